Background: an optimization exercise with open tools, aiming at small area. Do not read the settings as production practice.
The RTL was checked by simulation tests, not by an equivalence proof against the original design.
The runs stand in the order in which they began. Some may have run side by side, so a run need not build on the results above it, and the first need not be the original design.
Some runs may be left out. An edit can pass the tests and still lose a function that they never use.
Power figures rest on the tool's default switching activity, not on a simulated workload.

[flow/run.sh]
#!/bin/bash
# synth_recipe.tcl (not shown) runs the flow's synth.tcl, then flattens the netlist and writes it again
# the make line also repeats each setting of config.mk as NAME=value (left out here)
make -C /OpenROAD-flow-scripts/flow DESIGN_CONFIG=/design/flow/config.mk WORK_HOME=/design/flow/orfs CLKGATE_MAP_FILE= SYNTH_SCRIPT=/design/flow/synth_recipe.tcl finish
[flow/config.mk]
export PLATFORM = sky130hd
export DESIGN_NAME = autowater_brt
export DESIGN_NICKNAME = autowater_brt
export VERILOG_FILES = /design/flow/design.v
export SDC_FILE = /design/flow/constraint.sdc
export NUM_CORES = 4
export LEC_CHECK = 0
export CAP_MARGIN = 20
export CORE_MARGIN = 2
export CORE_UTILIZATION = 40
export SLEW_MARGIN = 20
[flow/constraint.sdc]
create_clock -name core_clock -period 10.0 [get_ports {clk}]
set_input_delay 2.0000 -clock core_clock [delete_from_list [all_inputs] [get_ports {clk}]]
set_output_delay 2.0000 -clock core_clock [all_outputs]
set_load 0.01 [all_outputs]
[flow/design.v]
module aw_i2c_phy #(
    parameter integer QDIV = 4
) (
    input  wire       clk,
    input  wire       rst,
    input  wire       go,          
    input  wire [2:0] op,
    input  wire [7:0] tx_byte,
    input  wire       ack_bit,     
    input  wire       sda_in,
    output reg        busy,
    output reg        done,        
    output reg  [2:0] done_op,
    output reg  [7:0] rx_byte,     
    output reg        rx_ack,      
    output reg        scl_lo,
    output reg        sda_lo
);
    localparam [2:0] OP_START  = 3'd0;
    localparam [2:0] OP_RSTART = 3'd1;
    localparam [2:0] OP_STOP   = 3'd2;
    localparam [2:0] OP_TX     = 3'd3;
    localparam [2:0] OP_RX     = 3'd4;
    localparam [2:0] OP_ACK    = 3'd5;
    reg [2:0] cur_op;
    reg [3:0] bitcnt;      
    reg [1:0] qtr;         
    reg [7:0] div;         
    reg [7:0] txsh;        
    reg [7:0] rxsh;        
    reg       ackd;        
    reg [3:0] last_bit;
    always @(*) begin
        case (cur_op)
            OP_TX:   last_bit = 4'd8;
            OP_RX:   last_bit = 4'd7;
            default: last_bit = 4'd0;
        endcase
    end
    reg want_scl_lo, want_sda_lo;
    always @(*) begin
        want_scl_lo = 1'b1;
        want_sda_lo = 1'b0;
        case (cur_op)
            OP_START: begin
                want_scl_lo = (qtr == 2'd3);
                want_sda_lo = (qtr != 2'd0);
            end
            OP_RSTART: begin
                want_scl_lo = (qtr == 2'd0) || (qtr == 2'd3);
                want_sda_lo = (qtr == 2'd2) || (qtr == 2'd3);
            end
            OP_STOP: begin
                want_scl_lo = (qtr == 2'd0);
                want_sda_lo = (qtr == 2'd0) || (qtr == 2'd1);
            end
            OP_TX: begin
                want_scl_lo = (qtr == 2'd0) || (qtr == 2'd3);
                want_sda_lo = (bitcnt == 4'd8) ? 1'b0 : ~txsh[7 - bitcnt[2:0]];
            end
            OP_RX: begin
                want_scl_lo = (qtr == 2'd0) || (qtr == 2'd3);
                want_sda_lo = 1'b0;
            end
            OP_ACK: begin
                want_scl_lo = (qtr == 2'd0) || (qtr == 2'd3);
                want_sda_lo = ~ackd;
            end
            default: begin
                want_scl_lo = scl_lo;
                want_sda_lo = sda_lo;
            end
        endcase
    end
    wire qtr_end    = (div == QDIV[7:0] - 8'd1);
    wire sample_now = qtr_end && (qtr == 2'd2);
    wire bit_end    = qtr_end && (qtr == 2'd3);
    wire op_end     = bit_end && (bitcnt == last_bit);
    always @(posedge clk) begin
        if (rst) begin
            busy    <= 1'b0;
            done    <= 1'b0;
            done_op <= 3'd0;
            rx_byte <= 8'h00;
            rx_ack  <= 1'b0;
            scl_lo  <= 1'b0;
            sda_lo  <= 1'b0;
            cur_op  <= 3'd0;
            bitcnt  <= 4'd0;
            qtr     <= 2'd0;
            div     <= 8'd0;
            txsh    <= 8'h00;
            rxsh    <= 8'h00;
            ackd    <= 1'b0;
        end else begin
            done <= 1'b0;
            if (!busy) begin
                if (go) begin
                    busy   <= 1'b1;
                    cur_op <= op;
                    bitcnt <= 4'd0;
                    qtr    <= 2'd0;
                    div    <= 8'd0;
                    txsh   <= tx_byte;
                    ackd   <= ack_bit;
                end
            end else begin
                scl_lo <= want_scl_lo;
                sda_lo <= want_sda_lo;
                if (sample_now) begin
                    if (cur_op == OP_TX && bitcnt == 4'd8)
                        rx_ack <= sda_in;
                    if (cur_op == OP_RX)
                        rxsh <= {rxsh[6:0], sda_in};
                end
                if (qtr_end) begin
                    div <= 8'd0;
                    qtr <= qtr + 2'd1;
                end else begin
                    div <= div + 8'd1;
                end
                if (bit_end)
                    bitcnt <= bitcnt + 4'd1;
                if (op_end) begin
                    busy    <= 1'b0;
                    done    <= 1'b1;
                    done_op <= cur_op;
                    if (cur_op == OP_RX)
                        rx_byte <= rxsh;
                end
            end
        end
    end
endmodule
module aw_button_engine #(
    parameter [7:0]  MASK         = 8'hFF,
    parameter [7:0]  LONG_THRESH  = 8'd20,
    parameter [7:0]  VLONG_THRESH = 8'd60,
    parameter        VLONG_ENABLE = 1'b1,
    parameter [15:0] IDLE_THRESH  = 16'd1200
) (
    input  wire        clk,
    input  wire        rst,
    input  wire        tick,
    input  wire        sample,        
    input  wire [7:0]  btn_in,
    input  wire        relay_active,
    output reg  [7:0]  raw,
    output reg  [7:0]  pressed,
    output reg  [7:0]  upped,
    output reg  [7:0]  long_p,
    output reg  [7:0]  vlong_p,
    output reg  [7:0]  keep_long,
    output reg  [7:0]  keep_vlong,
    output reg  [7:0]  dur,
    output reg  [15:0] idle,
    output wire        idle_expired
);
    wire [7:0]  dur_t  = (tick && dur != 8'hFF) ? dur + 8'd1 : dur;
    wire [15:0] idle_t = tick ? idle + 16'd1 : idle;
    wire [7:0] b   = (~btn_in) & MASK;
    wire [7:0] chg = b ^ raw;
    assign idle_expired = (idle > IDLE_THRESH);
    always @(posedge clk) begin
        if (rst) begin
            raw        <= 8'h00;
            pressed    <= 8'h00;
            upped      <= 8'h00;
            long_p     <= 8'h00;
            vlong_p    <= 8'h00;
            keep_long  <= 8'h00;
            keep_vlong <= 8'h00;
            dur        <= 8'h00;
            idle       <= 16'h0000;
        end else begin
            dur  <= dur_t;
            idle <= idle_t;
            if (sample) begin
                pressed <= chg & b;
                upped   <= chg & ~b;
                raw     <= b;
                if (b == 8'h00) begin
                    dur        <= 8'h00;
                    keep_long  <= 8'h00;
                    keep_vlong <= 8'h00;
                    long_p     <= 8'h00;
                    vlong_p    <= 8'h00;
                end else if (VLONG_ENABLE && dur_t >= VLONG_THRESH) begin
                    if (keep_vlong == 8'h00) begin
                        vlong_p    <= b;
                        keep_vlong <= b;
                    end else begin
                        vlong_p <= 8'h00;
                    end
                    long_p <= 8'h00;
                end else if (dur_t >= LONG_THRESH) begin
                    if (keep_long == 8'h00) begin
                        long_p    <= b;
                        keep_long <= b;
                    end else begin
                        long_p <= 8'h00;
                    end
                    vlong_p <= 8'h00;
                end else begin
                    long_p  <= 8'h00;
                    vlong_p <= 8'h00;
                end
                if ((chg & ~b) != 8'h00 || relay_active)
                    idle <= 16'h0000;
            end
        end
    end
endmodule
module autowater_brt (
    input  wire        clk,
    input  wire        rst,
    input  wire        cmd_valid,
    input  wire [15:0] cmd,
    input  wire [7:0]  btn_in,
    input  wire        relay_active,
    input  wire        tick,
    input  wire        alarm_line,
    input  wire        sda_in,
    input  wire        scl_in,
    output wire        cmd_ready,
    output wire        busy,
    output wire [7:0]  res,
    output wire [71:0] g_out,
    output wire [7:0]  raw_out,
    output wire [7:0]  pressed_out,
    output wire [7:0]  upped_out,
    output wire [7:0]  long_out,
    output wire [7:0]  vlong_out,
    output wire [7:0]  keep_long_out,
    output wire [7:0]  keep_vlong_out,
    output wire [7:0]  dur_out,
    output wire [15:0] idle_out,
    output wire        idle_expired,
    output wire        pending_alarm,
    output wire        bus_idle,
    output wire [7:0]  bcon_out,
    output wire [7:0]  bstat_out,
    output wire        waiting_out,
    output wire [7:0]  cache_out,
    output wire        ill,
    output wire        sda_out_n,
    output wire        scl_out_n
);
    localparam [6:0]  RTC_ADDR           = 7'h51;
    localparam [15:0] RESTART_WAIT_TICKS = 16'd20;
    localparam [7:0]  CTRL1_RUN          = 8'h00;
    localparam [7:0]  CTRL1_STOP         = 8'h20;    
    localparam [7:0]  CTRL2_INIT         = 8'h00;
    localparam [7:0]  CLKOUT_INIT        = 8'h00;
    localparam [7:0]  AIE_MASK           = 8'h02;
    localparam [7:0]  AF_MASK            = 8'h08;
    localparam [7:0]  VL_MASK            = 8'h80;
    localparam [7:0]  ALARM_DISABLE      = 8'h80;
    localparam [7:0]  ALARM_SENTINEL     = 8'hFF;
    localparam [7:0] ADDR_W = {RTC_ADDR, 1'b0};
    localparam [7:0] ADDR_R = {RTC_ADDR, 1'b1};
    localparam [7:0] OP_SAMPLE   = 8'h10;
    localparam [7:0] OP_CLRPEND  = 8'h11;
    localparam [7:0] OP_START    = 8'h20;
    localparam [7:0] OP_RSTART   = 8'h21;
    localparam [7:0] OP_STOP     = 8'h22;
    localparam [7:0] OP_SEND     = 8'h23;
    localparam [7:0] OP_RECV     = 8'h24;
    localparam [7:0] OP_RDTIME   = 8'h30;
    localparam [7:0] OP_WRTIME   = 8'h31;
    localparam [7:0] OP_INIT     = 8'h32;
    localparam [7:0] OP_SETALARM = 8'h33;
    localparam [7:0] OP_STARTALM = 8'h34;
    localparam [7:0] OP_STOPALM  = 8'h35;
    localparam [7:0] OP_CLRAF    = 8'h36;
    localparam [7:0] OP_ENCBCD   = 8'h38;
    localparam [7:0] OP_DECBCD   = 8'h39;
    localparam [2:0] PHY_START  = 3'd0;
    localparam [2:0] PHY_RSTART = 3'd1;
    localparam [2:0] PHY_STOP   = 3'd2;
    localparam [2:0] PHY_TX     = 3'd3;
    localparam [2:0] PHY_RX     = 3'd4;
    localparam [2:0] PHY_ACK    = 3'd5;
    localparam [3:0] K_DONE     = 4'd0;
    localparam [3:0] K_START    = 4'd1;
    localparam [3:0] K_RSTART   = 4'd2;
    localparam [3:0] K_STOP     = 4'd3;
    localparam [3:0] K_SEND     = 4'd4;
    localparam [3:0] K_RECV     = 4'd5;
    localparam [3:0] K_BRRES    = 4'd6;    
    localparam [3:0] K_DECODE   = 4'd7;    
    localparam [3:0] K_LOADCNT  = 4'd8;    
    localparam [3:0] K_WAITCNT  = 4'd9;    
    localparam [3:0] K_VLTEST   = 4'd10;   
    localparam [3:0] K_CACHEMOD = 4'd11;   
    localparam [3:0] K_CACHEINI = 4'd12;   
    localparam [3:0] K_NOP      = 4'd13;
    function [7:0] enc_bcd;
        input [7:0] v;
        reg [15:0] prod;
        reg [7:0]  q;
        reg [7:0]  r;
        begin
            prod    = {8'h00, v} * 16'd205;
            q       = {3'b000, prod[15:11]};
            r       = v - q * 8'd10;
            enc_bcd = {q[3:0], r[3:0]};
        end
    endfunction
    function [7:0] dec_bcd;
        input [7:0] b;
        begin
            dec_bcd = {4'h0, b[7:4]} * 8'd10 + {4'h0, b[3:0]};
        end
    endfunction
    function [7:0] alm_byte;
        input [7:0] v;
        begin
            alm_byte = (v == ALARM_SENTINEL) ? ALARM_DISABLE : enc_bcd(v);
        end
    endfunction
    reg [7:0]  g [0:8];
    reg [7:0]  t [0:6];
    reg        busy_r;
    reg [7:0]  op_r;
    reg [7:0]  arg_r;
    reg [5:0]  step_r;
    reg [1:0]  ph_r;
    reg [7:0]  res_r;
    reg        ill_r;
    reg [7:0]  cache_r;
    reg [15:0] buscnt_r;
    reg        alarm_prev_r;
    reg        pending_r;
    reg        waiting_r;
    reg        p_start_r, p_rstart_r, p_stop_r, p_recv_r, p_ack_r, ackdt_r;
    reg        unread_r, tx_busy_r, ackstat_r;
    reg [7:0]  txbuf_r;
    reg [7:0]  rxbuf_r;
    reg        owned_r;
    wire       phy_busy, phy_done;
    wire [2:0] phy_done_op;
    wire [7:0] phy_rx_byte;
    wire       phy_rx_ack;
    wire       phy_scl_lo, phy_sda_lo;
    reg        phy_go;
    reg [2:0]  phy_op;
    always @(*) begin
        phy_go = 1'b0;
        phy_op = PHY_START;
        if (!phy_busy && !phy_done) begin
            if (p_start_r && !owned_r) begin
                phy_go = 1'b1; phy_op = PHY_START;
            end else if (p_rstart_r && owned_r) begin
                phy_go = 1'b1; phy_op = PHY_RSTART;
            end else if (p_stop_r && owned_r) begin
                phy_go = 1'b1; phy_op = PHY_STOP;
            end else if (tx_busy_r && owned_r && !p_start_r && !p_rstart_r &&
                         !p_stop_r && !p_recv_r && !p_ack_r) begin
                phy_go = 1'b1; phy_op = PHY_TX;
            end else if (p_recv_r && owned_r) begin
                phy_go = 1'b1; phy_op = PHY_RX;
            end else if (p_ack_r && owned_r) begin
                phy_go = 1'b1; phy_op = PHY_ACK;
            end
        end
    end
    aw_i2c_phy #(.QDIV(4)) u_phy (
        .clk     (clk),
        .rst     (rst),
        .go      (phy_go),
        .op      (phy_op),
        .tx_byte (txbuf_r),
        .ack_bit (ackdt_r),
        .sda_in  (sda_in),
        .busy    (phy_busy),
        .done    (phy_done),
        .done_op (phy_done_op),
        .rx_byte (phy_rx_byte),
        .rx_ack  (phy_rx_ack),
        .scl_lo  (phy_scl_lo),
        .sda_lo  (phy_sda_lo)
    );
    reg [3:0] l_kind;
    reg [7:0] l_byte;       
    reg       l_nack;       
    reg [2:0] l_tidx;       
    reg       l_prim;       
    always @(*) begin
        l_kind = K_DONE;
        l_byte = 8'h00;
        l_nack = 1'b0;
        l_tidx = 3'd0;
        l_prim = 1'b0;
        case (op_r)
            OP_START: begin
                l_prim = 1'b1;
                if (step_r == 6'd0) begin l_kind = K_START; l_byte = arg_r; end
            end
            OP_RSTART: begin
                l_prim = 1'b1;
                if (step_r == 6'd0) begin l_kind = K_RSTART; l_byte = arg_r; end
            end
            OP_STOP: begin
                l_prim = 1'b1;
                if (step_r == 6'd0) l_kind = K_STOP;
            end
            OP_SEND: begin
                l_prim = 1'b1;
                if (step_r == 6'd0) begin l_kind = K_SEND; l_byte = arg_r; end
            end
            OP_RECV: begin
                l_prim = 1'b1;
                if (step_r == 6'd0) begin l_kind = K_RECV; l_nack = arg_r[0]; end
            end
            OP_RDTIME: begin
                case (step_r)
                    6'd0:  begin l_kind = K_START;  l_byte = ADDR_W; end
                    6'd1:  begin l_kind = K_BRRES;  l_byte = 8'd13; end
                    6'd2:  begin l_kind = K_SEND;   l_byte = 8'h02; end
                    6'd3:  begin l_kind = K_RSTART; l_byte = ADDR_R; end
                    6'd4, 6'd5, 6'd6, 6'd7, 6'd8, 6'd9: begin
                        l_kind = K_RECV; l_tidx = step_r[2:0] - 3'd4;
                    end
                    6'd10: begin l_kind = K_RECV; l_nack = 1'b1; l_tidx = 3'd6; end
                    6'd11: l_kind = K_STOP;
                    6'd12: l_kind = K_DECODE;
                    6'd13: l_kind = K_STOP;
                    default: l_kind = K_DONE;
                endcase
            end
            OP_WRTIME: begin
                case (step_r)
                    6'd0:  begin l_kind = K_START; l_byte = ADDR_W; end
                    6'd1:  begin l_kind = K_SEND;  l_byte = 8'h00; end
                    6'd2:  begin l_kind = K_SEND;  l_byte = CTRL1_STOP; end
                    6'd3:  l_kind = K_STOP;
                    6'd4:  begin l_kind = K_START; l_byte = ADDR_W; end
                    6'd5:  begin l_kind = K_SEND;  l_byte = 8'h02; end
                    6'd6:  begin l_kind = K_SEND;  l_byte = enc_bcd(g[0]); end
                    6'd7:  begin l_kind = K_SEND;  l_byte = enc_bcd(g[1]); end
                    6'd8:  begin l_kind = K_SEND;  l_byte = enc_bcd(g[2]); end
                    6'd9:  begin l_kind = K_SEND;  l_byte = enc_bcd(g[3]); end
                    6'd10: begin l_kind = K_SEND;  l_byte = enc_bcd(g[4]); end
                    6'd11: begin l_kind = K_SEND;  l_byte = enc_bcd(g[5]); end
                    6'd12: begin l_kind = K_SEND;  l_byte = enc_bcd(g[6]); end
                    6'd13: l_kind = K_STOP;
                    6'd14: begin l_kind = K_START; l_byte = ADDR_W; end
                    6'd15: begin l_kind = K_SEND;  l_byte = 8'h00; end
                    6'd16: begin l_kind = K_SEND;  l_byte = CTRL1_RUN; end
                    6'd17: l_kind = K_STOP;
                    6'd18: l_kind = K_LOADCNT;
                    6'd19: l_kind = K_WAITCNT;
                    default: l_kind = K_DONE;
                endcase
            end
            OP_INIT: begin
                case (step_r)
                    6'd0:  begin l_kind = K_START;  l_byte = ADDR_W; end
                    6'd1:  begin l_kind = K_BRRES;  l_byte = 8'd31; end
                    6'd2:  begin l_kind = K_SEND;   l_byte = 8'h00; end
                    6'd3:  begin l_kind = K_RSTART; l_byte = ADDR_R; end
                    6'd4:  begin l_kind = K_RECV;   l_tidx = 3'd0; end
                    6'd5:  begin l_kind = K_RECV;   l_tidx = 3'd1; l_nack = 1'b1; end
                    6'd6:  l_kind = K_NOP;
                    6'd7:  l_kind = K_STOP;
                    6'd8:  l_kind = K_VLTEST;
                    6'd9:  begin l_kind = K_START;  l_byte = ADDR_W; end
                    6'd10: begin l_kind = K_SEND;   l_byte = 8'h00; end
                    6'd11: begin l_kind = K_SEND;   l_byte = CTRL1_STOP; end
                    6'd12: begin l_kind = K_SEND;   l_byte = CTRL2_INIT; end
                    6'd13: begin l_kind = K_SEND;   l_byte = enc_bcd(g[0]); end
                    6'd14: begin l_kind = K_SEND;   l_byte = enc_bcd(g[1]); end
                    6'd15: begin l_kind = K_SEND;   l_byte = enc_bcd(g[2]); end
                    6'd16: begin l_kind = K_SEND;   l_byte = enc_bcd(g[3]); end
                    6'd17: begin l_kind = K_SEND;   l_byte = enc_bcd(g[4]); end
                    6'd18: begin l_kind = K_SEND;   l_byte = enc_bcd(g[5]); end
                    6'd19: begin l_kind = K_SEND;   l_byte = enc_bcd(g[6]); end
                    6'd20, 6'd21, 6'd22, 6'd23: begin
                        l_kind = K_SEND; l_byte = ALARM_DISABLE;
                    end
                    6'd24: begin l_kind = K_SEND;   l_byte = CLKOUT_INIT; end
                    6'd25: l_kind = K_STOP;
                    6'd26: begin l_kind = K_START;  l_byte = ADDR_W; end
                    6'd27: begin l_kind = K_SEND;   l_byte = 8'h00; end
                    6'd28: begin l_kind = K_SEND;   l_byte = CTRL1_RUN; end
                    6'd29: l_kind = K_STOP;
                    6'd30: l_kind = K_CACHEINI;
                    6'd31: l_kind = K_STOP;
                    default: l_kind = K_DONE;
                endcase
            end
            OP_SETALARM: begin
                case (step_r)
                    6'd0: begin l_kind = K_START; l_byte = ADDR_W; end
                    6'd1: begin l_kind = K_SEND;  l_byte = 8'h09; end
                    6'd2: begin l_kind = K_SEND;  l_byte = alm_byte(g[7]); end
                    6'd3: begin l_kind = K_SEND;  l_byte = alm_byte(g[8]); end
                    6'd4: l_kind = K_STOP;
                    default: l_kind = K_DONE;
                endcase
            end
            OP_STARTALM, OP_STOPALM, OP_CLRAF: begin
                case (step_r)
                    6'd0: l_kind = K_CACHEMOD;
                    6'd1: begin l_kind = K_START; l_byte = ADDR_W; end
                    6'd2: begin l_kind = K_SEND;  l_byte = 8'h01; end
                    6'd3: begin l_kind = K_SEND;  l_byte = cache_r; end
                    6'd4: l_kind = K_STOP;
                    default: l_kind = K_DONE;
                endcase
            end
            default: l_kind = K_DONE;
        endcase
    end
    reg [7:0]  n_g [0:8];
    reg [7:0]  n_t [0:6];
    reg        n_busy;
    reg [7:0]  n_op;
    reg [7:0]  n_arg;
    reg [5:0]  n_step;
    reg [1:0]  n_ph;
    reg [7:0]  n_res;
    reg        n_ill;
    reg [7:0]  n_cache;
    reg [15:0] n_buscnt;
    reg        n_pending;
    reg        n_waiting;
    reg        n_p_start, n_p_rstart, n_p_stop, n_p_recv, n_p_ack, n_ackdt;
    reg        n_unread, n_tx_busy, n_ackstat;
    reg [7:0]  n_txbuf;
    reg [7:0]  n_rxbuf;
    reg        n_owned;
    reg        do_sample;
    reg        ret;         
    reg        r_nack;      
    reg [7:0]  r_val;       
    reg        e_bus_idle;
    integer    i;
    always @(*) begin
        for (i = 0; i < 9; i = i + 1) n_g[i] = g[i];
        for (i = 0; i < 7; i = i + 1) n_t[i] = t[i];
        n_busy     = busy_r;
        n_op       = op_r;
        n_arg      = arg_r;
        n_step     = step_r;
        n_ph       = ph_r;
        n_res      = res_r;
        n_ill      = ill_r;
        n_cache    = cache_r;
        n_buscnt   = buscnt_r;
        n_pending  = pending_r;
        n_waiting  = waiting_r;
        n_p_start  = p_start_r;
        n_p_rstart = p_rstart_r;
        n_p_stop   = p_stop_r;
        n_p_recv   = p_recv_r;
        n_p_ack    = p_ack_r;
        n_ackdt    = ackdt_r;
        n_unread   = unread_r;
        n_tx_busy  = tx_busy_r;
        n_ackstat  = ackstat_r;
        n_txbuf    = txbuf_r;
        n_rxbuf    = rxbuf_r;
        n_owned    = owned_r;
        do_sample  = 1'b0;
        ret        = 1'b0;
        r_nack     = 1'b0;
        r_val      = 8'h00;
        if (tick && n_buscnt != 16'h0000)
            n_buscnt = n_buscnt - 16'h0001;
        if (alarm_line != alarm_prev_r)
            n_pending = 1'b1;
        if (phy_done) begin
            case (phy_done_op)
                PHY_START: begin
                    n_p_start = 1'b0;
                    n_owned   = 1'b1;
                end
                PHY_RSTART: n_p_rstart = 1'b0;
                PHY_STOP: begin
                    n_p_stop = 1'b0;
                    n_owned  = 1'b0;
                end
                PHY_TX: begin
                    n_ackstat = phy_rx_ack;
                    n_tx_busy = 1'b0;
                    n_waiting = 1'b0;
                end
                PHY_RX: begin
                    n_rxbuf   = phy_rx_byte;
                    n_unread  = 1'b1;
                    n_p_recv  = 1'b0;
                    n_waiting = 1'b0;
                end
                PHY_ACK: n_p_ack = 1'b0;
                default: ;
            endcase
        end
        e_bus_idle = !n_p_start && !n_p_rstart && !n_p_stop && !n_p_recv &&
                     !n_p_ack && !n_unread;
        if (busy_r) begin
            case (l_kind)
                K_START, K_RSTART: begin
                    case (ph_r)
                        2'd0: if (e_bus_idle) begin
                            if (l_kind == K_START) n_p_start = 1'b1;
                            else                   n_p_rstart = 1'b1;
                            n_ph = 2'd1;
                        end
                        2'd1: if (e_bus_idle) begin
                            n_waiting = 1'b1;
                            n_txbuf   = l_byte;
                            n_tx_busy = 1'b1;
                            n_ph      = 2'd2;
                        end
                        default: if (!n_waiting) begin
                            ret    = 1'b1;
                            r_nack = n_ackstat;
                        end
                    endcase
                end
                K_SEND: begin
                    case (ph_r)
                        2'd0: if (e_bus_idle) begin
                            n_waiting = 1'b1;
                            n_txbuf   = l_byte;
                            n_tx_busy = 1'b1;
                            n_ph      = 2'd1;
                        end
                        default: if (!n_waiting) begin
                            ret    = 1'b1;
                            r_nack = n_ackstat;
                        end
                    endcase
                end
                K_STOP: begin
                    if (e_bus_idle) begin
                        n_p_stop = 1'b1;
                        ret      = 1'b1;
                    end
                end
                K_RECV: begin
                    case (ph_r)
                        2'd0: if (e_bus_idle) begin
                            n_p_recv = 1'b1;
                            n_ph     = 2'd1;
                        end
                        default: if (!n_p_recv) begin
                            r_val    = n_rxbuf;
                            n_unread = 1'b0;
                            n_ackdt  = l_nack;
                            n_p_ack  = 1'b1;
                            ret      = 1'b1;
                        end
                    endcase
                end
                K_BRRES: begin
                    if (res_r != 8'h00) n_step = l_byte[5:0];
                    else                n_step = step_r + 6'd1;
                end
                K_DECODE: begin
                    n_g[0] = dec_bcd(t[0] & 8'h7F);
                    n_g[1] = dec_bcd(t[1] & 8'h7F);
                    n_g[2] = dec_bcd(t[2] & 8'h3F);
                    n_g[3] = dec_bcd(t[3] & 8'h3F);
                    n_g[4] = dec_bcd(t[4] & 8'h07);
                    n_g[5] = dec_bcd(t[5] & 8'h1F);
                    n_g[6] = dec_bcd(t[6] & 8'hFF);
                    n_busy = 1'b0;
                end
                K_LOADCNT: begin
                    n_buscnt = RESTART_WAIT_TICKS;
                    n_step   = step_r + 6'd1;
                end
                K_WAITCNT: begin
                    if (n_buscnt == 16'h0000) n_busy = 1'b0;
                end
                K_VLTEST: begin
                    if ((t[1] & VL_MASK) == 8'h00) begin
                        n_cache = t[1];
                        n_busy  = 1'b0;
                    end else begin
                        n_step = step_r + 6'd1;
                    end
                end
                K_CACHEMOD: begin
                    case (op_r)
                        OP_STARTALM: n_cache = cache_r | AIE_MASK;
                        OP_STOPALM:  n_cache = cache_r & ~AIE_MASK;
                        default:     n_cache = cache_r & ~AF_MASK;
                    endcase
                    n_step = step_r + 6'd1;
                end
                K_CACHEINI: begin
                    n_cache = CTRL2_INIT;
                    n_busy  = 1'b0;
                end
                K_NOP: n_step = step_r + 6'd1;
                default: n_busy = 1'b0;    
            endcase
            if (ret) begin
                n_ph   = 2'd0;
                n_step = step_r + 6'd1;
                if (l_prim) begin
                    n_res  = (l_kind == K_RECV) ? r_val : {7'd0, r_nack};
                    n_busy = 1'b0;
                end else if (l_kind == K_RECV) begin
                    n_t[l_tidx] = r_val;
                end else begin
                    n_res = res_r | {7'd0, r_nack};
                end
            end
        end
        if (cmd_valid && !n_busy) begin
            case (cmd[15:8])
                OP_SAMPLE: begin
                    do_sample = 1'b1;
                    n_res     = 8'h00;
                end
                OP_CLRPEND: begin
                    n_pending = 1'b0;
                    n_res     = 8'h00;
                end
                OP_START, OP_RSTART, OP_STOP, OP_SEND, OP_RECV,
                OP_RDTIME, OP_WRTIME, OP_INIT, OP_SETALARM,
                OP_STARTALM, OP_STOPALM, OP_CLRAF: begin
                    n_busy = 1'b1;
                    n_op   = cmd[15:8];
                    n_arg  = cmd[7:0];
                    n_step = 6'd0;
                    n_ph   = 2'd0;
                    n_res  = 8'h00;
                end
                OP_ENCBCD: n_res = enc_bcd(cmd[7:0]);
                OP_DECBCD: n_res = dec_bcd(cmd[7:0]);
                8'h40, 8'h41, 8'h42, 8'h43, 8'h44, 8'h45, 8'h46, 8'h47, 8'h48: begin
                    n_g[cmd[11:8]] = cmd[7:0];
                    n_res          = 8'h00;
                end
                default: begin
                    n_ill = 1'b1;
                    n_res = 8'hFF;
                end
            endcase
        end
    end
    always @(posedge clk) begin
        if (rst) begin
            for (i = 0; i < 9; i = i + 1) g[i] <= 8'h00;
            for (i = 0; i < 7; i = i + 1) t[i] <= 8'h00;
            busy_r       <= 1'b0;
            op_r         <= 8'h00;
            arg_r        <= 8'h00;
            step_r       <= 6'd0;
            ph_r         <= 2'd0;
            res_r        <= 8'h00;
            ill_r        <= 1'b0;
            cache_r      <= 8'h00;
            buscnt_r     <= 16'h0000;
            alarm_prev_r <= alarm_line;
            pending_r    <= 1'b0;
            waiting_r    <= 1'b0;
            p_start_r    <= 1'b0;
            p_rstart_r   <= 1'b0;
            p_stop_r     <= 1'b0;
            p_recv_r     <= 1'b0;
            p_ack_r      <= 1'b0;
            ackdt_r      <= 1'b0;
            unread_r     <= 1'b0;
            tx_busy_r    <= 1'b0;
            ackstat_r    <= 1'b0;
            txbuf_r      <= 8'h00;
            rxbuf_r      <= 8'h00;
            owned_r      <= 1'b0;
        end else begin
            for (i = 0; i < 9; i = i + 1) g[i] <= n_g[i];
            for (i = 0; i < 7; i = i + 1) t[i] <= n_t[i];
            busy_r       <= n_busy;
            op_r         <= n_op;
            arg_r        <= n_arg;
            step_r       <= n_step;
            ph_r         <= n_ph;
            res_r        <= n_res;
            ill_r        <= n_ill;
            cache_r      <= n_cache;
            buscnt_r     <= n_buscnt;
            alarm_prev_r <= alarm_line;
            pending_r    <= n_pending;
            waiting_r    <= n_waiting;
            p_start_r    <= n_p_start;
            p_rstart_r   <= n_p_rstart;
            p_stop_r     <= n_p_stop;
            p_recv_r     <= n_p_recv;
            p_ack_r      <= n_p_ack;
            ackdt_r      <= n_ackdt;
            unread_r     <= n_unread;
            tx_busy_r    <= n_tx_busy;
            ackstat_r    <= n_ackstat;
            txbuf_r      <= n_txbuf;
            rxbuf_r      <= n_rxbuf;
            owned_r      <= n_owned;
        end
    end
    aw_button_engine #(
        .MASK         (8'hFF),
        .LONG_THRESH  (8'd20),
        .VLONG_THRESH (8'd60),
        .VLONG_ENABLE (1'b1),
        .IDLE_THRESH  (16'd1200)
    ) u_btn (
        .clk          (clk),
        .rst          (rst),
        .tick         (tick),
        .sample       (do_sample),
        .btn_in       (btn_in),
        .relay_active (relay_active),
        .raw          (raw_out),
        .pressed      (pressed_out),
        .upped        (upped_out),
        .long_p       (long_out),
        .vlong_p      (vlong_out),
        .keep_long    (keep_long_out),
        .keep_vlong   (keep_vlong_out),
        .dur          (dur_out),
        .idle         (idle_out),
        .idle_expired (idle_expired)
    );
    assign cmd_ready     = ~busy_r;
    assign busy          = busy_r;
    assign res           = res_r;
    assign g_out         = {g[8], g[7], g[6], g[5], g[4], g[3], g[2], g[1], g[0]};
    assign pending_alarm = pending_r;
    assign bus_idle      = !p_start_r && !p_rstart_r && !p_stop_r && !p_recv_r &&
                           !p_ack_r && !unread_r;
    assign bcon_out      = {2'b00, ackdt_r, p_ack_r, p_recv_r, p_stop_r, p_rstart_r, p_start_r};
    assign bstat_out     = {5'b00000, ackstat_r, tx_busy_r, unread_r};
    assign waiting_out   = waiting_r;
    assign cache_out     = cache_r;
    assign ill           = ill_r;
    assign sda_out_n     = phy_sda_lo;
    assign scl_out_n     = phy_scl_lo;
    wire unused_scl_in = scl_in;
endmodule
==> insert_results.sql, run 1 <==
INSERT INTO impl_metrics (metric_group, metric, value, unit) VALUES
('floorplan', 'initial_standard_cell_utilization_of_the_core', '40.4', '%'),
('critical_path', 'worstReg2RegStart', 'g[4][2]', ''),
('floorplan', 'floorplan.die.width', '273', 'um'),
('outcome', 'status', 'finished clean', ''),
('critical_path', 'critPathBufInv', '3', ''),
('clock_network', 'cts.repair.resized', '0', ''),
('critical_path', 'crit_type', 'input port to register', ''),
('critical_path', 'r2r_setup_slack', '3.22', 'ns'),
('finish', 'fin_cells', '4463', ''),
('sta', 'finalMaxSlewViolations', '0', ''),
('clock_network', 'cts_made_buffers', '40', ''),
('logic_synthesis', 'synth.yosys.seq_area_share', '23.0', '%'),
('pwr', 'netSwitchingFraction', '28.0', '%'),
('clock_network', 'clock_insertion_delay_at_the_later_pin_of_the_skew_report', '0.58', 'ns'),
('critical_path', 'series_of_cell_instances_along_the_critical_path', 'clkdlybuf4s50_1 -> ha_1 -> inv_1 -> fa_1 -> fa_1 -> inv_1 -> fa_1 -> ha_1 -> nor3_1 -> a211oi_1 -> a21oi_1 -> xnor2_1 -> ha_1 -> fa_1 -> xor2_1 -> xnor2_1 -> xnor2_1 -> o211a_1 -> a311oi_1', ''),
('floorplan', 'boundaryPins', '225', ''),
('finish', 'area_overhead_of_the_layout_relative_to_synthesis', '14.7', '%'),
('job', 'drv.max_cap_violation_count', '0', ''),
('clock_network', 'clockBufferDepth', '3', ''),
('critical_path', 'cp.arrival', '7.33', 'ns'),
('finish', 'antenna-diode-count', '0', ''),
('global_route', 'grtUsageTotal', '22.9', '%'),
('logic_synthesis', 'synth_ff_type', 'dfxtp_1', ''),
('logic_synthesis', 'yosys.cell_types.count', '99', ''),
('drt', 'postRouteAntennaNets', '0', ''),
('sta', 'max_slew_margin', '22.8', '%'),
('global_route', 'grt_start_max_net_pins', '119', ''),
('clock_network', 'clk_transition_reported_paths', '0.06', 'ns'),
('logic_synthesis', 'synthesis.area_per_instance', '8.62', 'sq um'),
('critical_path', 'crit_end', 'res_r[3]', ''),
('pwr', 'combPwrFrac', '15.6', '%'),
('pwr', 'cellInternalPower', '0.00245', 'W'),
('critical_path', 'reg2regPathDepth', '21', ''),
('sta', 'timing.fmax', '146', 'MHz'),
('logic_synthesis', 'postSynthRegisterBits', '332', ''),
('sta', 'finalCriticalPeriod', '6.85', 'ns'),
('worst_hold_path', 'hp-class', 'register to register', ''),
('critical_path', 'cpLargestDelayFamily', 'adder cells', ''),
('sta', 'worst_slew_pin_slew', '1.15', 'ns'),
('drt', 'detail_route.iter0.violations', '2152', ''),
('placed_design', 'place.port_buffers', '216', ''),
('critical_path', 'cp_slowest_cell', 'clkdlybuf4s50_1', ''),
('clock_network', 'hold_buffers', '0', ''),
('sta', 'setup_tns', '0', 'ns'),
('clock_network', 'cts_tree', 'done', ''),
('clock_network', 'cts.root.buffer_cell', 'clkbuf_16', ''),
('critical_path', 'timing.critical_path.depth', '19', ''),
('critical_path', 'critical-path-top-cell-by-count', 'fa_1', ''),
('critical_path', 'endpoint_kind', 'register', ''),
('drt', 'route.final.wire_length', '86.3', 'mm'),
('drt', 'via_count', '24500', ''),
('drt', 'routedWlPerCell', '19.3', 'um'),
('clock_network', 'cts_num_sinks', '332', ''),
('pwr', 'total_leakage_power', '15.2', 'nW'),
('sta', 'setup_viol_count_final', '0', ''),
('logic_synthesis', 'ys_async_sr_fraction', '0', '%'),
('sta', 'final_min_period_over_clock_period', '68.5', '%'),
('pwr', 'clkPwrFrac', '43.4', '%'),
('floorplan', 'fp.dieArea', '74300', 'sq um'),
('pwr', 'p_total', '0.00341', 'W'),
('pwr', 'sequentialPowerShare', '41.0', '%'),
('critical_path', 'critical_path_required', '10.47', 'ns'),
('critical_path', 'crit_path_max_incr_delay', '0.66', 'ns'),
('logic_synthesis', 'post_synth_instance_area', '28900', 'sq um'),
('floorplan', 'std_cell_rows', '98', ''),
('sta', 'final.setup_skew', '0.0216', 'ns'),
('global_route', 'via_count_of_the_first_global_routing_pass', '23400', ''),
('placed_design', 'finalWeightedCongestion', '0.985', ''),
('clock_network', 'post-cts-setup-buffer-count', '0', ''),
('global_route', 'global_route.overflow_total', '0', ''),
('clock_network', 'cts.htree.levels', '2', '');
routing by layer:
metal	wire [um]	GRT usage, %	share of wire (%)
met4	1750	4.97	2.0
met2	38100	35.9	44
met3	5930	4.86	6.9
met5	0	0	0
met1	40600	32.3	47
worst min-delay path by stage:
stage	start	endpoint	cells after the start	slack, ns
finish	u_phy.txsh[7]	u_phy.txsh[7]	2	0.45
global placement	txbuf_r[5]	u_phy.txsh[5]	2	0.44
detailed placement	txbuf_r[5]	u_phy.txsh[5]	2	0.45
floorplan	txbuf_r[6]	u_phy.txsh[6]	2	0.43
CTS	txbuf_r[5]	u_phy.txsh[5]	2	0.46
global route	u_phy.ackd	u_phy.ackd	2	0.48
cells in the mapped netlist, types with 27 or more instances:
master    instances  area (sq um)
a211oi_1         67           503
a21o_1           27           203
a21oi_1         209          1050
a31oi_1          29           181
and3_1           37           231
buf_2            34           170
clkbuf_1        104           390
dfxtp_1         332          6650
fa_1            124          2480
ha_1            457          5720
inv_1           346          1300
mux2i_1         120          1200
nand2_1         199           747
nand3_1          73           365
nand4_1          35           219
nor2_1          368          1380
nor3_1           75           375
nor4_1           29           181
o21ai_0          67           335
xnor2_1         113           990
xor2_1           49           429
worst reg2reg max path, stage by stage (launching register included):
cell	delay, ns
dfxtp_1	0.59
ha_1	0.37
xor2_1	0.16
ha_1	0.29
fa_1	0.51
inv_1	0.06
fa_1	0.52
inv_1	0.04
ha_1	0.20
a2111oi_0	0.33
o21ai_0	0.14
o22ai_1	0.41
xnor2_1	0.33
inv_1	0.20
ha_1	0.23
inv_1	0.07
fa_1	0.48
a221o_1	0.33
a2111oi_0	0.81
o211ai_1	0.14
nor2_1	0.29
a211oi_1	0.12
sequential cells by signal, summed over array words and instances (netlist names), 16 cells and up:
| signal | flops |
|---|---|
| t | 43 |
| buscnt_r | 16 |
| u_btn.idle | 16 |
| g | 72 |
through the flow:
stage | setup slack, ns | util [%]
final | 3.15 | 46.3
after global routing | 2.91 | 46.3
after CTS | 3.17 | 46.3
after detailed placement | 2.60 | 44.4
after global placement | 2.60 | 44.4
after floorplan | 3.80 | -
cell families after synthesis:
kind of cell,after synthesis,synth area share [%]
multiplexers,124,4.39
other,1,0.0130
AND/OR/NAND/NOR,995,17.0
XOR/XNOR,164,5.07
adder cells (fa/ha/maj),582,28.4
AO/OA/AOI/OAI,635,14.7
flip-flops,332,23.0
buffers and inverters,518,7.28
cell usage in the layout (no fill, tap or decap), types with 18 or more instances in the layout:
master	Yosys	layout
a211oi_1	67	67
a21o_1	27	27
a21oi_1	209	209
a221oi_1	18	18
a31oi_1	29	29
and3_1	37	37
buf_4	21	38
clkbuf_16	0	40
clkdlybuf4s50_1	0	215
dfxtp_1	332	332
fa_1	124	124
ha_1	457	457
inv_1	346	346
mux2i_1	120	120
nand2_1	199	199
nand3_1	73	72
nand4_1	35	35
nor2_1	368	368
nor2b_1	21	21
nor3_1	75	75
nor4_1	29	29
o21ai_0	67	67
o22ai_1	21	21
xnor2_1	113	113
xor2_1	49	49
power by group through the flow:
stage,Clock [W],Sequential (W),Combinational [W]
after floorplan,0,0.00142,0.000403
after global placement,0,0.00142,0.000525
after detailed placement,0,0.00142,0.000526
after CTS,0.00151,0.00140,0.000530
after global routing,0.00157,0.00140,0.000602
final,0.00148,0.00140,0.000531
cell type report:
type                    instances  area [sq um]
fillers                      7019         38400
multi-input cells            2507         20200
flip-flops and latches        332          6650
repair buffers                255          2460
inverters                     350          1310
well taps                     950          1190
clock buffers                  57          1140
clock inverters                12           173
==> inputs of run 2 (changes only) <==
==> flow/design.v (replaced) <==
module aw_i2c_phy (
    input  wire       clk,
    input  wire       rst,
    input  wire [2:0] req,         
    input  wire       owned,
    input  wire [7:0] tx_byte,     
    input  wire       ack_bit,     
    input  wire       sda_in,
    output reg        busy,
    output reg        done,        
    output reg  [7:0] rxsh,
    output reg        scl_lo,
    output reg        sda_lo
);
    localparam [2:0] R_START  = 3'd1;
    localparam [2:0] R_RSTART = 3'd2;
    localparam [2:0] R_STOP   = 3'd3;
    localparam [2:0] R_TX     = 3'd4;
    localparam [2:0] R_RX     = 3'd5;
    localparam [2:0] R_ACK    = 3'd6;
    reg  [7:0] cnt;
    wire [3:0] bitn = cnt[7:4];
    wire [1:0] qtr  = cnt[3:2];
    wire       qend = (cnt[1:0] == 2'd3);
    wire       q0   = (qtr == 2'd0);
    wire       q3   = (qtr == 2'd3);
    wire is_tx = (req == R_TX);
    wire is_rx = (req == R_RX);
    wire [3:0] last_bit = is_tx ? 4'd8 : is_rx ? 4'd7 : 4'd0;
    wire       op_end   = (cnt[3:0] == 4'hF) && (bitn == last_bit);
    wire       sample   = qend && (qtr == 2'd2) && (is_tx || is_rx);
    wire servable = (req == R_START) ? !owned : (req != 3'd0 && owned);
    reg want_scl_lo, want_sda_lo;
    always @(*) begin
        case (req)
            R_START: begin
                want_scl_lo = q3;
                want_sda_lo = !q0;
            end
            R_RSTART: begin
                want_scl_lo = q0 || q3;
                want_sda_lo = qtr[1];
            end
            R_STOP: begin
                want_scl_lo = q0;
                want_sda_lo = !qtr[1];
            end
            R_TX: begin
                want_scl_lo = q0 || q3;
                want_sda_lo = !bitn[3] && !tx_byte[~bitn[2:0]];
            end
            R_ACK: begin
                want_scl_lo = q0 || q3;
                want_sda_lo = !ack_bit;
            end
            default: begin    
                want_scl_lo = q0 || q3;
                want_sda_lo = 1'b0;
            end
        endcase
    end
    always @(posedge clk) begin
        if (sample)
            rxsh <= {rxsh[6:0], sda_in};
    end
    always @(posedge clk) begin
        if (rst) begin
            busy   <= 1'b0;
            done   <= 1'b0;
            cnt    <= 8'd0;
            scl_lo <= 1'b0;
            sda_lo <= 1'b0;
        end else begin
            done <= busy && op_end;
            cnt  <= (busy && !op_end) ? cnt + 8'd1 : 8'd0;
            if (busy) begin
                scl_lo <= want_scl_lo;
                sda_lo <= want_sda_lo;
                if (op_end)
                    busy <= 1'b0;
            end else if (!done && servable) begin
                busy <= 1'b1;
            end
        end
    end
endmodule
module aw_button_engine (
    input  wire        clk,
    input  wire        rst,
    input  wire        tick,
    input  wire        sample,        
    input  wire [7:0]  btn_in,
    input  wire        relay_active,
    output reg  [7:0]  raw,
    output wire [7:0]  pressed,
    output wire [7:0]  upped,
    output wire [7:0]  long_p,
    output wire [7:0]  vlong_p,
    output reg  [7:0]  keep_long,
    output reg  [7:0]  keep_vlong,
    output reg  [7:0]  dur,
    output reg  [15:0] idle,
    output wire        idle_expired
);
    reg [7:0] prev;       
    reg       long_f;     
    reg       vlong_f;    
    wire [7:0]  dur_t  = (tick && dur != 8'hFF) ? dur + 8'd1 : dur;
    wire [15:0] idle_t = tick ? idle + 16'd1 : idle;
    wire [7:0]  b      = ~btn_in;
    wire        b_none = (b == 8'h00);
    wire        ge_v   = (dur_t >= 8'd60);
    wire        ge_l   = (dur_t >= 8'd20);
    assign pressed      = raw & ~prev;
    assign upped        = prev & ~raw;
    assign long_p       = long_f ? keep_long : 8'h00;
    assign vlong_p      = vlong_f ? keep_vlong : 8'h00;
    assign idle_expired = (idle > 16'd1200);
    always @(posedge clk) begin
        if (rst) begin
            raw        <= 8'h00;
            prev       <= 8'h00;
            long_f     <= 1'b0;
            vlong_f    <= 1'b0;
            keep_long  <= 8'h00;
            keep_vlong <= 8'h00;
            dur        <= 8'h00;
            idle       <= 16'h0000;
        end else begin
            dur  <= dur_t;
            idle <= idle_t;
            if (sample) begin
                prev    <= raw;
                raw     <= b;
                long_f  <= 1'b0;
                vlong_f <= 1'b0;
                if (b_none) begin
                    dur        <= 8'h00;
                    keep_long  <= 8'h00;
                    keep_vlong <= 8'h00;
                end else if (ge_v) begin
                    if (keep_vlong == 8'h00) begin
                        vlong_f    <= 1'b1;
                        keep_vlong <= b;
                    end
                end else if (ge_l) begin
                    if (keep_long == 8'h00) begin
                        long_f    <= 1'b1;
                        keep_long <= b;
                    end
                end
                if ((raw & ~b) != 8'h00 || relay_active)
                    idle <= 16'h0000;
            end
        end
    end
endmodule
module autowater_brt (
    input  wire        clk,
    input  wire        rst,
    input  wire        cmd_valid,
    input  wire [15:0] cmd,
    input  wire [7:0]  btn_in,
    input  wire        relay_active,
    input  wire        tick,
    input  wire        alarm_line,
    input  wire        sda_in,
    input  wire        scl_in,
    output wire        cmd_ready,
    output wire        busy,
    output wire [7:0]  res,
    output wire [71:0] g_out,
    output wire [7:0]  raw_out,
    output wire [7:0]  pressed_out,
    output wire [7:0]  upped_out,
    output wire [7:0]  long_out,
    output wire [7:0]  vlong_out,
    output wire [7:0]  keep_long_out,
    output wire [7:0]  keep_vlong_out,
    output wire [7:0]  dur_out,
    output wire [15:0] idle_out,
    output wire        idle_expired,
    output wire        pending_alarm,
    output wire        bus_idle,
    output wire [7:0]  bcon_out,
    output wire [7:0]  bstat_out,
    output wire        waiting_out,
    output wire [7:0]  cache_out,
    output wire        ill,
    output wire        sda_out_n,
    output wire        scl_out_n
);
    localparam [2:0] R_NONE   = 3'd0;
    localparam [2:0] R_START  = 3'd1;
    localparam [2:0] R_RSTART = 3'd2;
    localparam [2:0] R_STOP   = 3'd3;
    localparam [2:0] R_TX     = 3'd4;
    localparam [2:0] R_RX     = 3'd5;
    localparam [2:0] R_ACK    = 3'd6;
    localparam [3:0] K_DONE     = 4'd0;
    localparam [3:0] K_START    = 4'd1;
    localparam [3:0] K_RSTART   = 4'd2;
    localparam [3:0] K_STOP     = 4'd3;
    localparam [3:0] K_SEND     = 4'd4;
    localparam [3:0] K_RECV     = 4'd5;
    localparam [3:0] K_BRRES    = 4'd6;    
    localparam [3:0] K_DECODE   = 4'd7;    
    localparam [3:0] K_LOADCNT  = 4'd8;    
    localparam [3:0] K_WAITCNT  = 4'd9;    
    localparam [3:0] K_VLTEST   = 4'd10;   
    localparam [3:0] K_CACHEMOD = 4'd11;   
    localparam [3:0] K_CACHEINI = 4'd12;   
    localparam [3:0] K_NOP      = 4'd13;
    localparam [2:0] S_C     = 3'd0;    
    localparam [2:0] S_ARG   = 3'd1;    
    localparam [2:0] S_ENC   = 3'd2;    
    localparam [2:0] S_ALM   = 3'd3;    
    localparam [2:0] S_CACHE = 3'd4;
    reg [7:0]  g [0:8];
    reg [6:0]  t0, t1;           
    reg [5:0]  t2, t3;
    reg [2:0]  t4;
    reg [4:0]  t5;
    reg        busy_r;
    reg [6:0]  pc;
    reg [7:0]  arg_r;
    reg [7:0]  res_r;
    reg        ill_r;
    reg [7:0]  cache_r;
    reg [4:0]  wcnt;
    reg        alarm_prev_r;
    reg        pending_r;
    reg [2:0]  req;
    reg        ackdt_r;
    reg        ackstat_r;
    reg        owned_r;
    function [7:0] enc_bcd;
        input [7:0] v;
        reg [15:0] prod;
        reg [7:0]  q;
        reg [7:0]  r;
        begin
            prod    = {8'h00, v} * 16'd205;
            q       = {3'b000, prod[15:11]};
            r       = v - q * 8'd10;
            enc_bcd = {q[3:0], r[3:0]};
        end
    endfunction
    function [7:0] dec_bcd;
        input [7:0] b;
        begin
            dec_bcd = {4'h0, b[7:4]} * 8'd10 + {4'h0, b[3:0]};
        end
    endfunction
    reg [3:0] l_kind;
    reg [7:0] l_byte;
    reg [2:0] l_src;
    reg       l_nack;
    reg [6:0] l_tgt;
    always @(*) begin
        l_kind = K_DONE; l_byte = 8'h00; l_src = S_C; l_nack = 1'b0; l_tgt = 7'd0;
        case (pc)
            7'h00: begin l_kind = K_START; l_src = S_ARG; end
            7'h01: begin l_kind = K_RSTART; l_src = S_ARG; end
            7'h02: begin l_kind = K_STOP; end
            7'h03: begin l_kind = K_SEND; l_src = S_ARG; end
            7'h04: begin l_kind = K_RECV; l_src = S_ARG; end
            7'h0a: begin l_kind = K_START; l_byte = 8'ha2; end
            7'h0b: begin l_kind = K_SEND; end
            7'h0c: begin l_kind = K_SEND; l_byte = 8'h20; end
            7'h0d: begin l_kind = K_STOP; end
            7'h0e: begin l_kind = K_START; l_byte = 8'ha2; end
            7'h0f: begin l_kind = K_SEND; l_byte = 8'h02; end
            7'h10: begin l_kind = K_SEND; l_src = S_ENC; end
            7'h11: begin l_kind = K_SEND; l_src = S_ENC; end
            7'h12: begin l_kind = K_SEND; l_src = S_ENC; end
            7'h13: begin l_kind = K_SEND; l_src = S_ENC; end
            7'h14: begin l_kind = K_SEND; l_src = S_ENC; end
            7'h15: begin l_kind = K_SEND; l_src = S_ENC; end
            7'h16: begin l_kind = K_SEND; l_src = S_ENC; end
            7'h17: begin l_kind = K_STOP; end
            7'h18: begin l_kind = K_START; l_byte = 8'ha2; end
            7'h19: begin l_kind = K_SEND; end
            7'h1a: begin l_kind = K_SEND; end
            7'h1b: begin l_kind = K_STOP; end
            7'h1c: begin l_kind = K_LOADCNT; end
            7'h1d: begin l_kind = K_WAITCNT; end
            7'h23: begin l_kind = K_START; l_byte = 8'ha2; end
            7'h24: begin l_kind = K_BRRES; l_tgt = 7'h42; end
            7'h25: begin l_kind = K_SEND; end
            7'h26: begin l_kind = K_RSTART; l_byte = 8'ha3; end
            7'h27: begin l_kind = K_RECV; end
            7'h28: begin l_kind = K_RECV; l_nack = 1'b1; end
            7'h29: begin l_kind = K_NOP; end
            7'h2a: begin l_kind = K_STOP; end
            7'h2b: begin l_kind = K_VLTEST; end
            7'h2c: begin l_kind = K_START; l_byte = 8'ha2; end
            7'h2d: begin l_kind = K_SEND; end
            7'h2e: begin l_kind = K_SEND; l_byte = 8'h20; end
            7'h2f: begin l_kind = K_SEND; end
            7'h30: begin l_kind = K_SEND; l_src = S_ENC; end
            7'h31: begin l_kind = K_SEND; l_src = S_ENC; end
            7'h32: begin l_kind = K_SEND; l_src = S_ENC; end
            7'h33: begin l_kind = K_SEND; l_src = S_ENC; end
            7'h34: begin l_kind = K_SEND; l_src = S_ENC; end
            7'h35: begin l_kind = K_SEND; l_src = S_ENC; end
            7'h36: begin l_kind = K_SEND; l_src = S_ENC; end
            7'h37: begin l_kind = K_SEND; l_byte = 8'h80; end
            7'h38: begin l_kind = K_SEND; l_byte = 8'h80; end
            7'h39: begin l_kind = K_SEND; l_byte = 8'h80; end
            7'h3a: begin l_kind = K_SEND; l_byte = 8'h80; end
            7'h3b: begin l_kind = K_SEND; end
            7'h3c: begin l_kind = K_STOP; end
            7'h3d: begin l_kind = K_START; l_byte = 8'ha2; end
            7'h3e: begin l_kind = K_SEND; end
            7'h3f: begin l_kind = K_SEND; end
            7'h40: begin l_kind = K_STOP; end
            7'h41: begin l_kind = K_CACHEINI; end
            7'h42: begin l_kind = K_STOP; end
            7'h43: begin l_kind = K_DONE; end
            7'h45: begin l_kind = K_START; l_byte = 8'ha2; end
            7'h46: begin l_kind = K_SEND; l_byte = 8'h09; end
            7'h47: begin l_kind = K_SEND; l_src = S_ALM; end
            7'h48: begin l_kind = K_SEND; l_src = S_ALM; end
            7'h49: begin l_kind = K_STOP; end
            7'h4a: begin l_kind = K_DONE; end
            7'h50: begin l_kind = K_START; l_byte = 8'ha2; end
            7'h51: begin l_kind = K_BRRES; l_tgt = 7'h5d; end
            7'h52: begin l_kind = K_SEND; l_byte = 8'h02; end
            7'h53: begin l_kind = K_RSTART; l_byte = 8'ha3; end
            7'h54: begin l_kind = K_RECV; end
            7'h55: begin l_kind = K_RECV; end
            7'h56: begin l_kind = K_RECV; end
            7'h57: begin l_kind = K_RECV; end
            7'h58: begin l_kind = K_RECV; end
            7'h59: begin l_kind = K_RECV; end
            7'h5a: begin l_kind = K_RECV; l_nack = 1'b1; end
            7'h5b: begin l_kind = K_STOP; end
            7'h5c: begin l_kind = K_DECODE; end
            7'h5d: begin l_kind = K_STOP; end
            7'h5e: begin l_kind = K_DONE; end
            7'h60: begin l_kind = K_CACHEMOD; end
            7'h61: begin l_kind = K_CACHEMOD; end
            7'h62: begin l_kind = K_CACHEMOD; end
            7'h63: begin l_kind = K_START; l_byte = 8'ha2; end
            7'h64: begin l_kind = K_SEND; l_byte = 8'h01; end
            7'h65: begin l_kind = K_SEND; l_src = S_CACHE; end
            7'h66: begin l_kind = K_STOP; end
            7'h67: begin l_kind = K_DONE; end
            default: ;
        endcase
    end
    wire l_prim = (pc[6:3] == 4'd0);
    wire       phy_busy, phy_done;
    wire [7:0] rxsh;
    wire [7:0] gsel    = g[pc[3:0]];
    wire       enc_g   = (req == R_TX) && phy_busy;
    wire [7:0] enc_in  = enc_g ? gsel : cmd[7:0];
    wire [7:0] enc_out = enc_bcd(enc_in);
    reg [7:0] tx_byte;
    always @(*) begin
        case (l_src)
            S_ARG:   tx_byte = arg_r;
            S_ENC:   tx_byte = enc_out;
            S_ALM:   tx_byte = (gsel == 8'hFF) ? 8'h80 : enc_out;
            S_CACHE: tx_byte = cache_r;
            default: tx_byte = l_byte;
        endcase
    end
    aw_i2c_phy u_phy (
        .clk     (clk),
        .rst     (rst),
        .req     (req),
        .owned   (owned_r),
        .tx_byte (tx_byte),
        .ack_bit (ackdt_r),
        .sda_in  (sda_in),
        .busy    (phy_busy),
        .done    (phy_done),
        .rxsh    (rxsh),
        .scl_lo  (scl_out_n),
        .sda_lo  (sda_out_n)
    );
    reg [7:0] rx_mask;
    always @(*) begin
        case (pc[3:0])
            4'h4, 4'h5: rx_mask = 8'h7F;
            4'h6, 4'h7: rx_mask = 8'h3F;
            4'h8:       rx_mask = 8'h07;
            4'h9:       rx_mask = 8'h1F;
            default:    rx_mask = 8'hFF;
        endcase
    end
    wire [7:0] rx_dec = dec_bcd(rxsh & rx_mask);
    reg        n_busy;
    reg [6:0]  n_pc;
    reg [7:0]  n_res;
    reg        n_ill;
    reg [7:0]  n_cache;
    reg [4:0]  n_wcnt;
    reg        n_pending;
    reg [2:0]  n_req;
    reg        n_ackdt;
    reg        n_ackstat;
    reg        n_owned;
    reg        do_sample;
    reg        t_we;
    reg        g_dec;
    reg        g_ld;
    reg        ret;
    reg        e_bus_idle;
    reg        acc;
    always @(*) begin
        n_busy    = busy_r;
        n_pc      = pc;
        n_res     = res_r;
        n_ill     = ill_r;
        n_cache   = cache_r;
        n_wcnt    = wcnt;
        n_pending = pending_r;
        n_req     = req;
        n_ackdt   = ackdt_r;
        n_ackstat = ackstat_r;
        n_owned   = owned_r;
        do_sample = 1'b0;
        t_we      = 1'b0;
        g_dec     = 1'b0;
        g_ld      = 1'b0;
        ret       = 1'b0;
        if (tick && n_wcnt != 5'd0)
            n_wcnt = n_wcnt - 5'd1;
        if (alarm_line != alarm_prev_r)
            n_pending = 1'b1;
        if (phy_done) begin
            n_req = R_NONE;
            if (req == R_START) n_owned = 1'b1;
            if (req == R_STOP)  n_owned = 1'b0;
            if (req == R_TX)    n_ackstat = rxsh[0];
        end
        e_bus_idle = (n_req == R_NONE) || (n_req == R_TX);
        if (busy_r) begin
            case (l_kind)
                K_START, K_RSTART, K_SEND: begin
                    if (req == R_TX) begin
                        if (phy_done) ret = 1'b1;
                    end else if (req == R_START || req == R_RSTART) begin
                        if (e_bus_idle) n_req = R_TX;
                    end else if (e_bus_idle) begin
                        n_req = (l_kind == K_START)  ? R_START :
                                (l_kind == K_RSTART) ? R_RSTART : R_TX;
                    end
                end
                K_STOP: begin
                    if (e_bus_idle) begin
                        n_req = R_STOP;
                        ret   = 1'b1;
                    end
                end
                K_RECV: begin
                    if (req == R_RX) begin
                        if (phy_done) begin
                            n_ackdt = l_prim ? arg_r[0] : l_nack;
                            n_req   = R_ACK;
                            ret     = 1'b1;
                        end
                    end else if (e_bus_idle) begin
                        n_req = R_RX;
                    end
                end
                K_BRRES: begin
                    if (res_r[0]) n_pc = l_tgt;
                    else          n_pc = pc + 7'd1;
                end
                K_DECODE: begin
                    g_dec  = 1'b1;
                    n_busy = 1'b0;
                end
                K_LOADCNT: begin
                    n_wcnt = 5'd20;
                    n_pc   = pc + 7'd1;
                end
                K_WAITCNT: begin
                    if (n_wcnt == 5'd0) n_busy = 1'b0;
                end
                K_VLTEST: begin
                    if (!rxsh[7]) begin
                        n_cache = rxsh;
                        n_busy  = 1'b0;
                    end else begin
                        n_pc = pc + 7'd1;
                    end
                end
                K_CACHEMOD: begin
                    case (pc[1:0])
                        2'd0:    n_cache = cache_r | 8'h02;
                        2'd1:    n_cache = cache_r & ~8'h02;
                        default: n_cache = cache_r & ~8'h08;
                    endcase
                    n_pc = 7'h63;
                end
                K_CACHEINI: begin
                    n_cache = 8'h00;
                    n_busy  = 1'b0;
                end
                K_NOP: n_pc = pc + 7'd1;
                default: n_busy = 1'b0;    
            endcase
            if (ret) begin
                n_pc = pc + 7'd1;
                if (l_kind == K_RECV) begin
                    if (l_prim) n_res = rxsh;
                    else        t_we  = 1'b1;
                end else begin
                    n_res[0] = res_r[0] | (l_kind != K_STOP && rxsh[0]);
                end
                if (l_prim) n_busy = 1'b0;
            end
        end
        acc = cmd_valid && !n_busy;
        if (acc) begin
            case (cmd[15:8])
                8'h10: begin
                    do_sample = 1'b1;
                    n_res     = 8'h00;
                end
                8'h11: begin
                    n_pending = 1'b0;
                    n_res     = 8'h00;
                end
                8'h20, 8'h21, 8'h22, 8'h23, 8'h24: begin
                    n_busy = 1'b1;
                    n_pc   = {4'd0, cmd[10:8]};
                    n_res  = 8'h00;
                end
                8'h30: begin n_busy = 1'b1; n_pc = 7'h50; n_res = 8'h00; end
                8'h31: begin n_busy = 1'b1; n_pc = 7'h0A; n_res = 8'h00; end
                8'h32: begin n_busy = 1'b1; n_pc = 7'h23; n_res = 8'h00; end
                8'h33: begin n_busy = 1'b1; n_pc = 7'h45; n_res = 8'h00; end
                8'h34: begin n_busy = 1'b1; n_pc = 7'h60; n_res = 8'h00; end
                8'h35: begin n_busy = 1'b1; n_pc = 7'h61; n_res = 8'h00; end
                8'h36: begin n_busy = 1'b1; n_pc = 7'h62; n_res = 8'h00; end
                8'h38: n_res = enc_out;
                8'h39: n_res = dec_bcd(cmd[7:0]);
                8'h40, 8'h41, 8'h42, 8'h43, 8'h44, 8'h45, 8'h46, 8'h47, 8'h48: begin
                    g_ld  = 1'b1;
                    n_res = 8'h00;
                end
                default: begin
                    n_ill = 1'b1;
                    n_res = 8'hFF;
                end
            endcase
        end
    end
    integer i;
    always @(posedge clk) begin
        if (rst) begin
            for (i = 0; i < 9; i = i + 1) g[i] <= 8'h00;
            busy_r       <= 1'b0;
            pc           <= 7'd0;
            res_r        <= 8'h00;
            ill_r        <= 1'b0;
            cache_r      <= 8'h00;
            wcnt         <= 5'd0;
            pending_r    <= 1'b0;
            req          <= R_NONE;
            ackdt_r      <= 1'b0;
            ackstat_r    <= 1'b0;
            owned_r      <= 1'b0;
        end else begin
            for (i = 0; i < 9; i = i + 1) begin
                if (g_ld && cmd[11:8] == i)
                    g[i] <= cmd[7:0];
                else if (g_dec && i == 6)
                    g[i] <= rx_dec;
                else if (g_dec && i < 6)
                    g[i] <= (i == 0) ? {1'b0, t0} :
                            (i == 1) ? {1'b0, t1} :
                            (i == 2) ? {2'b0, t2} :
                            (i == 3) ? {2'b0, t3} :
                            (i == 4) ? {5'b0, t4} : {3'b0, t5};
            end
            busy_r       <= n_busy;
            pc           <= n_pc;
            res_r        <= n_res;
            ill_r        <= n_ill;
            cache_r      <= n_cache;
            wcnt         <= n_wcnt;
            pending_r    <= n_pending;
            req          <= n_req;
            ackdt_r      <= n_ackdt;
            ackstat_r    <= n_ackstat;
            owned_r      <= n_owned;
        end
    end
    always @(posedge clk) begin
        alarm_prev_r <= alarm_line;
        if (acc && cmd[15:12] == 4'h2)
            arg_r <= cmd[7:0];
        if (t_we) begin
            case (pc[3:0])
                4'h4: t0 <= rx_dec[6:0];
                4'h5: t1 <= rx_dec[6:0];
                4'h6: t2 <= rx_dec[5:0];
                4'h7: t3 <= rx_dec[5:0];
                4'h8: t4 <= rx_dec[2:0];
                4'h9: t5 <= rx_dec[4:0];
                default: ;
            endcase
        end
    end
    aw_button_engine u_btn (
        .clk          (clk),
        .rst          (rst),
        .tick         (tick),
        .sample       (do_sample),
        .btn_in       (btn_in),
        .relay_active (relay_active),
        .raw          (raw_out),
        .pressed      (pressed_out),
        .upped        (upped_out),
        .long_p       (long_out),
        .vlong_p      (vlong_out),
        .keep_long    (keep_long_out),
        .keep_vlong   (keep_vlong_out),
        .dur          (dur_out),
        .idle         (idle_out),
        .idle_expired (idle_expired)
    );
    wire p_start  = (req == R_START);
    wire p_rstart = (req == R_RSTART);
    wire p_stop   = (req == R_STOP);
    wire p_recv   = (req == R_RX);
    wire p_ack    = (req == R_ACK);
    wire tx_busy  = (req == R_TX);
    assign cmd_ready     = ~busy_r;
    assign busy          = busy_r;
    assign res           = res_r;
    assign g_out         = {g[8], g[7], g[6], g[5], g[4], g[3], g[2], g[1], g[0]};
    assign pending_alarm = pending_r;
    assign bus_idle      = (req == R_NONE) || tx_busy;
    assign bcon_out      = {2'b00, ackdt_r, p_ack, p_recv, p_stop, p_rstart, p_start};
    assign bstat_out     = {5'b00000, ackstat_r, tx_busy, 1'b0};
    assign waiting_out   = tx_busy;
    assign cache_out     = cache_r;
    assign ill           = ill_r;
    wire unused_scl_in = scl_in;
endmodule
==> insert_results.sql, run 2 <==
INSERT INTO impl_metrics (metric_group, metric, value, unit) VALUES
('outcome', 'status', 'finished clean', ''),
('sta', 'grt_setup_unrepaired', 'no', ''),
('finish', 'area_overhead_of_the_layout_relative_to_synthesis', '21.8', '%'),
('logic_synthesis', 'synth.yosys.seq_area_share', '35.5', '%'),
('logic_synthesis', 'synthesis.area_per_instance', '8.44', 'sq um'),
('clock_network', 'clk_transition_reported_paths', '0.06', 'ns'),
('critical_path', 'critPathBufInv', '3', ''),
('clock_network', 'cts_num_sinks', '245', ''),
('logic_synthesis', 'synth_ff_type', 'dfxtp_1', ''),
('sta', 'finalCriticalPeriod', '8.56', 'ns'),
('finish', 'drive_above_1_share', '5.47', '%'),
('logic_synthesis', 'number_of_warnings_issued_by_yosys', '4', ''),
('critical_path', 'endpoint_kind', 'register', ''),
('finish', 'fillCellCount', '3616', ''),
('finish', 'fin_cells', '2484', ''),
('clock_network', 'cts_made_buffers', '29', ''),
('drt', 'detail_route.iter0.violations', '1095', ''),
('finish', 'most-common-layout-cells', 'nor2_1, clkdlybuf4s50_1, dfxtp_1', ''),
('floorplan', 'initial_standard_cell_utilization_of_the_core', '40.5', '%'),
('critical_path', 'cpLargestDelayFamily', 'adder cells', ''),
('pwr', 'sequentialPowerShare', '41.5', '%'),
('drt', 'viasPerCell', '5.79', ''),
('floorplan', 'boundaryPins', '225', ''),
('clock_network', 'hold_buffers', '0', ''),
('global_route', 'antenna_found_initial', '0', ''),
('logic_synthesis', 'post_synth_instance_area', '15200', 'sq um'),
('floorplan', 'floorplan.die.width', '199', 'um'),
('logic_synthesis', 'synth_edf_count', '50', ''),
('clock_network', 'post-cts-setup-buffer-count', '0', ''),
('worst_hold_path', 'hp-class', 'register to register', ''),
('placed_design', 'finalWeightedCongestion', '0.924', ''),
('placed_design', 'detailed_place_hpwl', '37.4', 'mm'),
('critical_path', 'r2r_endpoint', 'u_phy.sda_lo', ''),
('sta', 'hold_violations', '0', ''),
('pwr', 'total_leakage_power', '7.07', 'nW'),
('sta', 'worst_slew_pin_slew', '1.11', 'ns'),
('finish', 'registers.top_by_ff_count', 'g', ''),
('sta', 'final_min_period_over_clock_period', '85.6', '%'),
('pwr', 'cellPowerDensity', '137', 'nW/um^2'),
('placed_design', 'detailedPlace.worstSlack', '1.22', 'ns'),
('worst_hold_path', 'holdPathEnd', 'u_phy.cnt[0]', ''),
('drt', 'firstDrtPassIters', '8', ''),
('logic_synthesis', 'yosys.cell_types.count', '105', ''),
('sta', 'final.setup_skew', '0.0298', 'ns'),
('finish', 'flip_flop_count_of_the_largest_register_after_layout', '72', ''),
('critical_path', 'crit_path_max_incr_delay', '0.75', 'ns'),
('floorplan', 'std_cell_rows', '71', ''),
('logic_synthesis', 'synth_most_common_cell', 'nor2_1', ''),
('finish', 'multi_input_comb_area', '8940', 'sq um'),
('global_route', 'grt_start_max_net_pins', '71', ''),
('critical_path', 'cp_slowest_cell', 'o31ai_1', ''),
('clock_network', 'clock_insertion_delay_at_the_later_pin_of_the_skew_report', '0.58', 'ns'),
('clock_network', 'cts.repair.resized', '0', ''),
('pwr', 'cellInternalPower', '0.00178', 'W'),
('finish', 'design.final.nets', '2071', ''),
('placed_design', 'place.port_buffers', '214', ''),
('sta', 'setup_viol_count_final', '0', ''),
('critical_path', 'crit_path_start_kind', 'register', ''),
('logic_synthesis', 'synth_common_cells', 'nor2_1, dfxtp_1, a21oi_1, nand2_1, inv_1', ''),
('global_route', 'wire_length_of_the_first_global_routing_pass', '77.4', 'mm'),
('sta', 'worst_slack', '1.44', 'ns'),
('sta', 'fin_worst_hold_slack', '0.453', 'ns'),
('clock_network', 'cts.root.buffer_cell', 'clkbuf_16', ''),
('finish', 'biggestRegsByFlops', 'g (72), u_btn.idle (16)', ''),
('placed_design', 'dpl_cell_area', '17600', 'sq um'),
('logic_synthesis', 'synth_top_area_share', '25.7', '%'),
('pwr', 'combPwrFrac', '19.2', '%'),
('critical_path', 'timing.critical_path.from', 'pc[0]', ''),
('drt', 'remaining_drc_errors', '0', ''),
('logic_synthesis', 'postSynthRegisterBits', '245', ''),
('pwr', 'power.net_switching', '0.000752', 'W'),
('floorplan', 'fp.dieArea', '39600', 'sq um'),
('global_route', 'grtUsageTotal', '24.9', '%'),
('placed_design', 'numPlacedInstances', '2430', ''),
('critical_path', 'r2r_setup_slack', '1.44', 'ns'),
('logic_synthesis', 'ys_async_sr_fraction', '0', '%'),
('sta', 'finalMaxSlewViolations', '0', ''),
('global_route', 'global_route.overflow_total', '0', ''),
('worst_hold_path', 'worst_hold_startpoint', 'u_phy.cnt[0]', ''),
('floorplan', 'die_h', '199', 'um'),
('critical_path', 'crit_type', 'register to register', ''),
('critical_path', 'worstReg2RegStart', 'pc[0]', ''),
('drt', 'routedWlPerCell', '20.4', 'um'),
('drt', 'via_count', '14400', ''),
('clock_network', 'clockBufferDepth', '3', ''),
('clock_network', 'cts_tree', 'done', ''),
('critical_path', 'critical_path_required', '10.41', 'ns'),
('critical_path', 'reg2regPathDepth', '25', ''),
('pwr', 'clkPwrFrac', '39.3', '%'),
('job', 'drv.max_cap_violation_count', '0', ''),
('clock_network', 'cts.htree.levels', '1', ''),
('finish', 'layout.area.seq', '5410', 'sq um'),
('critical_path', 'path_max_fanout', '16', ''),
('finish', 'final_cell_area', '18500', 'sq um'),
('pwr', 'maximum_resistive_drop_on_vdd', '0.129', 'mV'),
('finish', 'antenna-diode-count', '0', ''),
('finish', 'layout_commonest_cell', 'nor2_1', ''),
('floorplan', 'core_region_area', '37600', 'sq um'),
('critical_path', 'cp.arrival', '8.97', 'ns'),
('sta', 'timing.fmax', '117', 'MHz'),
('sta', 'max_slew_margin', '25.9', '%'),
('sta', 'setup_tns', '0', 'ns'),
('logic_synthesis', 'yosys-top-cells-area', 'dfxtp_1, edfxtp_1, nor2_1, ha_1, mux2i_1', ''),
('global_route', 'via_count_of_the_first_global_routing_pass', '13100', ''),
('worst_hold_path', 'count_of_cells_along_the_worst_hold_path', '1', ''),
('drt', 'postRouteAntennaNets', '0', ''),
('logic_synthesis', 'netlist_instances', '1802', ''),
('drt', 'route.final.wire_length', '50.8', 'mm'),
('pwr', 'netSwitchingFraction', '29.8', '%'),
('logic_synthesis', 'yosysTopAreaCell', 'dfxtp_1', '');
-- run 2: cells by family after synthesis --
kind of cell               after synthesis  synth area share (%)
adders and majority gates               89                  8.11
other                                    1                0.0247
buffers and inverters                  222                  6.09
muxes                                   83                  5.53
DFF                                    245                  35.5
xor gates and xnor gates                55                  3.17
and+or+nand+nor                        651                  20.5
AOI/OAI and AO/OA                      456                  21.0
-- run 2: power by group through the flow --
stage	clock, W	combinational, W	sequential, W
final	0.000993	0.000486	0.00105
after global routing	0.00105	0.000539	0.00105
after CTS	0.00101	0.000485	0.00105
after detailed placement	0	0.000481	0.00107
after global placement	0	0.000469	0.00107
after floorplan	0	0.000352	0.00106
-- run 2: stage by stage --
step	util [%]	power (W)
final	49.3	0.00253
after global routing	49.3	0.00264
after CTS	49.3	0.00254
after detailed placement	46.9	0.00155
after global placement	46.9	0.00154
after floorplan	-	0.00141
-- run 2: cell type report --
type | count | share of cell area (%)
Inverter | 95 | 1.93
Sequential cell | 245 | 29.2
Timing Repair Buffer | 236 | 12.4
Multi-Input combinational cell | 1343 | 48.3
Tap cell | 511 | 3.45
Clock buffer | 42 | 4.35
Clock inverter | 12 | 0.378
-- run 2: routing by layer --
metal | wire length (um) | GRT usage (%) | vias to the layer above
li1 | - | - | 6777
met1 | 22300 | 34.7 | 6882
met2 | 23300 | 40.8 | 645
met3 | 4130 | 3.58 | 68
met4 | 984 | 5.75 | 0
met5 | 0 | 0 | -
-- run 2: worst max path at each step --
stage | slack [ns] | cells after the start | to
2_1_floorplan | 2.21 | 23 | u_phy.sda_lo
3_3_place_gp | 1.33 | 23 | u_phy.sda_lo
3_5_place_dp | 1.22 | 23 | u_phy.sda_lo
4_1_cts | 1.48 | 25 | u_phy.sda_lo
5_1_grt | 1.09 | 25 | u_phy.sda_lo
6_report | 1.44 | 25 | u_phy.sda_lo
==> inputs of run 3 (changes only) <==
==> flow/flow/run.sh (new file) <==
#!/bin/bash
# The standard ORFS layout (standard.sh) with two changes:
#  - ports are buffered with the smallest buffer (buf_1) instead of the
#    delay buffer buffer_ports picks by itself;
#  - the clock tree is built from clkbuf_4 cells, without dummy loads.
# Each tool's full output goes to standard.log (ORFS's own step logs are
# under orfs/logs).
set -euo pipefail
export BUFFER_PORTS_ARGS="-buffer_cell sky130_fd_sc_hd__buf_1"
export CTS_ARGS="-sink_clustering_enable -repair_clock_nets -dont_use_dummy_load -buf_list sky130_fd_sc_hd__clkbuf_4"
bash standard.sh > standard.log 2>&1
==> flow/standard.sh (new file) <==
#!/bin/bash
# synth_recipe.tcl (not shown) runs the flow's synth.tcl, then flattens the netlist and writes it again
# the make line also repeats each setting of config.mk as NAME=value (left out here)
make -C /OpenROAD-flow-scripts/flow DESIGN_CONFIG=/design/flow/config.mk WORK_HOME=/design/flow/orfs CLKGATE_MAP_FILE= SYNTH_SCRIPT=/design/flow/synth_recipe.tcl "${@:-finish}"
removed: flow/run.sh
==> insert_results.sql, run 3 <==
INSERT INTO impl_metrics (metric_group, metric, value, unit) VALUES
('clock_network', 'cts.htree.levels', '3', ''),
('floorplan', 'boundaryPins', '225', ''),
('clock_network', 'clockBufferDepth', '3', ''),
('logic_synthesis', 'yosys.cell_types.count', '105', ''),
('drt', 'via_count', '14400', ''),
('finish', 'fillCellCount', '3807', ''),
('placed_design', 'place.port_buffers', '214', ''),
('critical_path', 'critical_path_required', '10.57', 'ns'),
('floorplan', 'die_h', '199', 'um'),
('pwr', 'sequentialPowerShare', '47.0', '%'),
('floorplan', 'core_region_area', '37600', 'sq um'),
('global_route', 'antenna_found_initial', '2', ''),
('sta', 'final.setup_skew', '0.0553', 'ns'),
('critical_path', 'cp_slowest_cell', 'ha_1', ''),
('clock_network', 'cts_num_sinks', '245', ''),
('finish', 'fin_cells', '2503', ''),
('logic_synthesis', 'synth_edf_count', '50', ''),
('floorplan', 'fp.dieArea', '39600', 'sq um'),
('sta', 'hold_violations', '0', ''),
('pwr', 'maximum_resistive_drop_on_vdd', '0.0636', 'mV'),
('finish', 'flip_flop_count_of_the_largest_register_after_layout', '72', ''),
('sta', 'setup_viol_count_final', '0', ''),
('critical_path', 'path_max_fanout', '18', ''),
('sta', 'setup_tns', '0', 'ns'),
('sta', 'worst_slew_pin_slew', '1.16', 'ns'),
('clock_network', 'clk_transition_reported_paths', '0.06', 'ns'),
('sta', 'worst_slack', '1.57', 'ns'),
('placed_design', 'numPlacedInstances', '2428', ''),
('finish', 'drive_above_1_share', '6.99', '%'),
('pwr', 'p_total', '0.00224', 'W'),
('logic_synthesis', 'synth_ff_type', 'dfxtp_1', ''),
('logic_synthesis', 'yosysTopAreaCell', 'dfxtp_1', ''),
('critical_path', 'crit_path_start_kind', 'register', ''),
('clock_network', 'post-cts-setup-buffer-count', '0', ''),
('pwr', 'clkPwrFrac', '31.9', '%'),
('drt', 'routedWlPerCell', '19.9', 'um'),
('logic_synthesis', 'synth_most_common_cell', 'nor2_1', ''),
('clock_network', 'cts_made_buffers', '72', ''),
('drt', 'firstDrtPassIters', '6', ''),
('logic_synthesis', 'yosys-top-cells-area', 'dfxtp_1, edfxtp_1, nor2_1, ha_1, mux2i_1', ''),
('finish', 'most-common-layout-cells', 'nor2_1, buf_1, dfxtp_1', ''),
('global_route', 'wire_length_of_the_first_global_routing_pass', '75.5', 'mm'),
('sta', 'grt_setup_unrepaired', 'no', ''),
('floorplan', 'initial_standard_cell_utilization_of_the_core', '40.5', '%'),
('job', 'drv.max_cap_violation_count', '0', ''),
('clock_network', 'hold_buffers', '0', ''),
('clock_network', 'cts.repair.resized', '0', ''),
('pwr', 'netSwitchingFraction', '31.6', '%'),
('finish', 'biggestRegsByFlops', 'g (72), u_btn.idle (16)', ''),
('pwr', 'total_leakage_power', '6.47', 'nW'),
('drt', 'route.final.wire_length', '49.8', 'mm'),
('drt', 'postRouteAntennaNets', '0', ''),
('finish', 'design.final.nets', '2112', ''),
('logic_synthesis', 'netlist_instances', '1802', ''),
('floorplan', 'floorplan.die.width', '199', 'um'),
('placed_design', 'finalWeightedCongestion', '0.947', ''),
('finish', 'layout_commonest_cell', 'nor2_1', ''),
('logic_synthesis', 'synthesis.area_per_instance', '8.44', 'sq um'),
('sta', 'finalMaxSlewViolations', '0', ''),
('critical_path', 'cp.arrival', '9.00', 'ns'),
('clock_network', 'cts.root.buffer_cell', 'clkbuf_4', ''),
('global_route', 'via_count_of_the_first_global_routing_pass', '13300', ''),
('logic_synthesis', 'ys_async_sr_fraction', '0', '%'),
('global_route', 'global_route.overflow_total', '0', ''),
('worst_hold_path', 'count_of_cells_along_the_worst_hold_path', '1', ''),
('pwr', 'cellInternalPower', '0.00153', 'W'),
('critical_path', 'endpoint_kind', 'register', ''),
('logic_synthesis', 'post_synth_instance_area', '15200', 'sq um'),
('worst_hold_path', 'hp-class', 'register to register', ''),
('logic_synthesis', 'synth_top_area_share', '25.7', '%'),
('clock_network', 'clock_insertion_delay_at_the_later_pin_of_the_skew_report', '0.73', 'ns'),
('outcome', 'status', 'finished clean', ''),
('global_route', 'grtUsageTotal', '24.6', '%'),
('placed_design', 'detailedPlace.worstSlack', '1.55', 'ns'),
('sta', 'max_slew_margin', '22.1', '%'),
('pwr', 'combPwrFrac', '21.1', '%'),
('clock_network', 'cts_tree', 'done', ''),
('pwr', 'cellPowerDensity', '133', 'nW/um^2'),
('pwr', 'power.net_switching', '0.000706', 'W'),
('drt', 'viasPerCell', '5.77', ''),
('critical_path', 'crit_path_max_incr_delay', '0.70', 'ns'),
('finish', 'area_overhead_of_the_layout_relative_to_synthesis', '10.8', '%'),
('sta', 'timing.fmax', '119', 'MHz'),
('logic_synthesis', 'synth.yosys.seq_area_share', '35.5', '%'),
('floorplan', 'std_cell_rows', '71', ''),
('placed_design', 'detailed_place_hpwl', '36.1', 'mm'),
('drt', 'remaining_drc_errors', '0', ''),
('logic_synthesis', 'synth_common_cells', 'nor2_1, dfxtp_1, a21oi_1, nand2_1, inv_1', ''),
('drt', 'detail_route.iter0.violations', '1256', ''),
('critical_path', 'crit_type', 'register to register', ''),
('finish', 'registers.top_by_ff_count', 'g', ''),
('critical_path', 'reg2regPathDepth', '25', ''),
('logic_synthesis', 'number_of_warnings_issued_by_yosys', '4', ''),
('global_route', 'grt_start_max_net_pins', '80', ''),
('logic_synthesis', 'postSynthRegisterBits', '245', ''),
('sta', 'final_min_period_over_clock_period', '84.3', '%'),
('sta', 'finalCriticalPeriod', '8.43', 'ns');
[run 3: cell counts after synthesis]
Identical to the previous run, type by type.
[run 3: worst max-delay path: cells and delay by family, from the launching register on]
kind            cells  cell delay [ns]
fa+ha+maj           8             3.53
flops               1             0.36
simple gates        6             1.72
buf+inv             3             0.21
xor+xnor            2             0.41
compound gates      6             2.06
[run 3: logic make-up (layout without fill, tap and decap cells)]
family | count (synthesis) | count (layout) | synth area share [%]
multiplexers | 83 | 83 | 5.53
flip-flops | 245 | 245 | 35.5
buffers and inverters | 222 | 401 | 6.09
other | 1 | 12 | 0.0247
XOR/XNOR | 55 | 55 | 3.17
adder cells (fa/ha/maj) | 89 | 89 | 8.11
AO/OA/AOI/OAI | 456 | 456 | 21.0
AND/OR/NAND/NOR | 651 | 651 | 20.5
[run 3: worst paths after layout]
| kind | from | endpoint | slack [ns] |
|---|---|---|---|
| max | pc[0] | u_phy.sda_lo | 1.57 |
| min | u_phy.cnt[0] | u_phy.cnt[0] | 0.45 |
| max reg2reg | pc[0] | u_phy.sda_lo | 1.57 |
| min reg2reg | u_phy.cnt[0] | u_phy.cnt[0] | 0.45 |
[run 3: through the flow]
stage          util [%]  area (sq um)  hold WS, ns
5_1_grt            44.8         16800        0.468
6_report           44.8         16800        0.447
2_1_floorplan         -         15200        0.413
3_5_place_dp       43.3         16300        0.434
4_1_cts            44.8         16800        0.450
3_3_place_gp       43.3         16300        0.426
[run 3: layout make-up]
type	instances	area, sq um	share of cell area (%)
Multi-Input combinational cell	1343	8940	53.1
Sequential cell	245	5410	32.1
Timing Repair Buffer	234	957	5.68
Tap cell	511	639	3.79
Clock buffer	72	541	3.21
Inverter	95	357	2.12
Antenna cell	3	7.51	0.0446
[run 3: metal layers]
metal / vias up / wire length, um / track usage, %
li1: 6845 / - / -
met1: 6825 / 21900 / 33.1
met2: 657 / 22500 / 38.8
met3: 106 / 3830 / 4.53
met4: 0 / 1580 / 10.0
met5: - / 0 / 0
[run 3: power groups by stage]
stage	clock, W	combinational, W	sequential [W]
6_report	0.000714	0.000472	0.00105
4_1_cts	0.000739	0.000467	0.00105
3_3_place_gp	0	0.000454	0.00107
5_1_grt	0.000784	0.000521	0.00105
2_1_floorplan	0	0.000352	0.00106
3_5_place_dp	0	0.000462	0.00107
==> inputs of run 4 (changes only) <==
==> flow/flow/run.sh (replaced) <==
#!/bin/bash
# The standard ORFS layout (standard.sh) with these changes:
#  - synthesis: the same ORFS synthesis script, but ABC maps the logic for
#    area (flow/area.abc) instead of with the speed script, and adders are
#    left to ABC instead of being mapped to half/full adder cells first.
#    Registers are untouched, so they are the standard synthesis's.
#  - ports are buffered with the smallest buffer (buf_1);
#  - the clock tree is built from clkbuf_4 cells, without dummy loads.
# All tool output goes to standard.log (ORFS's step logs are under orfs/logs).
set -euo pipefail
HERE=$(pwd)
export MY_ABC_SCRIPT=$HERE/flow/area.abc
export BUFFER_PORTS_ARGS="-buffer_cell sky130_fd_sc_hd__buf_1"
export CTS_ARGS="-sink_clustering_enable -repair_clock_nets -dont_use_dummy_load -buf_list sky130_fd_sc_hd__clkbuf_4 -sink_clustering_size 10 -sink_clustering_max_diameter 50"
bash standard.sh SYNTH_SCRIPT=$HERE/flow/synth.tcl ADDER_MAP_FILE= finish > standard.log 2>&1
==> flow/flow/area.abc (new file) <==
strash
&get -n
&deepsyn -T 60
&put
dch -f
map -a
mfs
map -a
topo
==> flow/flow/synth.tcl (new file) <==
proc synth {args} { yosys synth -nofsm -noshare {*}$args }
proc abc {args} {
  set i [lsearch -exact $args -script]
  if { $i >= 0 && [info exists ::env(MY_ABC_SCRIPT)] } {
    set args [lreplace $args [expr {$i + 1}] [expr {$i + 1}] $::env(MY_ABC_SCRIPT)]
  }
  yosys abc {*}$args
}
source $::env(SCRIPTS_DIR)/synth.tcl
# left out here: clear keep_hierarchy, flatten, clean up, hide names made inside functions, write 1_2_yosys.v
==> insert_results.sql, run 4 <==
INSERT INTO impl_metrics (metric_group, metric, value, unit) VALUES
('outcome', 'status', 'finished clean', ''),
('finish', 'design.final.nets', '1826', ''),
('global_route', 'grt_use_met1', '34.5', '%'),
('finish', 'biggestRegsByFlops', 'g (72), u_btn.idle (16)', ''),
('global_route', 'globalRouteMet3Util', '3.46', '%'),
('sta', 'finalMaxSlewViolations', '0', ''),
('critical_path', 'endpoint_kind', 'register', ''),
('logic_synthesis', 'synth_top_area_share', '33.2', '%'),
('logic_synthesis', 'synth_ff_type', 'dfxtp_1', ''),
('sta', 'final.setup_skew', '0.0791', 'ns'),
('logic_synthesis', 'yosys-top-cells-area', 'dfxtp_1, edfxtp_1, nor2_1, clkinv_1, nand2_1', ''),
('critical_path', 'crit_path_start_kind', 'register', ''),
('critical_path', 'critPathBufInv', '6', ''),
('clock_network', 'cts.root.buffer_cell', 'clkbuf_4', ''),
('floorplan', 'fp.dieArea', '30800', 'sq um'),
('global_route', 'top_usage_layer', 'met2', ''),
('sta', 'worst_slew_pin_slew', '1.03', 'ns'),
('global_route', 'routing_usage_on_met2', '43.9', '%'),
('logic_synthesis', 'yosys.cell_types.count', '45', ''),
('worst_hold_path', 'hp-class', 'register to register', ''),
('floorplan', 'die_h', '175', 'um'),
('critical_path', 'critical_path_required', '10.57', 'ns'),
('pwr', 'maximum_resistive_drop_on_vdd', '0.0805', 'mV'),
('critical_path', 'cpLargestDelayFamily', 'simple AND/OR/NAND/NOR gates', ''),
('sta', 'final_min_period_over_clock_period', '66.8', '%'),
('drt', 'detail_route.iter0.violations', '1019', ''),
('logic_synthesis', 'postSynthRegisterBits', '245', ''),
('drt', 'routedWlPerCell', '18.8', 'um'),
('logic_synthesis', 'number_of_warnings_issued_by_yosys', '4', ''),
('global_route', 'via_count_of_the_first_global_routing_pass', '11300', ''),
('clock_network', 'cts_made_buffers', '31', ''),
('finish', 'most-common-layout-cells', 'nor2_1, clkinv_1, buf_1', ''),
('clock_network', 'cts.repair.resized', '0', ''),
('critical_path', 'path_max_fanout', '8', ''),
('sta', 'hold_violations', '0', ''),
('sta', 'max_slew_margin', '30.9', '%'),
('floorplan', 'floorplan.die.width', '175', 'um'),
('sta', 'setup_viol_count_final', '0', ''),
('drt', 'postRouteAntennaNets', '0', ''),
('clock_network', 'hold_buffers', '0', ''),
('global_route', 'wire_length_of_the_first_global_routing_pass', '63.4', 'mm'),
('drt', 'viasPerCell', '5.57', ''),
('drt', 'remaining_drc_errors', '0', ''),
('floorplan', 'core_region_area', '28800', 'sq um'),
('pwr', 'total_leakage_power', '4.27', 'nW'),
('logic_synthesis', 'synthesis.area_per_instance', '7.60', 'sq um'),
('logic_synthesis', 'post_synth_instance_area', '11700', 'sq um'),
('global_route', 'global_route.overflow_total', '0', ''),
('clock_network', 'clock_insertion_delay_at_the_later_pin_of_the_skew_report', '0.74', 'ns'),
('logic_synthesis', 'yosysTopAreaCell', 'dfxtp_1', ''),
('clock_network', 'post-cts-setup-buffer-count', '0', ''),
('clock_network', 'clk_transition_reported_paths', '0.10', 'ns'),
('sta', 'setup_tns', '0', 'ns'),
('finish', 'area_overhead_of_the_layout_relative_to_synthesis', '13.0', '%'),
('finish', 'layout_commonest_cell', 'nor2_1', ''),
('placed_design', 'dpl_cell_area', '13000', 'sq um'),
('logic_synthesis', 'synth.yosys.seq_area_share', '46.0', '%'),
('clock_network', 'cts_tree', 'done', ''),
('sta', 'timing.fmax', '150', 'MHz'),
('placed_design', 'place.port_buffers', '214', ''),
('pwr', 'cellPowerDensity', '123', 'nW/um^2'),
('critical_path', 'crit_type', 'register to register', ''),
('finish', 'registers.top_by_ff_count', 'g', ''),
('clock_network', 'cts_num_sinks', '245', ''),
('finish', 'fillCellCount', '3011', ''),
('finish', 'drive_above_1_share', '3.46', '%'),
('job', 'drv.max_cap_violation_count', '0', ''),
('drt', 'route.final.wire_length', '41.0', 'mm'),
('global_route', 'grt_start_max_net_pins', '35', ''),
('logic_synthesis', 'synth_common_cells', 'nor2_1, clkinv_1, dfxtp_1', ''),
('placed_design', 'finalWeightedCongestion', '0.957', ''),
('drt', 'firstDrtPassIters', '5', ''),
('logic_synthesis', 'netlist_instances', '1546', ''),
('clock_network', 'clockBufferDepth', '3', ''),
('drt', 'via_count', '12100', ''),
('critical_path', 'cp_slowest_cell', 'dfxtp_1', ''),
('critical_path', 'cp.arrival', '7.25', 'ns'),
('global_route', 'grtUsageTotal', '26.0', '%'),
('logic_synthesis', 'synth_most_common_cell', 'nor2_1', ''),
('sta', 'finalCriticalPeriod', '6.68', 'ns'),
('critical_path', 'crit_path_max_incr_delay', '0.53', 'ns'),
('global_route', 'antenna_found_initial', '3', ''),
('finish', 'final_cell_area', '13300', 'sq um'),
('floorplan', 'initial_standard_cell_utilization_of_the_core', '40.8', '%'),
('sta', 'grt_setup_unrepaired', 'no', ''),
('logic_synthesis', 'ys_async_sr_fraction', '0', '%'),
('finish', 'flip_flop_count_of_the_largest_register_after_layout', '72', ''),
('logic_synthesis', 'synth_edf_count', '50', ''),
('floorplan', 'std_cell_rows', '62', ''),
('placed_design', 'detailed_place_hpwl', '31.3', 'mm'),
('clock_network', 'cts.htree.levels', '1', ''),
('floorplan', 'boundaryPins', '225', '');
run 4: cell count changes after synthesis, sizes merged, moves of 45 or more:
cell    delta
clkinv   +260
ha        -73
inv       -93
clkbuf    -84
a211oi    -56
mux2i     -77
a21oi     -45
run 4: area by class of cell:
| type | count | area, sq um | share of cell area, % |
|---|---|---|---|
| inverters | 262 | 983 | 7.41 |
| well taps | 384 | 480 | 3.62 |
| flip-flops and latches | 245 | 5410 | 40.7 |
| diodes | 3 | 7.51 | 0.0566 |
| repair buffers | 224 | 880 | 6.63 |
| clock buffers | 31 | 233 | 1.75 |
| multi-input cells | 1030 | 5280 | 39.8 |
run 4: cell families (layout without fill, tap and decap cells):
kind of cell,after synthesis,after routing,synth area share [%]
adder cells (fa/ha/maj),1,1,0.0852
XOR/XNOR,19,19,1.42
other,1,12,0.0319
AO/OA/AOI/OAI,380,380,20.7
multiplexers,1,1,0.0852
flip-flops,245,245,46.0
buffers and inverters,279,517,9.46
AND/OR/NAND/NOR,620,620,22.2
run 4: report_power, final:
group | switching, W | internal (W)
sequential | 0.0000101 | 0.00101
combinational | 0.000107 | 0.0000390
clock | 0.000317 | 0.000141
total | 0.000434 | 0.00119
run 4: through the flow:
step / util, % / total power [W] / hold WS [ns] / std cells / worst slack (ns)
after floorplan: - / 0.00113 / 0.414 / 1554 / 4.21
after global placement: 45.3 / 0.00119 / 0.425 / 2145 / 2.65
after detailed placement: 45.3 / 0.00119 / 0.438 / 2145 / 2.87
after CTS: 46.1 / 0.00164 / 0.452 / 2176 / 3.56
after global routing: 46.1 / 0.00170 / 0.499 / 2177 / 2.69
final: 46.1 / 0.00163 / 0.451 / 2179 / 3.32
run 4: worst paths after layout:
check	start	end	slack (ns)	cells after the start
worst max-delay path	l_kind[1]	l_byte[1]	3.32	30
worst max register to register	l_kind[1]	l_byte[1]	3.32	30
worst min register to register	u_phy.cnt[0]	u_phy.cnt[0]	0.45	1
worst min-delay path	u_phy.cnt[0]	u_phy.cnt[0]	0.45	1
run 4: per-layer routing:
layer / share of wire [%] / wire (um)
met1: 43 / 17600
met2: 47 / 19200
met3: 7.3 / 3010
met4: 3.0 / 1230
met5: 0 / 0
==> inputs of run 5 (changes only) <==
--- a/flow/design.v
+++ b/flow/design.v
@@ -225,3 +225,2 @@
     reg [6:0]  pc;
-    reg [7:0]  arg_r;
     reg [7:0]  res_r;
@@ -254,101 +253,62 @@
     endfunction
-    reg [3:0] l_kind;
-    reg [7:0] l_byte;
-    reg [2:0] l_src;
-    reg       l_nack;
-    reg [6:0] l_tgt;
-    always @(*) begin
-        l_kind = K_DONE; l_byte = 8'h00; l_src = S_C; l_nack = 1'b0; l_tgt = 7'd0;
-        case (pc)
-            7'h00: begin l_kind = K_START; l_src = S_ARG; end
-            7'h01: begin l_kind = K_RSTART; l_src = S_ARG; end
-            7'h02: begin l_kind = K_STOP; end
-            7'h03: begin l_kind = K_SEND; l_src = S_ARG; end
-            7'h04: begin l_kind = K_RECV; l_src = S_ARG; end
-            7'h0a: begin l_kind = K_START; l_byte = 8'ha2; end
-            7'h0b: begin l_kind = K_SEND; end
-            7'h0c: begin l_kind = K_SEND; l_byte = 8'h20; end
-            7'h0d: begin l_kind = K_STOP; end
-            7'h0e: begin l_kind = K_START; l_byte = 8'ha2; end
-            7'h0f: begin l_kind = K_SEND; l_byte = 8'h02; end
-            7'h10: begin l_kind = K_SEND; l_src = S_ENC; end
-            7'h11: begin l_kind = K_SEND; l_src = S_ENC; end
-            7'h12: begin l_kind = K_SEND; l_src = S_ENC; end
-            7'h13: begin l_kind = K_SEND; l_src = S_ENC; end
-            7'h14: begin l_kind = K_SEND; l_src = S_ENC; end
-            7'h15: begin l_kind = K_SEND; l_src = S_ENC; end
-            7'h16: begin l_kind = K_SEND; l_src = S_ENC; end
-            7'h17: begin l_kind = K_STOP; end
-            7'h18: begin l_kind = K_START; l_byte = 8'ha2; end
-            7'h19: begin l_kind = K_SEND; end
-            7'h1a: begin l_kind = K_SEND; end
-            7'h1b: begin l_kind = K_STOP; end
-            7'h1c: begin l_kind = K_LOADCNT; end
-            7'h1d: begin l_kind = K_WAITCNT; end
-            7'h23: begin l_kind = K_START; l_byte = 8'ha2; end
-            7'h24: begin l_kind = K_BRRES; l_tgt = 7'h42; end
-            7'h25: begin l_kind = K_SEND; end
-            7'h26: begin l_kind = K_RSTART; l_byte = 8'ha3; end
-            7'h27: begin l_kind = K_RECV; end
-            7'h28: begin l_kind = K_RECV; l_nack = 1'b1; end
-            7'h29: begin l_kind = K_NOP; end
-            7'h2a: begin l_kind = K_STOP; end
-            7'h2b: begin l_kind = K_VLTEST; end
-            7'h2c: begin l_kind = K_START; l_byte = 8'ha2; end
-            7'h2d: begin l_kind = K_SEND; end
-            7'h2e: begin l_kind = K_SEND; l_byte = 8'h20; end
-            7'h2f: begin l_kind = K_SEND; end
-            7'h30: begin l_kind = K_SEND; l_src = S_ENC; end
-            7'h31: begin l_kind = K_SEND; l_src = S_ENC; end
-            7'h32: begin l_kind = K_SEND; l_src = S_ENC; end
-            7'h33: begin l_kind = K_SEND; l_src = S_ENC; end
-            7'h34: begin l_kind = K_SEND; l_src = S_ENC; end
-            7'h35: begin l_kind = K_SEND; l_src = S_ENC; end
-            7'h36: begin l_kind = K_SEND; l_src = S_ENC; end
-            7'h37: begin l_kind = K_SEND; l_byte = 8'h80; end
-            7'h38: begin l_kind = K_SEND; l_byte = 8'h80; end
-            7'h39: begin l_kind = K_SEND; l_byte = 8'h80; end
-            7'h3a: begin l_kind = K_SEND; l_byte = 8'h80; end
-            7'h3b: begin l_kind = K_SEND; end
-            7'h3c: begin l_kind = K_STOP; end
-            7'h3d: begin l_kind = K_START; l_byte = 8'ha2; end
-            7'h3e: begin l_kind = K_SEND; end
-            7'h3f: begin l_kind = K_SEND; end
-            7'h40: begin l_kind = K_STOP; end
-            7'h41: begin l_kind = K_CACHEINI; end
-            7'h42: begin l_kind = K_STOP; end
-            7'h43: begin l_kind = K_DONE; end
-            7'h45: begin l_kind = K_START; l_byte = 8'ha2; end
-            7'h46: begin l_kind = K_SEND; l_byte = 8'h09; end
-            7'h47: begin l_kind = K_SEND; l_src = S_ALM; end
-            7'h48: begin l_kind = K_SEND; l_src = S_ALM; end
-            7'h49: begin l_kind = K_STOP; end
-            7'h4a: begin l_kind = K_DONE; end
-            7'h50: begin l_kind = K_START; l_byte = 8'ha2; end
-            7'h51: begin l_kind = K_BRRES; l_tgt = 7'h5d; end
-            7'h52: begin l_kind = K_SEND; l_byte = 8'h02; end
-            7'h53: begin l_kind = K_RSTART; l_byte = 8'ha3; end
-            7'h54: begin l_kind = K_RECV; end
-            7'h55: begin l_kind = K_RECV; end
-            7'h56: begin l_kind = K_RECV; end
-            7'h57: begin l_kind = K_RECV; end
-            7'h58: begin l_kind = K_RECV; end
-            7'h59: begin l_kind = K_RECV; end
-            7'h5a: begin l_kind = K_RECV; l_nack = 1'b1; end
-            7'h5b: begin l_kind = K_STOP; end
-            7'h5c: begin l_kind = K_DECODE; end
-            7'h5d: begin l_kind = K_STOP; end
-            7'h5e: begin l_kind = K_DONE; end
-            7'h60: begin l_kind = K_CACHEMOD; end
-            7'h61: begin l_kind = K_CACHEMOD; end
-            7'h62: begin l_kind = K_CACHEMOD; end
-            7'h63: begin l_kind = K_START; l_byte = 8'ha2; end
-            7'h64: begin l_kind = K_SEND; l_byte = 8'h01; end
-            7'h65: begin l_kind = K_SEND; l_src = S_CACHE; end
-            7'h66: begin l_kind = K_STOP; end
-            7'h67: begin l_kind = K_DONE; end
-            default: ;
-        endcase
-    end
+    wire [3:0] l_kind;
+    wire [7:0] l_byte;
+    wire [2:0] l_src;
+    wire [0:0] l_nackv;
+    assign l_kind[0] =
+        (pc == 7'h00) | (pc == 7'h02) | (pc == 7'h04) | (pc == 7'h0a) | (pc == 7'h0d) | (pc == 7'h0e) |
+        (pc == 7'h17) | (pc == 7'h18) | (pc == 7'h1b) | (pc == 7'h1d) | (pc == 7'h23) | (pc == 7'h27) |
+        (pc == 7'h28) | (pc == 7'h29) | (pc == 7'h2a) | (pc == 7'h2c) | (pc == 7'h3c) | (pc == 7'h3d) |
+        (pc == 7'h40) | (pc == 7'h45) | (pc == 7'h49) | (pc == 7'h50) | (pc == 7'h54) | (pc == 7'h55) |
+        (pc == 7'h56) | (pc == 7'h57) | (pc == 7'h58) | (pc == 7'h59) | (pc == 7'h5a) | (pc == 7'h5b) |
+        (pc == 7'h5c) | (pc == 7'h60) | (pc == 7'h61) | (pc == 7'h62) | (pc == 7'h63) | (pc == 7'h66);
+    assign l_kind[1] =
+        (pc == 7'h01) | (pc == 7'h02) | (pc == 7'h0d) | (pc == 7'h17) | (pc == 7'h1b) | (pc == 7'h24) |
+        (pc == 7'h26) | (pc == 7'h2a) | (pc == 7'h2b) | (pc == 7'h3c) | (pc == 7'h40) | (pc == 7'h49) |
+        (pc == 7'h51) | (pc == 7'h53) | (pc == 7'h5b) | (pc == 7'h5c) | (pc == 7'h60) | (pc == 7'h61) |
+        (pc == 7'h62) | (pc == 7'h66);
+    assign l_kind[2] =
+        (pc == 7'h03) | (pc == 7'h04) | (pc == 7'h0b) | (pc == 7'h0c) | (pc == 7'h0f) | (pc == 7'h10) |
+        (pc == 7'h11) | (pc == 7'h12) | (pc == 7'h13) | (pc == 7'h14) | (pc == 7'h15) | (pc == 7'h16) |
+        (pc == 7'h19) | (pc == 7'h1a) | (pc == 7'h24) | (pc == 7'h25) | (pc == 7'h27) | (pc == 7'h28) |
+        (pc == 7'h29) | (pc == 7'h2d) | (pc == 7'h2e) | (pc == 7'h2f) | (pc == 7'h30) | (pc == 7'h31) |
+        (pc == 7'h32) | (pc == 7'h33) | (pc == 7'h34) | (pc == 7'h35) | (pc == 7'h36) | (pc == 7'h37) |
+        (pc == 7'h38) | (pc == 7'h39) | (pc == 7'h3a) | (pc == 7'h3b) | (pc == 7'h3e) | (pc == 7'h3f) |
+        (pc == 7'h41) | (pc == 7'h46) | (pc == 7'h47) | (pc == 7'h48) | (pc == 7'h51) | (pc == 7'h52) |
+        (pc == 7'h54) | (pc == 7'h55) | (pc == 7'h56) | (pc == 7'h57) | (pc == 7'h58) | (pc == 7'h59) |
+        (pc == 7'h5a) | (pc == 7'h5c) | (pc == 7'h64) | (pc == 7'h65);
+    assign l_kind[3] =
+        (pc == 7'h1c) | (pc == 7'h1d) | (pc == 7'h29) | (pc == 7'h2b) | (pc == 7'h41) | (pc == 7'h60) |
+        (pc == 7'h61) | (pc == 7'h62);
+    assign l_byte[0] =
+        (pc == 7'h26) | (pc == 7'h46) | (pc == 7'h53) | (pc == 7'h64);
+    assign l_byte[1] =
+        (pc == 7'h0a) | (pc == 7'h0e) | (pc == 7'h0f) | (pc == 7'h18) | (pc == 7'h23) | (pc == 7'h26) |
+        (pc == 7'h2c) | (pc == 7'h3d) | (pc == 7'h45) | (pc == 7'h50) | (pc == 7'h52) | (pc == 7'h53) |
+        (pc == 7'h63);
+    assign l_byte[2] = 1'b0;
+    assign l_byte[3] =
+        (pc == 7'h46);
+    assign l_byte[4] = 1'b0;
+    assign l_byte[5] =
+        (pc == 7'h0a) | (pc == 7'h0c) | (pc == 7'h0e) | (pc == 7'h18) | (pc == 7'h23) | (pc == 7'h26) |
+        (pc == 7'h2c) | (pc == 7'h2e) | (pc == 7'h3d) | (pc == 7'h45) | (pc == 7'h50) | (pc == 7'h53) |
+        (pc == 7'h63);
+    assign l_byte[6] = 1'b0;
+    assign l_byte[7] =
+        (pc == 7'h0a) | (pc == 7'h0e) | (pc == 7'h18) | (pc == 7'h23) | (pc == 7'h26) | (pc == 7'h2c) |
+        (pc == 7'h37) | (pc == 7'h38) | (pc == 7'h39) | (pc == 7'h3a) | (pc == 7'h3d) | (pc == 7'h45) |
+        (pc == 7'h50) | (pc == 7'h53) | (pc == 7'h63);
+    assign l_src[0] =
+        (pc == 7'h00) | (pc == 7'h01) | (pc == 7'h03) | (pc == 7'h47) | (pc == 7'h48);
+    assign l_src[1] =
+        (pc == 7'h10) | (pc == 7'h11) | (pc == 7'h12) | (pc == 7'h13) | (pc == 7'h14) | (pc == 7'h15) |
+        (pc == 7'h16) | (pc == 7'h30) | (pc == 7'h31) | (pc == 7'h32) | (pc == 7'h33) | (pc == 7'h34) |
+        (pc == 7'h35) | (pc == 7'h36) | (pc == 7'h47) | (pc == 7'h48);
+    assign l_src[2] =
+        (pc == 7'h65);
+    assign l_nackv[0] =
+        (pc == 7'h28) | (pc == 7'h5a);
     wire l_prim = (pc[6:3] == 4'd0);
+    wire [7:0] arg_r = {t1[0], t0};
     wire       phy_busy, phy_done;
@@ -461,3 +421,3 @@
                         if (phy_done) begin
-                            n_ackdt = l_prim ? arg_r[0] : l_nack;
+                            n_ackdt = l_prim ? t0[0] : l_nackv[0];
                             n_req   = R_ACK;
@@ -470,3 +430,3 @@
                 K_BRRES: begin
-                    if (res_r[0]) n_pc = l_tgt;
+                    if (res_r[0]) n_pc = 7'h49;
                     else          n_pc = pc + 7'd1;
@@ -535,3 +495,3 @@
                 8'h30: begin n_busy = 1'b1; n_pc = 7'h50; n_res = 8'h00; end
-                8'h31: begin n_busy = 1'b1; n_pc = 7'h0A; n_res = 8'h00; end
+                8'h31: begin n_busy = 1'b1; n_pc = 7'h0a; n_res = 8'h00; end
                 8'h32: begin n_busy = 1'b1; n_pc = 7'h23; n_res = 8'h00; end
@@ -597,5 +557,6 @@
         alarm_prev_r <= alarm_line;
-        if (acc && cmd[15:12] == 4'h2)
-            arg_r <= cmd[7:0];
-        if (t_we) begin
+        if (acc && cmd[15:12] == 4'h2) begin
+            t0    <= cmd[6:0];
+            t1[0] <= cmd[7];
+        end else if (t_we) begin
             case (pc[3:0])
--- a/flow/flow/run.sh
+++ b/flow/flow/run.sh
@@ -13,3 +13,3 @@
 export BUFFER_PORTS_ARGS="-buffer_cell sky130_fd_sc_hd__buf_1"
-export CTS_ARGS="-sink_clustering_enable -repair_clock_nets -dont_use_dummy_load -buf_list sky130_fd_sc_hd__clkbuf_4 -sink_clustering_size 10 -sink_clustering_max_diameter 50"
+export CTS_ARGS="-sink_clustering_enable -repair_clock_nets -dont_use_dummy_load -buf_list sky130_fd_sc_hd__clkbuf_4 -sink_clustering_size 8 -sink_clustering_max_diameter 40"
 bash standard.sh SYNTH_SCRIPT=$HERE/flow/synth.tcl ADDER_MAP_FILE= finish > standard.log 2>&1
==> flow/flow/area.abc (replaced) <==
strash
&get -n
&deepsyn -T 60
&put
dch -f
amap -F 5 -A 10
topo
--- a/flow/flow/synth.tcl
+++ b/flow/flow/synth.tcl
@@ -1 +1,3 @@
+# The standard flow's synthesis script (synth_recipe.tcl), with ABC's -script argument
+# replaced by MY_ABC_SCRIPT (an area-oriented mapping); nothing else changes.
 proc synth {args} { yosys synth -nofsm -noshare {*}$args }
--- a/flow/config.mk
+++ b/flow/config.mk
@@ -9,3 +9,3 @@
 export CORE_MARGIN = 2
-export CORE_UTILIZATION = 40
+export CORE_UTILIZATION = 55
 export SLEW_MARGIN = 20
==> insert_results.sql, run 5 <==
INSERT INTO impl_metrics (metric_group, metric, value, unit) VALUES
('floorplan', 'boundaryPins', '225', ''),
('critical_path', 'cp_slowest_cell', 'dfxtp_1', ''),
('logic_synthesis', 'post_synth_instance_area', '10500', 'sq um'),
('clock_network', 'cts_num_sinks', '221', ''),
('finish', 'design.final.nets', '1585', ''),
('critical_path', 'critPathBufInv', '6', ''),
('global_route', 'grt_start_max_net_pins', '37', ''),
('critical_path', 'path_max_fanout', '9', ''),
('drt', 'firstDrtPassIters', '6', ''),
('logic_synthesis', 'synth_ff_type', 'dfxtp_1', ''),
('sta', 'grt_setup_unrepaired', 'no', ''),
('floorplan', 'initial_standard_cell_utilization_of_the_core', '56.1', '%'),
('sta', 'finalMaxSlewViolations', '0', ''),
('drt', 'via_count', '11300', ''),
('sta', 'worst_slack', '2.01', 'ns'),
('placed_design', 'detailedPlace.worstSlack', '2.47', 'ns'),
('pwr', 'cellInternalPower', '0.00112', 'W'),
('logic_synthesis', 'postSynthRegisterBits', '221', ''),
('sta', 'setup_tns', '0', 'ns'),
('sta', 'final_min_period_over_clock_period', '79.9', '%'),
('clock_network', 'cts.repair.resized', '0', ''),
('job', 'drv.max_cap_violation_count', '0', ''),
('sta', 'worst_slew_pin_slew', '1.08', 'ns'),
('critical_path', 'endpoint_kind', 'register', ''),
('finish', 'drive_above_1_share', '3.35', '%'),
('placed_design', 'finalWeightedCongestion', '0.985', ''),
('logic_synthesis', 'yosys-top-cells-area', 'dfxtp_1, edfxtp_1, clkinv_1, nor2_1, o22ai_1', ''),
('logic_synthesis', 'synth_common_cells', 'clkinv_1, nor2_1, dfxtp_1', ''),
('drt', 'routedWlPerCell', '20.7', 'um'),
('logic_synthesis', 'synth_simple_gate_area_share', '16.7', '%'),
('global_route', 'antenna_found_initial', '0', ''),
('pwr', 'total_leakage_power', '3.86', 'nW'),
('sta', 'hold_violations', '0', ''),
('pwr', 'netSwitchingFraction', '27.9', '%'),
('finish', 'flip_flop_count_of_the_largest_register_after_layout', '72', ''),
('global_route', 'grtUsageTotal', '35.7', '%'),
('logic_synthesis', 'synth.yosys.seq_area_share', '46.2', '%'),
('clock_network', 'clockBufferDepth', '3', ''),
('sta', 'final.setup_skew', '0.101', 'ns'),
('drt', 'detail_route.iter0.violations', '1344', ''),
('placed_design', 'detailed_place_hpwl', '27.8', 'mm'),
('worst_hold_path', 'hp-class', 'register to register', ''),
('clock_network', 'cts.root.buffer_cell', 'clkbuf_4', ''),
('clock_network', 'cts_made_buffers', '36', ''),
('floorplan', 'fp.dieArea', '20200', 'sq um'),
('critical_path', 'crit_path_max_incr_delay', '0.58', 'ns'),
('global_route', 'via_count_of_the_first_global_routing_pass', '10400', ''),
('global_route', 'global_route.overflow_total', '0', ''),
('pwr', 'power.net_switching', '0.000435', 'W'),
('logic_synthesis', 'yosysTopAreaCell', 'dfxtp_1', ''),
('outcome', 'status', 'finished clean', ''),
('drt', 'postRouteAntennaNets', '0', ''),
('clock_network', 'hold_buffers', '0', ''),
('floorplan', 'floorplan.die.width', '142', 'um'),
('clock_network', 'post-cts-setup-buffer-count', '0', ''),
('pwr', 'clkPwrFrac', '30.2', '%'),
('logic_synthesis', 'synth_comb_area_leader', 'compound AO/OA/AOI/OAI gates', ''),
('logic_synthesis', 'netlist_instances', '1297', ''),
('finish', 'final_cell_area', '11900', 'sq um'),
('clock_network', 'clk_transition_reported_paths', '0.09', 'ns'),
('critical_path', 'crit_type', 'register to register', ''),
('logic_synthesis', 'ys_async_sr_fraction', '0', '%'),
('critical_path', 'cpLargestDelayFamily', 'compound AO/OA/AOI/OAI gates', ''),
('critical_path', 'critical_path_required', '10.54', 'ns'),
('global_route', 'wire_length_of_the_first_global_routing_pass', '56.2', 'mm'),
('logic_synthesis', 'number_of_warnings_issued_by_yosys', '4', ''),
('floorplan', 'core_region_area', '18700', 'sq um'),
('drt', 'remaining_drc_errors', '0', ''),
('logic_synthesis', 'synth_edf_count', '42', ''),
('pwr', 'combPwrFrac', '10.9', '%'),
('sta', 'finalCriticalPeriod', '7.99', 'ns'),
('pwr', 'cellPowerDensity', '131', 'nW/um^2'),
('placed_design', 'place.port_buffers', '214', ''),
('finish', 'biggestRegsByFlops', 'g (72), u_btn.idle (16)', ''),
('sta', 'max_slew_margin', '26.9', '%'),
('clock_network', 'clock_insertion_delay_at_the_later_pin_of_the_skew_report', '0.67', 'ns'),
('pwr', 'p_total', '0.00156', 'W'),
('logic_synthesis', 'muxShareOfSynthArea', '0', '%'),
('finish', 'most-common-layout-cells', 'clkinv_1, buf_1, nor2_1', ''),
('sta', 'timing.fmax', '125', 'MHz'),
('pwr', 'maximum_resistive_drop_on_vdd', '0.124', 'mV'),
('clock_network', 'cts_tree', 'done', ''),
('critical_path', 'r2r_setup_slack', '2.01', 'ns'),
('logic_synthesis', 'yosys.cell_types.count', '51', ''),
('floorplan', 'die_h', '142', 'um'),
('finish', 'registers.top_by_ff_count', 'g', ''),
('floorplan', 'std_cell_rows', '50', ''),
('logic_synthesis', 'fraction_of_the_mapped_netlist_area_in_adder_cells', '0', '%'),
('finish', 'final_util', '63.4', '%'),
('logic_synthesis', 'synthesis.area_per_instance', '8.08', 'sq um'),
('finish', 'layout_commonest_cell', 'clkinv_1', ''),
('drt', 'route.final.wire_length', '36.9', 'mm'),
('logic_synthesis', 'synth_top_area_share', '34.2', '%'),
('logic_synthesis', 'synth_most_common_cell', 'clkinv_1', ''),
('drt', 'viasPerCell', '6.34', ''),
('placed_design', 'dpl_cell_area', '11600', 'sq um'),
('finish', 'antenna-diode-count', '0', ''),
('logic_synthesis', 'complex_gate_fraction_of_the_synthesized_area', '27.6', '%'),
('pwr', 'sequentialPowerShare', '58.9', '%'),
('logic_synthesis', 'yosys.area_share.xor_xnor', '0', '%'),
('critical_path', 'crit_path_start_kind', 'register', ''),
('finish', 'area_overhead_of_the_layout_relative_to_synthesis', '13.2', '%'),
('critical_path', 'cp.arrival', '8.53', 'ns'),
('finish', 'fillCellCount', '1755', ''),
('sta', 'setup_viol_count_final', '0', ''),
('clock_network', 'cts.htree.levels', '2', '');
-- run 5: cell types whose count changed after synthesis, sizes merged, moves of 33 or more --
cell / before / now
nand2: 161 / 83
nand3: 99 / 23
nor2: 267 / 209
a222oi: 0 / 43
o22ai: 47 / 81
clkinv: 262 / 229
-- run 5: layout make-up --
type | instances | area, sq um | share of cell area (%)
Sequential cell | 221 | 4840 | 40.8
Inverter | 229 | 860 | 7.25
Clock buffer | 36 | 270 | 2.28
Tap cell | 234 | 293 | 2.47
Timing Repair Buffer | 227 | 902 | 7.60
Multi-Input combinational cell | 838 | 4690 | 39.6
-- run 5: kinds of logic after synthesis --
logic type,Yosys count
flip-flops,221
AO/OA/AOI/OAI,419
AND/OR/NAND/NOR,410
buffers and inverters,246
other,1
-- run 5: power by group through the flow --
| stage | combinational, W | clock [W] | sequential [W] |
|---|---|---|---|
| floorplan | 0.000105 | 0 | 0.000938 |
| global placement | 0.000162 | 0 | 0.000938 |
| detailed placement | 0.000163 | 0 | 0.000938 |
| CTS | 0.000164 | 0.000474 | 0.000917 |
| global route | 0.000184 | 0.000509 | 0.000919 |
| finish | 0.000170 | 0.000471 | 0.000918 |
-- run 5: layer usage --
| metal | GRT usage [%] | vias to the layer above | routed length (um) | part of all wire (%) |
|---|---|---|---|---|
| met3 | 7.13 | 121 | 4080 | 11 |
| met1 | 48.1 | 5207 | 14700 | 40 |
| met5 | 0 | - | 0 | 0 |
| met4 | 14.8 | 0 | 1530 | 4.2 |
| li1 | - | 5280 | - | - |
| met2 | 56.2 | 712 | 16600 | 45 |
-- run 5: path summary, 6_finish.rpt --
path,start,end,cells past startpoint
setup / recovery,pc[0],u_phy.sda_lo,37
hold / removal,u_phy.cnt[0],u_phy.cnt[0],1
setup reg to reg,pc[0],u_phy.sda_lo,37
hold reg to reg,u_phy.cnt[0],u_phy.cnt[0],1
-- run 5: through the flow --
stage,std cells,hold slack (ns)
after global placement,1749,0.426
after CTS,1785,0.444
after floorplan,1305,0.409
after global routing,1785,0.475
after detailed placement,1749,0.430
final,1785,0.451
==> inputs of run 6 (changes only) <==
--- a/flow/design.v
+++ b/flow/design.v
@@ -228,3 +228,2 @@
     reg [7:0]  cache_r;
-    reg [4:0]  wcnt;
     reg        alarm_prev_r;
@@ -359,3 +358,4 @@
     reg [7:0]  n_cache;
-    reg [4:0]  n_wcnt;
+    reg        w_ld;
+    reg        w_dec;
     reg        n_pending;
@@ -378,3 +378,4 @@
         n_cache   = cache_r;
-        n_wcnt    = wcnt;
+        w_ld      = 1'b0;
+        w_dec     = 1'b0;
         n_pending = pending_r;
@@ -389,4 +390,2 @@
         ret       = 1'b0;
-        if (tick && n_wcnt != 5'd0)
-            n_wcnt = n_wcnt - 5'd1;
         if (alarm_line != alarm_prev_r)
@@ -438,3 +437,3 @@
                 K_LOADCNT: begin
-                    n_wcnt = 5'd20;
+                    w_ld   = 1'b1;
                     n_pc   = pc + 7'd1;
@@ -442,3 +441,4 @@
                 K_WAITCNT: begin
-                    if (n_wcnt == 5'd0) n_busy = 1'b0;
+                    w_dec = tick && (t2[4:0] != 5'd0);
+                    if (t2[4:0] == {4'd0, w_dec}) n_busy = 1'b0;
                 end
@@ -523,3 +523,2 @@
             cache_r      <= 8'h00;
-            wcnt         <= 5'd0;
             pending_r    <= 1'b0;
@@ -547,3 +546,2 @@
             cache_r      <= n_cache;
-            wcnt         <= n_wcnt;
             pending_r    <= n_pending;
@@ -560,2 +558,6 @@
             t1[0] <= cmd[7];
+        end else if (w_ld) begin
+            t2[4:0] <= 5'd20;
+        end else if (w_dec) begin
+            t2[4:0] <= t2[4:0] - 5'd1;
         end else if (t_we) begin
==> flow/flow/area.abc (replaced) <==
strash
&get -n
&deepsyn -T 300
&put
dch -f
amap -F 5 -A 10
topo
==> insert_results.sql, run 6 <==
INSERT INTO impl_metrics (metric_group, metric, value, unit) VALUES
('pwr', 'cellInternalPower', '0.00108', 'W'),
('clock_network', 'post-cts-setup-buffer-count', '0', ''),
('critical_path', 'cp_slowest_cell', 'or4_1', ''),
('drt', 'postRouteAntennaNets', '0', ''),
('logic_synthesis', 'synthesis.area_per_instance', '8.00', 'sq um'),
('critical_path', 'cpLargestDelayFamily', 'simple AND/OR/NAND/NOR gates', ''),
('drt', 'detail_route.iter0.violations', '1335', ''),
('clock_network', 'cts.repair.resized', '0', ''),
('critical_path', 'worstReg2RegStart', 'pc[0]', ''),
('global_route', 'antenna_found_initial', '1', ''),
('clock_network', 'cts_tree', 'done', ''),
('floorplan', 'core_region_area', '18100', 'sq um'),
('clock_network', 'cts_num_sinks', '216', ''),
('pwr', 'netSwitchingFraction', '26.1', '%'),
('critical_path', 'cp.arrival', '8.87', 'ns'),
('sta', 'final.setup_skew', '0.0847', 'ns'),
('finish', 'flip_flop_count_of_the_largest_register_after_layout', '72', ''),
('finish', 'multi_input_comb_area', '4560', 'sq um'),
('finish', 'biggestRegsByFlops', 'g (72), u_btn.idle (16)', ''),
('pwr', 'total_leakage_power', '3.84', 'nW'),
('drt', 'viasPerCell', '6.40', ''),
('floorplan', 'boundaryPins', '225', ''),
('critical_path', 'path_max_fanout', '19', ''),
('sta', 'setup_viol_count_final', '0', ''),
('floorplan', 'die_h', '140', 'um'),
('finish', 'fillCellCount', '1686', ''),
('clock_network', 'hold_buffers', '0', ''),
('pwr', 'cellPowerDensity', '127', 'nW/um^2'),
('job', 'drv.max_cap_violation_count', '0', ''),
('floorplan', 'floorplan.die.width', '140', 'um'),
('logic_synthesis', 'synth_edf_count', '42', ''),
('placed_design', 'finalWeightedCongestion', '1.02', ''),
('critical_path', 'series_of_cell_instances_along_the_critical_path', 'clkinv_1 -> nor2_1 -> clkinv_1 -> nor2_1 -> clkinv_1 -> nor2_1 -> clkinv_1 -> nand2_1 -> nor4_1 -> nand2_1 -> o221ai_1 -> nand2_1 -> nand2_1 -> o32ai_1 -> nor2_1 -> o311ai_0 -> nand2_1 -> or4_1 -> nor3_1 -> clkinv_1 -> or4_1 -> o22ai_1', ''),
('sta', 'max_slew_margin', '23.0', '%'),
('critical_path', 'crit_path_start_kind', 'register', ''),
('global_route', 'grtUsageTotal', '37.3', '%'),
('drt', 'remaining_drc_errors', '0', ''),
('logic_synthesis', 'synth_common_cells', 'clkinv_1, nor2_1, dfxtp_1', ''),
('sta', 'worst_slew_pin_slew', '1.14', 'ns'),
('clock_network', 'clk_transition_reported_paths', '0.09', 'ns'),
('pwr', 'sequentialPowerShare', '61.1', '%'),
('global_route', 'grt_start_max_net_pins', '25', ''),
('drt', 'firstDrtPassIters', '6', ''),
('sta', 'finalMaxSlewViolations', '0', ''),
('clock_network', 'clockBufferDepth', '3', ''),
('logic_synthesis', 'yosys.cell_types.count', '43', ''),
('critical_path', 'crit_end', 'u_btn.vlong_f', ''),
('sta', 'finalCriticalPeriod', '8.33', 'ns'),
('global_route', 'global_route.overflow_total', '0', ''),
('critical_path', 'critical_path_required', '10.55', 'ns'),
('sta', 'timing.fmax', '120', 'MHz'),
('critical_path', 'crit_path_max_incr_delay', '0.78', 'ns'),
('drt', 'via_count', '11200', ''),
('pwr', 'combPwrFrac', '7.6', '%'),
('clock_network', 'cts_made_buffers', '36', ''),
('finish', 'layout.area.seq', '4740', 'sq um'),
('finish', 'most-common-layout-cells', 'clkinv_1, buf_1, nor2_1', ''),
('finish', 'registers.top_by_ff_count', 'g', ''),
('logic_synthesis', 'yosysTopAreaCell', 'dfxtp_1', ''),
('finish', 'layout_commonest_cell', 'clkinv_1', ''),
('pwr', 'clkPwrFrac', '31.3', '%'),
('floorplan', 'std_cell_rows', '49', ''),
('critical_path', 'reg2regPathDepth', '22', ''),
('logic_synthesis', 'number_of_warnings_issued_by_yosys', '4', ''),
('critical_path', 'r2r_setup_slack', '1.67', 'ns'),
('outcome', 'status', 'finished clean', ''),
('pwr', 'power.net_switching', '0.000382', 'W'),
('pwr', 'maximum_resistive_drop_on_vdd', '0.122', 'mV'),
('floorplan', 'fp.dieArea', '19700', 'sq um'),
('critical_path', 'timing.critical_path.from', 'pc[0]', ''),
('logic_synthesis', 'synth.yosys.seq_area_share', '46.5', '%'),
('critical_path', 'endpoint_kind', 'register', ''),
('finish', 'final_util', '63.8', '%'),
('drt', 'route.final.wire_length', '37.6', 'mm'),
('critical_path', 'timing.critical_path.depth', '22', ''),
('floorplan', 'initial_standard_cell_utilization_of_the_core', '56.5', '%'),
('finish', 'design.final.nets', '1558', ''),
('global_route', 'wire_length_of_the_first_global_routing_pass', '57.5', 'mm'),
('critical_path', 'crit_type', 'register to register', ''),
('finish', 'drive_above_1_share', '2.89', '%'),
('critical_path', 'r2r_endpoint', 'u_btn.vlong_f', ''),
('sta', 'final_min_period_over_clock_period', '83.3', '%'),
('clock_network', 'cts.root.buffer_cell', 'clkbuf_4', ''),
('logic_synthesis', 'synth_ff_type', 'dfxtp_1', ''),
('finish', 'area_overhead_of_the_layout_relative_to_synthesis', '12.9', '%'),
('logic_synthesis', 'ys_async_sr_fraction', '0', '%'),
('logic_synthesis', 'netlist_instances', '1277', ''),
('logic_synthesis', 'synth_top_area_share', '34.1', '%'),
('logic_synthesis', 'postSynthRegisterBits', '216', ''),
('logic_synthesis', 'post_synth_instance_area', '10200', 'sq um'),
('global_route', 'via_count_of_the_first_global_routing_pass', '10300', ''),
('sta', 'hold_violations', '0', ''),
('logic_synthesis', 'synth_most_common_cell', 'clkinv_1', ''),
('finish', 'fin_cells', '1754', ''),
('placed_design', 'numPlacedInstances', '1716', ''),
('sta', 'grt_setup_unrepaired', 'no', ''),
('worst_hold_path', 'hp-class', 'register to register', ''),
('placed_design', 'place.port_buffers', '214', ''),
('critical_path', 'critPathBufInv', '5', ''),
('sta', 'setup_tns', '0', 'ns'),
('clock_network', 'clock_insertion_delay_at_the_later_pin_of_the_skew_report', '0.64', 'ns'),
('drt', 'routedWlPerCell', '21.4', 'um'),
('clock_network', 'cts.htree.levels', '2', ''),
('logic_synthesis', 'yosys-top-cells-area', 'dfxtp_1, edfxtp_1, clkinv_1, nor2_1, o22ai_1', ''),
('placed_design', 'detailed_place_hpwl', '28.5', 'mm');
-- run 6: kinds of logic after synthesis --
logic type / after synthesis / synth area share [%]
buf+inv: 236 / 9.30
compound gates: 410 / 26.8
simple gates: 414 / 17.4
other cells: 1 / 0.0367
flops: 216 / 46.5
-- run 6: worst register-to-register path, stage by stage (launching register included) --
cell      delay, ns
dfxtp_1        0.70
clkinv_1       0.45
nor2_1         0.66
clkinv_1       0.35
nor2_1         0.57
clkinv_1       0.37
nor2_1         0.36
clkinv_1       0.23
nand2_1        0.13
nor4_1         0.08
nand2_1        0.17
o221ai_1       0.21
nand2_1        0.15
nand2_1        0.08
o32ai_1        0.27
nor2_1         0.13
o311ai_0       0.42
nand2_1        0.30
or4_1          0.59
nor3_1         0.39
clkinv_1       0.61
or4_1          0.78
o22ai_1        0.22
-- run 6: through the flow --
stage / cell area, sq um / total power [W] / hold WS, ns / setup slack (ns)
final: 11500 / 0.00147 / 0.452 / 1.67
after global routing: 11500 / 0.00152 / 0.483 / 1.20
after CTS: 11500 / 0.00147 / 0.456 / 2.01
after detailed placement: 11200 / 0.00102 / 0.436 / 2.07
after global placement: 11200 / 0.00102 / 0.430 / 2.30
after floorplan: 10200 / 0.000980 / 0.422 / 4.47
-- run 6: worst min path at each step --
stage	start	to	slack, ns	cells after the start
floorplan	u_phy.cnt[1]	u_phy.cnt[1]	0.42	1
global placement	t1[5]	g[1][5]	0.43	2
detailed placement	t3[1]	g[3][1]	0.44	2
CTS	t3[2]	g[3][2]	0.46	2
global route	t5[3]	g[5][3]	0.48	2
finish	t3[2]	g[3][2]	0.45	2
-- run 6: final cells by class --
| cell class | count | share of cell area, % |
|---|---|---|
| Sequential cell | 216 | 41.1 |
| Multi-Input combinational cell | 833 | 39.5 |
| Timing Repair Buffer | 220 | 7.36 |
| Inverter | 219 | 7.13 |
| Tap cell | 229 | 2.48 |
| Clock buffer | 36 | 2.34 |
| Antenna cell | 1 | 0.0217 |
-- run 6: power by group through the flow --
stage,logic (W),registers [W],clock network [W]
CTS,0.000108,0.000895,0.000465
finish,0.000112,0.000895,0.000459
floorplan,0.0000636,0.000917,0
global placement,0.000106,0.000915,0
global route,0.000121,0.000896,0.000498
detailed placement,0.000108,0.000915,0
-- run 6: layer usage --
metal	GRT usage (%)	wire length (um)	vias to the layer above
li1	-	-	5140
met1	51.0	14900	5213
met2	57.4	16700	741
met3	7.90	4440	128
met4	15.9	1510	0
met5	0	0	-
==> inputs of run 7 (changes only) <==
--- a/flow/design.v
+++ b/flow/design.v
@@ -213,7 +213,2 @@
     localparam [3:0] K_NOP      = 4'd13;
-    localparam [2:0] S_C     = 3'd0;    
-    localparam [2:0] S_ARG   = 3'd1;    
-    localparam [2:0] S_ENC   = 3'd2;    
-    localparam [2:0] S_ALM   = 3'd3;    
-    localparam [2:0] S_CACHE = 3'd4;
     reg [7:0]  g [0:8];
@@ -253,4 +248,3 @@
     wire [3:0] l_kind;
-    wire [7:0] l_byte;
-    wire [2:0] l_src;
+    wire [3:0] l_bsel;
     wire [0:0] l_nackv;
@@ -281,29 +275,17 @@
         (pc == 7'h61) | (pc == 7'h62);
-    assign l_byte[0] =
-        (pc == 7'h26) | (pc == 7'h46) | (pc == 7'h53) | (pc == 7'h64);
-    assign l_byte[1] =
+    assign l_bsel[0] =
+        (pc == 7'h26) | (pc == 7'h37) | (pc == 7'h38) | (pc == 7'h39) | (pc == 7'h3a) | (pc == 7'h46) |
+        (pc == 7'h47) | (pc == 7'h48) | (pc == 7'h53) | (pc == 7'h64);
+    assign l_bsel[1] =
         (pc == 7'h0a) | (pc == 7'h0e) | (pc == 7'h0f) | (pc == 7'h18) | (pc == 7'h23) | (pc == 7'h26) |
-        (pc == 7'h2c) | (pc == 7'h3d) | (pc == 7'h45) | (pc == 7'h50) | (pc == 7'h52) | (pc == 7'h53) |
-        (pc == 7'h63);
-    assign l_byte[2] = 1'b0;
-    assign l_byte[3] =
-        (pc == 7'h46);
-    assign l_byte[4] = 1'b0;
-    assign l_byte[5] =
+        (pc == 7'h2c) | (pc == 7'h3d) | (pc == 7'h45) | (pc == 7'h46) | (pc == 7'h50) | (pc == 7'h52) |
+        (pc == 7'h53) | (pc == 7'h63) | (pc == 7'h65);
+    assign l_bsel[2] =
         (pc == 7'h0a) | (pc == 7'h0c) | (pc == 7'h0e) | (pc == 7'h18) | (pc == 7'h23) | (pc == 7'h26) |
-        (pc == 7'h2c) | (pc == 7'h2e) | (pc == 7'h3d) | (pc == 7'h45) | (pc == 7'h50) | (pc == 7'h53) |
-        (pc == 7'h63);
-    assign l_byte[6] = 1'b0;
-    assign l_byte[7] =
-        (pc == 7'h0a) | (pc == 7'h0e) | (pc == 7'h18) | (pc == 7'h23) | (pc == 7'h26) | (pc == 7'h2c) |
-        (pc == 7'h37) | (pc == 7'h38) | (pc == 7'h39) | (pc == 7'h3a) | (pc == 7'h3d) | (pc == 7'h45) |
-        (pc == 7'h50) | (pc == 7'h53) | (pc == 7'h63);
-    assign l_src[0] =
-        (pc == 7'h00) | (pc == 7'h01) | (pc == 7'h03) | (pc == 7'h47) | (pc == 7'h48);
-    assign l_src[1] =
+        (pc == 7'h2c) | (pc == 7'h2e) | (pc == 7'h37) | (pc == 7'h38) | (pc == 7'h39) | (pc == 7'h3a) |
+        (pc == 7'h3d) | (pc == 7'h45) | (pc == 7'h50) | (pc == 7'h53) | (pc == 7'h63);
+    assign l_bsel[3] =
         (pc == 7'h10) | (pc == 7'h11) | (pc == 7'h12) | (pc == 7'h13) | (pc == 7'h14) | (pc == 7'h15) |
         (pc == 7'h16) | (pc == 7'h30) | (pc == 7'h31) | (pc == 7'h32) | (pc == 7'h33) | (pc == 7'h34) |
-        (pc == 7'h35) | (pc == 7'h36) | (pc == 7'h47) | (pc == 7'h48);
-    assign l_src[2] =
-        (pc == 7'h65);
+        (pc == 7'h35) | (pc == 7'h36) | (pc == 7'h47) | (pc == 7'h48) | (pc == 7'h65);
     assign l_nackv[0] =
@@ -320,9 +302,16 @@
     always @(*) begin
-        case (l_src)
-            S_ARG:   tx_byte = arg_r;
-            S_ENC:   tx_byte = enc_out;
-            S_ALM:   tx_byte = (gsel == 8'hFF) ? 8'h80 : enc_out;
-            S_CACHE: tx_byte = cache_r;
-            default: tx_byte = l_byte;
+        case (l_bsel)
+            4'd0:    tx_byte = 8'h00;
+            4'd1:    tx_byte = 8'h01;
+            4'd2:    tx_byte = 8'h02;
+            4'd3:    tx_byte = 8'h09;
+            4'd4:    tx_byte = 8'h20;
+            4'd5:    tx_byte = 8'h80;
+            4'd6:    tx_byte = 8'hA2;
+            4'd7:    tx_byte = 8'hA3;
+            4'd8:    tx_byte = enc_out;
+            4'd9:    tx_byte = (gsel == 8'hFF) ? 8'h80 : enc_out;
+            default: tx_byte = cache_r;
         endcase
+        if (l_prim) tx_byte = arg_r;
     end
==> flow/flow/area.abc (replaced) <==
strash
&get -n
&deepsyn -T 600
&put
dch -f
amap -F 5 -A 10
topo
==> insert_results.sql, run 7 <==
INSERT INTO impl_metrics (metric_group, metric, value, unit) VALUES
('worst_hold_path', 'worst_hold_startpoint', 't1[1]', ''),
('floorplan', 'floorplan.die.width', '140', 'um'),
('sta', 'setup_viol_count_final', '0', ''),
('finish', 'drive_above_1_share', '3.05', '%'),
('critical_path', 'worstReg2RegStart', 'pc[0]', ''),
('sta', 'hold_violations', '0', ''),
('drt', 'via_count', '11000', ''),
('critical_path', 'critical_path_required', '10.45', 'ns'),
('logic_synthesis', 'synth.yosys.seq_area_share', '46.4', '%'),
('drt', 'firstDrtPassIters', '22', ''),
('global_route', 'via_count_of_the_first_global_routing_pass', '9757', ''),
('placed_design', 'detailed_place_hpwl', '26.8', 'mm'),
('global_route', 'global_route.overflow_total', '0', ''),
('floorplan', 'boundaryPins', '225', ''),
('pwr', 'maximum_resistive_drop_on_vdd', '0.0979', 'mV'),
('critical_path', 'critPathBufInv', '5', ''),
('critical_path', 'r2r_endpoint', 'u_btn.keep_vlong[3]', ''),
('clock_network', 'clockBufferDepth', '3', ''),
('finish', 'flip_flop_count_of_the_largest_register_after_layout', '72', ''),
('clock_network', 'post-cts-setup-buffer-count', '0', ''),
('clock_network', 'cts.htree.levels', '2', ''),
('global_route', 'wire_length_of_the_first_global_routing_pass', '53.5', 'mm'),
('finish', 'biggestRegsByFlops', 'g (72), u_btn.idle (16)', ''),
('sta', 'setup_tns', '0', 'ns'),
('placed_design', 'place.port_buffers', '214', ''),
('logic_synthesis', 'number_of_warnings_issued_by_yosys', '4', ''),
('sta', 'grt_setup_unrepaired', 'no', ''),
('clock_network', 'cts_num_sinks', '216', ''),
('critical_path', 'timing.critical_path.depth', '27', ''),
('critical_path', 'crit_end', 'u_btn.keep_vlong[3]', ''),
('logic_synthesis', 'netlist_instances', '1261', ''),
('critical_path', 'r2r_setup_slack', '1.36', 'ns'),
('drt', 'remaining_drc_errors', '0', ''),
('worst_hold_path', 'count_of_cells_along_the_worst_hold_path', '2', ''),
('finish', 'layout_commonest_cell', 'clkinv_1', ''),
('finish', 'fin_cells', '1741', ''),
('critical_path', 'crit_path_start_kind', 'register', ''),
('pwr', 'total_leakage_power', '3.86', 'nW'),
('sta', 'finalCriticalPeriod', '8.64', 'ns'),
('drt', 'viasPerCell', '6.31', ''),
('floorplan', 'fp.dieArea', '19700', 'sq um'),
('critical_path', 'crit_path_max_incr_delay', '0.69', 'ns'),
('logic_synthesis', 'post_synth_instance_area', '10200', 'sq um'),
('drt', 'routedWlPerCell', '20.2', 'um'),
('drt', 'detail_route.iter0.violations', '1596', ''),
('clock_network', 'clock_insertion_delay_at_the_later_pin_of_the_skew_report', '0.64', 'ns'),
('logic_synthesis', 'synth_top_area_share', '34.1', '%'),
('global_route', 'globalRouteMet3Util', '7.56', '%'),
('clock_network', 'cts_tree', 'done', ''),
('finish', 'fillCellCount', '1709', ''),
('logic_synthesis', 'postSynthRegisterBits', '216', ''),
('critical_path', 'reg2regPathDepth', '27', ''),
('critical_path', 'path_max_fanout', '24', ''),
('critical_path', 'timing.critical_path.from', 'pc[0]', ''),
('sta', 'finalMaxSlewViolations', '0', ''),
('logic_synthesis', 'synth_most_common_cell', 'clkinv_1', ''),
('placed_design', 'numPlacedInstances', '1704', ''),
('logic_synthesis', 'synth_common_cells', 'clkinv_1, nor2_1, dfxtp_1', ''),
('logic_synthesis', 'synthesis.area_per_instance', '8.10', 'sq um'),
('logic_synthesis', 'yosys.cell_types.count', '49', ''),
('sta', 'final.setup_skew', '0.0859', 'ns'),
('critical_path', 'crit_type', 'register to register', ''),
('critical_path', 'cp.arrival', '9.10', 'ns'),
('floorplan', 'std_cell_rows', '49', ''),
('logic_synthesis', 'yosys-top-cells-area', 'dfxtp_1, edfxtp_1, clkinv_1, nor2_1, o22ai_1', ''),
('floorplan', 'initial_standard_cell_utilization_of_the_core', '56.5', '%'),
('critical_path', 'cpLargestDelayFamily', 'simple AND/OR/NAND/NOR gates', ''),
('clock_network', 'cts_made_buffers', '35', ''),
('logic_synthesis', 'synth_edf_count', '42', ''),
('worst_hold_path', 'hp-class', 'register to register', ''),
('finish', 'most-common-layout-cells', 'clkinv_1, buf_1, nor2_1', ''),
('logic_synthesis', 'yosysTopAreaCell', 'dfxtp_1', ''),
('drt', 'route.final.wire_length', '35.2', 'mm'),
('critical_path', 'cp_slowest_cell', 'nor2_1', ''),
('clock_network', 'cts.root.buffer_cell', 'clkbuf_4', ''),
('global_route', 'routing_usage_on_met2', '53.5', '%'),
('global_route', 'grt_use_met1', '48.4', '%'),
('sta', 'max_slew_margin', '24.3', '%'),
('sta', 'final_min_period_over_clock_period', '86.4', '%'),
('global_route', 'grtUsageTotal', '34.5', '%'),
('critical_path', 'critical-path-top-cell-by-count', 'nor2_1', ''),
('finish', 'area_overhead_of_the_layout_relative_to_synthesis', '13.1', '%'),
('outcome', 'status', 'finished clean', ''),
('logic_synthesis', 'synth_ff_type', 'dfxtp_1', ''),
('floorplan', 'die_h', '140', 'um'),
('job', 'drv.max_cap_violation_count', '0', ''),
('critical_path', 'endpoint_kind', 'register', ''),
('sta', 'timing.fmax', '116', 'MHz'),
('finish', 'registers.top_by_ff_count', 'g', ''),
('finish', 'design.final.nets', '1544', ''),
('logic_synthesis', 'ys_async_sr_fraction', '0', '%'),
('clock_network', 'clk_transition_reported_paths', '0.09', 'ns'),
('global_route', 'antenna_found_initial', '1', ''),
('clock_network', 'cts.repair.resized', '0', ''),
('clock_network', 'hold_buffers', '0', ''),
('global_route', 'top_usage_layer', 'met2', ''),
('floorplan', 'core_region_area', '18100', 'sq um'),
('sta', 'worst_slew_pin_slew', '1.12', 'ns'),
('placed_design', 'finalWeightedCongestion', '0.999', ''),
('drt', 'postRouteAntennaNets', '0', ''),
('pwr', 'cellPowerDensity', '126', 'nW/um^2'),
('global_route', 'grt_start_max_net_pins', '27', '');
[run 7: cell count changes after synthesis, sizes merged, moves of 10 or more]
cell    previous run  this run
o21ai            102        82
nor4              16         6
a22oi             25        14
nand2             99        77
a222oi            32        44
clkinv           219       232
[run 7: cell type report]
class	count	area [sq um]	share of cell area [%]
diodes	2	5.00	0.0433
clock buffers	35	263	2.27
inverters	232	871	7.54
multi-input cells	804	4510	39.0
flip-flops and latches	216	4740	41.1
well taps	229	287	2.48
repair buffers	223	871	7.54
[run 7: cell families after synthesis]
family | share of synthesized area, %
compound gates | 27.8
flops | 46.4
other cells | 0.0367
simple gates | 15.9
buf+inv | 9.77
[run 7: routing by layer]
layer  share of wire, %  routed length, um  vias to the layer above
li1                   -                  -                     5127
met1                 41              14300                     5035
met2                 44              15400                      718
met3                 12               4330                      105
met4                3.2               1140                        0
met5                  0                  0                        -
[run 7: worst min-delay path by stage]
stage / end / slack [ns]
after floorplan: u_phy.cnt[0] / 0.41
after global placement: u_phy.cnt[0] / 0.42
after detailed placement: u_phy.cnt[0] / 0.42
after CTS: g[1][1] / 0.42
after global routing: g[1][1] / 0.45
final: g[1][1] / 0.43
[run 7: worst reg2reg max path, cell delays in order, from the launching register on]
cell      delay (ns)
dfxtp_1         0.63
clkinv_1        0.51
nor2_1          0.69
clkinv_1        0.58
nor2_1          0.56
clkinv_1        0.23
a31oi_1         0.50
nand3_1         0.20
nor2_1          0.39
a31oi_1         0.14
a31oi_1         0.25
a311oi_1        0.13
o311a_1         0.21
nor2_1          0.24
nand3_1         0.14
o31a_1          0.14
o31a_1          0.11
nor2_1          0.20
clkinv_1        0.15
o221ai_1        0.24
nand2_1         0.26
clkinv_1        0.22
nand2_1         0.09
or4_1           0.47
nor2_1          0.34
nand2_1         0.09
nand2_1         0.62
o22ai_1         0.17
[run 7: per-stage QoR]
stage          hold slack, ns  setup WS, ns  power [W]  area [sq um]  utilization [%]
6_report                0.427          1.36    0.00146         11600             63.9
4_1_cts                 0.424          1.84    0.00146         11500             63.8
2_1_floorplan           0.410          3.34   0.000984         10200                -
3_5_place_dp            0.424          1.88    0.00102         11300             62.4
3_3_place_gp            0.418          1.89    0.00102         11300             62.3
5_1_grt                 0.448         0.837    0.00151         11600             63.9
[run 7: power breakdown]
part	total (W)	internal [W]	switching [W]
logic	0.000113	0.0000299	0.0000830
registers	0.000896	0.000890	0.00000597
clock network	0.000450	0.000161	0.000289
==> inputs of run 8 (changes only) <==
==> flow/flow/area.abc (replaced) <==
strash
&get -n
&deepsyn -T 60
&put
dch -f
amap -F 5 -A 10
topo
==> insert_results.sql, run 8 <==
INSERT INTO impl_metrics (metric_group, metric, value, unit) VALUES
('logic_synthesis', 'ys_async_sr_fraction', '0', '%'),
('finish', 'most-common-layout-cells', 'clkinv_1, buf_1, nor2_1', ''),
('drt', 'remaining_drc_errors', '0', ''),
('pwr', 'cellInternalPower', '0.00109', 'W'),
('clock_network', 'cts_tree', 'done', ''),
('global_route', 'global_route.overflow_total', '0', ''),
('logic_synthesis', 'yosys-top-cells-area', 'dfxtp_1, edfxtp_1, clkinv_1, nor2_1, o22ai_1', ''),
('floorplan', 'std_cell_rows', '50', ''),
('pwr', 'netSwitchingFraction', '26.4', '%'),
('floorplan', 'fp.dieArea', '19900', 'sq um'),
('placed_design', 'place.port_buffers', '214', ''),
('floorplan', 'core_region_area', '18600', 'sq um'),
('logic_synthesis', 'post_synth_instance_area', '10300', 'sq um'),
('logic_synthesis', 'synth_ff_type', 'dfxtp_1', ''),
('sta', 'final.setup_skew', '0.0967', 'ns'),
('clock_network', 'clk_transition_reported_paths', '0.08', 'ns'),
('outcome', 'status', 'finished clean', ''),
('finish', 'design.final.nets', '1568', ''),
('logic_synthesis', 'synthesis.area_per_instance', '8.09', 'sq um'),
('clock_network', 'cts_num_sinks', '216', ''),
('finish', 'area_overhead_of_the_layout_relative_to_synthesis', '13.4', '%'),
('sta', 'max_slew_margin', '30.5', '%'),
('clock_network', 'cts.repair.resized', '0', ''),
('sta', 'setup_tns', '0', 'ns'),
('sta', 'timing.fmax', '120', 'MHz'),
('pwr', 'clkPwrFrac', '30.7', '%'),
('sta', 'finalCriticalPeriod', '8.30', 'ns'),
('placed_design', 'detailed_place_hpwl', '27.6', 'mm'),
('pwr', 'p_total', '0.00149', 'W'),
('drt', 'firstDrtPassIters', '9', ''),
('critical_path', 'endpoint_kind', 'register', ''),
('global_route', 'via_count_of_the_first_global_routing_pass', '10400', ''),
('sta', 'setup_viol_count_final', '0', ''),
('global_route', 'grt_start_max_net_pins', '36', ''),
('global_route', 'globalRouteMet3Util', '9.88', '%'),
('critical_path', 'cp_slowest_cell', 'nor2_1', ''),
('drt', 'via_count', '11300', ''),
('logic_synthesis', 'number_of_warnings_issued_by_yosys', '4', ''),
('pwr', 'combPwrFrac', '8.7', '%'),
('global_route', 'wire_length_of_the_first_global_routing_pass', '55.9', 'mm'),
('floorplan', 'initial_standard_cell_utilization_of_the_core', '55.7', '%'),
('clock_network', 'cts.root.buffer_cell', 'clkbuf_4', ''),
('clock_network', 'post-cts-setup-buffer-count', '0', ''),
('pwr', 'cellPowerDensity', '127', 'nW/um^2'),
('logic_synthesis', 'synth_top_area_share', '33.7', '%'),
('logic_synthesis', 'synth.yosys.seq_area_share', '45.9', '%'),
('clock_network', 'clockBufferDepth', '3', ''),
('sta', 'worst_slew_pin_slew', '1.03', 'ns'),
('critical_path', 'path_max_fanout', '13', ''),
('logic_synthesis', 'synth_common_cells', 'clkinv_1, nor2_1, dfxtp_1', ''),
('drt', 'postRouteAntennaNets', '0', ''),
('logic_synthesis', 'netlist_instances', '1279', ''),
('finish', 'registers.top_by_ff_count', 'g', ''),
('global_route', 'routing_usage_on_met2', '53.3', '%'),
('floorplan', 'die_h', '141', 'um'),
('sta', 'fin_worst_hold_slack', '0.450', 'ns'),
('logic_synthesis', 'synth_most_common_cell', 'clkinv_1', ''),
('sta', 'grt_setup_unrepaired', 'no', ''),
('critical_path', 'crit_path_max_incr_delay', '0.58', 'ns'),
('finish', 'drive_above_1_share', '3.39', '%'),
('worst_hold_path', 'hp-class', 'register to register', ''),
('sta', 'finalMaxSlewViolations', '0', ''),
('pwr', 'sequentialPowerShare', '60.5', '%'),
('floorplan', 'floorplan.die.width', '141', 'um'),
('logic_synthesis', 'yosysTopAreaCell', 'dfxtp_1', ''),
('finish', 'flip_flop_count_of_the_largest_register_after_layout', '72', ''),
('job', 'drv.max_cap_violation_count', '0', ''),
('clock_network', 'cts.htree.levels', '2', ''),
('finish', 'biggestRegsByFlops', 'g (72), u_btn.idle (16)', ''),
('pwr', 'maximum_resistive_drop_on_vdd', '0.0981', 'mV'),
('drt', 'detail_route.iter0.violations', '1615', ''),
('critical_path', 'critical-path-top-cell-by-count', 'nor2_1', ''),
('critical_path', 'crit_type', 'register to register', ''),
('logic_synthesis', 'yosys.cell_types.count', '51', ''),
('clock_network', 'hold_buffers', '0', ''),
('global_route', 'top_usage_layer', 'met2', ''),
('finish', 'layout_commonest_cell', 'clkinv_1', ''),
('logic_synthesis', 'synth_edf_count', '42', ''),
('global_route', 'grtUsageTotal', '35.8', '%'),
('drt', 'route.final.wire_length', '36.7', 'mm'),
('pwr', 'total_leakage_power', '3.90', 'nW'),
('floorplan', 'boundaryPins', '225', ''),
('global_route', 'grt_use_met1', '48.4', '%'),
('critical_path', 'cp.arrival', '8.85', 'ns'),
('critical_path', 'critical_path_required', '10.54', 'ns'),
('global_route', 'antenna_found_initial', '1', ''),
('clock_network', 'clock_insertion_delay_at_the_later_pin_of_the_skew_report', '0.65', 'ns'),
('logic_synthesis', 'postSynthRegisterBits', '216', ''),
('pwr', 'power.net_switching', '0.000393', 'W'),
('clock_network', 'cts_made_buffers', '36', ''),
('drt', 'routedWlPerCell', '20.7', 'um'),
('sta', 'final_min_period_over_clock_period', '83.0', '%'),
('critical_path', 'crit_path_start_kind', 'register', ''),
('placed_design', 'finalWeightedCongestion', '1.01', ''),
('drt', 'viasPerCell', '6.41', ''),
('sta', 'hold_violations', '0', '');
[run 8: cell types whose count changed after synthesis, sizes merged, moves of 4 or more]
cell	delta
a22oi	+13
o211ai	-4
nand3	+12
a211oi	-7
o21ai	+20
a221oi	+6
a21oi	-6
o32ai	-4
nand2	+13
nor2	-7
clkinv	-13
nand4	-5
o22ai	-13
[run 8: path summary, 6_finish.rpt]
check,start,end,slack (ns),cells after the start
worst min register to register,u_phy.cnt[0],u_phy.cnt[0],0.45,1
worst max-delay path,pc[0],u_phy.sda_lo,1.70,32
worst min-delay path,u_phy.cnt[0],u_phy.cnt[0],0.45,1
worst max register to register,pc[0],u_phy.sda_lo,1.70,32
[run 8: worst max-delay path: cells and delay by family (launching register included)]
kind / cells / cell delay (ns)
compound gates: 20 / 4.42
flops: 1 / 0.48
buf+inv: 4 / 1.47
simple gates: 8 / 1.83
[run 8: power groups by stage]
stage	Combinational, W	Sequential, W	Clock (W)
floorplan	0.0000759	0.000922	0
global placement	0.000125	0.000920	0
detailed placement	0.000126	0.000920	0
CTS	0.000126	0.000900	0.000464
global route	0.000143	0.000901	0.000493
finish	0.000130	0.000900	0.000457
[run 8: layer usage]
metal,vias to the layer above,share of wire (%)
li1,5222,-
met1,5215,39
met2,757,43
met3,137,13
met4,0,4.9
met5,-,0
[run 8: final cells by class]
type,count,area (sq um)
Clock buffer,36,270
Tap cell,234,293
Inverter,219,822
Sequential cell,216,4740
Multi-Input combinational cell,835,4690
Antenna cell,1,2.50
Fill cell,1733,6850
Timing Repair Buffer,228,908
[run 8: logic make-up (layout without fill, tap and decap cells)]
group / Yosys count / count (layout) / share of synthesized area (%)
AOI/OAI and AO/OA: 430 / 430 / 28.6
and+or+nand+nor: 396 / 396 / 16.3
buffers and inverters: 236 / 483 / 9.18
DFF: 216 / 216 / 45.9
other: 1 / 10 / 0.0362
[run 8: through the flow]
step	instances	util, %	area (sq um)	worst slack (ns)
floorplan	1287	-	10400	3.93
global placement	1732	61.6	11500	2.03
detailed placement	1732	61.6	11500	2.15
CTS	1768	63.1	11700	2.07
global route	1769	63.1	11700	1.09
finish	1769	63.1	11700	1.70
==> inputs of run 9 (changes only) <==
--- a/flow/design.v
+++ b/flow/design.v
@@ -9,3 +9,3 @@
     output reg        busy,
-    output reg        done,        
+    output wire       done,        
     output reg  [7:0] rxsh,
@@ -31,2 +31,3 @@
     wire       sample   = qend && (qtr == 2'd2) && (is_tx || is_rx);
+    assign done = !busy && cnt[0];
     wire servable = (req == R_START) ? !owned : (req != 3'd0 && owned);
@@ -68,3 +69,2 @@
             busy   <= 1'b0;
-            done   <= 1'b0;
             cnt    <= 8'd0;
@@ -73,4 +73,3 @@
         end else begin
-            done <= busy && op_end;
-            cnt  <= (busy && !op_end) ? cnt + 8'd1 : 8'd0;
+            cnt  <= !busy ? 8'd0 : op_end ? 8'd1 : cnt + 8'd1;
             if (busy) begin
==> flow/flow/area.abc (replaced) <==
strash
&get -n
&deepsyn -T 600
&put
dch -f
amap -F 5 -A 10
topo
==> insert_results.sql, run 9 <==
INSERT INTO impl_metrics (metric_group, metric, value, unit) VALUES
('worst_hold_path', 'holdPathEnd', 'g[4][1]', ''),
('sta', 'final_min_period_over_clock_period', '87.7', '%'),
('critical_path', 'critPathBufInv', '7', ''),
('floorplan', 'floorplan.die.width', '140', 'um'),
('finish', 'design.final.nets', '1559', ''),
('logic_synthesis', 'synth.yosys.seq_area_share', '46.2', '%'),
('clock_network', 'clock_insertion_delay_at_the_later_pin_of_the_skew_report', '0.67', 'ns'),
('clock_network', 'cts.repair.resized', '0', ''),
('floorplan', 'die_h', '140', 'um'),
('sta', 'grt_setup_unrepaired', 'no', ''),
('logic_synthesis', 'postSynthRegisterBits', '215', ''),
('critical_path', 'cp.arrival', '9.23', 'ns'),
('drt', 'route.final.wire_length', '36.1', 'mm'),
('worst_hold_path', 'worst_hold_startpoint', 't4[1]', ''),
('pwr', 'p_total', '0.00146', 'W'),
('drt', 'firstDrtPassIters', '7', ''),
('sta', 'setup_viol_count_final', '0', ''),
('finish', 'layout_commonest_cell', 'buf_1', ''),
('critical_path', 'path_max_fanout', '24', ''),
('critical_path', 'critical_path_required', '10.46', 'ns'),
('finish', 'area_overhead_of_the_layout_relative_to_synthesis', '13.1', '%'),
('placed_design', 'finalWeightedCongestion', '0.994', ''),
('finish', 'most-common-layout-cells', 'buf_1, nor2_1, clkinv_1', ''),
('finish', 'registers.top_by_ff_count', 'g', ''),
('logic_synthesis', 'ys_async_sr_fraction', '0', '%'),
('sta', 'finalMaxSlewViolations', '0', ''),
('job', 'drv.max_cap_violation_count', '0', ''),
('floorplan', 'boundaryPins', '225', ''),
('global_route', 'antenna_found_initial', '1', ''),
('finish', 'flip_flop_count_of_the_largest_register_after_layout', '72', ''),
('logic_synthesis', 'yosys.cell_types.count', '49', ''),
('critical_path', 'reg2regPathDepth', '28', ''),
('clock_network', 'clk_transition_reported_paths', '0.09', 'ns'),
('placed_design', 'dpl_cell_area', '11300', 'sq um'),
('global_route', 'wire_length_of_the_first_global_routing_pass', '55.3', 'mm'),
('outcome', 'status', 'finished clean', ''),
('drt', 'via_count', '11100', ''),
('pwr', 'cellPowerDensity', '126', 'nW/um^2'),
('finish', 'final_cell_area', '11600', 'sq um'),
('drt', 'detail_route.iter0.violations', '1204', ''),
('finish', 'biggestRegsByFlops', 'g (72), u_btn.idle (16)', ''),
('sta', 'max_slew_margin', '25.3', '%'),
('worst_hold_path', 'hp-class', 'register to register', ''),
('drt', 'remaining_drc_errors', '0', ''),
('placed_design', 'detailed_place_hpwl', '27.2', 'mm'),
('logic_synthesis', 'number_of_warnings_issued_by_yosys', '4', ''),
('critical_path', 'crit_type', 'register to register', ''),
('clock_network', 'clockBufferDepth', '3', ''),
('clock_network', 'hold_buffers', '0', ''),
('global_route', 'via_count_of_the_first_global_routing_pass', '10100', ''),
('logic_synthesis', 'synth_most_common_cell', 'nor2_1', ''),
('sta', 'setup_tns', '0', 'ns'),
('logic_synthesis', 'synth_top_area_share', '33.9', '%'),
('pwr', 'total_leakage_power', '3.72', 'nW'),
('sta', 'timing.fmax', '114', 'MHz'),
('drt', 'viasPerCell', '6.34', ''),
('global_route', 'grt_start_max_net_pins', '38', ''),
('floorplan', 'initial_standard_cell_utilization_of_the_core', '56.5', '%'),
('clock_network', 'cts.htree.levels', '2', ''),
('logic_synthesis', 'yosysTopAreaCell', 'dfxtp_1', ''),
('logic_synthesis', 'yosys-top-cells-area', 'dfxtp_1, edfxtp_1, nor2_1, clkinv_1, o21ai_0', ''),
('sta', 'final.setup_skew', '0.103', 'ns'),
('clock_network', 'cts.root.buffer_cell', 'clkbuf_4', ''),
('clock_network', 'cts_tree', 'done', ''),
('floorplan', 'fp.dieArea', '19700', 'sq um'),
('placed_design', 'detailedPlace.worstSlack', '1.63', 'ns'),
('critical_path', 'r2r_endpoint', 'u_btn.keep_vlong[2]', ''),
('logic_synthesis', 'synthesis.area_per_instance', '8.02', 'sq um'),
('critical_path', 'crit_path_start_kind', 'register', ''),
('clock_network', 'cts_num_sinks', '215', ''),
('drt', 'postRouteAntennaNets', '0', ''),
('logic_synthesis', 'post_synth_instance_area', '10200', 'sq um'),
('floorplan', 'std_cell_rows', '49', ''),
('logic_synthesis', 'synth_ff_type', 'dfxtp_1', ''),
('floorplan', 'core_region_area', '18100', 'sq um'),
('critical_path', 'endpoint_kind', 'register', ''),
('global_route', 'global_route.overflow_total', '0', ''),
('critical_path', 'crit_path_max_incr_delay', '0.98', 'ns'),
('critical_path', 'worstReg2RegStart', 'pc[2]', ''),
('logic_synthesis', 'synth_edf_count', '42', ''),
('critical_path', 'r2r_setup_slack', '1.23', 'ns'),
('logic_synthesis', 'synth_common_cells', 'nor2_1, clkinv_1, dfxtp_1', ''),
('finish', 'final_util', '63.9', '%'),
('clock_network', 'post-cts-setup-buffer-count', '0', ''),
('critical_path', 'cpLargestDelayFamily', 'simple AND/OR/NAND/NOR gates', ''),
('sta', 'worst_slew_pin_slew', '1.12', 'ns'),
('global_route', 'grtUsageTotal', '35.7', '%'),
('sta', 'worst_slack', '1.23', 'ns'),
('sta', 'finalCriticalPeriod', '8.77', 'ns'),
('critical_path', 'cp_slowest_cell', 'nor2_1', ''),
('worst_hold_path', 'count_of_cells_along_the_worst_hold_path', '2', ''),
('finish', 'drive_above_1_share', '3.08', '%'),
('placed_design', 'place.port_buffers', '214', ''),
('clock_network', 'cts_made_buffers', '36', ''),
('logic_synthesis', 'netlist_instances', '1274', ''),
('sta', 'hold_violations', '0', ''),
('pwr', 'maximum_resistive_drop_on_vdd', '0.0998', 'mV'),
('critical_path', 'critical-path-top-cell-by-count', 'clkinv_1', ''),
('drt', 'routedWlPerCell', '20.6', 'um');
==> run 9: cell count changes after synthesis, moves of 8 or more <==
cell	change
a222oi_1	-23
nand3_1	-22
clkinv_1	-17
nor2_1	+14
o21ai_0	+12
nor3_1	+11
a31oi_1	-10
o211a_1	-10
a22oi_1	+8
==> run 9: tightest hold or removal path, stage by stage (launching register included) <==
cell and delay [ns]:
edfxtp_1 0.33, a222oi_1 0.06, clkinv_1 0.05
==> run 9: how the worst max path moves through the flow <==
stage / endpoint / cells past startpoint / slack, ns / startpoint
after CTS: u_btn.keep_vlong[2] / 28 / 1.60 / pc[2]
after floorplan: u_btn.keep_long[0] / 25 / 3.70 / pc[2]
after detailed placement: u_btn.keep_long[7] / 28 / 1.63 / pc[2]
after global routing: u_btn.keep_vlong[2] / 28 / 0.71 / pc[2]
after global placement: u_btn.keep_vlong[7] / 28 / 1.75 / pc[2]
final: u_btn.keep_vlong[2] / 28 / 1.23 / pc[2]
==> run 9: cell type report <==
cell class	count	area, sq um
flip-flops and latches	215	4720
clock buffers	36	270
fillers	1705	6520
diodes	1	2.50
well taps	229	287
multi-input cells	848	4640
repair buffers	224	880
inverters	202	758
==> run 9: kinds of logic (layout without fill, tap and decap cells) <==
| family | Yosys count | count (layout) | synth area share, % |
|---|---|---|---|
| AOI/OAI and AO/OA | 432 | 432 | 28.0 |
| and+or+nand+nor | 407 | 407 | 17.1 |
| buffers and inverters | 219 | 462 | 8.66 |
| DFF | 215 | 215 | 46.2 |
| other | 1 | 10 | 0.0367 |
==> run 9: per-stage QoR <==
step | hold WS (ns) | cells
finish | 0.389 | 1755
global route | 0.426 | 1755
CTS | 0.395 | 1754
detailed placement | 0.446 | 1718
global placement | 0.428 | 1718
floorplan | 0.424 | 1282
==> run 9: power breakdown <==
part / switching (W) / internal, W / total (W)
Combinational: 0.0000805 / 0.0000281 / 0.000109
Clock: 0.000289 / 0.000166 / 0.000455
Sequential: 0.00000705 / 0.000887 / 0.000894
==> run 9: metal layers <==
layer  part of all wire, %  track usage, %
met1                    40            48.2
met2                    44            55.8
met3                    12            8.03
met4                   3.9            14.7
met5                     0               0

[static timing again, ports no longer ideal]
In the flow no input, the clock included, has a driving cell. The finished layouts below were timed again as built, in two steps.
Step 1, drivers: a clkbuf_16 drives clk and a buf_2 each remaining input, both assumed.
Step 2 times the ports against the registers' clock, not the clock port: input delays grow and output delays shrink by t, the midpoint of the rising clock arrivals with the driver on.
Three values: no drivers, after step 1, after step 2; two values: the first two.
run	shift t [ns]	slack for setup (ns)	worst setup path after step 2
run 1	0.624	3.147 / 3.180 / 2.556	input to register
run 2	0.618	1.441 / 1.441 / 1.183	input to register
run 3	0.746	1.572 / 1.572 / 1.572	register to register
run 4	0.750	3.324 / 3.324 / 2.685	input to register
run 5	0.658	2.007 / 2.007 / 2.007	register to register
run 6	0.646	1.674 / 1.674 / 1.674	register to register
run 7	0.637	1.357 / 1.357 / 1.357	register to register
run 8	0.643	1.696 / 1.696 / 1.696	register to register
run 9	0.660	1.226 / 1.226 / 1.226	register to register
After both steps every run listed still meets setup and hold. For run 4, which loses most, drivers alone change the setup slack by 0.000 ns; drivers and shift together by -0.639 ns.
